Context: an optimization exercise on an open-source flow, tuned for small area, a short achievable clock period and few clock cycles. The choices shown serve that exercise and are no tape-out recipe. At most, simulation tests tie the RTL to the original design; equivalence was not proved. Runs are listed by start time; runs that overlapped did not see each other's results, and the first one shown may already differ from the original design. The series may have gaps, and a smaller design here may also do less where the tests do not look. Only the layout flow was run in run 1; the RTL was not checked for function there.

$ cat design/flow/config.mk
export PLATFORM = sky130hd
export DESIGN_NAME = yuv_encoder
export DESIGN_NICKNAME = yuv_encoder
export VERILOG_FILES = /design/flow/design.v
export SDC_FILE = /design/flow/constraint.sdc
export NUM_CORES = 4
export LEC_CHECK = 0
export CAP_MARGIN = 20
export CORE_MARGIN = 2
export CORE_UTILIZATION = 25
export SLEW_MARGIN = 20
$ cat design/flow/design.v
module yuv_ct (
    input  wire [7:0] r,
    input  wire [7:0] g,
    input  wire [7:0] b,
    output wire [7:0] y,
    output wire [7:0] u,
    output wire [7:0] v
);
    wire [17:0] ny = 18'd299 * r + 18'd587 * g + 18'd114 * b;
    wire [17:0] nu = 18'd128000 + 18'd499 * b - 18'd169 * r - 18'd331 * g;
    wire [21:0] nv = 22'd1280000 + 22'd4990 * r - 22'd4180 * g - 22'd813 * b;
    wire [17:0] qy = ny / 18'd1000;
    wire [17:0] qu = nu / 18'd1000;
    wire [21:0] qv = nv / 22'd10000;
    assign y = qy[7:0];
    assign u = qu[7:0];
    assign v = qv[7:0];
endmodule
module yuv_encoder (
    input  wire        clk,
    input  wire        rst,
    input  wire        reg_we,
    input  wire [3:0]  reg_addr,
    input  wire [31:0] reg_wdata,
    output reg  [31:0] reg_rdata,
    output reg         mem_req,
    output reg         mem_we,
    output reg  [31:0] mem_addr,
    output reg  [7:0]  mem_wdata,
    input  wire [7:0]  mem_rdata,
    input  wire        mem_ready
);
    localparam [31:0] ID_VALUE = 32'h59555601;
    localparam [4:0] S_IDLE    = 5'd0,
                     S_CHK     = 5'd1,
                     S_MUL     = 5'd2,
                     S_RANGE   = 5'd3,
                     S_C_RD    = 5'd4,
                     S_C_CALC  = 5'd5,
                     S_C_WR    = 5'd6,
                     S_P1_RD   = 5'd7,
                     S_P1_CALC = 5'd8,
                     S_P1_WY   = 5'd9,
                     S_P1_WA   = 5'd10,
                     S_P2_RD   = 5'd11,
                     S_P2_ACC  = 5'd12,
                     S_P2_WU   = 5'd13,
                     S_P2_WV   = 5'd14,
                     S_DONE    = 5'd15;
    reg [31:0] variant_r, width_r, height_r, src_r, dst0_r, dst1_r, dst2_r;
    reg        st_busy, st_done, st_err;
    reg [2:0]  st_errcode;
    reg [1:0]  st_nout;
    reg [11:0] out_kinds;
    reg [31:0] j_var, j_w, j_h, j_src, j_dst0, j_dst1, j_dst2;
    reg [4:0]  state;
    reg [1:0]  mul_idx;
    reg [5:0]  mul_cnt;
    reg [61:0] mul_acc, mul_a;
    reg [30:0] mul_b;
    reg [61:0] p_wh, p_cwh, p_cwch;
    reg [31:0] xcol, row;
    reg [31:0] src_ptr, d0_ptr, d2_ptr, uv_ptr, row_a;
    reg [2:0]  bcnt;
    reg [1:0]  samp;
    reg [7:0]  pix [0:7];
    reg [7:0]  ob  [0:3];
    reg [9:0]  sum_u, sum_v;
    wire [31:0] cw = (j_w + 32'd1) >> 1;
    wire [31:0] ch = (j_h + 32'd1) >> 1;
    wire [31:0] row_stride = j_w << 2;
    wire start_wr = reg_we && (reg_addr == 4'd1) && reg_wdata[0];
    always @(*) begin
        case (reg_addr)
            4'd0:  reg_rdata = ID_VALUE;
            4'd2:  reg_rdata = {22'd0, st_nout, 1'b0, st_errcode, 1'b0, st_err, st_done, st_busy};
            4'd3:  reg_rdata = {20'd0, out_kinds};
            4'd4:  reg_rdata = variant_r;
            4'd5:  reg_rdata = width_r;
            4'd6:  reg_rdata = height_r;
            4'd7:  reg_rdata = src_r;
            4'd8:  reg_rdata = dst0_r;
            4'd9:  reg_rdata = dst1_r;
            4'd10: reg_rdata = dst2_r;
            default: reg_rdata = 32'd0;
        endcase
    end
    wire [7:0] y0, u0, v0, y1, u1, v1;
    wire       odd_edge = (xcol + 32'd1 == j_w);
    wire [7:0] p1r = odd_edge ? pix[0] : pix[4];
    wire [7:0] p1g = odd_edge ? pix[1] : pix[5];
    wire [7:0] p1b = odd_edge ? pix[2] : pix[6];
    wire [7:0] p1a = odd_edge ? pix[3] : pix[7];
    yuv_ct ct0 (.r(pix[0]), .g(pix[1]), .b(pix[2]), .y(y0), .u(u0), .v(v0));
    yuv_ct ct1 (.r(p1r),    .g(p1g),    .b(p1b),    .y(y1), .u(u1), .v(v1));
    wire [8:0] pu = ({1'b0, u0} + {1'b0, u1} + 9'd1) >> 1;
    wire [8:0] pv = ({1'b0, v0} + {1'b0, v1} + 9'd1) >> 1;
    wire [65:0] sz_src = {2'b00, p_wh, 2'b00};
    wire [65:0] sz_d0  = j_var[1] ? {4'd0, p_wh} : {2'b00, p_cwh, 2'b00};
    wire [65:0] sz_d1  = {3'd0, p_cwch, 1'b0};
    wire [65:0] sz_d2  = {4'd0, p_wh};
    wire [65:0] b_src  = {34'd0, j_src};
    wire [65:0] b_d0   = {34'd0, j_dst0};
    wire [65:0] b_d1   = {34'd0, j_dst1};
    wire [65:0] b_d2   = {34'd0, j_dst2};
    wire [65:0] e_src  = b_src + sz_src;
    wire [65:0] e_d0   = b_d0 + sz_d0;
    wire [65:0] e_d1   = b_d1 + sz_d1;
    wire [65:0] e_d2   = b_d2 + sz_d2;
    localparam [65:0] ADDR_TOP = 66'h1_0000_0000;
    wire use_d1 = j_var[1];
    wire use_d2 = j_var[1] & j_var[0];
    wire range_ok = (e_src <= ADDR_TOP) && (e_d0 <= ADDR_TOP) &&
                    (!use_d1 || e_d1 <= ADDR_TOP) && (!use_d2 || e_d2 <= ADDR_TOP);
    wire dj_s0 = (e_src <= b_d0) || (e_d0 <= b_src);
    wire dj_s1 = (e_src <= b_d1) || (e_d1 <= b_src);
    wire dj_01 = (e_d0 <= b_d1)  || (e_d1 <= b_d0);
    wire dj_s2 = (e_src <= b_d2) || (e_d2 <= b_src);
    wire dj_02 = (e_d0 <= b_d2)  || (e_d2 <= b_d0);
    wire dj_12 = (e_d1 <= b_d2)  || (e_d2 <= b_d1);
    wire disjoint = dj_s0 && (!use_d1 || (dj_s1 && dj_01)) &&
                    (!use_d2 || (dj_s2 && dj_02 && dj_12));
    wire        dx_ok = (xcol + 32'd1 < j_w);
    wire        dy_ok = (row + 32'd1 < j_h);
    wire [31:0] p2_addr = row_a + ((samp[1] && dy_ok) ? row_stride : 32'd0)
                        + (xcol << 2) + ((samp[0] && dx_ok) ? 32'd4 : 32'd0)
                        + {29'd0, bcnt};
    wire [10:0] su_q = ({1'b0, sum_u} + 11'd2) >> 2;
    wire [10:0] sv_q = ({1'b0, sum_v} + 11'd2) >> 2;
    always @(*) begin
        mem_req   = 1'b0;
        mem_we    = 1'b0;
        mem_addr  = src_ptr;
        mem_wdata = 8'd0;
        case (state)
            S_C_RD, S_P1_RD: begin
                mem_req  = 1'b1;
                mem_addr = src_ptr;
            end
            S_C_WR: begin
                mem_req   = 1'b1;
                mem_we    = 1'b1;
                mem_addr  = d0_ptr;
                mem_wdata = ob[bcnt[1:0]];
            end
            S_P1_WY: begin
                mem_req   = 1'b1;
                mem_we    = 1'b1;
                mem_addr  = d0_ptr;
                mem_wdata = ob[0];
            end
            S_P1_WA: begin
                mem_req   = 1'b1;
                mem_we    = 1'b1;
                mem_addr  = d2_ptr;
                mem_wdata = pix[3];
            end
            S_P2_RD: begin
                mem_req  = 1'b1;
                mem_addr = p2_addr;
            end
            S_P2_WU: begin
                mem_req   = 1'b1;
                mem_we    = 1'b1;
                mem_addr  = uv_ptr;
                mem_wdata = su_q[7:0];
            end
            S_P2_WV: begin
                mem_req   = 1'b1;
                mem_we    = 1'b1;
                mem_addr  = uv_ptr + cw;
                mem_wdata = sv_q[7:0];
            end
            default: ;
        endcase
    end
    wire xfer = mem_req && mem_ready;
    task p1_advance;
        begin
            if (xcol + 32'd1 == j_w) begin
                xcol <= 32'd0;
                row  <= row + 32'd1;
                if (row + 32'd1 == j_h) begin
                    row    <= 32'd0;
                    row_a  <= j_src;
                    uv_ptr <= j_dst1;
                    samp   <= 2'd0;
                    sum_u  <= 10'd0;
                    sum_v  <= 10'd0;
                    state  <= S_P2_RD;
                end else
                    state <= S_P1_RD;
            end else begin
                xcol  <= xcol + 32'd1;
                state <= S_P1_RD;
            end
        end
    endtask
    task reject(input [2:0] code);
        begin
            st_busy    <= 1'b0;
            st_done    <= 1'b1;
            st_err     <= 1'b1;
            st_errcode <= code;
            state      <= S_IDLE;
        end
    endtask
    always @(posedge clk) begin
        if (rst) begin
            variant_r  <= 32'd0;
            width_r    <= 32'd0;
            height_r   <= 32'd0;
            src_r      <= 32'd0;
            dst0_r     <= 32'd0;
            dst1_r     <= 32'd0;
            dst2_r     <= 32'd0;
            st_busy    <= 1'b0;
            st_done    <= 1'b0;
            st_err     <= 1'b0;
            st_errcode <= 3'd0;
            st_nout    <= 2'd0;
            out_kinds  <= 12'd0;
            j_var      <= 32'd0;
            j_w        <= 32'd0;
            j_h        <= 32'd0;
            j_src      <= 32'd0;
            j_dst0     <= 32'd0;
            j_dst1     <= 32'd0;
            j_dst2     <= 32'd0;
            state      <= S_IDLE;
        end else begin
            if (reg_we) begin
                case (reg_addr)
                    4'd4:  variant_r <= reg_wdata;
                    4'd5:  width_r   <= reg_wdata;
                    4'd6:  height_r  <= reg_wdata;
                    4'd7:  src_r     <= reg_wdata;
                    4'd8:  dst0_r    <= reg_wdata;
                    4'd9:  dst1_r    <= reg_wdata;
                    4'd10: dst2_r    <= reg_wdata;
                    default: ;
                endcase
            end
            case (state)
            S_IDLE: begin
                if (start_wr) begin
                    st_busy    <= 1'b1;
                    st_done    <= 1'b0;
                    st_err     <= 1'b0;
                    st_errcode <= 3'd0;
                    st_nout    <= 2'd0;
                    out_kinds  <= 12'd0;
                    j_var      <= variant_r;
                    j_w        <= width_r;
                    j_h        <= height_r;
                    j_src      <= src_r;
                    j_dst0     <= dst0_r;
                    j_dst1     <= dst1_r;
                    j_dst2     <= dst2_r;
                    state      <= S_CHK;
                end
            end
            S_CHK: begin
                if ($signed(j_w) <= 0 || $signed(j_h) <= 0)
                    reject(3'd1);
                else if (j_var > 32'd3)
                    reject(3'd2);
                else begin
                    mul_idx <= 2'd0;
                    mul_cnt <= 6'd0;
                    mul_acc <= 62'd0;
                    mul_a   <= {31'd0, j_w[30:0]};
                    mul_b   <= j_h[30:0];
                    state   <= S_MUL;
                end
            end
            S_MUL: begin
                if (mul_b[0])
                    mul_acc <= mul_acc + mul_a;
                mul_a   <= mul_a << 1;
                mul_b   <= mul_b >> 1;
                mul_cnt <= mul_cnt + 6'd1;
                if (mul_cnt == 6'd31) begin
                    mul_acc <= 62'd0;
                    mul_cnt <= 6'd0;
                    mul_idx <= mul_idx + 2'd1;
                    case (mul_idx)
                        2'd0: begin
                            p_wh  <= mul_acc;
                            mul_a <= {31'd0, cw[30:0]};
                            mul_b <= j_h[30:0];
                        end
                        2'd1: begin
                            p_cwh <= mul_acc;
                            mul_a <= {31'd0, cw[30:0]};
                            mul_b <= ch[30:0];
                        end
                        default: begin
                            p_cwch <= mul_acc;
                            state  <= S_RANGE;
                        end
                    endcase
                end
            end
            S_RANGE: begin
                if (!range_ok)
                    reject(3'd3);
                else if (!disjoint)
                    reject(3'd4);
                else begin
                    case (j_var[1:0])
                        2'd0:    begin st_nout <= 2'd1; out_kinds <= 12'h001; end
                        2'd1:    begin st_nout <= 2'd1; out_kinds <= 12'h002; end
                        2'd2:    begin st_nout <= 2'd2; out_kinds <= 12'h043; end
                        default: begin st_nout <= 2'd3; out_kinds <= 12'h543; end
                    endcase
                    xcol    <= 32'd0;
                    row     <= 32'd0;
                    bcnt    <= 3'd0;
                    src_ptr <= j_src;
                    d0_ptr  <= j_dst0;
                    d2_ptr  <= j_dst2;
                    state   <= j_var[1] ? S_P1_RD : S_C_RD;
                end
            end
            S_C_RD: begin
                if (xfer) begin
                    pix[bcnt] <= mem_rdata;
                    src_ptr   <= src_ptr + 32'd1;
                    bcnt      <= bcnt + 3'd1;
                    if (bcnt == 3'd7 || (bcnt == 3'd3 && odd_edge))
                        state <= S_C_CALC;
                end
            end
            S_C_CALC: begin
                if (j_var[0]) begin
                    ob[0] <= {y0[7:2], pu[7:6]};
                    ob[1] <= {y1[7:2], pv[7:6]};
                    ob[2] <= {pu[5:2], pv[5:2]};
                    ob[3] <= {pix[3][7:4], p1a[7:4]};
                end else begin
                    ob[0] <= y0;
                    ob[1] <= y1;
                    ob[2] <= pu[7:0];
                    ob[3] <= pv[7:0];
                end
                bcnt  <= 3'd0;
                state <= S_C_WR;
            end
            S_C_WR: begin
                if (xfer) begin
                    d0_ptr <= d0_ptr + 32'd1;
                    bcnt   <= bcnt + 3'd1;
                    if (bcnt == 3'd3) begin
                        bcnt <= 3'd0;
                        if (xcol + 32'd2 >= j_w) begin
                            xcol  <= 32'd0;
                            row   <= row + 32'd1;
                            state <= (row + 32'd1 == j_h) ? S_DONE : S_C_RD;
                        end else begin
                            xcol  <= xcol + 32'd2;
                            state <= S_C_RD;
                        end
                    end
                end
            end
            S_P1_RD: begin
                if (xfer) begin
                    pix[bcnt] <= mem_rdata;
                    src_ptr   <= src_ptr + 32'd1;
                    bcnt      <= bcnt + 3'd1;
                    if (bcnt == 3'd3)
                        state <= S_P1_CALC;
                end
            end
            S_P1_CALC: begin
                ob[0] <= y0;
                bcnt  <= 3'd0;
                state <= S_P1_WY;
            end
            S_P1_WY: begin
                if (xfer) begin
                    d0_ptr <= d0_ptr + 32'd1;
                    if (j_var[0])
                        state <= S_P1_WA;
                    else
                        p1_advance;
                end
            end
            S_P1_WA: begin
                if (xfer) begin
                    d2_ptr <= d2_ptr + 32'd1;
                    p1_advance;
                end
            end
            S_P2_RD: begin
                if (xfer) begin
                    pix[bcnt] <= mem_rdata;
                    bcnt      <= bcnt + 3'd1;
                    if (bcnt == 3'd2)
                        state <= S_P2_ACC;
                end
            end
            S_P2_ACC: begin
                sum_u <= sum_u + {2'b00, u0};
                sum_v <= sum_v + {2'b00, v0};
                bcnt  <= 3'd0;
                samp  <= samp + 2'd1;
                state <= (samp == 2'd3) ? S_P2_WU : S_P2_RD;
            end
            S_P2_WU: begin
                if (xfer)
                    state <= S_P2_WV;
            end
            S_P2_WV: begin
                if (xfer) begin
                    sum_u <= 10'd0;
                    sum_v <= 10'd0;
                    if (xcol + 32'd2 >= j_w) begin
                        xcol   <= 32'd0;
                        uv_ptr <= uv_ptr + 32'd1 + cw;
                        row_a  <= row_a + (row_stride << 1);
                        row    <= row + 32'd2;
                        state  <= (row + 32'd2 >= j_h) ? S_DONE : S_P2_RD;
                    end else begin
                        xcol   <= xcol + 32'd2;
                        uv_ptr <= uv_ptr + 32'd1;
                        state  <= S_P2_RD;
                    end
                end
            end
            S_DONE: begin
                st_busy <= 1'b0;
                st_done <= 1'b1;
                state   <= S_IDLE;
            end
            default: state <= S_IDLE;
            endcase
        end
    end
endmodule
$ cat design/flow/run.sh
#!/bin/bash
# synth_recipe.tcl (not shown) runs the flow's synth.tcl, then flattens the netlist and writes it again
# the make line also repeats each setting of config.mk as NAME=value (left out here)
make -C /OpenROAD-flow-scripts/flow DESIGN_CONFIG=/design/flow/config.mk WORK_HOME=/design/flow/orfs CLKGATE_MAP_FILE= SYNTH_SCRIPT=/design/flow/synth_recipe.tcl finish
$ cat design/flow/constraint.sdc
create_clock -name core_clock -period 25.0 [get_ports {clk}]
set_input_delay 5.0000 -clock core_clock [delete_from_list [all_inputs] [get_ports {clk}]]
set_output_delay 5.0000 -clock core_clock [all_outputs]
set_load 0.01 [all_outputs]
==> results of run 1 <==
[stage by stage]
step                std cells  setup WS (ns)  hold WS [ns]  utilization [%]
finish                  20537           2.65         0.453             27.8
global route            20532          0.960         0.465             27.8
detailed placement      20285           3.05         0.445             26.9
floorplan               14080           6.14         0.431                -
CTS                     20531           2.92         0.455             27.8
global placement        20284           3.24         0.442             26.9
[synthesized netlist by cell type, drive strengths merged (20+ instances only)]
cell type	count
mux2i	133
or4	41
nor2	769
a22o	70
nand4	220
a211oi	95
and2	101
nor2b	164
o211ai	67
o22ai	39
xor2	284
clkbuf	415
and3	161
or2	68
edfxtp	690
a21boi	41
or3	51
o31ai	45
nor4	93
a2111oi	21
dfxtp	463
nand2b	165
a211o	21
a22oi	71
a21oi	1419
mux2	84
a221oi	89
nor3	251
a21o	247
maj3	23
o21ai	656
xnor2	723
and4	27
nand3	301
fa	407
nor3b	20
a31oi	68
o21bai	284
buf	75
a32o	34
inv	1311
o21a	75
a221o	41
ha	1752
nand2	1613
[worst register-to-register path: cells and delay by family (launching register included)]
kind / cells / cell delay [ns]
compound gates: 31 / 7.08
simple gates: 27 / 6.28
fa+ha+maj: 11 / 4.17
xor+xnor: 6 / 1.79
mux: 3 / 1.30
buf+inv: 5 / 0.96
flops: 1 / 0.47
[sequential cells by signal (all words and copies together) (netlist names), 60 cells and up]
| register | cells |
|---|---|
| mul_a | 62 |
| mul_acc | 62 |
| p_cwch | 62 |
| p_cwh | 62 |
| p_wh | 62 |
| pix | 60 |
[cell type report]
type,count,area (sq um)
Antenna cell,5,12.5
Clock buffer,190,4000
Clock inverter,56,452
Fill cell,51657,348000
Inverter,1312,4930
Multi-Input combinational cell,11125,84200
Sequential cell,1153,30000
Tap cell,6425,8040
Timing Repair Buffer,271,2370
[per-layer routing]
metal / global-route usage (%) / vias up
met2: 27.9 / 3594
met1: 23.1 / 50773
met3: 2.50 / 696
met5: 0 / -
li1: - / 50087
met4: 7.18 / 12
[cells by family after synthesis]
family / share of synthesized area (%)
simple gates: 16.0
compound gates: 19.2
fa+ha+maj: 25.1
buf+inv: 5.65
flops: 24.8
xor+xnor: 7.31
mux: 1.92
[cells in the final DEF (no fill, tap or decap), types with 50 or more instances in the layout]
cell type / netlist / final
clkdlybuf4s50_1: 0 / 120
o21bai_1: 283 / 283
o21ai_0: 610 / 605
nand3_1: 299 / 298
nor2b_1: 164 / 164
dfxtp_1: 463 / 462
a21oi_1: 1409 / 1406
o21a_1: 75 / 75
nand2_1: 1611 / 1603
a31oi_1: 65 / 65
nor3_1: 246 / 236
o211ai_1: 61 / 61
inv_1: 1306 / 1305
mux2_2: 80 / 80
and3_1: 161 / 160
or3_1: 50 / 50
a22oi_1: 69 / 69
nand2b_1: 164 / 163
fa_1: 407 / 407
buf_4: 3 / 147
edfxtp_1: 690 / 690
xnor2_1: 722 / 722
a211oi_1: 85 / 85
or2_2: 61 / 61
a22o_1: 70 / 70
xor2_1: 284 / 284
a221oi_1: 87 / 86
nor2_1: 766 / 751
and2_1: 97 / 92
clkbuf_16: 0 / 148
mux2i_1: 132 / 132
a21o_1: 246 / 246
nor4_1: 92 / 91
ha_1: 1752 / 1752
nand4_1: 219 / 219
[path summary, 6_finish.rpt]
check | from | to | slack [ns] | cells after the start
setup / recovery | xcol[1]$_DFFE_PP_ | ob[1][0]$_DFFE_PP_ | 2.65 | 83
hold / removal | j_var[10]$_SDFFE_PP0P_ | j_var[10]$_SDFFE_PP0P_ | 0.45 | 2
setup reg to reg | xcol[1]$_DFFE_PP_ | ob[1][0]$_DFFE_PP_ | 2.65 | 83
hold reg to reg | j_var[10]$_SDFFE_PP0P_ | j_var[10]$_SDFFE_PP0P_ | 0.45 | 2
==> flow_summary_export.csv, run 1 <==
group,metric,value,unit
outcome,status,"complete, no violations",
logic_synthesis,synth_edf_count,690,
logic_synthesis,ys_seq_elements,1153,
clocking,clock_insertion_delay_worst_skew,0.84,ns
sta,fin_setup_tns,0,ns
sta,hold_viol,0,
logic_synthesis,synth.area.top_cells,"ha_1 (18%), edfxtp_1 (17%), dfxtp_1 (7.7%)",
setup_path,path_delay_family,"compound AO/OA/AOI/OAI gates",
drt,ant_nets,0,
global_routing,grt_pass1_wl,649000,microns
setup_path,crit_buf_inv,5,
setup_path,criticalPathCategory,"reg2reg",
global_routing,grt_antenna_before_repair,27,
logic_synthesis,yosysUniqueCellTypes,136,
floorplanning,io_pins,122,
cells_and_area,fin_nets,16213,
logic_synthesis,yosysSeqAreaShare,24.8,%
logic_synthesis,synth_warnings,3,
clocking,hold_buffers,0,
floorplanning,coreArea,482000,sq um
logic_synthesis,yosys.area.top_type,"ha_1",
drt,drt_iter0_markers,10121,
hold_path,worst_hold_path_type,"reg2reg",
global_routing,grt_use_total,17.3,%
logic_synthesis,synth_ff_type,"edfxtp_1",
clocking,clk_pin_slew,0.07,ns
setup_path,slowest_delay,0.68,ns
floorplanning,die_height,699,microns
sta,skew,0.0986,ns
sta,worstMarginPinSlew,1.35,ns
drt,drt-met1-wl,192000,microns
sta,finalCritPeriodShare,89.4,%
clocking,numCtsBuffers,143,
setup_path,critPathMaxFanout,41,
placed_design,gp_congestion,0.975,
logic_synthesis,syn_area_per_cell,8.57,sq um
cells_and_area,drive_above_1_share,4.81,%
cells_and_area,area_growth_syn_to_layout,11.0,%
clocking,root_buffer,"clkbuf_16",
setup_path,crit_arrival,22.87,ns
cells_and_area,finalInstanceArea,134000,sq um
sta,maxSlewViolCount,0,
setup_path,cp-end-kind,"register",
placed_design,place_area,129000,sq um
logic_synthesis,synth-async-reset-ratio,0,%
drt,first_pass_iters,7,
drt,num_vias,105162,
clocking,cts_resized,0,
drt,wl_met2,196000,microns
drt,wl_met3,30500,microns
drt,avgViaCountPerCell,5.12,
floorplanning,start_util,25.1,%
logic_synthesis,postSynthCellCount,14080,
clocking,postCtsSetupBuffers,0,
sta,rsz0062_at_grt,"no",
floorplanning,fp-row-count,255,
floorplanning,dieArea,488000,sq um
placed_design,dpl.hpwl,354000,microns
logic_synthesis,syn_nets,16287,
global_routing,grt-ovfl-total,0,
clocking,h-tree-depth,4,
run,maxCapViolCount,0,
setup_path,slowest_stage,"xor2_1",
floorplanning,fp.dieW,699,microns
global_routing,grt_pass1_vias,100115,
clocking,clock_sinks,1153,
placed_design,place.port_buffers,121,
sta,finalSetupViolations,0,
clocking,cts_tree,"done",
logic_synthesis,synth_top_area_share,18.2,%
setup_path,worst_path_most_repeated_cell,"a21oi_1",
logic_synthesis,syn_area,121000,sq um
drt,dr.max_layer_used,"met5",
sta,min_period,22.35,ns
drt,drt-total-wl,440000,microns
drt,routedWlPerCell,21.4,microns
clocking,clockBufferDepth,4,
sta,max-slew-margin-rel,9.13,%
sta,max_freq,44.8,MHz
setup_path,worstPathRequired,25.52,ns
setup_path,cp-start-kind,"register",
global_routing,grt_max_degree,165,
drt,route.detailed.drc,0,
Power of run 1 is not shown: the default activity estimate is doubtful for this run.
==> run 2: changes to the inputs <==
==> design/flow/design.v (replaced) <==
module yuv_ct (
    input  wire [7:0] r,
    input  wire [7:0] g,
    input  wire [7:0] b,
    output wire [7:0] y,
    output wire [7:0] u,
    output wire [7:0] v
);
    wire [17:0] R = r, G = g, B = b;
    wire [21:0] R2 = r, G2 = g, B2 = b;
    wire [17:0] ny = (R << 8) + (R << 5) + (R << 3) + (R << 2) - R
                   + (G << 9) + (G << 6) + (G << 3) + (G << 1) + G
                   + (B << 7) - (B << 4) + (B << 1);
    wire [17:0] nu = 18'd128000 + (B << 9) - (B << 4) + (B << 2) - B
                   - ((R << 7) + (R << 5) + (R << 3) + R)
                   - ((G << 8) + (G << 6) + (G << 3) + (G << 1) + G);
    wire [21:0] nv = 22'd1280000 + (R2 << 12) + (R2 << 10) - (R2 << 7) - (R2 << 1)
                   - ((G2 << 12) + (G2 << 6) + (G2 << 4) + (G2 << 2))
                   - ((B2 << 9) + (B2 << 8) + (B2 << 5) + (B2 << 4) - (B2 << 2) + B2);
    function [7:0] d125(input [14:0] n);
        reg [7:0] rm;
        integer i;
        begin
            rm = {1'b0, n[14:8]};
            for (i = 7; i >= 0; i = i - 1) begin
                rm = {rm[6:0], n[i]};
                if (rm >= 8'd125) begin
                    d125[i] = 1'b1;
                    rm = rm - 8'd125;
                end else
                    d125[i] = 1'b0;
            end
        end
    endfunction
    function [7:0] d625(input [17:0] n);
        reg [10:0] rm;
        integer i;
        begin
            rm = {1'b0, n[17:8]};
            for (i = 7; i >= 0; i = i - 1) begin
                rm = {rm[9:0], n[i]};
                if (rm >= 11'd625) begin
                    d625[i] = 1'b1;
                    rm = rm - 11'd625;
                end else
                    d625[i] = 1'b0;
            end
        end
    endfunction
    assign y = d125(ny[17:3]);
    assign u = d125(nu[17:3]);
    assign v = d625(nv[21:4]);
endmodule
module yuv_encoder (
    input  wire        clk,
    input  wire        rst,
    input  wire        reg_we,
    input  wire [3:0]  reg_addr,
    input  wire [31:0] reg_wdata,
    output reg  [31:0] reg_rdata,
    output reg         mem_req,
    output reg         mem_we,
    output wire [31:0] mem_addr,
    output reg  [7:0]  mem_wdata,
    input  wire [7:0]  mem_rdata,
    input  wire        mem_ready
);
    localparam [31:0] ID_VALUE = 32'h59555601;
    localparam [3:0] S_IDLE = 4'd0,
                     S_MUL  = 4'd1,    
                     S_T1   = 4'd2,    
                     S_T2   = 4'd3,    
                     S_CMP  = 4'd4,    
                     S_GO   = 4'd5,    
                     S_CRD  = 4'd6,    
                     S_CWR  = 4'd7,    
                     S_BR   = 4'd8,    
                     S_BY   = 4'd9,    
                     S_BA   = 4'd10,   
                     S_TR   = 4'd11,   
                     S_TY   = 4'd12,   
                     S_TA   = 4'd13,   
                     S_U    = 4'd14,   
                     S_V    = 4'd15;   
    reg [31:0] variant_r, width_r, height_r, src_r, dst0_r, dst1_r, dst2_r;
    reg        st_busy, st_done, st_err;
    reg [2:0]  st_code;
    reg [1:0]  jvar;
    reg [3:0]  state;
    reg [30:0] jw;           
    reg [30:0] xc;           
    reg [30:0] yc;           
    reg [31:0] ps, pd0, pd1, pd2;
    reg [31:0] ma;           
    reg [4:0]  mi;
    reg        ovf;
    reg [3:0]  ck;
    reg        cf, rfail, ofail;
    reg [1:0]  bc;           
    reg        px;           
    reg [7:0]  rr, gr, br, a0, a1, y0, y1;
    reg [9:0]  su, sv;
    reg        tf, tfpx, clr;
    wire alpha  = jvar[0];
    wire planar = jvar[1];
    wire        okdone = st_done & ~st_err;
    wire [1:0]  nout   = okdone ? (jvar[1] ? (jvar[0] ? 2'd3 : 2'd2) : 2'd1) : 2'd0;
    wire [11:0] kinds  = !okdone ? 12'h000 :
                         (jvar == 2'd0) ? 12'h001 :
                         (jvar == 2'd1) ? 12'h002 :
                         (jvar == 2'd2) ? 12'h043 : 12'h543;
    always @(*) begin
        case (reg_addr)
            4'd0:  reg_rdata = ID_VALUE;
            4'd2:  reg_rdata = {22'd0, nout, 1'b0, st_code, 1'b0, st_err, st_done, st_busy};
            4'd3:  reg_rdata = {20'd0, kinds};
            4'd4:  reg_rdata = variant_r;
            4'd5:  reg_rdata = width_r;
            4'd6:  reg_rdata = height_r;
            4'd7:  reg_rdata = src_r;
            4'd8:  reg_rdata = dst0_r;
            4'd9:  reg_rdata = dst1_r;
            4'd10: reg_rdata = dst2_r;
            default: reg_rdata = 32'd0;
        endcase
    end
    wire start_wr = reg_we && (reg_addr == 4'd1) && reg_wdata[0] && !st_busy;
    wire bad_dim  = width_r[31] || (width_r == 32'd0) || height_r[31] || (height_r == 32'd0);
    wire bad_var  = |variant_r[31:2];
    reg [4:0] hmsb;
    integer   hi;
    always @(*) begin
        hmsb = 5'd0;
        for (hi = 0; hi < 31; hi = hi + 1)
            if (height_r[hi]) hmsb = hi[4:0];
    end
    wire hasc1   = |xc[30:1];                   
    wire lastblk = !(|xc[30:2] || (xc[1] && xc[0]));    
    wire hasbot  = |yc[30:1];                   
    wire ordt    = hasbot && lastblk;           
    wire [30:0] xc_dec = hasc1 ? {xc[30:1] - 30'd1, xc[0]} : 31'd0;
    wire [30:0] yc_p   = hasbot ? {yc[30:1] - 30'd1, yc[0]} : 31'd0;
    wire [30:0] yc_c   = yc - 31'd1;
    wire        w_le2  = !(|jw[30:2] || (jw[1] && jw[0]));
    wire [30:0] yc_nb  = lastblk ? yc_p : yc;
    wire        nb_bot = |yc_nb[30:1];
    wire        nb_lst = lastblk ? w_le2 : !(|xc_dec[30:2] || (xc_dec[1] && xc_dec[0]));
    wire [3:0]  nb_seg = (nb_bot && !nb_lst) ? S_BR : S_TR;
    wire        j_bot  = |yc[30:1];
    wire [3:0]  j_seg  = !planar ? S_CRD : ((j_bot && !w_le2) ? S_BR : S_TR);
    wire [7:0] ty, tu, tv;
    yuv_ct ct (.r(rr), .g(gr), .b(br), .y(ty), .u(tu), .v(tv));
    wire [1:0] ws  = planar ? ({1'b0, !hasc1} + {1'b0, !hasbot}) : (hasc1 ? 2'd1 : 2'd2);
    wire [9:0] tuw = {2'b00, tu} << ws;
    wire [9:0] tvw = {2'b00, tv} << ws;
    wire [9:0] su0 = clr ? 10'd0 : su;
    wire [9:0] sv0 = clr ? 10'd0 : sv;
    wire [10:0] suq = {1'b0, su} + 11'd2;
    wire [10:0] svq = {1'b0, sv} + 11'd2;
    wire [7:0] uq = suq[9:2];
    wire [7:0] vq = svq[9:2];
    wire [7:0] y1e = hasc1 ? y1 : y0;
    wire [7:0] a1e = hasc1 ? a1 : a0;
    wire rd_seg  = (state == S_CRD) || (state == S_BR) || (state == S_TR);
    wire wr_seg  = (state == S_CWR) || (state == S_BY) || (state == S_BA) ||
                   (state == S_TY) || (state == S_TA) || (state == S_U) || (state == S_V);
    wire y_seg   = (state == S_BY) || (state == S_TY);
    wire lastb   = alpha ? (bc == 2'd3) : (bc == 2'd2);
    wire pxlast  = px || !hasc1;                
    wire seg_end = rd_seg ? (lastb && pxlast) :
                   (state == S_CWR) ? (bc == 2'd3) :
                   (state == S_U || state == S_V) ? 1'b1 : pxlast;
    reg stall;
    always @(*) begin
        stall = 1'b0;
        if (tf) begin
            if (state == S_CWR)
                stall = !(!alpha && bc == 2'd0 && tfpx);
            else if (y_seg)
                stall = (tfpx == px);
            else if (state == S_U || state == S_V)
                stall = 1'b1;
        end
    end
    always @(*) begin
        mem_req = (rd_seg || wr_seg) && !stall;
        mem_we  = wr_seg;
    end
    wire xfer = mem_req && mem_ready;
    assign mem_addr = ma;
    always @(*) begin
        case (state)
            S_CWR: begin
                if (!alpha)
                    case (bc)
                        2'd0: mem_wdata = y0;
                        2'd1: mem_wdata = y1e;
                        2'd2: mem_wdata = uq;
                        default: mem_wdata = vq;
                    endcase
                else
                    case (bc)
                        2'd0: mem_wdata = {y0[7:2], uq[7:6]};
                        2'd1: mem_wdata = {y1e[7:2], vq[7:6]};
                        2'd2: mem_wdata = {uq[5:2], vq[5:2]};
                        default: mem_wdata = {a0[7:4], a1e[7:4]};
                    endcase
            end
            S_BY, S_TY: mem_wdata = px ? y1 : y0;
            S_BA, S_TA: mem_wdata = px ? a1 : a0;
            S_U:        mem_wdata = uq;
            default:    mem_wdata = vq;
        endcase
    end
    reg [3:0] nseg;
    reg       blk_end;
    always @(*) begin
        nseg = S_IDLE;
        blk_end = 1'b0;
        case (state)
            S_CRD: nseg = S_CWR;
            S_CWR: blk_end = 1'b1;
            S_BR:  nseg = S_BY;
            S_BY:  nseg = alpha ? S_BA : (ordt ? S_U : S_TR);
            S_BA:  nseg = ordt ? S_U : S_TR;
            S_TR:  nseg = S_TY;
            S_TY:  nseg = alpha ? S_TA : (ordt ? S_BR : S_V);
            S_TA:  nseg = ordt ? S_BR : S_V;
            S_U:   if (ordt) nseg = S_V; else blk_end = 1'b1;
            S_V:   if (ordt) blk_end = 1'b1; else nseg = S_U;
            default: ;
        endcase
    end
    wire upd = ordt ? (state == S_BR || state == S_BY || state == S_BA || state == S_V)
                    : (state == S_TR || state == S_TY || state == S_TA || state == S_U);
    wire row_end  = lastblk;
    wire job_end  = row_end && (planar ? !(|yc[30:2] || (yc[1] && yc[0])) : (yc == 31'd1));
    wire [3:0] next_unit = planar ? nb_seg : S_CRD;
    reg [1:0] ci, cj;
    always @(*) begin
        case (ck)
            4'd0:  begin ci = 2'd0; cj = 2'd1; end
            4'd1:  begin ci = 2'd1; cj = 2'd0; end
            4'd2:  begin ci = 2'd0; cj = 2'd2; end
            4'd3:  begin ci = 2'd2; cj = 2'd0; end
            4'd4:  begin ci = 2'd1; cj = 2'd2; end
            4'd5:  begin ci = 2'd2; cj = 2'd1; end
            4'd6:  begin ci = 2'd0; cj = 2'd3; end
            4'd7:  begin ci = 2'd3; cj = 2'd0; end
            4'd8:  begin ci = 2'd1; cj = 2'd3; end
            4'd9:  begin ci = 2'd3; cj = 2'd1; end
            4'd10: begin ci = 2'd2; cj = 2'd3; end
            default: begin ci = 2'd3; cj = 2'd2; end
        endcase
    end
    wire ck_last = (ck == (alpha ? (planar ? 4'd11 : 4'd1) : (planar ? 4'd5 : 4'd1)));
    reg [31:0] base_j;
    always @(*) begin
        case (cj)
            2'd0: base_j = ps;
            2'd1: base_j = pd0;
            2'd2: base_j = pd1;
            default: base_j = pd2;
        endcase
    end
    reg  [31:0] add_a;
    reg  [32:0] add_b;
    reg         add_c;
    reg  [3:0]  lseg;      
    always @(*) begin
        lseg = (state == S_GO) ? j_seg : (seg_end ? (blk_end ? next_unit : nseg) : state);
    end
    always @(*) begin
        add_a = 32'd0;
        add_b = 33'd0;
        add_c = 1'b0;
        case (state)
            S_MUL: begin
                add_a = {ma[30:0], 1'b0};
                add_b = yc[mi] ? {2'b00, jw} : 33'd0;
            end
            S_T1: begin
                add_a = ma;
                add_b = jw[0] ? {2'b00, yc} : 33'd0;
            end
            S_T2: begin
                add_a = ma;
                add_b = yc[0] ? {2'b00, jw} : 33'd0;
                add_c = jw[0] & yc[0];
            end
            S_CMP: begin
                case (ci)
                    2'd0: begin add_a = ps;  add_b = {xc, 2'b00}; end
                    2'd1: begin add_a = pd0; add_b = planar ? {2'b00, xc} : {ma, 1'b0}; end
                    2'd2: begin add_a = pd1; add_b = {2'b00, ma[31:1]}; end
                    default: begin add_a = pd2; add_b = {2'b00, xc}; end
                endcase
            end
            default: begin
                case (lseg)
                    S_BR:  begin add_a = ps;  add_b = {jw, 2'b00}; end
                    S_TR:  add_a = ps;
                    S_CRD: add_a = ps;
                    S_BY:  begin add_a = pd0; add_b = {2'b00, jw}; end
                    S_TY:  add_a = pd0;
                    S_CWR: add_a = pd0;
                    S_BA:  begin add_a = pd2; add_b = {2'b00, jw}; end
                    S_TA:  add_a = pd2;
                    S_U:   add_a = pd1;
                    default: begin add_a = pd1; add_b = {3'b000, jw[30:1]}; add_c = jw[0]; end
                endcase
            end
        endcase
    end
    wire [33:0] sum = {2'b00, add_a} + {1'b0, add_b} + {33'd0, add_c};
    wire rng_ok = !sum[33] && (!sum[32] || (sum[31:0] == 32'd0));
    wire le_j   = (sum[33:32] == 2'b00) && (sum[31:0] <= base_j);
    wire        inc2   = rd_seg && (bc == 2'd2) && !alpha;
    wire [31:0] ma_inc = ma + {30'd0, inc2, !inc2};
    always @(posedge clk) begin
        if (rst) begin
            variant_r <= 32'd0;
            width_r   <= 32'd0;
            height_r  <= 32'd0;
            src_r     <= 32'd0;
            dst0_r    <= 32'd0;
            dst1_r    <= 32'd0;
            dst2_r    <= 32'd0;
            st_busy   <= 1'b0;
            st_done   <= 1'b0;
            st_err    <= 1'b0;
            st_code   <= 3'd0;
            state     <= S_IDLE;
            tf        <= 1'b0;
        end else begin
            if (reg_we) begin
                case (reg_addr)
                    4'd4:  variant_r <= reg_wdata;
                    4'd5:  width_r   <= reg_wdata;
                    4'd6:  height_r  <= reg_wdata;
                    4'd7:  src_r     <= reg_wdata;
                    4'd8:  dst0_r    <= reg_wdata;
                    4'd9:  dst1_r    <= reg_wdata;
                    4'd10: dst2_r    <= reg_wdata;
                    default: ;
                endcase
            end
            tf <= xfer && rd_seg && (bc == 2'd2);
            if (tf) begin
                if (tfpx) y1 <= ty; else y0 <= ty;
                su  <= su0 + tuw;
                sv  <= sv0 + tvw;
                clr <= 1'b0;
            end
            case (state)
            S_IDLE: begin
                if (start_wr) begin
                    jw    <= width_r[30:0];
                    yc    <= height_r[30:0];
                    ps    <= src_r;
                    pd0   <= dst0_r;
                    pd1   <= dst1_r;
                    pd2   <= dst2_r;
                    jvar  <= variant_r[1:0];
                    ma    <= 32'd0;
                    ovf   <= 1'b0;
                    mi    <= hmsb;
                    if (bad_dim || bad_var) begin
                        st_busy <= 1'b0;
                        st_done <= 1'b1;
                        st_err  <= 1'b1;
                        st_code <= bad_dim ? 3'd1 : 3'd2;
                    end else begin
                        st_busy <= 1'b1;
                        st_done <= 1'b0;
                        st_err  <= 1'b0;
                        st_code <= 3'd0;
                        state   <= S_MUL;
                    end
                end
            end
            S_MUL: begin
                ma  <= sum[31:0];
                ovf <= ovf | ma[31] | sum[32];
                mi  <= mi - 5'd1;
                if (mi == 5'd0)
                    state <= S_T1;
            end
            S_T1: begin
                if (ovf || ma[31] || (ma[30] && |ma[29:0])) begin
                    st_busy <= 1'b0;
                    st_done <= 1'b1;
                    st_err  <= 1'b1;
                    st_code <= 3'd3;
                    state   <= S_IDLE;
                end else begin
                    xc    <= ma[30:0];
                    ma    <= sum[31:0];
                    ck    <= 4'd0;
                    rfail <= 1'b0;
                    ofail <= 1'b0;
                    state <= planar ? S_T2 : S_CMP;
                end
            end
            S_T2: begin
                ma    <= sum[31:0];
                state <= S_CMP;
            end
            S_CMP: begin
                ck <= ck + 4'd1;
                cf <= le_j;
                if (!rng_ok) rfail <= 1'b1;
                if (ck[0] && !(cf || le_j)) ofail <= 1'b1;
                if (ck_last) begin
                    if (rfail || !rng_ok || ofail || !(cf || le_j)) begin
                        st_busy <= 1'b0;
                        st_done <= 1'b1;
                        st_err  <= 1'b1;
                        st_code <= (rfail || !rng_ok) ? 3'd3 : 3'd4;
                        state   <= S_IDLE;
                    end else
                        state <= S_GO;
                end
            end
            S_GO: begin
                xc    <= jw;
                bc    <= 2'd0;
                px    <= 1'b0;
                clr   <= 1'b1;
                ma    <= sum[31:0];
                state <= j_seg;
            end
            default: begin
                if (xfer) begin
                    if (rd_seg) begin
                        case (bc)
                            2'd0: rr <= mem_rdata;
                            2'd1: gr <= mem_rdata;
                            2'd2: begin br <= mem_rdata; tfpx <= px; end
                            default: if (px) a1 <= mem_rdata; else a0 <= mem_rdata;
                        endcase
                    end
                    if (!seg_end) begin
                        ma <= ma_inc;
                        if (rd_seg) begin
                            if (lastb) begin
                                bc <= 2'd0;
                                px <= 1'b1;
                            end else
                                bc <= bc + 2'd1;
                        end else if (state == S_CWR)
                            bc <= bc + 2'd1;
                        else
                            px <= 1'b1;
                    end else begin
                        bc <= 2'd0;
                        px <= 1'b0;
                        ma <= sum[31:0];
                        if (!planar) begin
                            if (state == S_CRD) ps  <= ma_inc;
                            else                pd0 <= ma_inc;
                        end else if (upd) begin
                            case (state)
                                S_BR, S_TR: ps  <= ma_inc;
                                S_BY, S_TY: pd0 <= ma_inc;
                                S_BA, S_TA: pd2 <= ma_inc;
                                default:    pd1 <= ma_inc;
                            endcase
                        end
                        if (blk_end) begin
                            clr <= 1'b1;
                            xc  <= row_end ? jw : xc_dec;
                            if (row_end)
                                yc <= planar ? yc_p : yc_c;
                            if (job_end) begin
                                st_busy <= 1'b0;
                                st_done <= 1'b1;
                                state   <= S_IDLE;
                            end else
                                state <= next_unit;
                        end else
                            state <= nseg;
                    end
                end
            end
            endcase
        end
    end
endmodule
==> flow_summary_export.csv, run 2 <==
group,metric,value,unit
setup_path,crit_buf_inv,8,
clocking,numCtsBuffers,68,
drt,avgViaCountPerCell,5.61,
setup_path,cp-end-kind,"register",
cells_and_area,fin_util,28.1,%
drt,routedWlPerCell,23.5,microns
floorplanning,die_height,473,microns
global_routing,grt_pass1_wl,322000,microns
logic_synthesis,syn_area_per_cell,8.62,sq um
drt,route.detailed.drc,0,
logic_synthesis,synth_comb_area_leader,"compound AO/OA/AOI/OAI gates",
floorplanning,start_util,25.1,%
cells_and_area,instances_no_fill,9226,
setup_path,critical_path_depth,69,
sta,rsz0062_at_grt,"no",
setup_path,critical_path.startpoint,"br[1]$_DFFE_PP_",
logic_synthesis,synth.area.top_cells,"edfxtp_1 (19%), dfxtp_1 (8.7%), ha_1 (7.9%)",
clocking,cts_resized,0,
logic_synthesis,ys_seq_elements,588,
sta,worstMarginPinSlew,1.20,ns
logic_synthesis,synth_ff_type,"edfxtp_1",
floorplanning,io_pins,122,
clocking,postCtsSetupBuffers,0,
run,maxCapViolCount,0,
setup_path,slowest_delay,0.71,ns
setup_path,rr_worst_depth,69,
clocking,h-tree-depth,3,
clocking,root_buffer,"clkbuf_16",
setup_path,slowest_stage,"edfxtp_1",
sta,finalCritPeriodShare,76.1,%
setup_path,worst_path_most_repeated_cell,"ha_1",
sta,skew,0.0476,ns
drt,first_pass_iters,9,
placed_design,place.port_buffers,121,
logic_synthesis,synth.most_common_cell,"nand2_1",
sta,hold_viol,0,
drt,drt_iter0_markers,6636,
setup_path,cp-start-kind,"register",
setup_path,r2r_slack,5.97,ns
clocking,clockBufferDepth,3,
sta,fin_setup_tns,0,ns
global_routing,grt-ovfl-total,0,
floorplanning,fp.dieW,473,microns
cells_and_area,fin_nets,6904,
global_routing,grt_pass1_vias,49615,
placed_design,dpl.hpwl,159000,microns
floorplanning,fp-row-count,172,
logic_synthesis,synthTopCellsByCount,"nand2_1 (896), a21oi_1 (562), nor2_1 (489)",
drt,drt-met1-wl,88000,microns
sta,maxSlewViolCount,0,
setup_path,timing.rr.start,"br[1]$_DFFE_PP_",
cells_and_area,drive_above_1_share,7.90,%
logic_synthesis,synth-async-reset-ratio,0,%
logic_synthesis,synth_top_area_share,19.1,%
clocking,cts_tree,"done",
logic_synthesis,postSynthCellCount,6369,
hold_path,worst_hold_path_type,"reg2reg",
logic_synthesis,synth_edf_count,349,
logic_synthesis,synthMuxAreaShare,6.32,%
logic_synthesis,synth_compound_area_share,22.5,%
clocking,clock_sinks,588,
global_routing,grt_use_total,18.7,%
logic_synthesis,syn_area,54900,sq um
setup_path,path_delay_family,"compound AO/OA/AOI/OAI gates",
drt,num_vias,51723,
cells_and_area,most-common-layout-cells,"nand2_1 (889), a21oi_1 (558), nor2_1 (480)",
drt,drt-total-wl,217000,microns
cells_and_area,area_growth_syn_to_layout,12.2,%
drt,dr.max_layer_used,"met5",
sta,max-slew-margin-rel,20.3,%
drt,ant_nets,0,
sta,holdWs,0.467,ns
clocking,hold_buffers,0,
global_routing,grt_max_degree,95,
placed_design,dp.cells,9098,
setup_path,worstPathRequired,25.42,ns
logic_synthesis,syn_nets,6975,
logic_synthesis,yosysSeqAreaShare,27.8,%
logic_synthesis,synth-simple-area-share,17.6,%
placed_design,gp_congestion,0.952,
logic_synthesis,yosys.area_share.adder,15.6,%
setup_path,crit_arrival,19.45,ns
logic_synthesis,yosysUniqueCellTypes,124,
sta,max_freq,52.5,MHz
clocking,clock_insertion_delay_worst_skew,0.69,ns
logic_synthesis,synth_xor_area_share,4.47,%
drt,wl_met3,22800,microns
global_routing,grt_antenna_before_repair,5,
sta,finalSetupViolations,0,
logic_synthesis,yosys.area.top_type,"edfxtp_1",
floorplanning,coreArea,219000,sq um
outcome,status,"complete, no violations",
setup_path,endpoint,"sv[9]$_DFFE_PP_",
cells_and_area,layout_commonest_cell,"nand2_1",
clocking,clk_pin_slew,0.06,ns
setup_path,r2r-end,"sv[9]$_DFFE_PP_",
drt,wl_met2,95500,microns
setup_path,critPathMaxFanout,17,
floorplanning,dieArea,223000,sq um
logic_synthesis,synth_warnings,2,
sta,min_period,19.03,ns
setup_path,criticalPathCategory,"reg2reg",
[run 2: cell count changes in the layout (fill, tap and decap cells not counted), sizes merged, moves of 341 or more]
| cell | before | now |
|---|---|---|
| a21oi | 1419 | 566 |
| o21ai | 656 | 275 |
| ha | 1752 | 346 |
| inv | 1322 | 454 |
| xnor2 | 723 | 207 |
| edfxtp | 690 | 349 |
| nand2 | 1613 | 897 |
[run 2: layout make-up]
cell class,instances,area [sq um]
flip-flops and latches,588,15300
inverters,450,1690
clock buffers,99,2020
well taps,2871,3590
clock inverters,25,353
diodes,3,7.51
repair buffers,222,1970
multi-input cells,4968,36700
fillers,23200,157000
[run 2: stage by stage]
step / setup slack (ns) / cell area [sq um]
floorplan: 8.18 / 54900
CTS: 6.01 / 61600
global placement: 6.40 / 59200
global route: 4.30 / 61600
finish: 5.97 / 61600
detailed placement: 6.06 / 59200
[run 2: worst register-to-register path, delay by kind of cell (launching register included)]
kind	cells	cell delay (ns)
AOI/OAI and AO/OA	27	6.53
xor gates and xnor gates	7	1.41
adders and majority gates	14	5.20
buffers and inverters	8	1.11
DFF	1	0.71
muxes	1	0.23
and+or+nand+nor	12	3.61
[run 2: metal layers]
layer | global-route usage (%) | up-vias
met4 | 8.98 | 2
li1 | - | 23178
met1 | 24.6 | 25157
met2 | 29.0 | 2928
met3 | 4.01 | 458
met5 | 0 | -
[run 2: worst min-delay path by stage]
stage               depth (start not counted)                      end  slack, ns                       from
global placement                            0        jvar[1]$_DFFE_PP_       0.44  variant_r[1]$_SDFFE_PP0P_
detailed placement                          0        jvar[1]$_DFFE_PP_       0.45  variant_r[1]$_SDFFE_PP0P_
finish                                      0        jvar[1]$_DFFE_PP_       0.47  variant_r[1]$_SDFFE_PP0P_
global route                                2  dst2_r[28]$_SDFFE_PP0P_       0.48    dst2_r[28]$_SDFFE_PP0P_
CTS                                         0        jvar[1]$_DFFE_PP_       0.47  variant_r[1]$_SDFFE_PP0P_
floorplan                                   0        jvar[0]$_DFFE_PP_       0.43  variant_r[0]$_SDFFE_PP0P_
[run 2: kinds of logic after synthesis]
family | Yosys count
xor+xnor | 278
compound gates | 1803
simple gates | 2112
mux | 217
buf+inv | 813
fa+ha+maj | 558
flops | 588
Testbench counts for the RTL of run 2, summed over its fixed seeds: cycles 151,419.
Power of run 2 is not shown: the default activity estimate is doubtful for this run.
==> run 3: changes to the inputs <==
--- a/design/flow/design.v
+++ b/design/flow/design.v
@@ -1,55 +1,67 @@
-module yuv_ct (
-    input  wire [7:0] r,
-    input  wire [7:0] g,
-    input  wire [7:0] b,
-    output wire [7:0] y,
-    output wire [7:0] u,
-    output wire [7:0] v
+module yuv_ct_num (
+    input  wire [7:0]  r,
+    input  wire [7:0]  g,
+    input  wire [7:0]  b,
+    output wire [14:0] ny,
+    output wire [14:0] nu,
+    output wire [17:0] nv
 );
     wire [17:0] R = r, G = g, B = b;
     wire [21:0] R2 = r, G2 = g, B2 = b;
-    wire [17:0] ny = (R << 8) + (R << 5) + (R << 3) + (R << 2) - R
+    wire [17:0] sy = (R << 8) + (R << 5) + (R << 3) + (R << 2) - R
                    + (G << 9) + (G << 6) + (G << 3) + (G << 1) + G
                    + (B << 7) - (B << 4) + (B << 1);
-    wire [17:0] nu = 18'd128000 + (B << 9) - (B << 4) + (B << 2) - B
+    wire [17:0] su = 18'd128000 + (B << 9) - (B << 4) + (B << 2) - B
                    - ((R << 7) + (R << 5) + (R << 3) + R)
                    - ((G << 8) + (G << 6) + (G << 3) + (G << 1) + G);
-    wire [21:0] nv = 22'd1280000 + (R2 << 12) + (R2 << 10) - (R2 << 7) - (R2 << 1)
+    wire [21:0] sv = 22'd1280000 + (R2 << 12) + (R2 << 10) - (R2 << 7) - (R2 << 1)
                    - ((G2 << 12) + (G2 << 6) + (G2 << 4) + (G2 << 2))
                    - ((B2 << 9) + (B2 << 8) + (B2 << 5) + (B2 << 4) - (B2 << 2) + B2);
+    assign ny = sy[17:3];
+    assign nu = su[17:3];
+    assign nv = sv[21:4];
+endmodule
+module yuv_ct_div (
+    input  wire [14:0] ny,
+    input  wire [14:0] nu,
+    input  wire [17:0] nv,
+    output wire [7:0]  y,
+    output wire [7:0]  u,
+    output wire [7:0]  v
+);
     function [7:0] d125(input [14:0] n);
         reg [7:0] rm;
-        integer i;
+        reg [6:0] t;
+        reg       q;
+        integer   i;
         begin
             rm = {1'b0, n[14:8]};
             for (i = 7; i >= 0; i = i - 1) begin
                 rm = {rm[6:0], n[i]};
-                if (rm >= 8'd125) begin
-                    d125[i] = 1'b1;
-                    rm = rm - 8'd125;
-                end else
-                    d125[i] = 1'b0;
+                q  = rm[7] | (&rm[6:2] & (rm[1] | rm[0]));
+                t  = rm[6:0] + 7'd3;           
+                d125[i] = q;
+                rm = q ? {1'b0, t} : rm;
             end
         end
     endfunction
     function [7:0] d625(input [17:0] n);
         reg [10:0] rm;
-        integer i;
+        reg [11:0] t;
+        integer    i;
         begin
             rm = {1'b0, n[17:8]};
             for (i = 7; i >= 0; i = i - 1) begin
                 rm = {rm[9:0], n[i]};
-                if (rm >= 11'd625) begin
-                    d625[i] = 1'b1;
-                    rm = rm - 11'd625;
-                end else
-                    d625[i] = 1'b0;
+                t  = {1'b0, rm} + 12'd1423;    
+                d625[i] = t[11];
+                if (t[11]) rm = t[10:0];
             end
         end
     endfunction
-    assign y = d125(ny[17:3]);
-    assign u = d125(nu[17:3]);
-    assign v = d625(nv[21:4]);
+    assign y = d125(ny);
+    assign u = d125(nu);
+    assign v = d625(nv);
 endmodule
 module yuv_encoder (
     input  wire        clk,
@@ -98,9 +110,14 @@
     reg        cf, rfail, ofail;
     reg [1:0]  bc;           
     reg        px;           
-    reg [7:0]  rr, gr, br, a0, a1, y0, y1;
+    reg [7:0]  rr, gr, br, a0, a1;
+    reg [7:0]  y00, y01, y10, y11;   
     reg [9:0]  su, sv;
-    reg        tf, tfpx, clr;
+    reg        clr;
+    reg [14:0] nyr, nur;
+    reg [17:0] nvr;
+    reg        tf1, tf2;
+    reg [1:0]  tg1, tg2;             
     wire alpha  = jvar[0];
     wire planar = jvar[1];
     wire        okdone = st_done & ~st_err;
@@ -148,8 +165,11 @@
     wire [3:0]  nb_seg = (nb_bot && !nb_lst) ? S_BR : S_TR;
     wire        j_bot  = |yc[30:1];
     wire [3:0]  j_seg  = !planar ? S_CRD : ((j_bot && !w_le2) ? S_BR : S_TR);
-    wire [7:0] ty, tu, tv;
-    yuv_ct ct (.r(rr), .g(gr), .b(br), .y(ty), .u(tu), .v(tv));
+    wire [14:0] cny, cnu;
+    wire [17:0] cnv;
+    wire [7:0]  ty, tu, tv;
+    yuv_ct_num ctn (.r(rr), .g(gr), .b(br), .ny(cny), .nu(cnu), .nv(cnv));
+    yuv_ct_div ctd (.ny(nyr), .nu(nur), .nv(nvr), .y(ty), .u(tu), .v(tv));
     wire [1:0] ws  = planar ? ({1'b0, !hasc1} + {1'b0, !hasbot}) : (hasc1 ? 2'd1 : 2'd2);
     wire [9:0] tuw = {2'b00, tu} << ws;
     wire [9:0] tvw = {2'b00, tv} << ws;
@@ -159,7 +179,7 @@
     wire [10:0] svq = {1'b0, sv} + 11'd2;
     wire [7:0] uq = suq[9:2];
     wire [7:0] vq = svq[9:2];
-    wire [7:0] y1e = hasc1 ? y1 : y0;
+    wire [7:0] y1e = hasc1 ? y01 : y00;
     wire [7:0] a1e = hasc1 ? a1 : a0;
     wire rd_seg  = (state == S_CRD) || (state == S_BR) || (state == S_TR);
     wire wr_seg  = (state == S_CWR) || (state == S_BY) || (state == S_BA) ||
@@ -168,19 +188,20 @@
     wire lastb   = alpha ? (bc == 2'd3) : (bc == 2'd2);
     wire pxlast  = px || !hasc1;                
     wire seg_end = rd_seg ? (lastb && pxlast) :
-                   (state == S_CWR) ? (bc == 2'd3) :
+                   (state == S_CWR) ? (bc == (alpha ? 2'd2 : 2'd3)) :
                    (state == S_U || state == S_V) ? 1'b1 : pxlast;
+    wire [1:0] wtag = (state == S_CWR) ? {1'b0, (bc == 2'd1) && hasc1} : {state == S_BY, px};
+    wire any_tf = tf1 || tf2;
+    wire tag_tf = (tf1 && tg1 == wtag) || (tf2 && tg2 == wtag);
     reg stall;
     always @(*) begin
         stall = 1'b0;
-        if (tf) begin
-            if (state == S_CWR)
-                stall = !(!alpha && bc == 2'd0 && tfpx);
-            else if (y_seg)
-                stall = (tfpx == px);
-            else if (state == S_U || state == S_V)
-                stall = 1'b1;
-        end
+        if (state == S_CWR)
+            stall = alpha ? (bc != 2'd3 && any_tf) : (bc[1] ? any_tf : tag_tf);
+        else if (y_seg)
+            stall = tag_tf;
+        else if (state == S_U || state == S_V)
+            stall = any_tf;
     end
     always @(*) begin
         mem_req = (rd_seg || wr_seg) && !stall;
@@ -193,20 +214,21 @@
             S_CWR: begin
                 if (!alpha)
                     case (bc)
-                        2'd0: mem_wdata = y0;
+                        2'd0: mem_wdata = y00;
                         2'd1: mem_wdata = y1e;
                         2'd2: mem_wdata = uq;
                         default: mem_wdata = vq;
                     endcase
                 else
                     case (bc)
-                        2'd0: mem_wdata = {y0[7:2], uq[7:6]};
+                        2'd0: mem_wdata = {y00[7:2], uq[7:6]};
                         2'd1: mem_wdata = {y1e[7:2], vq[7:6]};
                         2'd2: mem_wdata = {uq[5:2], vq[5:2]};
                         default: mem_wdata = {a0[7:4], a1e[7:4]};
                     endcase
             end
-            S_BY, S_TY: mem_wdata = px ? y1 : y0;
+            S_BY:       mem_wdata = px ? y11 : y10;
+            S_TY:       mem_wdata = px ? y01 : y00;
             S_BA, S_TA: mem_wdata = px ? a1 : a0;
             S_U:        mem_wdata = uq;
             default:    mem_wdata = vq;
@@ -220,12 +242,12 @@
         case (state)
             S_CRD: nseg = S_CWR;
             S_CWR: blk_end = 1'b1;
-            S_BR:  nseg = S_BY;
-            S_BY:  nseg = alpha ? S_BA : (ordt ? S_U : S_TR);
-            S_BA:  nseg = ordt ? S_U : S_TR;
-            S_TR:  nseg = S_TY;
-            S_TY:  nseg = alpha ? S_TA : (ordt ? S_BR : S_V);
-            S_TA:  nseg = ordt ? S_BR : S_V;
+            S_BR:  nseg = alpha ? S_BA : (ordt ? S_TY : S_TR);
+            S_BA:  nseg = ordt ? S_TY : S_TR;
+            S_TR:  nseg = alpha ? S_TA : (ordt ? S_BR : (hasbot ? S_BY : S_TY));
+            S_TA:  nseg = ordt ? S_BR : (hasbot ? S_BY : S_TY);
+            S_BY:  nseg = ordt ? S_U : S_TY;
+            S_TY:  nseg = ordt ? S_BY : S_V;
             S_U:   if (ordt) nseg = S_V; else blk_end = 1'b1;
             S_V:   if (ordt) blk_end = 1'b1; else nseg = S_U;
             default: ;
@@ -268,7 +290,7 @@
     reg         add_c;
     reg  [3:0]  lseg;      
     always @(*) begin
-        lseg = (state == S_GO) ? j_seg : (seg_end ? (blk_end ? next_unit : nseg) : state);
+        lseg = (state == S_GO) ? j_seg : (seg_end ? (blk_end ? next_unit : nseg) : S_TY);
     end
     always @(*) begin
         add_a = 32'd0;
@@ -303,7 +325,7 @@
                     S_CRD: add_a = ps;
                     S_BY:  begin add_a = pd0; add_b = {2'b00, jw}; end
                     S_TY:  add_a = pd0;
-                    S_CWR: add_a = pd0;
+                    S_CWR: begin add_a = pd0; add_b = {31'd0, alpha, alpha}; end
                     S_BA:  begin add_a = pd2; add_b = {2'b00, jw}; end
                     S_TA:  add_a = pd2;
                     S_U:   add_a = pd1;
@@ -315,7 +337,8 @@
     wire [33:0] sum = {2'b00, add_a} + {1'b0, add_b} + {33'd0, add_c};
     wire rng_ok = !sum[33] && (!sum[32] || (sum[31:0] == 32'd0));
     wire le_j   = (sum[33:32] == 2'b00) && (sum[31:0] <= base_j);
-    wire        inc2   = rd_seg && (bc == 2'd2) && !alpha;
+    wire        inc2   = rd_seg ? (bc == 2'd2 && !alpha) : (state == S_CWR && alpha && bc == 2'd2);
+    wire        midld  = (state == S_CWR) && alpha && (bc == 2'd3);
     wire [31:0] ma_inc = ma + {30'd0, inc2, !inc2};
     always @(posedge clk) begin
         if (rst) begin
@@ -331,7 +354,8 @@
             st_err    <= 1'b0;
             st_code   <= 3'd0;
             state     <= S_IDLE;
-            tf        <= 1'b0;
+            tf1       <= 1'b0;
+            tf2       <= 1'b0;
         end else begin
             if (reg_we) begin
                 case (reg_addr)
@@ -345,9 +369,22 @@
                     default: ;
                 endcase
             end
-            tf <= xfer && rd_seg && (bc == 2'd2);
-            if (tf) begin
-                if (tfpx) y1 <= ty; else y0 <= ty;
+            tf1 <= xfer && rd_seg && (bc == 2'd2);
+            tg1 <= {state == S_BR, px};
+            tf2 <= tf1;
+            tg2 <= tg1;
+            if (tf1) begin
+                nyr <= cny;
+                nur <= cnu;
+                nvr <= cnv;
+            end
+            if (tf2) begin
+                case (tg2)
+                    2'd0: y00 <= ty;
+                    2'd1: y01 <= ty;
+                    2'd2: y10 <= ty;
+                    default: y11 <= ty;
+                endcase
                 su  <= su0 + tuw;
                 sv  <= sv0 + tvw;
                 clr <= 1'b0;
@@ -436,11 +473,14 @@
                         case (bc)
                             2'd0: rr <= mem_rdata;
                             2'd1: gr <= mem_rdata;
-                            2'd2: begin br <= mem_rdata; tfpx <= px; end
+                            2'd2: br <= mem_rdata;
                             default: if (px) a1 <= mem_rdata; else a0 <= mem_rdata;
                         endcase
                     end
-                    if (!seg_end) begin
+                    if (midld) begin
+                        ma <= sum[31:0];
+                        bc <= 2'd0;
+                    end else if (!seg_end) begin
                         ma <= ma_inc;
                         if (rd_seg) begin
                             if (lastb) begin
@@ -453,7 +493,7 @@
                         else
                             px <= 1'b1;
                     end else begin
-                        bc <= 2'd0;
+                        bc <= (state == S_CRD && alpha) ? 2'd3 : 2'd0;
                         px <= 1'b0;
                         ma <= sum[31:0];
                         if (!planar) begin
==> flow_summary_export.csv, run 3 <==
group,metric,value,unit
clocking,cts_tree,"done",
drt,drt_iter0_markers,6414,
setup_path,worst_path_most_repeated_cell,"a21oi_1",
clocking,cts_resized,0,
outcome,status,"complete, no violations",
setup_path,cp-start-kind,"register",
logic_synthesis,synth_edf_count,416,
clocking,hold_buffers,0,
floorplanning,fp-row-count,174,
logic_synthesis,syn_area_per_cell,8.88,sq um
logic_synthesis,synthTopCellsByCount,"nand2_1 (849), a21oi_1 (609), inv_1 (463)",
clocking,clock_insertion_delay_worst_skew,0.75,ns
sta,rsz0062_at_grt,"no",
floorplanning,coreArea,224000,sq um
placed_design,place_area,60900,sq um
drt,avgViaCountPerCell,5.48,
floorplanning,start_util,25.1,%
global_routing,grt_max_degree,104,
cells_and_area,drive_above_1_share,8.18,%
drt,drt-total-wl,231000,microns
sta,max-slew-margin-rel,23.0,%
placed_design,dp.cells,9188,
sta,skew,0.0778,ns
cells_and_area,finalInstanceArea,63600,sq um
clocking,clockBufferDepth,3,
drt,ant_nets,0,
logic_synthesis,synth-async-reset-ratio,0,%
logic_synthesis,synth_warnings,2,
placed_design,dpl.hpwl,176000,microns
drt,first_pass_iters,8,
setup_path,timing.rr.start,"yc[19]$_DFFE_PP_",
drt,dr.max_layer_used,"met5",
global_routing,grt-ovfl-total,0,
placed_design,place.port_buffers,121,
clocking,root_buffer,"clkbuf_16",
sta,max_freq,70.4,MHz
drt,num_vias,51095,
setup_path,worstPathRequired,25.64,ns
global_routing,grt_antenna_before_repair,16,
drt,wl_met2,99200,microns
floorplanning,die_height,479,microns
sta,hold_viol,0,
run,maxCapViolCount,0,
logic_synthesis,synth.area.top_cells,"edfxtp_1 (22%), dfxtp_1 (8.5%), ha_1 (7.9%)",
setup_path,cp-end-kind,"register",
sta,finalCritPeriodShare,56.8,%
setup_path,slowest_stage,"a21oi_1",
global_routing,grt_pass1_vias,48632,
floorplanning,fp.dieW,479,microns
setup_path,critical_path.startpoint,"yc[19]$_DFFE_PP_",
sta,worstMarginPinSlew,1.14,ns
floorplanning,dieArea,229000,sq um
logic_synthesis,syn_area,56400,sq um
logic_synthesis,syn_nets,6962,
setup_path,endpoint,"st_busy$_SDFFE_PP0P_",
cells_and_area,fin_nets,6889,
setup_path,r2r_slack,10.80,ns
global_routing,grt_use_total,19.5,%
placed_design,gp_congestion,1.01,
clocking,clk_pin_slew,0.07,ns
hold_path,worst_hold_path_type,"reg2reg",
logic_synthesis,yosysSeqAreaShare,30.7,%
sta,min_period,14.20,ns
clocking,numCtsBuffers,73,
setup_path,crit_arrival,14.84,ns
floorplanning,io_pins,122,
drt,wl_met3,20600,microns
setup_path,rr_worst_depth,52,
cells_and_area,layout_commonest_cell,"nand2_1",
setup_path,criticalPathCategory,"reg2reg",
setup_path,slowest_delay,0.71,ns
logic_synthesis,ys_seq_elements,656,
setup_path,critPathMaxFanout,31,
setup_path,r2r-end,"st_busy$_SDFFE_PP0P_",
drt,routedWlPerCell,24.8,microns
cells_and_area,fill_cells,23444,
cells_and_area,instances_no_fill,9330,
logic_synthesis,yosys.area.top_type,"edfxtp_1",
clocking,postCtsSetupBuffers,0,
drt,drt-met1-wl,98500,microns
cells_and_area,most-common-layout-cells,"nand2_1 (844), a21oi_1 (605), inv_1 (463)",
clocking,h-tree-depth,3,
global_routing,grt_pass1_wl,336000,microns
logic_synthesis,synth_ff_type,"edfxtp_1",
logic_synthesis,postSynthCellCount,6345,
cells_and_area,fin_util,28.3,%
logic_synthesis,yosysUniqueCellTypes,123,
clocking,clock_sinks,656,
sta,maxSlewViolCount,0,
sta,finalSetupViolations,0,
sta,fin_setup_tns,0,ns
cells_and_area,area_growth_syn_to_layout,12.8,%
logic_synthesis,synth_top_area_share,22.2,%
drt,route.detailed.drc,0,
logic_synthesis,synth.most_common_cell,"nand2_1",
==> run 3: cell count changes in the layout (fill, tap and decap cells not counted), moves of 17 or more <==
cell,before,now
edfxtp_1,349,416
a222oi_1,74,15
a21oi_1,558,605
nand2_1,889,844
o21ai_0,258,214
a221oi_1,59,94
nor2_1,480,446
xor2_1,70,102
a221o_1,47,74
nand4_1,61,34
o21bai_1,38,61
a22oi_1,120,137
==> run 3: worst min path at each step <==
stage / from / to / slack [ns] / depth (start not counted)
after floorplan: variant_r[0]$_SDFFE_PP0P_ / jvar[0]$_DFFE_PP_ / 0.43 / 0
after global placement: variant_r[21]$_SDFFE_PP0P_ / variant_r[21]$_SDFFE_PP0P_ / 0.46 / 2
after detailed placement: tg1[0]$_DFFE_PN_ / tg2[0]$_DFFE_PN_ / 0.46 / 0
after CTS: tg1[0]$_DFFE_PN_ / tg2[0]$_DFFE_PN_ / 0.43 / 0
after global routing: tg1[0]$_DFFE_PN_ / tg2[0]$_DFFE_PN_ / 0.45 / 0
final: tg1[0]$_DFFE_PN_ / tg2[0]$_DFFE_PN_ / 0.44 / 0
==> run 3: cell type report <==
class,instances,area (sq um),area share [%]
antenna,7,17.5,0.0275
timing repair buffer,233,2100,3.30
sequential,656,17300,27.2
multi-input combinational,4843,36100,56.7
clock buffer,94,2000,3.14
tap,2992,3740,5.89
inverter,465,1750,2.74
clock inverter,40,607,0.954
==> run 3: through the flow <==
step           worst slack [ns]  hold slack (ns)
2_1_floorplan             13.59            0.430
3_3_place_gp              11.18            0.461
3_5_place_dp              11.33            0.458
4_1_cts                   11.30            0.434
5_1_grt                   10.09            0.452
6_report                  10.80            0.444
==> run 3: layer usage <==
metal | vias to the layer above | GRT usage (%)
li1 | 22887 | -
met1 | 25100 | 26.7
met2 | 2606 | 29.3
met3 | 480 | 3.55
met4 | 22 | 9.87
met5 | - | 0
==> run 3: logic make-up (layout without fill, tap and decap cells) <==
logic type      count (synthesis)  in the layout  synth area share, %
buf+inv                       846            832                 5.77
simple gates                 2007           2007                 16.3
flops                         656            656                 30.7
xor+xnor                      313            313                 4.89
other cells                     0              7                    0
mux                           210            210                 5.93
fa+ha+maj                     569            569                 15.5
compound gates               1744           1744                 20.9
==> run 3: critical path: cells and delay by family (launching register included) <==
family / cells / cell delay (ns)
compound gates: 30 / 6.98
fa+ha+maj: 2 / 0.65
buf+inv: 2 / 1.04
flops: 1 / 0.54
simple gates: 18 / 4.87
Testbench counts for the RTL of run 3, summed over its fixed seeds: cycles 154,834.
Power of run 3 is not shown: the default activity estimate is doubtful for this run.
==> run 4: changes to the inputs <==
--- a/design/flow/design.v
+++ b/design/flow/design.v
@@ -6,62 +6,94 @@
     output wire [14:0] nu,
     output wire [17:0] nv
 );
-    wire [17:0] R = r, G = g, B = b;
-    wire [21:0] R2 = r, G2 = g, B2 = b;
-    wire [17:0] sy = (R << 8) + (R << 5) + (R << 3) + (R << 2) - R
-                   + (G << 9) + (G << 6) + (G << 3) + (G << 1) + G
+    wire [17:0] S  = {10'd0, r} + {10'd0, g};
+    wire [21:0] D  = {14'd0, r} - {14'd0, g};
+    wire [21:0] E  = {14'd0, b} - {14'd0, g};
+    wire [17:0] B  = b;
+    wire [21:0] E3 = (E << 1) + E;
+    wire [17:0] sy = (S << 9) - (S << 6) - (S << 2) - S - (D[17:0] << 7) - (D[17:0] << 4)
                    + (B << 7) - (B << 4) + (B << 1);
-    wire [17:0] su = 18'd128000 + (B << 9) - (B << 4) + (B << 2) - B
-                   - ((R << 7) + (R << 5) + (R << 3) + R)
-                   - ((G << 8) + (G << 6) + (G << 3) + (G << 1) + G);
-    wire [21:0] sv = 22'd1280000 + (R2 << 12) + (R2 << 10) - (R2 << 7) - (R2 << 1)
-                   - ((G2 << 12) + (G2 << 6) + (G2 << 4) + (G2 << 2))
-                   - ((B2 << 9) + (B2 << 8) + (B2 << 5) + (B2 << 4) - (B2 << 2) + B2);
+    wire [17:0] su = 18'd128000 + (E[17:0] << 9) - (E[17:0] << 3) - (E[17:0] << 2)
+                   - (D[17:0] << 7) - (D[17:0] << 5) - (D[17:0] << 3) - D[17:0] - B;
+    wire [21:0] sv = 22'd1280000 + (D << 12) + (D << 10) - (D << 7) - (D << 1)
+                   - (E3 << 8) - (E3 << 4) + (E3 << 1) - {13'd0, b, 1'b0} - {14'd0, b};
     assign ny = sy[17:3];
     assign nu = su[17:3];
     assign nv = sv[21:4];
 endmodule
-module yuv_ct_div (
-    input  wire [14:0] ny,
-    input  wire [14:0] nu,
-    input  wire [17:0] nv,
-    output wire [7:0]  y,
-    output wire [7:0]  u,
-    output wire [7:0]  v
+module yuv_ct_d125a #(parameter K = 2) (
+    input  wire [14:0] n,
+    output wire [14:0] p
 );
-    function [7:0] d125(input [14:0] n);
-        reg [7:0] rm;
-        reg [6:0] t;
-        reg       q;
-        integer   i;
-        begin
-            rm = {1'b0, n[14:8]};
-            for (i = 7; i >= 0; i = i - 1) begin
-                rm = {rm[6:0], n[i]};
-                q  = rm[7] | (&rm[6:2] & (rm[1] | rm[0]));
-                t  = rm[6:0] + 7'd3;           
-                d125[i] = q;
-                rm = q ? {1'b0, t} : rm;
-            end
+    reg [7:0] rm;
+    reg [6:0] t;
+    reg [K-1:0] q;
+    integer   i;
+    always @(*) begin
+        rm = {1'b0, n[14:8]};
+        for (i = 7; i >= 8 - K; i = i - 1) begin
+            rm       = {rm[6:0], n[i]};
+            q[i-8+K] = rm[7] | (&rm[6:2] & (rm[1] | rm[0]));
+            t        = rm[6:0] + 7'd3;           
+            rm       = q[i-8+K] ? {1'b0, t} : rm;
         end
-    endfunction
-    function [7:0] d625(input [17:0] n);
-        reg [10:0] rm;
-        reg [11:0] t;
-        integer    i;
-        begin
-            rm = {1'b0, n[17:8]};
-            for (i = 7; i >= 0; i = i - 1) begin
-                rm = {rm[9:0], n[i]};
-                t  = {1'b0, rm} + 12'd1423;    
-                d625[i] = t[11];
-                if (t[11]) rm = t[10:0];
-            end
+    end
+    assign p = {q, rm[6:0], n[7-K:0]};
+endmodule
+module yuv_ct_d125b #(parameter K = 2) (
+    input  wire [14:0] p,
+    output reg  [7:0]  q
+);
+    reg [7:0] rm;
+    reg [6:0] t;
+    integer   i;
+    always @(*) begin
+        q[7:8-K] = p[14:15-K];
+        rm = {1'b0, p[14-K:8-K]};
+        for (i = 7 - K; i >= 0; i = i - 1) begin
+            rm   = {rm[6:0], p[i]};
+            q[i] = rm[7] | (&rm[6:2] & (rm[1] | rm[0]));
+            t    = rm[6:0] + 7'd3;
+            rm   = q[i] ? {1'b0, t} : rm;
+        end
+    end
+endmodule
+module yuv_ct_d625a #(parameter K = 2) (
+    input  wire [17:0] n,
+    output wire [17:0] p
+);
+    reg [10:0] rm;
+    reg [11:0] t;
+    reg [K-1:0] q;
+    integer    i;
+    always @(*) begin
+        rm = {1'b0, n[17:8]};
+        for (i = 7; i >= 8 - K; i = i - 1) begin
+            rm       = {rm[9:0], n[i]};
+            t        = {1'b0, rm} + 12'd1423;    
+            q[i-8+K] = t[11];
+            if (t[11]) rm = t[10:0];
         end
-    endfunction
-    assign y = d125(ny);
-    assign u = d125(nu);
-    assign v = d625(nv);
+    end
+    assign p = {q, rm[9:0], n[7-K:0]};
+endmodule
+module yuv_ct_d625b #(parameter K = 2) (
+    input  wire [17:0] p,
+    output reg  [7:0]  q
+);
+    reg [10:0] rm;
+    reg [11:0] t;
+    integer    i;
+    always @(*) begin
+        q[7:8-K] = p[17:18-K];
+        rm = {1'b0, p[17-K:8-K]};
+        for (i = 7 - K; i >= 0; i = i - 1) begin
+            rm   = {rm[9:0], p[i]};
+            t    = {1'b0, rm} + 12'd1423;
+            q[i] = t[11];
+            if (t[11]) rm = t[10:0];
+        end
+    end
 endmodule
 module yuv_encoder (
     input  wire        clk,
@@ -78,27 +110,29 @@
     input  wire        mem_ready
 );
     localparam [31:0] ID_VALUE = 32'h59555601;
-    localparam [3:0] S_IDLE = 4'd0,
-                     S_MUL  = 4'd1,    
-                     S_T1   = 4'd2,    
-                     S_T2   = 4'd3,    
-                     S_CMP  = 4'd4,    
-                     S_GO   = 4'd5,    
-                     S_CRD  = 4'd6,    
-                     S_CWR  = 4'd7,    
-                     S_BR   = 4'd8,    
-                     S_BY   = 4'd9,    
-                     S_BA   = 4'd10,   
-                     S_TR   = 4'd11,   
-                     S_TY   = 4'd12,   
-                     S_TA   = 4'd13,   
-                     S_U    = 4'd14,   
-                     S_V    = 4'd15;   
+    localparam [4:0] S_IDLE = 5'd0,
+                     S_MUL  = 5'd1,    
+                     S_T1   = 5'd2,    
+                     S_T2   = 5'd3,    
+                     S_CMP  = 5'd4,    
+                     S_GO   = 5'd5,    
+                     S_CRD  = 5'd6,    
+                     S_CWR  = 5'd7,    
+                     S_BR   = 5'd8,    
+                     S_BY   = 5'd9,    
+                     S_BA   = 5'd10,   
+                     S_TR   = 5'd11,   
+                     S_TY   = 5'd12,   
+                     S_TA   = 5'd13,   
+                     S_U    = 5'd14,   
+                     S_V    = 5'd15,   
+                     S_CW0  = 5'd16,   
+                     S_CPR  = 5'd17;   
     reg [31:0] variant_r, width_r, height_r, src_r, dst0_r, dst1_r, dst2_r;
     reg        st_busy, st_done, st_err;
     reg [2:0]  st_code;
     reg [1:0]  jvar;
-    reg [3:0]  state;
+    reg [4:0]  state;
     reg [30:0] jw;           
     reg [30:0] xc;           
     reg [30:0] yc;           
@@ -113,10 +147,11 @@
     reg [7:0]  rr, gr, br, a0, a1;
     reg [7:0]  y00, y01, y10, y11;   
     reg [9:0]  su, sv;
-    reg        clr;
+    reg        clru, clrv;           
+    reg        pre;                  
     reg [14:0] nyr, nur;
     reg [17:0] nvr;
-    reg        tf1, tf2;
+    reg        tf1, tf2, tf3;
     reg [1:0]  tg1, tg2;             
     wire alpha  = jvar[0];
     wire planar = jvar[1];
@@ -156,25 +191,32 @@
     wire hasbot  = |yc[30:1];                   
     wire ordt    = hasbot && lastblk;           
     wire [30:0] xc_dec = hasc1 ? {xc[30:1] - 30'd1, xc[0]} : 31'd0;
-    wire [30:0] yc_p   = hasbot ? {yc[30:1] - 30'd1, yc[0]} : 31'd0;
-    wire [30:0] yc_c   = yc - 31'd1;
+    wire [30:0] yc_d   = yc - {29'd0, planar, !planar};
+    wire [30:0] yc_p   = hasbot ? yc_d : 31'd0;
     wire        w_le2  = !(|jw[30:2] || (jw[1] && jw[0]));
     wire [30:0] yc_nb  = lastblk ? yc_p : yc;
     wire        nb_bot = |yc_nb[30:1];
     wire        nb_lst = lastblk ? w_le2 : !(|xc_dec[30:2] || (xc_dec[1] && xc_dec[0]));
-    wire [3:0]  nb_seg = (nb_bot && !nb_lst) ? S_BR : S_TR;
+    wire [4:0]  nb_seg = (nb_bot && !nb_lst) ? S_BR : S_TR;
     wire        j_bot  = |yc[30:1];
-    wire [3:0]  j_seg  = !planar ? S_CRD : ((j_bot && !w_le2) ? S_BR : S_TR);
+    wire [4:0]  j_seg  = !planar ? S_CRD : ((j_bot && !w_le2) ? S_BR : S_TR);
     wire [14:0] cny, cnu;
     wire [17:0] cnv;
     wire [7:0]  ty, tu, tv;
-    yuv_ct_num ctn (.r(rr), .g(gr), .b(br), .ny(cny), .nu(cnu), .nv(cnv));
-    yuv_ct_div ctd (.ny(nyr), .nu(nur), .nv(nvr), .y(ty), .u(tu), .v(tv));
+    wire [14:0] pny, pnu;
+    wire [17:0] pnv;
+    yuv_ct_num   ctn (.r(rr), .g(gr), .b(br), .ny(cny), .nu(cnu), .nv(cnv));
+    yuv_ct_d125a cya (.n(cny), .p(pny));
+    yuv_ct_d125a cua (.n(cnu), .p(pnu));
+    yuv_ct_d625a cva (.n(cnv), .p(pnv));
+    yuv_ct_d125b cyb (.p(nyr), .q(ty));
+    yuv_ct_d625b cvb (.p(nvr), .q(tv));
+    assign tu = ty;
     wire [1:0] ws  = planar ? ({1'b0, !hasc1} + {1'b0, !hasbot}) : (hasc1 ? 2'd1 : 2'd2);
     wire [9:0] tuw = {2'b00, tu} << ws;
     wire [9:0] tvw = {2'b00, tv} << ws;
-    wire [9:0] su0 = clr ? 10'd0 : su;
-    wire [9:0] sv0 = clr ? 10'd0 : sv;
+    wire [9:0] su0 = clru ? 10'd0 : su;
+    wire [9:0] sv0 = clrv ? 10'd0 : sv;
     wire [10:0] suq = {1'b0, su} + 11'd2;
     wire [10:0] svq = {1'b0, sv} + 11'd2;
     wire [7:0] uq = suq[9:2];
@@ -182,29 +224,33 @@
     wire [7:0] y1e = hasc1 ? y01 : y00;
     wire [7:0] a1e = hasc1 ? a1 : a0;
     wire rd_seg  = (state == S_CRD) || (state == S_BR) || (state == S_TR);
-    wire wr_seg  = (state == S_CWR) || (state == S_BY) || (state == S_BA) ||
+    wire wr_seg  = (state == S_CWR) || (state == S_BY) || (state == S_BA) || (state == S_CW0) ||
                    (state == S_TY) || (state == S_TA) || (state == S_U) || (state == S_V);
     wire y_seg   = (state == S_BY) || (state == S_TY);
     wire lastb   = alpha ? (bc == 2'd3) : (bc == 2'd2);
     wire pxlast  = px || !hasc1;                
     wire seg_end = rd_seg ? (lastb && pxlast) :
                    (state == S_CWR) ? (bc == (alpha ? 2'd2 : 2'd3)) :
-                   (state == S_U || state == S_V) ? 1'b1 : pxlast;
-    wire [1:0] wtag = (state == S_CWR) ? {1'b0, (bc == 2'd1) && hasc1} : {state == S_BY, px};
-    wire any_tf = tf1 || tf2;
+                   (state == S_U || state == S_V || state == S_CW0 || state == S_CPR) ? 1'b1 : pxlast;
+    wire [1:0] wtag = (state == S_CWR) ? {1'b0, hasc1} : {state == S_BY, px && (state != S_CW0)};
+    wire v_tf   = tf1 || tf2;            
+    wire any_tf = tf1 || tf2 || tf3;     
     wire tag_tf = (tf1 && tg1 == wtag) || (tf2 && tg2 == wtag);
     reg stall;
     always @(*) begin
         stall = 1'b0;
         if (state == S_CWR)
-            stall = alpha ? (bc != 2'd3 && any_tf) : (bc[1] ? any_tf : tag_tf);
-        else if (y_seg)
+            stall = alpha ? ((bc == 2'd1) ? v_tf : (bc != 2'd3) && any_tf)
+                          : ((bc == 2'd2) ? any_tf : (bc == 2'd3) ? v_tf : tag_tf);
+        else if (y_seg || state == S_CW0)
             stall = tag_tf;
-        else if (state == S_U || state == S_V)
+        else if (state == S_U)
             stall = any_tf;
+        else if (state == S_V)
+            stall = v_tf;
     end
     always @(*) begin
-        mem_req = (rd_seg || wr_seg) && !stall;
+        mem_req = (rd_seg || wr_seg || state == S_CPR) && !stall;
         mem_we  = wr_seg;
     end
     wire xfer = mem_req && mem_ready;
@@ -227,6 +273,7 @@
                         default: mem_wdata = {a0[7:4], a1e[7:4]};
                     endcase
             end
+            S_CW0:      mem_wdata = y00;
             S_BY:       mem_wdata = px ? y11 : y10;
             S_TY:       mem_wdata = px ? y01 : y00;
             S_BA, S_TA: mem_wdata = px ? a1 : a0;
@@ -234,13 +281,15 @@
             default:    mem_wdata = vq;
         endcase
     end
-    reg [3:0] nseg;
+    reg [4:0] nseg;
     reg       blk_end;
     always @(*) begin
         nseg = S_IDLE;
         blk_end = 1'b0;
         case (state)
-            S_CRD: nseg = S_CWR;
+            S_CRD: nseg = alpha ? S_CWR : S_CW0;
+            S_CW0: nseg = job_end ? S_CWR : S_CPR;
+            S_CPR: nseg = S_CWR;
             S_CWR: blk_end = 1'b1;
             S_BR:  nseg = alpha ? S_BA : (ordt ? S_TY : S_TR);
             S_BA:  nseg = ordt ? S_TY : S_TR;
@@ -257,7 +306,7 @@
                     : (state == S_TR || state == S_TY || state == S_TA || state == S_U);
     wire row_end  = lastblk;
     wire job_end  = row_end && (planar ? !(|yc[30:2] || (yc[1] && yc[0])) : (yc == 31'd1));
-    wire [3:0] next_unit = planar ? nb_seg : S_CRD;
+    wire [4:0] next_unit = planar ? nb_seg : S_CRD;
     reg [1:0] ci, cj;
     always @(*) begin
         case (ck)
@@ -288,9 +337,9 @@
     reg  [31:0] add_a;
     reg  [32:0] add_b;
     reg         add_c;
-    reg  [3:0]  lseg;      
+    reg  [4:0]  lseg;      
     always @(*) begin
-        lseg = (state == S_GO) ? j_seg : (seg_end ? (blk_end ? next_unit : nseg) : S_TY);
+        lseg = (state == S_GO) ? j_seg : (seg_end ? (blk_end ? next_unit : nseg) : S_CWR);
     end
     always @(*) begin
         add_a = 32'd0;
@@ -322,10 +371,12 @@
                 case (lseg)
                     S_BR:  begin add_a = ps;  add_b = {jw, 2'b00}; end
                     S_TR:  add_a = ps;
-                    S_CRD: add_a = ps;
+                    S_CRD: begin add_a = ps; add_c = pre; end
+                    S_CPR: add_a = ps;
+                    S_CW0: add_a = pd0;
                     S_BY:  begin add_a = pd0; add_b = {2'b00, jw}; end
                     S_TY:  add_a = pd0;
-                    S_CWR: begin add_a = pd0; add_b = {31'd0, alpha, alpha}; end
+                    S_CWR: begin add_a = pd0; add_b = {31'd0, midld ? nbc : {alpha, 1'b1}}; end
                     S_BA:  begin add_a = pd2; add_b = {2'b00, jw}; end
                     S_TA:  add_a = pd2;
                     S_U:   add_a = pd1;
@@ -338,7 +389,8 @@
     wire rng_ok = !sum[33] && (!sum[32] || (sum[31:0] == 32'd0));
     wire le_j   = (sum[33:32] == 2'b00) && (sum[31:0] <= base_j);
     wire        inc2   = rd_seg ? (bc == 2'd2 && !alpha) : (state == S_CWR && alpha && bc == 2'd2);
-    wire        midld  = (state == S_CWR) && alpha && (bc == 2'd3);
+    wire        midld  = (state == S_CWR) && !seg_end;
+    wire [1:0]  nbc    = !alpha ? bc + 2'd1 : (bc == 2'd3) ? 2'd1 : (bc == 2'd1) ? 2'd0 : 2'd2;
     wire [31:0] ma_inc = ma + {30'd0, inc2, !inc2};
     always @(posedge clk) begin
         if (rst) begin
@@ -356,6 +408,7 @@
             state     <= S_IDLE;
             tf1       <= 1'b0;
             tf2       <= 1'b0;
+            tf3       <= 1'b0;
         end else begin
             if (reg_we) begin
                 case (reg_addr)
@@ -372,22 +425,28 @@
             tf1 <= xfer && rd_seg && (bc == 2'd2);
             tg1 <= {state == S_BR, px};
             tf2 <= tf1;
+            tf3 <= tf2;
             tg2 <= tg1;
             if (tf1) begin
-                nyr <= cny;
-                nur <= cnu;
-                nvr <= cnv;
+                nyr <= pny;
+                nur <= pnu;
+                nvr <= pnv;
             end
+            if (tf2)
+                nyr <= nur;
             if (tf2) begin
+                sv   <= sv0 + tvw;
+                clrv <= 1'b0;
                 case (tg2)
                     2'd0: y00 <= ty;
                     2'd1: y01 <= ty;
                     2'd2: y10 <= ty;
                     default: y11 <= ty;
                 endcase
-                su  <= su0 + tuw;
-                sv  <= sv0 + tvw;
-                clr <= 1'b0;
+            end
+            if (tf3) begin
+                su   <= su0 + tuw;
+                clru <= 1'b0;
             end
             case (state)
             S_IDLE: begin
@@ -401,6 +460,7 @@
                     jvar  <= variant_r[1:0];
                     ma    <= 32'd0;
                     ovf   <= 1'b0;
+                    pre   <= 1'b0;
                     mi    <= hmsb;
                     if (bad_dim || bad_var) begin
                         st_busy <= 1'b0;
@@ -448,27 +508,31 @@
                 cf <= le_j;
                 if (!rng_ok) rfail <= 1'b1;
                 if (ck[0] && !(cf || le_j)) ofail <= 1'b1;
-                if (ck_last) begin
-                    if (rfail || !rng_ok || ofail || !(cf || le_j)) begin
-                        st_busy <= 1'b0;
-                        st_done <= 1'b1;
-                        st_err  <= 1'b1;
-                        st_code <= (rfail || !rng_ok) ? 3'd3 : 3'd4;
-                        state   <= S_IDLE;
-                    end else
-                        state <= S_GO;
-                end
+                if (ck_last)
+                    state <= S_GO;
             end
-            S_GO: begin
+            S_GO: if (rfail || ofail) begin
+                st_busy <= 1'b0;
+                st_done <= 1'b1;
+                st_err  <= 1'b1;
+                st_code <= rfail ? 3'd3 : 3'd4;
+                state   <= S_IDLE;
+            end else begin
                 xc    <= jw;
                 bc    <= 2'd0;
                 px    <= 1'b0;
-                clr   <= 1'b1;
+                clru  <= 1'b1;
+                clrv  <= 1'b1;
+                pre   <= 1'b0;
                 ma    <= sum[31:0];
                 state <= j_seg;
             end
             default: begin
                 if (xfer) begin
+                    if (state == S_CPR) begin
+                        rr  <= mem_rdata;
+                        pre <= 1'b1;
+                    end
                     if (rd_seg) begin
                         case (bc)
                             2'd0: rr <= mem_rdata;
@@ -479,7 +543,7 @@
                     end
                     if (midld) begin
                         ma <= sum[31:0];
-                        bc <= 2'd0;
+                        bc <= nbc;
                     end else if (!seg_end) begin
                         ma <= ma_inc;
                         if (rd_seg) begin
@@ -493,12 +557,12 @@
                         else
                             px <= 1'b1;
                     end else begin
-                        bc <= (state == S_CRD && alpha) ? 2'd3 : 2'd0;
+                        bc <= (nseg == S_CWR) ? (alpha ? 2'd3 : 2'd1) : 2'd0;
                         px <= 1'b0;
                         ma <= sum[31:0];
                         if (!planar) begin
                             if (state == S_CRD) ps  <= ma_inc;
-                            else                pd0 <= ma_inc;
+                            if (state == S_CWR) pd0 <= ma_inc;
                         end else if (upd) begin
                             case (state)
                                 S_BR, S_TR: ps  <= ma_inc;
@@ -508,10 +572,13 @@
                             endcase
                         end
                         if (blk_end) begin
-                            clr <= 1'b1;
+                            clru <= 1'b1;
+                            clrv <= 1'b1;
+                            pre <= 1'b0;
+                            if (!planar && pre) bc <= 2'd1;
                             xc  <= row_end ? jw : xc_dec;
                             if (row_end)
-                                yc <= planar ? yc_p : yc_c;
+                                yc <= yc_p | (planar ? 31'd0 : yc_d);
                             if (job_end) begin
                                 st_busy <= 1'b0;
                                 st_done <= 1'b1;
--- a/design/flow/config.mk
+++ b/design/flow/config.mk
@@ -5,6 +5,7 @@
 export SDC_FILE = /design/flow/constraint.sdc
 export NUM_CORES = 4
 export LEC_CHECK = 0
+export ABC_AREA = 1
 export CAP_MARGIN = 20
 export CORE_MARGIN = 2
 export CORE_UTILIZATION = 25
==> flow_summary_export.csv, run 4 <==
group,metric,value,unit
logic_synthesis,ys_seq_elements,660,
logic_synthesis,synth_warnings,5,
cells_and_area,most-common-layout-cells,"nand2_1 (1062), inv_1 (1041), o21ai_0 (762)",
setup_path,r2r_slack,12.33,ns
sta,max-slew-margin-rel,24.5,%
clocking,root_buffer,"clkbuf_16",
setup_path,cp-end-kind,"output port",
setup_path,critical_path.startpoint,"reg_addr[1]",
sta,fin_setup_tns,0,ns
cells_and_area,fin_util,28.7,%
outcome,status,"complete, no violations",
drt,routedWlPerCell,24.0,microns
placed_design,gp_congestion,1.03,
setup_path,crit_chain,"clkdlybuf4s50_1 > inv_1 > nor2_1 > inv_1 > nor2_1 > inv_1 > o22ai_1 > a2111oi_0 > o21ai_0 > clkdlybuf4s50_1",
sta,maxSlewViolCount,0,
cells_and_area,fin_nets,7330,
logic_synthesis,yosysSeqAreaShare,33.1,%
logic_synthesis,syn_nets,7319,
sta,fin_ws,11.49,ns
drt,first_pass_iters,9,
floorplanning,die_height,463,microns
placed_design,place.port_buffers,121,
drt,drt-total-wl,232000,microns
clocking,h-tree-depth,3,
logic_synthesis,synth_top_area_share,23.9,%
logic_synthesis,synthTopCellsByCount,"nand2_1 (1070), inv_1 (1043), o21ai_0 (762)",
drt,avgViaCountPerCell,5.34,
clocking,postCtsSetupBuffers,0,
setup_path,worstPathRequired,20.00,ns
cells_and_area,drive_above_1_share,5.56,%
sta,max_freq,74.0,MHz
logic_synthesis,yosysUniqueCellTypes,67,
floorplanning,fp.dieW,463,microns
hold_path,holdPathStages,0,
placed_design,dpl.hpwl,180000,microns
drt,num_vias,51696,
setup_path,critPathMaxFanout,24,
global_routing,grt-ovfl-total,0,
global_routing,grt_antenna_before_repair,18,
logic_synthesis,synth.area.top_cells,"edfxtp_1 (24%), dfxtp_1 (9.2%), nand2_1 (7.6%)",
sta,worstMarginPinSlew,1.13,ns
drt,drt_iter0_markers,7070,
hold_path,holdPathEnd,"tg2[0]$_DFFE_PN_",
drt,route.detailed.drc,0,
sta,min_period,13.51,ns
clocking,clockBufferDepth,3,
setup_path,crit_arrival,8.51,ns
sta,finalSetupViolations,0,
hold_path,worst_hold_path_type,"reg2reg",
cells_and_area,fill_cells,22487,
clocking,cts_resized,0,
setup_path,slowest_stage,"nor2_1",
setup_path,worst_path_most_repeated_cell,"inv_1",
drt,ant_nets,0,
setup_path,slowest_delay,0.74,ns
logic_synthesis,postSynthCellCount,6787,
logic_synthesis,synth-async-reset-ratio,0,%
global_routing,grt_pass1_vias,47885,
clocking,hold_buffers,0,
clocking,cts_tree,"done",
floorplanning,dieArea,214000,sq um
sta,finalCritPeriodShare,54.0,%
logic_synthesis,synth_ff_type,"edfxtp_1",
floorplanning,start_util,25.1,%
setup_path,criticalPathCategory,"in2out",
clocking,clk_pin_slew,0.06,ns
clocking,numCtsBuffers,81,
logic_synthesis,syn_area,52600,sq um
sta,rsz0062_at_grt,"no",
global_routing,grt_max_degree,121,
sta,hold_viol,0,
logic_synthesis,synth.most_common_cell,"nand2_1",
floorplanning,coreArea,209000,sq um
logic_synthesis,yosys.area.top_type,"edfxtp_1",
floorplanning,fp-row-count,168,
logic_synthesis,synth_edf_count,418,
global_routing,grt_use_total,20.8,%
setup_path,rr_worst_depth,65,
setup_path,r2r-end,"ofail$_DFFE_PP_",
sta,skew,0.103,ns
logic_synthesis,syn_area_per_cell,7.75,sq um
run,maxCapViolCount,0,
clocking,clock_sinks,660,
floorplanning,io_pins,122,
placed_design,pre_cts_ws,11.54,ns
hold_path,min_from,"tg1[0]$_DFFE_PN_",
cells_and_area,area_growth_syn_to_layout,14.2,%
setup_path,cp-start-kind,"input pin",
clocking,clock_insertion_delay_worst_skew,0.75,ns
global_routing,grt_pass1_wl,333000,microns
cells_and_area,layout_commonest_cell,"nand2_1",
setup_path,timing.rr.start,"jvar[1]$_DFFE_PP_",
run 4: changes by cell type in the layout (fill, tap and decap cells not counted), moves of 94 or more:
cell and change:
xnor2_1 -165, nand2_1 +218, a21oi_1 -94, xor2_1 +107, o21ai_0 +548, inv_1 +578
o22ai_1 +96, nand3_1 +143
run 4: worst max path at each step:
stage | to
floorplan | reg_rdata[2]
global placement | reg_rdata[31]
detailed placement | reg_rdata[5]
CTS | reg_rdata[31]
global route | reg_rdata[5]
finish | reg_rdata[5]
run 4: layout make-up:
| type | instances | area, sq um | share of cell area [%] |
|---|---|---|---|
| inverter | 1073 | 4030 | 6.72 |
| antenna | 9 | 22.5 | 0.0375 |
| timing repair buffer | 215 | 1920 | 3.21 |
| sequential | 660 | 17400 | 29.0 |
| tap | 2805 | 3510 | 5.85 |
| clock inverter | 44 | 604 | 1.01 |
| clock buffer | 107 | 2300 | 3.83 |
| multi-input combinational | 4767 | 30200 | 50.4 |
run 4: worst max-delay path: cells and delay by family:
kind,cells,cell delay [ns]
AND/OR/NAND/NOR,2,0.82
AO/OA/AOI/OAI,3,0.66
buffers and inverters,5,2.02
run 4: logic make-up after synthesis:
group	count (synthesis)	share of synthesized area (%)
AND/OR/NAND/NOR	2093	17.1
AO/OA/AOI/OAI	1926	21.6
buffers and inverters	1360	9.77
flip-flops	660	33.1
adder cells (fa/ha/maj)	484	14.0
XOR/XNOR	254	4.26
multiplexers	10	0.207
run 4: per-layer routing:
metal	part of all wire (%)	GRT usage (%)	vias up
met5	0.045	0	-
met2	43	31.8	2845
li1	-	-	23355
met4	5.2	9.43	18
met3	11	5.45	590
met1	41	27.2	24888
run 4: through the flow:
stage	hold slack, ns	cell area, sq um	std cells
floorplan	0.408	52600	6787
global placement	0.442	57100	9518
detailed placement	0.444	57100	9518
CTS	0.430	60000	9669
global route	0.440	60000	9673
finish	0.434	60000	9680
Testbench counts for the RTL of run 4, summed over its fixed seeds: cycles 151,768.
Power of run 4 is not shown: the default activity estimate is doubtful for this run.
==> run 5: changes to the inputs <==
--- a/design/flow/config.mk
+++ b/design/flow/config.mk
@@ -8,5 +8,5 @@
 export ABC_AREA = 1
 export CAP_MARGIN = 20
 export CORE_MARGIN = 2
-export CORE_UTILIZATION = 25
+export CORE_UTILIZATION = 50
 export SLEW_MARGIN = 20
==> flow_summary_export.csv, run 5 <==
group,metric,value,unit
sta,finalCritPeriodShare,54.0,%
hold_path,worst_hold_path_type,"reg2reg",
cells_and_area,most-common-layout-cells,"nand2_1 (1064), inv_1 (1041), o21ai_0 (762)",
floorplanning,die_height,328,microns
logic_synthesis,synth.area.top_cells,"edfxtp_1 (24%), dfxtp_1 (9.2%), nand2_1 (7.6%)",
sta,max_freq,74.1,MHz
cells_and_area,instances_no_fill,8243,
logic_synthesis,yosys.area.top_type,"edfxtp_1",
setup_path,slowest_stage,"inv_1",
clocking,clock_sinks,660,
drt,ant_nets,0,
setup_path,slowest_delay,0.72,ns
logic_synthesis,postSynthCellCount,6787,
clocking,clock_insertion_delay_worst_skew,0.69,ns
logic_synthesis,syn_area_per_cell,7.75,sq um
clocking,postCtsSetupBuffers,0,
logic_synthesis,synthTopCellsByCount,"nand2_1 (1070), inv_1 (1043), o21ai_0 (762)",
sta,rsz0062_at_grt,"no",
setup_path,crit_arrival,8.50,ns
logic_synthesis,syn_nets,7319,
logic_synthesis,ys_seq_elements,660,
setup_path,critPathMaxFanout,23,
placed_design,dp.cells,8097,
global_routing,grt-ovfl-total,0,
sta,min_period,13.50,ns
setup_path,crit_chain,"clkdlybuf4s50_1 > inv_1 > nor2_1 > inv_1 > nor2_1 > inv_1 > o22ai_1 > a2111oi_0 > o21ai_0 > clkdlybuf4s50_1",
clocking,cts_resized,0,
clocking,clockBufferDepth,3,
drt,num_vias,51440,
setup_path,worst_path_most_repeated_cell,"inv_1",
global_routing,grt_use_total,39.2,%
setup_path,cp-end-kind,"output port",
setup_path,cp-start-kind,"input pin",
cells_and_area,fin_nets,7329,
clocking,root_buffer,"clkbuf_16",
logic_synthesis,syn_area,52600,sq um
clocking,hold_buffers,0,
floorplanning,fp-row-count,118,
sta,worstMarginPinSlew,1.19,ns
clocking,h-tree-depth,3,
sta,fin_setup_tns,0,ns
global_routing,grt_max_degree,115,
logic_synthesis,synth_top_area_share,23.9,%
floorplanning,dieArea,108000,sq um
cells_and_area,drive_above_1_share,5.29,%
logic_synthesis,yosysSeqAreaShare,33.1,%
placed_design,gp_congestion,1.05,
clocking,cts_tree,"done",
outcome,status,"complete, no violations",
global_routing,grt_antenna_before_repair,25,
cells_and_area,fill_cells,9908,
logic_synthesis,synth-async-reset-ratio,0,%
sta,hold_viol,0,
logic_synthesis,yosysUniqueCellTypes,67,
setup_path,crit_buf_inv,5,
logic_synthesis,synth.most_common_cell,"nand2_1",
drt,routedWlPerCell,26.2,microns
sta,max-slew-margin-rel,20.4,%
sta,maxSlewViolCount,0,
sta,skew,0.0480,ns
drt,drt_iter0_markers,8263,
drt,first_pass_iters,8,
logic_synthesis,synth_ff_type,"edfxtp_1",
floorplanning,coreArea,104000,sq um
cells_and_area,area_growth_syn_to_layout,10.0,%
placed_design,place.port_buffers,121,
sta,finalSetupViolations,0,
cells_and_area,layout_commonest_cell,"nand2_1",
setup_path,criticalPathCategory,"in2out",
global_routing,grt_pass1_wl,314000,microns
cells_and_area,ff_latch_area,17400,sq um
placed_design,dpl.hpwl,168000,microns
floorplanning,fp.dieW,328,microns
setup_path,path_delay_family,"buffers and inverters",
logic_synthesis,synth_edf_count,418,
global_routing,grt_pass1_vias,46692,
drt,drt-total-wl,216000,microns
setup_path,worstPathRequired,20.00,ns
cells_and_area,multi_input_area,30200,sq um
clocking,clk_pin_slew,0.06,ns
floorplanning,io_pins,122,
drt,avgViaCountPerCell,6.24,
clocking,numCtsBuffers,77,
floorplanning,start_util,50.6,%
logic_synthesis,synth_warnings,5,
run,maxCapViolCount,0,
drt,route.detailed.drc,0,
==> run 5: logic make-up after synthesis <==
family,after synthesis,share of synthesized area [%]
flops,660,33.1
mux,10,0.207
xor+xnor,254,4.26
simple gates,2093,17.1
fa+ha+maj,484,14.0
buf+inv,1360,9.77
compound gates,1926,21.6
==> run 5: through the flow <==
step / utilization, % / setup slack, ns / area, sq um / hold WS (ns)
after floorplan: - / 13.69 / 52600 / 0.408
after global placement: 53.2 / 11.73 / 55300 / 0.411
after detailed placement: 53.2 / 11.60 / 55300 / 0.414
after CTS: 55.6 / 11.57 / 57800 / 0.429
after global routing: 55.7 / 11.37 / 57900 / 0.434
final: 55.7 / 11.50 / 57900 / 0.428
==> run 5: cell type report <==
| class | instances | share of cell area [%] |
|---|---|---|
| inverter | 1073 | 6.97 |
| tap | 1380 | 2.98 |
| antenna | 5 | 0.0216 |
| sequential | 660 | 30.1 |
| timing repair buffer | 218 | 3.34 |
| clock buffer | 104 | 3.65 |
| clock inverter | 36 | 0.705 |
| multi-input combinational | 4767 | 52.3 |
==> run 5: layer usage <==
metal	routed length, microns	part of all wire [%]	vias up	GRT usage (%)
met5	152	0.070	-	0
met4	7550	3.5	18	12.1
met3	32300	15	452	14.2
met2	82900	38	3270	52.4
met1	93300	43	24357	58.1
li1	-	-	23343	-
==> run 5: final timing paths <==
kind | startpoint | end | slack [ns] | cells after the start
worst max-delay path | reg_addr[3] | reg_rdata[5] | 11.50 | 10
worst min-delay path | width_r[9]$_SDFFE_PP0P_ | jw[9]$_DFFE_PP_ | 0.43 | 0
worst max register to register | jvar[1]$_DFFE_PP_ | ofail$_DFFE_PP_ | 12.75 | 66
worst min register to register | width_r[9]$_SDFFE_PP0P_ | jw[9]$_DFFE_PP_ | 0.43 | 0
==> run 5: worst register-to-register path, delay by kind of cell, from the launching register on <==
kind | cells | cell delay, ns
adders and majority gates | 4 | 1.51
xor gates and xnor gates | 2 | 0.53
buffers and inverters | 11 | 2.09
DFF | 1 | 0.36
and+or+nand+nor | 31 | 3.70
AOI/OAI and AO/OA | 18 | 3.72
Power of run 5 is not shown: the default activity estimate is doubtful for this run.
==> run 6: changes to the inputs <==
--- a/design/flow/design.v
+++ b/design/flow/design.v
@@ -6,17 +6,23 @@
     output wire [14:0] nu,
     output wire [17:0] nv
 );
-    wire [17:0] S  = {10'd0, r} + {10'd0, g};
-    wire [21:0] D  = {14'd0, r} - {14'd0, g};
-    wire [21:0] E  = {14'd0, b} - {14'd0, g};
-    wire [17:0] B  = b;
-    wire [21:0] E3 = (E << 1) + E;
-    wire [17:0] sy = (S << 9) - (S << 6) - (S << 2) - S - (D[17:0] << 7) - (D[17:0] << 4)
-                   + (B << 7) - (B << 4) + (B << 1);
-    wire [17:0] su = 18'd128000 + (E[17:0] << 9) - (E[17:0] << 3) - (E[17:0] << 2)
-                   - (D[17:0] << 7) - (D[17:0] << 5) - (D[17:0] << 3) - D[17:0] - B;
-    wire [21:0] sv = 22'd1280000 + (D << 12) + (D << 10) - (D << 7) - (D << 1)
-                   - (E3 << 8) - (E3 << 4) + (E3 << 1) - {13'd0, b, 1'b0} - {14'd0, b};
+    wire signed [9:0]  R   = {2'b00, r};
+    wire signed [9:0]  G   = {2'b00, g};
+    wire signed [9:0]  B   = {2'b00, b};
+    wire signed [9:0]  S   = R + G;
+    wire signed [9:0]  D   = R - G;
+    wire signed [9:0]  E   = B - G;
+    wire signed [12:0] S5  = (S <<< 2) + S;
+    wire signed [12:0] D5  = (D <<< 2) + D;
+    wire signed [13:0] D9  = (D <<< 3) + D;
+    wire signed [16:0] D65 = (D <<< 6) + D;
+    wire signed [11:0] E3  = (E <<< 1) + E;
+    wire signed [10:0] B3  = (B <<< 1) + B;
+    wire signed [22:0] sy = (S <<< 9) - (S <<< 6) - S5 - (D9 <<< 4)
+                          + (B <<< 7) - (B <<< 4) + (B <<< 1);
+    wire signed [22:0] su = 23'sd128000 + (E <<< 9) - (E3 <<< 2) - (D5 <<< 5) - D9 - B;
+    wire signed [22:0] sv = 23'sd1280000 + (D5 <<< 10) - (D65 <<< 1)
+                          - (E3 <<< 8) - (E3 <<< 4) + (E3 <<< 1) - B3;
     assign ny = sy[17:3];
     assign nu = su[17:3];
     assign nv = sv[21:4];
@@ -307,9 +313,10 @@
     wire row_end  = lastblk;
     wire job_end  = row_end && (planar ? !(|yc[30:2] || (yc[1] && yc[0])) : (yc == 31'd1));
     wire [4:0] next_unit = planar ? nb_seg : S_CRD;
-    reg [1:0] ci, cj;
+    wire [3:0] ck_n = (state == S_CMP) ? ck + 4'd1 : 4'd0;
+    reg  [1:0] ci, cj;
     always @(*) begin
-        case (ck)
+        case (ck_n)
             4'd0:  begin ci = 2'd0; cj = 2'd1; end
             4'd1:  begin ci = 2'd1; cj = 2'd0; end
             4'd2:  begin ci = 2'd0; cj = 2'd2; end
@@ -324,16 +331,14 @@
             default: begin ci = 2'd3; cj = 2'd2; end
         endcase
     end
-    wire ck_last = (ck == (alpha ? (planar ? 4'd11 : 4'd1) : (planar ? 4'd5 : 4'd1)));
-    reg [31:0] base_j;
-    always @(*) begin
-        case (cj)
-            2'd0: base_j = ps;
-            2'd1: base_j = pd0;
-            2'd2: base_j = pd1;
-            default: base_j = pd2;
-        endcase
+    reg [3:0] csi, csj;
+    always @(posedge clk) begin
+        csi <= 4'b0001 << ci;
+        csj <= 4'b0001 << cj;
     end
+    wire ck_last = (ck == (alpha ? (planar ? 4'd11 : 4'd1) : (planar ? 4'd5 : 4'd1)));
+    wire [31:0] base_j = ({32{csj[0]}} & ps) | ({32{csj[1]}} & pd0) |
+                         ({32{csj[2]}} & pd1) | ({32{csj[3]}} & pd2);
     reg  [31:0] add_a;
     reg  [32:0] add_b;
     reg         add_c;
@@ -360,12 +365,12 @@
                 add_c = jw[0] & yc[0];
             end
             S_CMP: begin
-                case (ci)
-                    2'd0: begin add_a = ps;  add_b = {xc, 2'b00}; end
-                    2'd1: begin add_a = pd0; add_b = planar ? {2'b00, xc} : {ma, 1'b0}; end
-                    2'd2: begin add_a = pd1; add_b = {2'b00, ma[31:1]}; end
-                    default: begin add_a = pd2; add_b = {2'b00, xc}; end
-                endcase
+                add_a = ({32{csi[0]}} & ps) | ({32{csi[1]}} & pd0) |
+                        ({32{csi[2]}} & pd1) | ({32{csi[3]}} & pd2);
+                add_b = ({33{csi[0]}} & {xc, 2'b00}) |
+                        ({33{csi[1]}} & (planar ? {2'b00, xc} : {ma, 1'b0})) |
+                        ({33{csi[2]}} & {2'b00, ma[31:1]}) |
+                        ({33{csi[3]}} & {2'b00, xc});
             end
             default: begin
                 case (lseg)
@@ -393,6 +398,12 @@
     wire [1:0]  nbc    = !alpha ? bc + 2'd1 : (bc == 2'd3) ? 2'd1 : (bc == 2'd1) ? 2'd0 : 2'd2;
     wire [31:0] ma_inc = ma + {30'd0, inc2, !inc2};
     always @(posedge clk) begin
+        br  <= mem_rdata;
+        nyr <= tf2 ? nur : pny;
+        nur <= pnu;
+        nvr <= pnv;
+    end
+    always @(posedge clk) begin
         if (rst) begin
             variant_r <= 32'd0;
             width_r   <= 32'd0;
@@ -427,13 +438,6 @@
             tf2 <= tf1;
             tf3 <= tf2;
             tg2 <= tg1;
-            if (tf1) begin
-                nyr <= pny;
-                nur <= pnu;
-                nvr <= pnv;
-            end
-            if (tf2)
-                nyr <= nur;
             if (tf2) begin
                 sv   <= sv0 + tvw;
                 clrv <= 1'b0;
@@ -537,7 +541,7 @@
                         case (bc)
                             2'd0: rr <= mem_rdata;
                             2'd1: gr <= mem_rdata;
-                            2'd2: br <= mem_rdata;
+                            2'd2: ;
                             default: if (px) a1 <= mem_rdata; else a0 <= mem_rdata;
                         endcase
                     end
==> design/flow/flow/run.sh (new file) <==
#!/bin/bash
# Layout: the standard flow (standard.sh, all steps unchanged), except that
# the buffers that placement puts on every input and output port are
# sky130_fd_sc_hd__buf_4 instead of the resizer's default choice.
# The whole output of the standard flow goes to standard.log in this folder.
set -o pipefail
export BUFFER_PORTS_ARGS="-buffer_cell sky130_fd_sc_hd__buf_4"
bash standard.sh > standard.log 2>&1
==> design/flow/standard.sh (new file) <==
#!/bin/bash
# synth_recipe.tcl (not shown) runs the flow's synth.tcl, then flattens the netlist and writes it again
# the make line also repeats each setting of config.mk as NAME=value (left out here)
make -C /OpenROAD-flow-scripts/flow DESIGN_CONFIG=/design/flow/config.mk WORK_HOME=/design/flow/orfs CLKGATE_MAP_FILE= SYNTH_SCRIPT=/design/flow/synth_recipe.tcl "${@:-finish}"
removed: design/flow/run.sh
==> flow_summary_export.csv, run 6 <==
group,metric,value,unit
logic_synthesis,syn_area,51400,sq um
global_routing,grt_pass1_wl,310000,microns
sta,max-slew-margin-rel,24.7,%
floorplanning,start_util,50.4,%
cells_and_area,most-common-layout-cells,"inv_1 (1097), nand2_1 (1073), o21ai_0 (648)",
sta,hold_viol,0,
logic_synthesis,yosysSeqAreaShare,32.9,%
setup_path,endpoint,"reg_rdata[5]",
floorplanning,die_height,325,microns
logic_synthesis,yosys.area_share.adder,12.6,%
placed_design,place.port_buffers,121,
drt,avgViaCountPerCell,6.18,
drt,routedWlPerCell,26.0,microns
sta,min_period,12.92,ns
logic_synthesis,synthMuxAreaShare,0.173,%
clocking,clock_insertion_delay_worst_skew,0.69,ns
setup_path,cp-end-kind,"output port",
placed_design,dpl.hpwl,167000,microns
run,maxCapViolCount,0,
setup_path,rr_worst_depth,58,
setup_path,r2r_slack,12.25,ns
clocking,h-tree-depth,3,
logic_synthesis,synth_ff_type,"edfxtp_1",
sta,finalCritPeriodShare,51.7,%
cells_and_area,multi_input_area,29300,sq um
drt,first_pass_iters,8,
cells_and_area,drive_above_1_share,6.95,%
setup_path,criticalPathCategory,"in2out",
clocking,clock_sinks,664,
outcome,status,"complete, no violations",
drt,drt-total-wl,214000,microns
setup_path,critical_path_depth,9,
placed_design,pre_cts_ws,12.23,ns
clocking,postCtsSetupBuffers,0,
clocking,numCtsBuffers,77,
sta,worstMarginPinSlew,1.13,ns
drt,drt_iter0_markers,8153,
logic_synthesis,synth.most_common_cell,"inv_1",
setup_path,slowest_stage,"nor2_1",
clocking,clk_pin_slew,0.06,ns
clocking,cts_resized,0,
cells_and_area,area_growth_syn_to_layout,9.69,%
clocking,clockBufferDepth,3,
floorplanning,fp-row-count,117,
setup_path,cp-start-kind,"input pin",
setup_path,path_delay_family,"buffers and inverters",
setup_path,worstPathRequired,20.00,ns
sta,skew,0.0536,ns
global_routing,grt-ovfl-total,0,
setup_path,crit_chain,"buf_4 > nor2_1 > inv_1 > nor2_1 > inv_1 > o22ai_1 > a2111oi_0 > o21ai_0 > buf_4",
global_routing,grt_pass1_vias,45620,
sta,finalSetupViolations,0,
logic_synthesis,synth_edf_count,362,
cells_and_area,layout_commonest_cell,"inv_1",
floorplanning,coreArea,102000,sq um
global_routing,grt_antenna_before_repair,10,
floorplanning,dieArea,105000,sq um
setup_path,critPathMaxFanout,25,
cells_and_area,fill_cells,9864,
logic_synthesis,synth_comb_area_leader,"compound AO/OA/AOI/OAI gates",
logic_synthesis,yosysUniqueCellTypes,70,
setup_path,critical_path.startpoint,"reg_addr[1]",
setup_path,slowest_delay,0.80,ns
global_routing,grt_use_total,39.4,%
drt,ant_nets,0,
logic_synthesis,ys_seq_elements,664,
logic_synthesis,synth-simple-area-share,17.6,%
logic_synthesis,synth-async-reset-ratio,0,%
floorplanning,fp.dieW,325,microns
setup_path,timing.rr.start,"xc[1]$_DFFE_PP_",
cells_and_area,fin_nets,7280,
setup_path,crit_buf_inv,4,
drt,route.detailed.drc,0,
sta,fin_ws,12.08,ns
drt,num_vias,50837,
sta,rsz0062_at_grt,"no",
logic_synthesis,yosys.area.top_type,"edfxtp_1",
placed_design,gp_congestion,1.05,
logic_synthesis,synth_compound_area_share,21.6,%
clocking,root_buffer,"clkbuf_16",
logic_synthesis,synth.area.top_cells,"edfxtp_1 (21%), dfxtp_1 (12%), inv_1 (8.0%)",
setup_path,r2r-end,"ofail$_DFFE_PP_",
sta,fin_setup_tns,0,ns
logic_synthesis,synth_warnings,5,
logic_synthesis,postSynthCellCount,6785,
logic_synthesis,synth_top_area_share,21.2,%
setup_path,crit_arrival,7.92,ns
sta,maxSlewViolCount,0,
sta,max_freq,77.4,MHz
logic_synthesis,syn_nets,7278,
clocking,cts_tree,"done",
global_routing,grt_max_degree,98,
clocking,hold_buffers,0,
logic_synthesis,synthTopCellsByCount,"inv_1 (1097), nand2_1 (1079), o21ai_0 (650)",
hold_path,worst_hold_path_type,"reg2reg",
logic_synthesis,synth_xor_area_share,4.77,%
floorplanning,io_pins,122,
logic_synthesis,syn_area_per_cell,7.57,sq um
cells_and_area,ff_latch_area,16900,sq um
[run 6: cells by family (layout without fill, tap and decap cells)]
| group | count (synthesis) | after routing |
|---|---|---|
| buffers and inverters | 1407 | 1471 |
| adders and majority gates | 445 | 445 |
| and+or+nand+nor | 2116 | 2116 |
| xor gates and xnor gates | 280 | 280 |
| AOI/OAI and AO/OA | 1865 | 1865 |
| other | 0 | 7 |
| muxes | 8 | 8 |
| DFF | 664 | 664 |
[run 6: cell type report]
type,instances,share of cell area (%)
flip-flops and latches,664,30.0
clock inverters,37,0.781
clock buffers,104,3.91
well taps,1368,3.04
inverters,1129,7.53
repair buffers,201,2.68
multi-input cells,4714,52.0
diodes,7,0.0311
[run 6: through the flow]
step / std cells / hold slack, ns / cell area [sq um] / util, %
6_report: 8224 / 0.426 / 56400 / 55.3
5_1_grt: 8218 / 0.442 / 56300 / 55.3
4_1_cts: 8217 / 0.422 / 56300 / 55.3
3_5_place_dp: 8076 / 0.411 / 53700 / 52.7
3_3_place_gp: 8076 / 0.410 / 53700 / 52.7
2_1_floorplan: 6785 / 0.403 / 51400 / -
[run 6: layer usage]
layer	routed length [microns]	vias to the layer above	track usage, %
met5	80	-	0
met4	8370	10	14.2
met3	30600	442	12.8
met2	81700	3235	52.1
met1	93300	23961	59.0
li1	-	23189	-
[run 6: worst min path at each step]
stage / slack (ns) / end / startpoint / cells after the start
after floorplan: 0.40 / nyr[0]$_DFF_P_ / nur[0]$_DFF_P_ / 2
after global placement: 0.41 / jw[5]$_DFFE_PP_ / width_r[5]$_SDFFE_PP0P_ / 0
after detailed placement: 0.41 / nyr[1]$_DFF_P_ / nur[1]$_DFF_P_ / 2
after CTS: 0.42 / nyr[1]$_DFF_P_ / nur[1]$_DFF_P_ / 2
after global routing: 0.44 / jw[9]$_DFFE_PP_ / width_r[9]$_SDFFE_PP0P_ / 0
final: 0.43 / nyr[1]$_DFF_P_ / nur[1]$_DFF_P_ / 2
[run 6: worst register-to-register path: cells and delay by family, from the launching register on]
| kind | cells | cell delay (ns) |
|---|---|---|
| xor+xnor | 1 | 0.27 |
| buf+inv | 7 | 2.02 |
| fa+ha+maj | 4 | 1.52 |
| flops | 1 | 0.49 |
| compound gates | 15 | 3.14 |
| simple gates | 31 | 5.07 |
Testbench counts for the RTL of run 6, summed over its fixed seeds: cycles 151,768.
Power of run 6 is not shown: default switching activity piles up to over one toggle a cycle in this logic, so the estimate is an artifact.
==> run 7: changes to the inputs <==
==> design/flow/run.sh (new file) <==
#!/bin/bash
# synth_recipe.tcl (not shown) runs the flow's synth.tcl, then flattens the netlist and writes it again
# the make line also repeats each setting of config.mk as NAME=value (left out here)
make -C /OpenROAD-flow-scripts/flow DESIGN_CONFIG=/design/flow/config.mk WORK_HOME=/design/flow/orfs CLKGATE_MAP_FILE= SYNTH_SCRIPT=/design/flow/synth_recipe.tcl finish
removed: design/flow/flow/run.sh
removed: design/flow/standard.sh
==> flow_summary_export.csv, run 7 <==
group,metric,value,unit
logic_synthesis,synth_ff_type,"edfxtp_1",
logic_synthesis,synth_top_area_share,21.2,%
sta,max-slew-margin-rel,22.4,%
sta,fin_setup_tns,0,ns
floorplanning,io_pins,122,
clocking,numCtsBuffers,76,
logic_synthesis,yosysUniqueCellTypes,70,
logic_synthesis,syn_area,51400,sq um
logic_synthesis,syn_nets,7278,
cells_and_area,fin_nets,7285,
floorplanning,die_height,325,microns
hold_path,holdPathEnd,"jw[1]$_DFFE_PP_",
clocking,postCtsSetupBuffers,0,
clocking,root_buffer,"clkbuf_16",
clocking,clockBufferDepth,3,
cells_and_area,drive_above_1_share,5.14,%
floorplanning,dieArea,105000,sq um
drt,drt-total-wl,210000,microns
setup_path,criticalPathCategory,"in2out",
sta,rsz0062_at_grt,"no",
clocking,h-tree-depth,3,
global_routing,grt-ovfl-total,0,
clocking,clk_pin_slew,0.06,ns
cells_and_area,most-common-layout-cells,"inv_1 (1097), nand2_1 (1073), o21ai_0 (648)",
cells_and_area,layout_commonest_cell,"inv_1",
sta,finalCritPeriodShare,53.8,%
clocking,cts_resized,0,
floorplanning,start_util,50.4,%
global_routing,grt_antenna_before_repair,10,
logic_synthesis,synthTopCellsByCount,"inv_1 (1097), nand2_1 (1079), o21ai_0 (650)",
logic_synthesis,synth_warnings,5,
cells_and_area,fill_cells,9772,
logic_synthesis,ys_seq_elements,664,
drt,first_pass_iters,9,
global_routing,grt_use_met3,13.0,%
sta,max_freq,74.4,MHz
setup_path,worstPathRequired,20.00,ns
sta,hold_viol,0,
logic_synthesis,syn_area_per_cell,7.57,sq um
clocking,clock_insertion_delay_worst_skew,0.69,ns
global_routing,met2_usage,50.2,%
sta,maxSlewViolCount,0,
sta,finalSetupViolations,0,
setup_path,critPathMaxFanout,24,
global_routing,grt-busiest-layer,"met1",
drt,avgViaCountPerCell,6.17,
logic_synthesis,synth.most_common_cell,"inv_1",
floorplanning,fp.dieW,325,microns
global_routing,grt_use_total,38.6,%
setup_path,cp-end-kind,"output port",
setup_path,r2r_slack,12.01,ns
hold_path,min_from,"width_r[1]$_SDFFE_PP0P_",
setup_path,slowest_stage,"inv_1",
placed_design,gp_congestion,1.04,
drt,num_vias,50693,
floorplanning,fp-row-count,117,
setup_path,path_delay_family,"buffers and inverters",
sta,skew,0.0546,ns
floorplanning,coreArea,102000,sq um
clocking,hold_buffers,0,
setup_path,crit_chain,"clkdlybuf4s50_1 > nor2_1 > inv_1 > nor2_1 > buf_4 > inv_1 > o22ai_1 > a2111oi_0 > o21ai_0 > clkdlybuf4s50_1",
placed_design,place.port_buffers,121,
drt,drt_iter0_markers,7791,
hold_path,holdPathStages,0,
outcome,status,"complete, no violations",
global_routing,grt_pass1_wl,305000,microns
clocking,cts_tree,"done",
setup_path,timing.rr.start,"xc[1]$_DFFE_PP_",
run,maxCapViolCount,0,
global_routing,grt_use_met1,58.4,%
setup_path,crit_arrival,8.45,ns
sta,min_period,13.45,ns
sta,worstMarginPinSlew,1.16,ns
cells_and_area,area_growth_syn_to_layout,10.2,%
clocking,clock_sinks,664,
logic_synthesis,synth_edf_count,362,
hold_path,worst_hold_path_type,"reg2reg",
logic_synthesis,synth.area.top_cells,"edfxtp_1 (21%), dfxtp_1 (12%), inv_1 (8.0%)",
placed_design,dpl.hpwl,163000,microns
global_routing,grt_max_degree,126,
drt,route.detailed.drc,0,
global_routing,grt_pass1_vias,45353,
setup_path,crit_buf_inv,5,
setup_path,r2r-end,"ofail$_DFFE_PP_",
logic_synthesis,synth-async-reset-ratio,0,%
logic_synthesis,yosysSeqAreaShare,32.9,%
drt,ant_nets,0,
logic_synthesis,yosys.area.top_type,"edfxtp_1",
logic_synthesis,postSynthCellCount,6785,
setup_path,cp-start-kind,"input pin",
setup_path,rr_worst_depth,58,
drt,routedWlPerCell,25.5,microns
setup_path,slowest_delay,0.76,ns
run 7: cell families after synthesis:
group,count (synthesis),share of synthesized area [%]
compound gates,1865,21.6
xor+xnor,280,4.77
fa+ha+maj,445,12.6
buf+inv,1407,10.4
flops,664,32.9
mux,8,0.173
simple gates,2116,17.6
run 7: through the flow:
step,std cells,util (%),setup slack [ns],hold WS (ns),instance area (sq um)
6_report,8220,55.6,11.55,0.430,56600
5_1_grt,8219,55.6,11.47,0.438,56600
4_1_cts,8218,55.6,11.69,0.429,56600
3_5_place_dp,8081,53.0,11.69,0.413,54000
3_3_place_gp,8081,53.0,11.65,0.410,54000
2_1_floorplan,6785,-,13.69,0.403,51400
run 7: routing by layer:
layer,vias up,wire [microns]
li1,23211,-
met1,23806,92000
met2,3195,78600
met3,473,30500
met4,8,8690
met5,-,50
run 7: how the worst max path moves through the flow:
stage,endpoint,slack (ns),startpoint,cells after the start
after floorplan,reg_rdata[8],13.69,reg_addr[3],9
after global placement,reg_rdata[5],11.65,reg_addr[1],10
after detailed placement,reg_rdata[5],11.69,reg_addr[1],10
after CTS,reg_rdata[5],11.69,reg_addr[1],10
after global routing,ofail$_DFFE_PP_,11.47,xc[1]$_DFFE_PP_,58
final,reg_rdata[5],11.55,reg_addr[1],10
run 7: layout make-up:
cell class | instances | area [sq um] | area share (%)
clock inverters | 35 | 449 | 0.793
diodes | 1 | 2.50 | 0.00442
flip-flops and latches | 664 | 16900 | 29.9
multi-input cells | 4714 | 29300 | 51.7
repair buffers | 207 | 1850 | 3.27
clock buffers | 102 | 2160 | 3.81
well taps | 1368 | 1710 | 3.02
inverters | 1129 | 4240 | 7.49
Power of run 7 is left out for the same reason.
==> run 8: changes to the inputs <==
--- a/design/flow/design.v
+++ b/design/flow/design.v
@@ -294,7 +294,7 @@
         blk_end = 1'b0;
         case (state)
             S_CRD: nseg = alpha ? S_CWR : S_CW0;
-            S_CW0: nseg = job_end ? S_CWR : S_CPR;
+            S_CW0: nseg = job_end_r ? S_CWR : S_CPR;
             S_CPR: nseg = S_CWR;
             S_CWR: blk_end = 1'b1;
             S_BR:  nseg = alpha ? S_BA : (ordt ? S_TY : S_TR);
@@ -312,7 +312,13 @@
                     : (state == S_TR || state == S_TY || state == S_TA || state == S_U);
     wire row_end  = lastblk;
     wire job_end  = row_end && (planar ? !(|yc[30:2] || (yc[1] && yc[0])) : (yc == 31'd1));
-    wire [4:0] next_unit = planar ? nb_seg : S_CRD;
+    reg        job_end_r;
+    reg  [4:0] nb_seg_r;
+    always @(posedge clk) begin
+        job_end_r <= job_end;
+        nb_seg_r  <= nb_seg;
+    end
+    wire [4:0] next_unit = planar ? nb_seg_r : S_CRD;
     wire [3:0] ck_n = (state == S_CMP) ? ck + 4'd1 : 4'd0;
     reg  [1:0] ci, cj;
     always @(*) begin
@@ -583,7 +589,7 @@
                             xc  <= row_end ? jw : xc_dec;
                             if (row_end)
                                 yc <= yc_p | (planar ? 31'd0 : yc_d);
-                            if (job_end) begin
+                            if (job_end_r) begin
                                 st_busy <= 1'b0;
                                 st_done <= 1'b1;
                                 state   <= S_IDLE;
==> design/flow/flow/run.sh (new file) <==
#!/bin/bash
# Layout: the standard flow (standard.sh, all steps unchanged), except that
# the buffers that placement puts on every input and output port are
# sky130_fd_sc_hd__buf_4 instead of the resizer's default choice.
# The whole output of the standard flow goes to standard.log in this folder.
set -o pipefail
export BUFFER_PORTS_ARGS="-buffer_cell sky130_fd_sc_hd__buf_4"
bash standard.sh > standard.log 2>&1
==> design/flow/standard.sh (new file) <==
#!/bin/bash
# synth_recipe.tcl (not shown) runs the flow's synth.tcl, then flattens the netlist and writes it again
# the make line also repeats each setting of config.mk as NAME=value (left out here)
make -C /OpenROAD-flow-scripts/flow DESIGN_CONFIG=/design/flow/config.mk WORK_HOME=/design/flow/orfs CLKGATE_MAP_FILE= SYNTH_SCRIPT=/design/flow/synth_recipe.tcl "${@:-finish}"
--- a/design/flow/config.mk
+++ b/design/flow/config.mk
@@ -9,4 +9,5 @@
 export CAP_MARGIN = 20
 export CORE_MARGIN = 2
 export CORE_UTILIZATION = 50
+export CTS_BUF_LIST = sky130_fd_sc_hd__clkbuf_8
 export SLEW_MARGIN = 20
removed: design/flow/run.sh
==> flow_summary_export.csv, run 8 <==
group,metric,value,unit
outcome,status,"complete, no violations",
setup_path,critical_path_depth,9,
floorplanning,fp.dieW,326,microns
global_routing,grt_max_degree,112,
floorplanning,dieArea,106000,sq um
logic_synthesis,synthTopCellsByCount,"inv_1 (1160), nand2_1 (993), o21ai_0 (649)",
drt,ant_nets,0,
setup_path,timing.rr.start,"xc[6]$_DFFE_PP_",
drt,drt_iter0_markers,7550,
cells_and_area,area_growth_syn_to_layout,9.30,%
clocking,postCtsSetupBuffers,0,
cells_and_area,layout_commonest_cell,"inv_1",
sta,worstMarginPinSlew,1.25,ns
logic_synthesis,syn_area,51800,sq um
floorplanning,io_pins,122,
setup_path,crit_chain,"buf_4 > inv_1 > nand2_1 > nor2_1 > clkinv_1 > o22ai_1 > a2111oi_0 > o21ai_0 > buf_4",
placed_design,place.port_buffers,121,
clocking,hold_buffers,0,
floorplanning,die_height,326,microns
drt,avgViaCountPerCell,6.23,
setup_path,slowest_delay,1.15,ns
cells_and_area,most-common-layout-cells,"inv_1 (1196), nand2_1 (987), o21ai_0 (648)",
clocking,clock_insertion_delay_worst_skew,0.85,ns
logic_synthesis,yosys.area.top_type,"edfxtp_1",
drt,first_pass_iters,9,
hold_path,holdPathStages,0,
setup_path,r2r_slack,12.51,ns
setup_path,cp-start-kind,"input pin",
drt,num_vias,51862,
sta,hold_viol,0,
clocking,clockBufferDepth,3,
setup_path,criticalPathCategory,"in2out",
logic_synthesis,syn_area_per_cell,7.63,sq um
setup_path,crit_arrival,8.30,ns
logic_synthesis,synth_edf_count,362,
logic_synthesis,ys_seq_elements,666,
setup_path,path_delay_family,"buffers and inverters",
hold_path,worst_hold_path_type,"reg2reg",
clocking,cts_tree,"done",
sta,max_freq,75.2,MHz
sta,finalCritPeriodShare,53.2,%
logic_synthesis,yosysSeqAreaShare,32.7,%
logic_synthesis,postSynthCellCount,6792,
logic_synthesis,synth.most_common_cell,"inv_1",
logic_synthesis,synth_top_area_share,21.0,%
logic_synthesis,synth-async-reset-ratio,0,%
sta,maxSlewViolCount,0,
clocking,clk_pin_slew,0.06,ns
setup_path,worstPathRequired,20.00,ns
setup_path,slowest_stage,"clkinv_1",
drt,route.detailed.drc,0,
global_routing,grt_use_total,40.4,%
cells_and_area,fin_nets,7323,
cells_and_area,finalInstanceArea,56600,sq um
logic_synthesis,synth.area.top_cells,"edfxtp_1 (21%), dfxtp_1 (12%), inv_1 (8.4%)",
setup_path,cp-end-kind,"output port",
drt,drt-total-wl,221000,microns
sta,rsz0062_at_grt,"no",
setup_path,critPathMaxFanout,26,
cells_and_area,drive_above_1_share,8.06,%
setup_path,worst_path_most_repeated_cell,"buf_4",
placed_design,gp_congestion,1.05,
run,maxCapViolCount,0,
sta,skew,0.0877,ns
sta,fin_setup_tns,0,ns
global_routing,grt-ovfl-total,0,
logic_synthesis,synth_ff_type,"edfxtp_1",
hold_path,min_from,"width_r[20]$_SDFFE_PP0P_",
setup_path,rr_worst_depth,58,
global_routing,grt_pass1_wl,319000,microns
logic_synthesis,yosysUniqueCellTypes,81,
sta,max-slew-margin-rel,16.1,%
sta,finalSetupViolations,0,
clocking,root_buffer,"clkbuf_8",
global_routing,grt_antenna_before_repair,12,
setup_path,crit_buf_inv,4,
clocking,h-tree-depth,3,
placed_design,dpl.hpwl,174000,microns
global_routing,grt_pass1_vias,47651,
logic_synthesis,syn_nets,7285,
clocking,clock_sinks,666,
clocking,cts_resized,0,
drt,routedWlPerCell,26.6,microns
floorplanning,coreArea,103000,sq um
clocking,numCtsBuffers,119,
floorplanning,start_util,50.2,%
logic_synthesis,synth_warnings,5,
sta,min_period,13.30,ns
sta,holdWs,0.405,ns
floorplanning,fp-row-count,118,
placed_design,place_area,54100,sq um
setup_path,critical_path.startpoint,"reg_addr[0]",
-- run 8: path summary, 6_finish.rpt --
check	endpoint
max	reg_rdata[2]
min	jw[20]$_DFFE_PP_
max reg2reg	ofail$_DFFE_PP_
min reg2reg	jw[20]$_DFFE_PP_
-- run 8: kinds of logic (layout without fill, tap and decap cells) --
kind of cell | after synthesis | after routing | synth area share (%)
and+or+nand+nor | 1977 | 1977 | 16.9
adders and majority gates | 445 | 445 | 12.5
buffers and inverters | 1482 | 1624 | 10.8
DFF | 666 | 666 | 32.7
AOI/OAI and AO/OA | 1935 | 1935 | 22.2
muxes | 8 | 8 | 0.171
other | 0 | 6 | 0
xor gates and xnor gates | 279 | 279 | 4.72
-- run 8: metrics by stage --
stage	setup slack (ns)	instances	utilization (%)
floorplan	13.62	6792	-
global placement	12.04	8088	52.4
detailed placement	12.05	8088	52.4
CTS	11.93	8313	54.9
global route	11.47	8315	54.9
finish	11.70	8320	54.9
-- run 8: area by class of cell --
class,instances,area (sq um)
Clock buffer,144,1980
Multi-Input combinational cell,4644,29400
Inverter,1199,4510
Clock inverter,81,533
Tap cell,1380,1730
Antenna cell,6,15.0
Fill cell,9990,46600
Sequential cell,666,17000
Timing Repair Buffer,200,1500
-- run 8: per-layer routing --
layer / part of all wire (%) / GRT usage [%] / vias up
met4: 5.3 / 18.3 / 8
li1: - / - / 23395
met3: 12 / 11.3 / 611
met2: 42 / 59.7 / 3181
met5: 0.025 / 0 / -
met1: 40 / 54.7 / 24667
Testbench counts for the RTL of run 8, summed over its fixed seeds: cycles 151,768.
Power of run 8 is left out for the same reason.
==> run 9: changes to the inputs <==
--- a/design/flow/config.mk
+++ b/design/flow/config.mk
@@ -10,4 +10,5 @@
 export CORE_MARGIN = 2
 export CORE_UTILIZATION = 50
 export CTS_BUF_LIST = sky130_fd_sc_hd__clkbuf_8
+export CTS_CLUSTER_SIZE = 24
 export SLEW_MARGIN = 20
==> flow_summary_export.csv, run 9 <==
group,metric,value,unit
cells_and_area,area_growth_syn_to_layout,9.29,%
setup_path,critPathMaxFanout,26,
setup_path,r2r-end,"ofail$_DFFE_PP_",
clocking,cts_tree,"done",
logic_synthesis,ys_seq_elements,666,
drt,drt-total-wl,221000,microns
global_routing,grt_max_degree,112,
placed_design,gp_congestion,1.05,
hold_path,min_from,"width_r[20]$_SDFFE_PP0P_",
logic_synthesis,synth_top_area_share,21.0,%
setup_path,cp-end-kind,"output port",
setup_path,crit_arrival,8.30,ns
setup_path,timing.rr.start,"xc[6]$_DFFE_PP_",
drt,num_vias,51881,
drt,ant_nets,0,
clocking,cts_resized,0,
sta,min_period,13.30,ns
logic_synthesis,synth.most_common_cell,"inv_1",
hold_path,worst_hold_path_type,"reg2reg",
logic_synthesis,synthTopCellsByCount,"inv_1 (1160), nand2_1 (993), o21ai_0 (649)",
sta,rsz0062_at_grt,"no",
cells_and_area,most-common-layout-cells,"inv_1 (1196), nand2_1 (987), o21ai_0 (648)",
logic_synthesis,syn_nets,7285,
setup_path,crit_chain,"buf_4 > inv_1 > nand2_1 > nor2_1 > clkinv_1 > o22ai_1 > a2111oi_0 > o21ai_0 > buf_4",
cells_and_area,instances_no_fill,8318,
clocking,clock_sinks,666,
floorplanning,start_util,50.2,%
floorplanning,fp.dieW,326,microns
global_routing,grt_pass1_vias,47651,
sta,hold_viol,0,
sta,worstMarginPinSlew,1.33,ns
logic_synthesis,syn_area_per_cell,7.63,sq um
floorplanning,die_height,326,microns
logic_synthesis,syn_area,51800,sq um
cells_and_area,drive_above_1_share,8.06,%
setup_path,r2r_slack,12.55,ns
cells_and_area,fill_cells,9991,
logic_synthesis,postSynthCellCount,6792,
global_routing,grt_pass1_wl,319000,microns
run,maxCapViolCount,0,
sta,max-slew-margin-rel,10.5,%
cells_and_area,layout_commonest_cell,"inv_1",
drt,first_pass_iters,10,
placed_design,dpl.hpwl,174000,microns
sta,finalSetupViolations,0,
clocking,clk_pin_slew,0.06,ns
cells_and_area,fin_nets,7323,
setup_path,worstPathRequired,20.00,ns
outcome,status,"complete, no violations",
drt,drt_iter0_markers,7321,
global_routing,grt-ovfl-total,0,
sta,maxSlewViolCount,0,
hold_path,holdPathEnd,"jw[20]$_DFFE_PP_",
setup_path,worst_path_most_repeated_cell,"buf_4",
floorplanning,fp-row-count,118,
global_routing,grt_use_total,40.4,%
drt,avgViaCountPerCell,6.24,
clocking,clock_insertion_delay_worst_skew,0.86,ns
hold_path,holdPathStages,0,
clocking,hold_buffers,0,
logic_synthesis,yosysSeqAreaShare,32.7,%
setup_path,criticalPathCategory,"in2out",
cells_and_area,ff_latch_area,17000,sq um
clocking,numCtsBuffers,119,
logic_synthesis,yosys.area.top_type,"edfxtp_1",
setup_path,rr_worst_depth,58,
clocking,clockBufferDepth,3,
setup_path,cp-start-kind,"input pin",
placed_design,dp.cells,8088,
sta,skew,0.0908,ns
clocking,postCtsSetupBuffers,0,
clocking,root_buffer,"clkbuf_8",
logic_synthesis,synth.area.top_cells,"edfxtp_1 (21%), dfxtp_1 (12%), inv_1 (8.4%)",
drt,route.detailed.drc,0,
drt,routedWlPerCell,26.6,microns
logic_synthesis,synth_ff_type,"edfxtp_1",
sta,max_freq,75.2,MHz
setup_path,slowest_delay,1.16,ns
logic_synthesis,yosysUniqueCellTypes,81,
floorplanning,io_pins,122,
sta,fin_setup_tns,0,ns
logic_synthesis,synth_edf_count,362,
clocking,h-tree-depth,3,
floorplanning,dieArea,106000,sq um
global_routing,grt_antenna_before_repair,12,
logic_synthesis,synth_warnings,5,
floorplanning,coreArea,103000,sq um
placed_design,place.port_buffers,121,
sta,finalCritPeriodShare,53.2,%
setup_path,slowest_stage,"clkinv_1",
logic_synthesis,synth-async-reset-ratio,0,%
cells_and_area,multi_input_area,29400,sq um
-- run 9: cell counts after synthesis --
Identical to the previous run, type by type.
-- run 9: worst max-delay path: cells and delay by family --
kind,cells,cell delay [ns]
AOI/OAI and AO/OA,3,0.88
buffers and inverters,4,1.52
and+or+nand+nor,2,0.89
-- run 9: worst max path at each step --
stage / startpoint / end / slack (ns)
2_1_floorplan: reg_addr[2] / reg_rdata[5] / 13.62
3_3_place_gp: reg_addr[2] / reg_rdata[12] / 12.04
3_5_place_dp: reg_addr[3] / reg_rdata[12] / 12.05
4_1_cts: reg_addr[0] / reg_rdata[2] / 11.93
5_1_grt: xc[8]$_DFFE_PP_ / ofail$_DFFE_PP_ / 11.47
6_report: reg_addr[0] / reg_rdata[2] / 11.70
-- run 9: area by class of cell --
class | instances | area share, %
Antenna cell | 4 | 0.0177
Clock buffer | 144 | 3.50
Clock inverter | 81 | 0.941
Inverter | 1199 | 7.96
Multi-Input combinational cell | 4644 | 51.9
Sequential cell | 666 | 29.9
Tap cell | 1380 | 3.05
Timing Repair Buffer | 200 | 2.65
-- run 9: cell families after synthesis --
family	after synthesis	share of synthesized area [%]
compound gates	1935	22.2
xor+xnor	279	4.72
fa+ha+maj	445	12.5
buf+inv	1482	10.8
flops	666	32.7
mux	8	0.171
simple gates	1977	16.9
-- run 9: through the flow --
stage	hold slack [ns]	cell area [sq um]	setup slack, ns	util, %
finish	0.393	56600	11.70	54.9
CTS	0.400	56600	11.93	54.9
detailed placement	0.415	54100	12.05	52.4
global placement	0.411	54100	12.04	52.4
global route	0.419	56600	11.47	54.9
floorplan	0.403	51800	13.62	-
-- run 9: per-layer routing --
metal	wire length, microns	track usage, %
met3	26900	11.3
met2	93200	59.7
met4	11700	18.3
met1	89200	54.7
met5	69	0
Power of run 9 is left out for the same reason.
==> run 10: changes to the inputs <==
--- a/design/flow/config.mk
+++ b/design/flow/config.mk
@@ -9,6 +9,4 @@
 export CAP_MARGIN = 20
 export CORE_MARGIN = 2
 export CORE_UTILIZATION = 50
-export CTS_BUF_LIST = sky130_fd_sc_hd__clkbuf_8
-export CTS_CLUSTER_SIZE = 24
-export SLEW_MARGIN = 20
+export SLEW_MARGIN = 60
==> flow_summary_export.csv, run 10 <==
group,metric,value,unit
clocking,cts_resized,0,
run,maxCapViolCount,0,
setup_path,worstPathRequired,25.44,ns
cells_and_area,layout_commonest_cell,"inv_1",
clocking,postCtsSetupBuffers,0,
floorplanning,start_util,50.2,%
clocking,numCtsBuffers,76,
cells_and_area,most-common-layout-cells,"inv_1 (1148), nand2_1 (985), o21ai_0 (639)",
cells_and_area,ff_latch_area,17000,sq um
cells_and_area,area_growth_syn_to_layout,10.6,%
placed_design,dpl.hpwl,174000,microns
sta,finalSetupViolations,0,
logic_synthesis,synth_edf_count,362,
logic_synthesis,syn_area_per_cell,7.63,sq um
sta,finalCritPeriodShare,49.1,%
placed_design,gp_congestion,1.05,
sta,fin_setup_tns,0,ns
outcome,status,"complete, no violations",
cells_and_area,fin_nets,7301,
floorplanning,dieArea,106000,sq um
sta,rsz0062_at_grt,"no",
sta,hold_viol,0,
drt,drt-total-wl,220000,microns
cells_and_area,multi_input_area,29800,sq um
drt,first_pass_iters,7,
clocking,clock_sinks,666,
setup_path,worst_path_most_repeated_cell,"inv_1",
logic_synthesis,postSynthCellCount,6792,
floorplanning,fp.dieW,326,microns
global_routing,grt_pass1_vias,47456,
logic_synthesis,yosys.area.top_type,"edfxtp_1",
floorplanning,fp-row-count,118,
clocking,hold_buffers,0,
drt,routedWlPerCell,26.7,microns
logic_synthesis,syn_nets,7285,
sta,max-slew-margin-rel,51.3,%
floorplanning,die_height,326,microns
clocking,cts_tree,"done",
sta,max_freq,81.4,MHz
setup_path,criticalPathCategory,"reg2reg",
logic_synthesis,synth.most_common_cell,"inv_1",
global_routing,grt_max_degree,112,
setup_path,critPathMaxFanout,23,
setup_path,cp-end-kind,"register",
drt,drt_iter0_markers,7131,
global_routing,grt_pass1_wl,318000,microns
floorplanning,io_pins,122,
global_routing,grt-ovfl-total,0,
logic_synthesis,yosysSeqAreaShare,32.7,%
setup_path,slowest_delay,0.55,ns
clocking,h-tree-depth,3,
cells_and_area,drive_above_1_share,8.72,%
setup_path,cp-start-kind,"register",
logic_synthesis,synth_ff_type,"edfxtp_1",
clocking,clk_pin_slew,0.07,ns
logic_synthesis,ys_seq_elements,666,
drt,route.detailed.drc,0,
drt,num_vias,51392,
floorplanning,coreArea,103000,sq um
clocking,clock_insertion_delay_worst_skew,0.69,ns
global_routing,grt_antenna_before_repair,13,
cells_and_area,fill_cells,9895,
logic_synthesis,yosysUniqueCellTypes,81,
placed_design,place.port_buffers,121,
logic_synthesis,synth_warnings,5,
setup_path,crit_arrival,12.72,ns
clocking,root_buffer,"clkbuf_16",
clocking,clockBufferDepth,3,
logic_synthesis,synth-async-reset-ratio,0,%
sta,worstMarginPinSlew,0.727,ns
sta,min_period,12.28,ns
logic_synthesis,synthTopCellsByCount,"inv_1 (1160), nand2_1 (993), o21ai_0 (649)",
sta,maxSlewViolCount,0,
drt,avgViaCountPerCell,6.23,
hold_path,worst_hold_path_type,"reg2reg",
setup_path,slowest_stage,"o41ai_1",
logic_synthesis,syn_area,51800,sq um
sta,skew,0.0576,ns
drt,ant_nets,0,
logic_synthesis,synth_top_area_share,21.0,%
logic_synthesis,synth.area.top_cells,"edfxtp_1 (21%), dfxtp_1 (12%), inv_1 (8.4%)",
global_routing,grt_use_total,40.3,%
==> run 10: changes by cell type in the layout (fill, tap and decap cells not counted), sizes merged <==
cell / delta
clkinvlp: +1
clkbuf: -38
inv: -39
diode: +2
buf: +20
bufinv: -1
clkinv: -10
==> run 10: kinds of logic after synthesis <==
kind of cell               Yosys count  share of synthesized area, %
adders and majority gates          445                          12.5
muxes                                8                         0.171
xor gates and xnor gates           279                          4.72
buffers and inverters             1482                          10.8
and+or+nand+nor                   1977                          16.9
AOI/OAI and AO/OA                 1935                          22.2
DFF                                666                          32.7
==> run 10: stage by stage <==
stage               utilization (%)  std cells  setup WS, ns  hold slack, ns  instance area (sq um)
finish                         55.5       8253         12.72           0.427                  57300
global route                   55.5       8247         11.75           0.447                  57300
CTS                            55.4       8240         12.87           0.429                  57100
detailed placement             53.0       8103         12.87           0.414                  54700
global placement               52.4       8088         12.04           0.411                  54100
floorplan                         -       6792         13.62           0.403                  51800
==> run 10: layout make-up <==
class                           count  area share, %
Antenna cell                        6         0.0262
Inverter                         1199           7.88
Multi-Input combinational cell   4644           52.1
Clock inverter                     32          0.574
Clock buffer                      105           3.69
Timing Repair Buffer              221           3.16
Sequential cell                   666           29.6
Tap cell                         1380           3.01
==> run 10: path summary, 6_finish.rpt <==
kind / from / to / slack (ns) / cells after the start
worst max-delay path: xc[8]$_DFFE_PP_ / ofail$_DFFE_PP_ / 12.72 / 58
worst min register to register: nur[12]$_DFF_P_ / nyr[12]$_DFF_P_ / 0.43 / 2
worst min-delay path: nur[12]$_DFF_P_ / nyr[12]$_DFF_P_ / 0.43 / 2
worst max register to register: xc[8]$_DFFE_PP_ / ofail$_DFFE_PP_ / 12.72 / 58
==> run 10: worst max-delay path: cells and delay by family (launching register included) <==
kind / cells / cell delay (ns)
buffers and inverters: 14 / 2.37
AO/OA/AOI/OAI: 18 / 4.90
XOR/XNOR: 1 / 0.32
adder cells (fa/ha/maj): 2 / 0.58
flip-flops: 1 / 0.44
AND/OR/NAND/NOR: 23 / 3.38
==> run 10: per-layer routing <==
layer	global-route usage [%]	up-vias	part of all wire (%)
met2	59.2	3033	42
li1	-	23319	-
met5	0	-	0.020
met4	19.1	6	5.7
met3	11.5	652	12
met1	54.5	24382	40
Power of run 10 is left out for the same reason.
==> run 11: changes to the inputs <==
--- a/design/flow/design.v
+++ b/design/flow/design.v
@@ -192,17 +192,23 @@
         for (hi = 0; hi < 31; hi = hi + 1)
             if (height_r[hi]) hmsb = hi[4:0];
     end
-    wire hasc1   = |xc[30:1];                   
-    wire lastblk = !(|xc[30:2] || (xc[1] && xc[0]));    
-    wire hasbot  = |yc[30:1];                   
+    wire hasc1_c   = |xc[30:1];                         
+    wire lastblk_c = !(|xc[30:2] || (xc[1] && xc[0]));  
+    wire hasbot_c  = |yc[30:1];                         
+    reg  hasc1, lastblk, hasbot;
+    always @(posedge clk) begin
+        hasc1   <= hasc1_c;
+        lastblk <= lastblk_c;
+        hasbot  <= hasbot_c;
+    end
     wire ordt    = hasbot && lastblk;           
-    wire [30:0] xc_dec = hasc1 ? {xc[30:1] - 30'd1, xc[0]} : 31'd0;
+    wire [30:0] xc_dec = hasc1_c ? {xc[30:1] - 30'd1, xc[0]} : 31'd0;
     wire [30:0] yc_d   = yc - {29'd0, planar, !planar};
-    wire [30:0] yc_p   = hasbot ? yc_d : 31'd0;
+    wire [30:0] yc_p   = hasbot_c ? yc_d : 31'd0;
     wire        w_le2  = !(|jw[30:2] || (jw[1] && jw[0]));
-    wire [30:0] yc_nb  = lastblk ? yc_p : yc;
+    wire [30:0] yc_nb  = lastblk_c ? yc_p : yc;
     wire        nb_bot = |yc_nb[30:1];
-    wire        nb_lst = lastblk ? w_le2 : !(|xc_dec[30:2] || (xc_dec[1] && xc_dec[0]));
+    wire        nb_lst = lastblk_c ? w_le2 : !(|xc_dec[30:2] || (xc_dec[1] && xc_dec[0]));
     wire [4:0]  nb_seg = (nb_bot && !nb_lst) ? S_BR : S_TR;
     wire        j_bot  = |yc[30:1];
     wire [4:0]  j_seg  = !planar ? S_CRD : ((j_bot && !w_le2) ? S_BR : S_TR);
@@ -311,7 +317,7 @@
     wire upd = ordt ? (state == S_BR || state == S_BY || state == S_BA || state == S_V)
                     : (state == S_TR || state == S_TY || state == S_TA || state == S_U);
     wire row_end  = lastblk;
-    wire job_end  = row_end && (planar ? !(|yc[30:2] || (yc[1] && yc[0])) : (yc == 31'd1));
+    wire job_end  = lastblk_c && (planar ? !(|yc[30:2] || (yc[1] && yc[0])) : (yc == 31'd1));
     reg        job_end_r;
     reg  [4:0] nb_seg_r;
     always @(posedge clk) begin
--- a/design/flow/config.mk
+++ b/design/flow/config.mk
@@ -9,4 +9,4 @@
 export CAP_MARGIN = 20
 export CORE_MARGIN = 2
 export CORE_UTILIZATION = 50
-export SLEW_MARGIN = 60
+export SLEW_MARGIN = 20
==> flow_summary_export.csv, run 11 <==
group,metric,value,unit
outcome,status,"complete, no violations",
setup_path,slowest_delay,1.08,ns
floorplanning,fp.dieW,325,microns
global_routing,grt-ovfl-total,0,
logic_synthesis,synth_warnings,5,
setup_path,r2r_slack,13.46,ns
placed_design,gp_congestion,1.02,
clocking,hold_buffers,0,
logic_synthesis,synth-async-reset-ratio,0,%
clocking,clock_sinks,669,
floorplanning,io_pins,122,
logic_synthesis,syn_nets,7274,
sta,worstMarginPinSlew,1.04,ns
drt,first_pass_iters,6,
logic_synthesis,synth.most_common_cell,"inv_1",
run,maxCapViolCount,0,
hold_path,holdPathStages,2,
logic_synthesis,yosysSeqAreaShare,33.0,%
logic_synthesis,postSynthCellCount,6781,
clocking,cts_resized,0,
setup_path,crit_arrival,8.05,ns
setup_path,cp-end-kind,"output port",
drt,route.detailed.drc,0,
logic_synthesis,ys_seq_elements,669,
drt,num_vias,50128,
setup_path,criticalPathCategory,"in2out",
global_routing,grt_use_total,37.7,%
logic_synthesis,syn_area_per_cell,7.60,sq um
logic_synthesis,synth_ff_type,"edfxtp_1",
sta,max_freq,76.6,MHz
hold_path,worst_hold_path_type,"reg2reg",
sta,min_period,13.05,ns
cells_and_area,drive_above_1_share,7.04,%
global_routing,grt_pass1_vias,45368,
clocking,numCtsBuffers,81,
floorplanning,start_util,50.5,%
clocking,h-tree-depth,3,
setup_path,crit_chain,"buf_4 > nor2_1 > inv_1 > nor2_1 > clkinv_1 > o22ai_1 > a221oi_1 > o211ai_1 > buf_4",
placed_design,dp.cells,8065,
hold_path,min_from,"nur[0]$_DFF_P_",
cells_and_area,layout_commonest_cell,"inv_1",
setup_path,timing.rr.start,"bc[0]$_SDFFCE_PP0P_",
floorplanning,coreArea,102000,sq um
sta,rsz0062_at_grt,"no",
clocking,root_buffer,"clkbuf_16",
hold_path,holdPathEnd,"nyr[0]$_DFF_P_",
clocking,clock_insertion_delay_worst_skew,0.70,ns
logic_synthesis,synthTopCellsByCount,"inv_1 (1117), nand2_1 (1004), o21ai_0 (667)",
sta,finalSetupViolations,0,
logic_synthesis,synth_top_area_share,21.1,%
cells_and_area,most-common-layout-cells,"inv_1 (1115), nand2_1 (997), o21ai_0 (664)",
logic_synthesis,yosysUniqueCellTypes,77,
global_routing,grt_max_degree,197,
setup_path,cp-start-kind,"input pin",
cells_and_area,fill_cells,9845,
sta,fin_setup_tns,0,ns
clocking,cts_tree,"done",
placed_design,place.port_buffers,121,
floorplanning,dieArea,106000,sq um
cells_and_area,instances_no_fill,8223,
global_routing,grt_pass1_wl,301000,microns
setup_path,rr_worst_depth,48,
setup_path,slowest_stage,"clkinv_1",
setup_path,r2r-end,"ofail$_DFFE_PP_",
sta,maxSlewViolCount,0,
clocking,clk_pin_slew,0.06,ns
sta,max-slew-margin-rel,29.9,%
cells_and_area,multi_input_area,29200,sq um
sta,finalCritPeriodShare,52.2,%
drt,drt_iter0_markers,7571,
floorplanning,fp-row-count,117,
setup_path,worstPathRequired,20.00,ns
floorplanning,die_height,325,microns
global_routing,grt_antenna_before_repair,13,
cells_and_area,area_growth_syn_to_layout,10.2,%
placed_design,dpl.hpwl,158000,microns
clocking,postCtsSetupBuffers,0,
setup_path,critPathMaxFanout,28,
drt,avgViaCountPerCell,6.10,
logic_synthesis,synth_edf_count,362,
drt,ant_nets,0,
sta,hold_viol,0,
clocking,clockBufferDepth,3,
cells_and_area,fin_nets,7273,
cells_and_area,ff_latch_area,17000,sq um
sta,skew,0.0418,ns
drt,drt-total-wl,205000,microns
logic_synthesis,syn_area,51500,sq um
drt,routedWlPerCell,24.9,microns
logic_synthesis,yosys.area.top_type,"edfxtp_1",
logic_synthesis,synth.area.top_cells,"edfxtp_1 (21%), dfxtp_1 (12%), inv_1 (8.1%)",
run 11: area by class of cell:
| class | count | area share (%) |
|---|---|---|
| antenna | 7 | 0.0309 |
| tap | 1368 | 3.02 |
| clock inverter | 38 | 0.994 |
| clock buffer | 113 | 4.14 |
| sequential | 669 | 30.0 |
| timing repair buffer | 202 | 2.69 |
| multi-input combinational | 4675 | 51.5 |
| inverter | 1151 | 7.62 |
run 11: kinds of logic (layout without fill, tap and decap cells):
family / Yosys count / in the layout / synth area share, %
fa+ha+maj: 445 / 445 / 12.5
buf+inv: 1437 / 1504 / 10.6
flops: 669 / 669 / 33.0
compound gates: 1917 / 1917 / 21.9
other cells: 0 / 7 / 0
xor+xnor: 284 / 284 / 4.88
simple gates: 2017 / 2017 / 16.8
mux: 12 / 12 / 0.253
run 11: layer usage:
layer  up-vias  GRT usage, %  share of wire [%]  wire length, microns
met5         -             0              0.062                   127
met1     23527          58.0                 45                 91800
li1      23175             -                  -                     -
met3       325          14.2                 16                 31700
met2      3083          48.7                 37                 76000
met4        18          8.48                2.4                  4850
run 11: worst max path at each step:
| stage | depth (start not counted) | endpoint | startpoint | slack (ns) |
|---|---|---|---|---|
| floorplan | 9 | reg_rdata[8] | reg_addr[2] | 13.71 |
| global placement | 9 | reg_rdata[20] | reg_addr[3] | 12.23 |
| detailed placement | 9 | reg_rdata[1] | reg_addr[3] | 12.24 |
| CTS | 9 | reg_rdata[1] | reg_addr[3] | 12.24 |
| global route | 10 | reg_rdata[1] | reg_addr[1] | 11.83 |
| finish | 9 | reg_rdata[1] | reg_addr[3] | 11.95 |
run 11: worst max-delay path, delay by kind of cell:
family / cells / cell delay (ns)
compound gates: 3 / 0.75
simple gates: 2 / 0.81
buf+inv: 4 / 1.50
run 11: through the flow:
step	hold slack (ns)	util, %	instance area, sq um	setup WS [ns]
finish	0.426	55.6	56800	11.95
global route	0.446	55.6	56800	11.83
CTS	0.432	55.6	56700	12.24
detailed placement	0.417	52.7	53800	12.24
global placement	0.413	52.7	53800	12.23
floorplan	0.403	-	51500	13.71
Testbench counts for the RTL of run 11, summed over its fixed seeds: cycles 151,768.
Power of run 11 is left out for the same reason.
==> run 12: changes to the inputs <==
--- a/design/flow/config.mk
+++ b/design/flow/config.mk
@@ -9,4 +9,4 @@
 export CAP_MARGIN = 20
 export CORE_MARGIN = 2
 export CORE_UTILIZATION = 50
-export SLEW_MARGIN = 20
+export SLEW_MARGIN = 60
==> flow_summary_export.csv, run 12 <==
group,metric,value,unit
sta,maxSlewViolCount,0,
global_routing,grt_pass1_wl,300000,microns
floorplanning,coreArea,102000,sq um
clocking,root_buffer,"clkbuf_16",
global_routing,grt_pass1_vias,45218,
logic_synthesis,synth_warnings,5,
clocking,hold_buffers,0,
sta,skew,0.0578,ns
sta,finalSetupViolations,0,
global_routing,grt_max_degree,114,
placed_design,place.port_buffers,121,
drt,routedWlPerCell,24.9,microns
logic_synthesis,synth.area.top_cells,"edfxtp_1 (21%), dfxtp_1 (12%), inv_1 (8.1%)",
global_routing,grt_antenna_before_repair,15,
floorplanning,dieArea,106000,sq um
cells_and_area,most-common-layout-cells,"inv_1 (1104), nand2_1 (995), o21ai_0 (657)",
clocking,cts_tree,"done",
drt,drt-total-wl,205000,microns
logic_synthesis,yosysSeqAreaShare,33.0,%
clocking,h-tree-depth,3,
clocking,clockBufferDepth,3,
cells_and_area,area_growth_syn_to_layout,10.9,%
setup_path,r2r_slack,13.92,ns
logic_synthesis,yosysUniqueCellTypes,77,
drt,ant_nets,0,
logic_synthesis,synth_top_area_share,21.1,%
cells_and_area,fin_nets,7284,
clocking,cts_resized,0,
logic_synthesis,syn_area_per_cell,7.60,sq um
logic_synthesis,synth_ff_type,"edfxtp_1",
run,maxCapViolCount,0,
placed_design,gp_congestion,1.02,
logic_synthesis,synth-async-reset-ratio,0,%
logic_synthesis,synth_edf_count,362,
logic_synthesis,syn_nets,7274,
drt,num_vias,50246,
floorplanning,fp-row-count,117,
floorplanning,die_height,325,microns
drt,route.detailed.drc,0,
sta,max-slew-margin-rel,58.9,%
floorplanning,fp.dieW,325,microns
sta,max_freq,81.3,MHz
clocking,clock_sinks,669,
drt,first_pass_iters,6,
logic_synthesis,synthTopCellsByCount,"inv_1 (1117), nand2_1 (1004), o21ai_0 (667)",
global_routing,grt-ovfl-total,0,
clocking,clock_insertion_delay_worst_skew,0.70,ns
clocking,postCtsSetupBuffers,0,
drt,drt_iter0_markers,7435,
hold_path,worst_hold_path_type,"reg2reg",
setup_path,critPathMaxFanout,23,
outcome,status,"complete, no violations",
setup_path,cp-start-kind,"input pin",
clocking,numCtsBuffers,79,
setup_path,worstPathRequired,20.00,ns
cells_and_area,layout_commonest_cell,"inv_1",
sta,rsz0062_at_grt,"no",
logic_synthesis,syn_area,51500,sq um
sta,min_period,12.30,ns
floorplanning,io_pins,122,
placed_design,dpl.hpwl,159000,microns
logic_synthesis,yosys.area.top_type,"edfxtp_1",
drt,avgViaCountPerCell,6.10,
sta,finalCritPeriodShare,49.2,%
floorplanning,start_util,50.5,%
setup_path,criticalPathCategory,"in2out",
sta,worstMarginPinSlew,0.601,ns
logic_synthesis,synth.most_common_cell,"inv_1",
sta,hold_viol,0,
clocking,clk_pin_slew,0.06,ns
setup_path,cp-end-kind,"output port",
logic_synthesis,ys_seq_elements,669,
logic_synthesis,postSynthCellCount,6781,
setup_path,crit_arrival,7.30,ns
cells_and_area,drive_above_1_share,7.92,%
global_routing,grt_use_total,37.7,%
sta,fin_setup_tns,0,ns
[run 12: cell counts after synthesis]
No cell type changed its count.
[run 12: cell type report]
| cell class | count | area [sq um] |
|---|---|---|
| clock buffers | 94 | 2100 |
| clock inverters | 53 | 698 |
| inverters | 1151 | 4340 |
| repair buffers | 215 | 1750 |
| flip-flops and latches | 669 | 17000 |
| multi-input cells | 4675 | 29500 |
| well taps | 1368 | 1710 |
| fillers | 9753 | 44900 |
| diodes | 9 | 22.5 |
[run 12: kinds of logic (layout without fill, tap and decap cells)]
logic type | after synthesis | count (layout) | share of synthesized area, %
AOI/OAI and AO/OA | 1917 | 1917 | 21.9
xor gates and xnor gates | 284 | 284 | 4.88
adders and majority gates | 445 | 445 | 12.5
buffers and inverters | 1437 | 1513 | 10.6
DFF | 669 | 669 | 33.0
muxes | 12 | 12 | 0.253
other | 0 | 9 | 0
and+or+nand+nor | 2017 | 2017 | 16.8
[run 12: final timing paths]
path	from	end	cells past startpoint
worst max register to register	state[0]$_SDFFE_PP0P_	ofail$_DFFE_PP_	47
worst min-delay path	nur[1]$_DFF_P_	nyr[1]$_DFF_P_	2
worst max-delay path	reg_addr[2]	reg_rdata[5]	11
worst min register to register	nur[1]$_DFF_P_	nyr[1]$_DFF_P_	2
[run 12: worst max-delay path: stages]
cell and delay, ns:
buf_4 0.12, inv_1 0.05, nor2_1 0.03, inv_1 0.15
nor2_1 0.06, buf_4 0.20, inv_2 0.44, o22ai_1 0.14
a2111oi_0 0.53, o21ai_0 0.32, buf_4 0.23
[run 12: per-layer routing]
metal,GRT usage (%),vias up,routed length (microns)
li1,-,23187,-
met1,58.2,23621,92200
met2,48.7,3103,76200
met3,13.6,325,31400
met4,9.05,10,4930
met5,0,-,234
[run 12: through the flow]
stage	util, %	setup WS [ns]	hold slack (ns)	std cells	instance area, sq um
after floorplan	-	13.71	0.403	6781	51500
after global placement	52.7	12.23	0.413	8065	53800
after detailed placement	53.1	12.89	0.419	8075	54200
after CTS	55.9	12.91	0.412	8222	57000
after global routing	56.0	12.70	0.427	8227	57100
final	56.0	12.70	0.410	8234	57100
Power of run 12 is left out for the same reason.
==> run 13: changes to the inputs <==
--- a/design/flow/config.mk
+++ b/design/flow/config.mk
@@ -9,4 +9,4 @@
 export CAP_MARGIN = 20
 export CORE_MARGIN = 2
 export CORE_UTILIZATION = 50
-export SLEW_MARGIN = 60
+export SLEW_MARGIN = 80
==> flow_summary_export.csv, run 13 <==
group,metric,value,unit
outcome,status,"complete, no violations",
sta,finalCritPeriodShare,48.7,%
global_routing,grt_pass1_vias,46850,
global_routing,grt_use_total,38.4,%
cells_and_area,most-common-layout-cells,"inv_1 (1055), nand2_1 (967), o21ai_0 (558)",
logic_synthesis,synth_edf_count,362,
logic_synthesis,yosys.area.top_type,"edfxtp_1",
placed_design,gp_congestion,1.02,
floorplanning,fp.dieW,325,microns
setup_path,path_delay_family,"buffers and inverters",
cells_and_area,ff_latch_area,17100,sq um
logic_synthesis,synth_warnings,5,
drt,num_vias,51627,
clocking,h-tree-depth,3,
logic_synthesis,syn_nets,7274,
floorplanning,io_pins,122,
clocking,cts_tree,"done",
logic_synthesis,synth-async-reset-ratio,0,%
drt,ant_nets,0,
logic_synthesis,synth_ff_type,"edfxtp_1",
logic_synthesis,yosysUniqueCellTypes,77,
drt,drt-total-wl,209000,microns
logic_synthesis,synthTopCellsByCount,"inv_1 (1117), nand2_1 (1004), o21ai_0 (667)",
setup_path,cp-start-kind,"input pin",
cells_and_area,multi_input_area,32900,sq um
setup_path,crit_chain,"buf_4 > inv_1 > nor2_1 > inv_1 > nor2_1 > buf_4 > inv_6 > o22ai_2 > a2111oi_4 > clkdlybuf4s50_1 > o21ai_1 > buf_4",
clocking,cts_resized,0,
floorplanning,die_height,325,microns
cells_and_area,layout_commonest_cell,"inv_1",
cells_and_area,fin_nets,7535,
drt,routedWlPerCell,24.7,microns
clocking,clock_insertion_delay_worst_skew,0.72,ns
cells_and_area,fill_cells,9187,
setup_path,cp-end-kind,"output port",
cells_and_area,drive_above_1_share,17.3,%
sta,skew,0.0824,ns
drt,drt_iter0_markers,7424,
logic_synthesis,yosysSeqAreaShare,33.0,%
floorplanning,start_util,50.5,%
logic_synthesis,synth.most_common_cell,"inv_1",
floorplanning,fp-row-count,117,
floorplanning,coreArea,102000,sq um
sta,fin_setup_tns,0,ns
clocking,hold_buffers,0,
drt,route.detailed.drc,0,
hold_path,worst_hold_path_type,"reg2reg",
sta,min_period,12.19,ns
clocking,postCtsSetupBuffers,0,
logic_synthesis,syn_area,51500,sq um
run,maxCapViolCount,0,
sta,maxSlewViolCount,0,
logic_synthesis,ys_seq_elements,669,
global_routing,grt_antenna_before_repair,8,
setup_path,critPathMaxFanout,23,
global_routing,grt-ovfl-total,0,
logic_synthesis,synth.area.top_cells,"edfxtp_1 (21%), dfxtp_1 (12%), inv_1 (8.1%)",
logic_synthesis,postSynthCellCount,6781,
clocking,numCtsBuffers,80,
sta,finalSetupViolations,0,
setup_path,crit_arrival,7.19,ns
global_routing,grt_pass1_wl,307000,microns
sta,rsz0062_at_grt,"no",
clocking,clockBufferDepth,3,
clocking,root_buffer,"clkbuf_16",
sta,max_freq,82.1,MHz
placed_design,place.port_buffers,121,
setup_path,slowest_delay,0.55,ns
setup_path,crit_buf_inv,7,
sta,hold_viol,0,
clocking,clk_pin_slew,0.06,ns
setup_path,slowest_stage,"clkdlybuf4s50_1",
placed_design,dpl.hpwl,165000,microns
setup_path,worstPathRequired,20.00,ns
logic_synthesis,syn_area_per_cell,7.60,sq um
cells_and_area,area_growth_syn_to_layout,23.0,%
global_routing,grt_max_degree,60,
setup_path,criticalPathCategory,"in2out",
logic_synthesis,synth_top_area_share,21.1,%
drt,first_pass_iters,8,
sta,max-slew-margin-rel,76.0,%
sta,worstMarginPinSlew,0.357,ns
floorplanning,dieArea,106000,sq um
clocking,clock_sinks,669,
drt,avgViaCountPerCell,6.09,
setup_path,worst_path_most_repeated_cell,"buf_4",
==> run 13: changes by cell type in the layout (fill, tap and decap cells not counted), moves of 49 or more <==
cell     change
o21ai_0     -99
xor2_1      -69
o21ai_1     +59
buf_2       +57
buf_1       +50
inv_1       -49
==> run 13: final timing paths <==
kind                                         startpoint         endpoint  slack, ns  cells after the start
worst max register to register        jvar[0]$_DFFE_PP_  ofail$_DFFE_PP_      14.15                     58
worst min-delay path            width_r[8]$_SDFFE_PP0P_  jw[8]$_DFFE_PP_       0.42                      0
worst max-delay path                        reg_addr[2]     reg_rdata[5]      12.81                     12
worst min register to register  width_r[8]$_SDFFE_PP0P_  jw[8]$_DFFE_PP_       0.42                      0
==> run 13: metal layers <==
layer / global-route usage, % / share of wire, % / up-vias
met5: 1.45 / 0.12 / -
met3: 13.6 / 15 / 303
li1: - / - / 23676
met4: 7.84 / 2.1 / 10
met2: 50.8 / 38 / 3100
met1: 58.8 / 45 / 24538
==> run 13: cells by family (layout without fill, tap and decap cells) <==
kind of cell / after synthesis / count (layout) / synth area share [%]
AND/OR/NAND/NOR: 2017 / 2017 / 16.8
AO/OA/AOI/OAI: 1917 / 1917 / 21.9
buffers and inverters: 1437 / 1764 / 10.6
flip-flops: 669 / 669 / 33.0
adder cells (fa/ha/maj): 445 / 445 / 12.5
XOR/XNOR: 284 / 284 / 4.88
multiplexers: 12 / 12 / 0.253
other: 0 / 3 / 0
==> run 13: stage by stage <==
stage	utilization (%)	worst slack, ns	hold slack, ns	cell area [sq um]	cells
2_1_floorplan	-	13.71	0.403	51500	6781
3_3_place_gp	52.7	12.23	0.413	53800	8065
3_5_place_dp	58.0	12.75	0.418	59200	8300
4_1_cts	60.8	12.72	0.424	62100	8448
5_1_grt	62.1	12.77	0.438	63400	8476
6_report	62.1	12.81	0.418	63400	8479
==> run 13: final cells by class <==
class	instances	share of cell area [%]
inverter	1151	7.02
tap	1368	2.70
sequential	669	27.0
antenna	3	0.0118
multi-input combinational	4675	51.9
timing repair buffer	465	6.88
clock inverter	45	1.06
clock buffer	103	3.47
Power of run 13 is left out for the same reason.
==> run 14: changes to the inputs <==
--- a/design/flow/config.mk
+++ b/design/flow/config.mk
@@ -6,7 +6,7 @@
 export NUM_CORES = 4
 export LEC_CHECK = 0
 export ABC_AREA = 1
-export CAP_MARGIN = 20
+export CAP_MARGIN = 0
 export CORE_MARGIN = 2
 export CORE_UTILIZATION = 50
-export SLEW_MARGIN = 80
+export SLEW_MARGIN = 60
==> flow_summary_export.csv, run 14 <==
group,metric,value,unit
logic_synthesis,synth_ff_type,"edfxtp_1",
sta,max_freq,81.3,MHz
setup_path,timing.rr.start,"state[0]$_SDFFE_PP0P_",
sta,max-slew-margin-rel,58.9,%
cells_and_area,most-common-layout-cells,"inv_1 (1104), nand2_1 (995), o21ai_0 (657)",
global_routing,grt-ovfl-total,0,
logic_synthesis,yosysSeqAreaShare,33.0,%
logic_synthesis,syn_nets,7274,
logic_synthesis,synthTopCellsByCount,"inv_1 (1117), nand2_1 (1004), o21ai_0 (667)",
clocking,hold_buffers,0,
clocking,clock_insertion_delay_worst_skew,0.70,ns
logic_synthesis,synth-async-reset-ratio,0,%
cells_and_area,drive_above_1_share,7.92,%
logic_synthesis,synth.area.top_cells,"edfxtp_1 (21%), dfxtp_1 (12%), inv_1 (8.1%)",
sta,rsz0062_at_grt,"no",
clocking,numCtsBuffers,79,
drt,first_pass_iters,6,
floorplanning,coreArea,102000,sq um
placed_design,place.port_buffers,121,
sta,maxSlewViolCount,0,
logic_synthesis,synth_warnings,5,
logic_synthesis,synth_top_area_share,21.1,%
sta,min_period,12.30,ns
floorplanning,fp.dieW,325,microns
sta,worstMarginPinSlew,0.601,ns
clocking,h-tree-depth,3,
setup_path,worstPathRequired,20.00,ns
cells_and_area,area_growth_syn_to_layout,10.9,%
sta,finalCritPeriodShare,49.2,%
global_routing,grt_pass1_wl,300000,microns
floorplanning,fp-row-count,117,
clocking,clk_pin_slew,0.06,ns
logic_synthesis,postSynthCellCount,6781,
cells_and_area,layout_commonest_cell,"inv_1",
sta,fin_ws,12.70,ns
outcome,status,"complete, no violations",
drt,ant_nets,0,
floorplanning,io_pins,122,
hold_path,holdPathStages,2,
placed_design,dpl.hpwl,159000,microns
floorplanning,start_util,50.5,%
clocking,postCtsSetupBuffers,0,
hold_path,holdPathEnd,"nyr[1]$_DFF_P_",
floorplanning,die_height,325,microns
setup_path,r2r_slack,13.92,ns
floorplanning,dieArea,106000,sq um
sta,finalSetupViolations,0,
drt,drt-total-wl,205000,microns
placed_design,dp.cells,8075,
global_routing,grt_antenna_before_repair,15,
placed_design,pre_cts_ws,12.89,ns
placed_design,gp_congestion,1.02,
setup_path,cp-end-kind,"output port",
hold_path,min_from,"nur[1]$_DFF_P_",
setup_path,r2r-end,"ofail$_DFFE_PP_",
run,maxCapViolCount,0,
drt,routedWlPerCell,24.9,microns
clocking,cts_tree,"done",
logic_synthesis,yosys.area.top_type,"edfxtp_1",
drt,route.detailed.drc,0,
clocking,cts_resized,0,
global_routing,grt_pass1_vias,45218,
sta,hold_viol,0,
setup_path,criticalPathCategory,"in2out",
logic_synthesis,synth_edf_count,362,
cells_and_area,fin_nets,7284,
hold_path,worst_hold_path_type,"reg2reg",
clocking,clockBufferDepth,3,
logic_synthesis,yosysUniqueCellTypes,77,
drt,num_vias,50246,
setup_path,critPathMaxFanout,23,
drt,avgViaCountPerCell,6.10,
setup_path,rr_worst_depth,47,
logic_synthesis,synth.most_common_cell,"inv_1",
logic_synthesis,syn_area_per_cell,7.60,sq um
global_routing,grt_max_degree,114,
clocking,clock_sinks,669,
setup_path,cp-start-kind,"input pin",
drt,drt_iter0_markers,7435,
setup_path,crit_arrival,7.30,ns
clocking,root_buffer,"clkbuf_16",
global_routing,grt_use_total,37.7,%
logic_synthesis,ys_seq_elements,669,
sta,fin_setup_tns,0,ns
cells_and_area,instances_no_fill,8234,
logic_synthesis,syn_area,51500,sq um
sta,skew,0.0578,ns
==> run 14: layout make-up <==
| type | count | area (sq um) |
|---|---|---|
| multi-input combinational | 4675 | 29500 |
| clock buffer | 94 | 2100 |
| fill | 9753 | 44900 |
| clock inverter | 53 | 698 |
| timing repair buffer | 215 | 1750 |
| tap | 1368 | 1710 |
| inverter | 1151 | 4340 |
| antenna | 9 | 22.5 |
| sequential | 669 | 17000 |
==> run 14: logic make-up after synthesis <==
family / Yosys count / synth area share [%]
buf+inv: 1437 / 10.6
flops: 669 / 33.0
mux: 12 / 0.253
fa+ha+maj: 445 / 12.5
compound gates: 1917 / 21.9
xor+xnor: 284 / 4.88
simple gates: 2017 / 16.8
==> run 14: worst max path at each step <==
stage | start | to | slack, ns | depth (start not counted)
5_1_grt | reg_addr[2] | reg_rdata[5] | 12.70 | 11
2_1_floorplan | reg_addr[2] | reg_rdata[8] | 13.71 | 9
6_report | reg_addr[2] | reg_rdata[5] | 12.70 | 11
3_3_place_gp | reg_addr[3] | reg_rdata[20] | 12.23 | 9
4_1_cts | reg_addr[2] | reg_rdata[5] | 12.91 | 11
3_5_place_dp | reg_addr[2] | reg_rdata[5] | 12.89 | 11
==> run 14: stage by stage <==
step | area (sq um) | utilization (%) | hold WS, ns
final | 57100 | 56.0 | 0.410
after global routing | 57100 | 56.0 | 0.427
after CTS | 57000 | 55.9 | 0.412
after detailed placement | 54200 | 53.1 | 0.419
after global placement | 53800 | 52.7 | 0.413
after floorplan | 51500 | - | 0.403
==> run 14: worst max-delay path: stages <==
cell and delay, ns:
buf_4 0.12, inv_1 0.05, nor2_1 0.03, inv_1 0.15, nor2_1 0.06, buf_4 0.20
inv_2 0.44, o22ai_1 0.14, a2111oi_0 0.53, o21ai_0 0.32, buf_4 0.23
==> run 14: routing by layer <==
layer	up-vias	GRT usage, %	share of wire (%)
met1	23621	58.2	45
li1	23187	-	-
met5	-	0	0.11
met3	325	13.6	15
met4	10	9.05	2.4
met2	3103	48.7	37
Power of run 14 is left out for the same reason.
==> run 15: changes to the inputs <==
--- a/design/flow/config.mk
+++ b/design/flow/config.mk
@@ -5,8 +5,7 @@
 export SDC_FILE = /design/flow/constraint.sdc
 export NUM_CORES = 4
 export LEC_CHECK = 0
-export ABC_AREA = 1
-export CAP_MARGIN = 0
+export CAP_MARGIN = 20
 export CORE_MARGIN = 2
 export CORE_UTILIZATION = 50
 export SLEW_MARGIN = 60
==> flow_summary_export.csv, run 15 <==
group,metric,value,unit
outcome,status,"complete, no violations",
setup_path,criticalPathCategory,"in2out",
global_routing,grt-ovfl-total,0,
cells_and_area,multi_input_area,32300,sq um
hold_path,holdPathStages,2,
global_routing,grt_pass1_wl,298000,microns
sta,max-slew-margin-rel,54.6,%
setup_path,rr_worst_depth,42,
setup_path,slowest_stage,"nor2_2",
logic_synthesis,syn_area,51400,sq um
global_routing,grt_use_met1,57.9,%
global_routing,grt-busiest-layer,"met1",
cells_and_area,most-common-layout-cells,"nand2_1 (822), a21oi_1 (586), inv_1 (417)",
logic_synthesis,synth_warnings,5,
floorplanning,die_height,325,microns
hold_path,worst_hold_path_type,"reg2reg",
sta,rsz0062_at_grt,"no",
placed_design,gp_congestion,1.02,
clocking,hold_buffers,0,
clocking,clock_insertion_delay_worst_skew,0.71,ns
logic_synthesis,synth_ff_type,"edfxtp_1",
placed_design,dpl.hpwl,153000,microns
setup_path,worstPathRequired,20.00,ns
clocking,root_buffer,"clkbuf_16",
logic_synthesis,yosysUniqueCellTypes,112,
setup_path,critPathMaxFanout,21,
sta,fin_setup_tns,0,ns
logic_synthesis,synth-async-reset-ratio,0,%
clocking,clk_pin_slew,0.06,ns
sta,maxSlewViolCount,0,
floorplanning,io_pins,122,
sta,skew,0.0530,ns
drt,ant_nets,0,
floorplanning,coreArea,102000,sq um
global_routing,grt_antenna_before_repair,13,
placed_design,place.port_buffers,121,
drt,drt_iter0_markers,8251,
clocking,numCtsBuffers,78,
logic_synthesis,ys_seq_elements,669,
logic_synthesis,synthTopCellsByCount,"nand2_1 (831), a21oi_1 (598), inv_1 (418)",
sta,finalSetupViolations,0,
drt,routedWlPerCell,27.3,microns
cells_and_area,drive_above_1_share,10.7,%
logic_synthesis,synth_edf_count,362,
setup_path,slowest_delay,0.41,ns
sta,fin_ws,13.07,ns
drt,drt-total-wl,202000,microns
setup_path,worst_path_most_repeated_cell,"buf_4",
cells_and_area,ff_latch_area,17000,sq um
setup_path,cp-end-kind,"output port",
hold_path,min_from,"nur[5]$_DFF_P_",
global_routing,grt_use_met3,12.5,%
sta,finalCritPeriodShare,47.7,%
logic_synthesis,syn_nets,6489,
run,maxCapViolCount,0,
sta,worstMarginPinSlew,0.681,ns
logic_synthesis,postSynthCellCount,5996,
sta,hold_viol,0,
setup_path,r2r-end,"ofail$_DFFE_PP_",
logic_synthesis,synth.area.top_cells,"edfxtp_1 (21%), dfxtp_1 (12%), ha_1 (8.0%)",
global_routing,grt_use_total,37.3,%
sta,max_freq,83.8,MHz
clocking,postCtsSetupBuffers,0,
logic_synthesis,synth.most_common_cell,"nand2_1",
cells_and_area,area_growth_syn_to_layout,11.4,%
cells_and_area,fill_cells,9394,
floorplanning,start_util,50.5,%
clocking,cts_resized,0,
logic_synthesis,syn_area_per_cell,8.58,sq um
setup_path,crit_chain,"buf_4 > nand2b_1 > nor2_2 > buf_4 > a22o_1 > a221oi_1 > nand4_1 > buf_4",
placed_design,pre_cts_ws,13.11,ns
sta,min_period,11.93,ns
drt,num_vias,48652,
logic_synthesis,yosys.area.top_type,"edfxtp_1",
clocking,h-tree-depth,3,
drt,route.detailed.drc,0,
drt,first_pass_iters,10,
setup_path,crit_arrival,6.93,ns
floorplanning,fp.dieW,325,microns
clocking,clock_sinks,669,
clocking,cts_tree,"done",
floorplanning,fp-row-count,117,
setup_path,cp-start-kind,"input pin",
drt,avgViaCountPerCell,6.57,
hold_path,holdPathEnd,"nyr[5]$_DFF_P_",
cells_and_area,layout_commonest_cell,"nand2_1",
cells_and_area,fin_nets,6469,
setup_path,timing.rr.start,"yc[17]$_DFFE_PP_",
logic_synthesis,synth_top_area_share,21.1,%
clocking,clockBufferDepth,3,
global_routing,grt_max_degree,81,
global_routing,grt_pass1_vias,44217,
global_routing,met2_usage,47.9,%
floorplanning,dieArea,105000,sq um
setup_path,r2r_slack,13.52,ns
logic_synthesis,yosysSeqAreaShare,33.1,%
[run 15: cell type report]
cell class	count	share of cell area [%]
Multi-Input combinational cell	4546	56.3
Clock buffer	102	3.84
Clock inverter	40	0.751
Timing Repair Buffer	261	3.62
Tap cell	1368	2.99
Sequential cell	669	29.7
Antenna cell	1	0.00437
Inverter	420	2.75
[run 15: worst max path at each step]
stage	start	cells past startpoint	endpoint	slack, ns
after floorplan	reg_addr[0]	8	reg_rdata[4]	13.38
after global placement	reg_addr[0]	7	reg_rdata[8]	13.14
after detailed placement	reg_addr[0]	8	reg_rdata[10]	13.11
after CTS	reg_addr[0]	8	reg_rdata[10]	13.11
after global routing	yc[17]$_DFFE_PP_	42	ofail$_DFFE_PP_	12.76
final	reg_addr[0]	8	reg_rdata[10]	13.07
[run 15: kinds of logic (layout without fill, tap and decap cells)]
family / count (synthesis) / count (layout) / synth area share, %
mux: 125 / 125 / 2.76
other cells: 0 / 1 / 0
fa+ha+maj: 445 / 445 / 12.6
flops: 669 / 669 / 33.1
compound gates: 1835 / 1835 / 24.3
buf+inv: 781 / 823 / 5.78
simple gates: 1836 / 1836 / 16.3
xor+xnor: 305 / 305 / 5.26
[run 15: critical path, delay by kind of cell]
| kind | cells | cell delay, ns |
|---|---|---|
| simple gates | 3 | 0.95 |
| buf+inv | 3 | 0.74 |
| compound gates | 2 | 0.22 |
[run 15: metal layers]
layer  share of wire [%]  vias up  routed length, microns
li1                    -    21875                       -
met3                  15      403                   30900
met1                  44    23105                   89600
met5               0.090        -                     182
met2                  37     3257                   75400
met4                 3.0       12                    6150
[run 15: stage by stage]
stage	std cells	hold slack (ns)	utilization, %	instance area (sq um)
after floorplan	5996	0.405	-	51400
after detailed placement	7258	0.422	53.5	54500
after global routing	7406	0.468	56.2	57300
final	7407	0.450	56.2	57300
after CTS	7400	0.455	56.0	57100
after global placement	7221	0.422	52.6	53600
Power of run 15 is not shown: the default activity estimate is doubtful for this run.

-- port drivers added, routing unchanged --
Ports are ideal in the flow. The routed layouts listed here were re-timed in OpenROAD. Step 1 (the two cells are an assumption about what drives the block):
set clk [get_ports {clk}]
set_driving_cell -lib_cell sky130_fd_sc_hd__clkbuf_16 $clk
set_driving_cell -lib_cell sky130_fd_sc_hd__buf_2 [delete_from_list [all_inputs] $clk]
Step 2 times the ports against the registers' clock, not the clock port: input delays grow and output delays shrink by t, the midpoint of the rising clock arrivals with the driver on. Slacks: ideal / step 1 / step 2; pairs: ideal / step 1.
| run | shift t [ns] | setup slack, ns | hold slack, ns | worst setup path after step 2 | clock arrival spread, ns |
|---|---|---|---|---|---|
| run 1 | 0.887 | 2.655 / 2.655 / 2.655 | 0.453 / 0.453 / 0.453 | register to register | 0.099 / 0.099 |
| run 2 | 0.745 | 5.966 / 5.966 / 5.966 | 0.467 / 0.467 / 0.467 | register to register | 0.047 / 0.048 |
| run 3 | 0.781 | 10.798 / 10.798 / 10.798 | 0.444 / 0.444 / 0.444 | register to register | 0.084 / 0.085 |
| run 4 | 0.783 | 11.494 / 11.443 / 11.443 | 0.434 / 0.434 / 0.434 | input to output | 0.103 / 0.102 |
| run 5 | 0.734 | 11.501 / 11.477 / 11.477 | 0.428 / 0.428 / 0.428 | input to output | 0.050 / 0.050 |
| run 6 | 0.746 | 12.083 / 12.059 / 12.059 | 0.426 / 0.426 / 0.426 | input to output | 0.055 / 0.055 |
| run 7 | 0.748 | 11.554 / 11.529 / 11.529 | 0.430 / 0.430 / 0.430 | input to output | 0.055 / 0.055 |
| run 8 | 0.879 | 11.697 / 11.676 / 11.676 | 0.405 / 0.405 / 0.405 | input to output | 0.093 / 0.093 |
| run 9 | 0.880 | 11.703 / 11.683 / 11.683 | 0.393 / 0.393 / 0.393 | input to output | 0.096 / 0.096 |
| run 10 | 0.736 | 12.722 / 12.722 / 12.722 | 0.427 / 0.427 / 0.427 | register to register | 0.058 / 0.058 |
| run 11 | 0.756 | 11.948 / 11.924 / 11.924 | 0.426 / 0.426 / 0.426 | input to output | 0.042 / 0.042 |
| run 12 | 0.748 | 12.704 / 12.681 / 12.681 | 0.410 / 0.410 / 0.410 | input to output | 0.063 / 0.063 |
| run 13 | 0.756 | 12.813 / 12.791 / 12.791 | 0.418 / 0.418 / 0.418 | input to output | 0.082 / 0.082 |
| run 14 | 0.748 | 12.704 / 12.681 / 12.681 | 0.410 / 0.410 / 0.410 | input to output | 0.063 / 0.063 |
| run 15 | 0.757 | 13.069 / 13.037 / 13.037 | 0.450 / 0.450 / 0.450 | input to output | 0.054 / 0.054 |
After both steps setup and hold are still met in every run listed. For run 4, which loses most, drivers alone change the setup slack by -0.051 ns; drivers and shift together by -0.051 ns.
